Background: an optimization exercise with open tools, aiming at small area. Do not read the settings as production practice.
Where RTL was checked, it was by simulation tests only, not by an equivalence proof against the original.
Runs are listed by start time; runs that overlapped did not see each other's results, and the first one shown may already differ from the original design.
Not every run is shown, and edits may drop behaviour that the tests do not exercise.
No functional check of the RTL was part of runs 1 to 3.
Power and IR drop assume default switching activity.

--- flow/constraint.sdc ---
create_clock -name core_clock -period 10.0 [get_ports {clk}]
set_input_delay 2.0000 -clock core_clock [delete_from_list [all_inputs] [get_ports {clk}]]
set_output_delay 2.0000 -clock core_clock [all_outputs]
set_load 0.01 [all_outputs]
--- flow/run.sh ---
#!/bin/bash
# synth_recipe.tcl (not shown) runs the flow's synth.tcl, then flattens the netlist and writes it again
# the make line also repeats each setting of config.mk as NAME=value (left out here)
make -C /OpenROAD-flow-scripts/flow DESIGN_CONFIG=/design/flow/config.mk WORK_HOME=/design/flow/orfs CLKGATE_MAP_FILE= SYNTH_SCRIPT=/design/flow/synth_recipe.tcl finish
--- flow/config.mk ---
export PLATFORM = sky130hd
export DESIGN_NAME = irlink
export DESIGN_NICKNAME = irlink
export VERILOG_FILES = /design/flow/design.v
export SDC_FILE = /design/flow/constraint.sdc
export NUM_CORES = 4
export LEC_CHECK = 0
export CAP_MARGIN = 20
export CORE_MARGIN = 2
export CORE_UTILIZATION = 40
export SLEW_MARGIN = 20
--- flow/design.v ---
module nib_rom (
    input  wire [3:0] v,
    output reg  [5:0] code
);
    always @(*) begin
        case (v)
            4'h0: code = 6'h0B;
            4'h1: code = 6'h0D;
            4'h2: code = 6'h13;
            4'h3: code = 6'h15;
            4'h4: code = 6'h16;
            4'h5: code = 6'h19;
            4'h6: code = 6'h1A;
            4'h7: code = 6'h23;
            4'h8: code = 6'h25;
            4'h9: code = 6'h26;
            4'hA: code = 6'h29;
            4'hB: code = 6'h2A;
            4'hC: code = 6'h2C;
            4'hD: code = 6'h31;
            4'hE: code = 6'h32;
            default: code = 6'h34;
        endcase
    end
endmodule
module ir_pa_tx (
    input  wire       clk,
    input  wire       rst,
    input  wire       start,       
    input  wire [9:0] len,
    input  wire [7:0] p,
    output wire [9:0] addr,
    input  wire [7:0] rdata,
    output reg        busy,
    output wire       line,
    output reg        done
);
    reg [9:0] n;         
    reg [7:0] p_q;
    reg [9:0] bi;        
    reg [2:0] k;         
    reg       term;      
    reg       half;      
    reg [9:0] cnt;       
    wire [9:0] n_clamped = (len > 10'd512) ? 10'd512 : len;
    wire [9:0] p1 = {2'b00, p_q} - 10'd1;
    wire [9:0] p3 = {2'b00, p_q} * 10'd3 - 10'd1;
    wire [9:0] p4 = {2'b00, p_q} * 10'd4 - 10'd1;
    assign addr = bi;
    assign line = busy & ~half;
    always @(posedge clk) begin
        if (rst) begin
            busy <= 1'b0;
            done <= 1'b0;
            n    <= 10'd0;
            p_q  <= 8'd0;
            bi   <= 10'd0;
            k    <= 3'd0;
            term <= 1'b0;
            half <= 1'b0;
            cnt  <= 10'd0;
        end else begin
            done <= 1'b0;
            if (!busy) begin
                if (start) begin
                    busy <= 1'b1;
                    n    <= n_clamped;
                    p_q  <= p;
                    bi   <= 10'd0;
                    k    <= 3'd0;
                    half <= 1'b0;
                    if (n_clamped == 10'd0) begin
                        term <= 1'b1;
                        cnt  <= {2'b00, p} * 10'd3 - 10'd1;
                    end else begin
                        term <= 1'b0;
                        cnt  <= {2'b00, p} - 10'd1;
                    end
                end
            end else if (cnt != 10'd0) begin
                cnt <= cnt - 10'd1;
            end else if (!half) begin
                half <= 1'b1;
                if (term)
                    cnt <= p1;
                else if (rdata[k])
                    cnt <= p4;
                else
                    cnt <= p1;
            end else begin
                half <= 1'b0;
                if (term) begin
                    busy <= 1'b0;
                    done <= 1'b1;
                    term <= 1'b0;
                    bi   <= 10'd0;
                    k    <= 3'd0;
                end else if (k == 3'd7) begin
                    k  <= 3'd0;
                    bi <= bi + 10'd1;
                    if (bi + 10'd1 == n) begin
                        term <= 1'b1;
                        cnt  <= p3;
                    end else begin
                        cnt  <= p1;
                    end
                end else begin
                    k   <= k + 3'd1;
                    cnt <= p1;
                end
            end
        end
    end
endmodule
module ir_pb_tx (
    input  wire       clk,
    input  wire       rst,
    input  wire       start,       
    input  wire [9:0] len,
    input  wire [7:0] h,
    input  wire [3:0] npre,
    input  wire       pre_aa,      
    output wire [9:0] addr,
    input  wire [7:0] rdata,
    output reg        busy,
    output wire       line,
    output reg        done
);
    reg [9:0] n;         
    reg [7:0] h_q;
    reg [7:0] pre_byte;
    reg [3:0] pre_left;  
    reg [9:0] in_ptr;    
    reg [1:0] grp_o;     
    reg [7:0] hold;      
    reg [7:0] shreg;     
    reg [2:0] k;         
    reg [8:0] cnt;       
    /*verilator lint_off UNUSEDSIGNAL*/
    wire [5:0] t_rd_hi, t_rd_lo, t_hd_hi, t_hd_lo;
    /*verilator lint_on UNUSEDSIGNAL*/
    nib_rom u_rom0 (.v(rdata[7:4]), .code(t_rd_hi));
    nib_rom u_rom1 (.v(rdata[3:0]), .code(t_rd_lo));
    nib_rom u_rom2 (.v(hold[7:4]),  .code(t_hd_hi));
    nib_rom u_rom3 (.v(hold[3:0]),  .code(t_hd_lo));
    wire [8:0] bit_len = {h_q, 1'b0} - 9'd1;
    wire       last_byte = (pre_left == 4'd0) && (in_ptr == n) && (grp_o == 2'd0);
    assign addr = in_ptr;
    assign line = busy & ~shreg[7];
    always @(posedge clk) begin
        if (rst) begin
            busy     <= 1'b0;
            done     <= 1'b0;
            n        <= 10'd0;
            h_q      <= 8'd0;
            pre_byte <= 8'd0;
            pre_left <= 4'd0;
            in_ptr   <= 10'd0;
            grp_o    <= 2'd0;
            hold     <= 8'd0;
            shreg    <= 8'd0;
            k        <= 3'd0;
            cnt      <= 9'd0;
        end else begin
            done <= 1'b0;
            if (!busy) begin
                if (start) begin
                    busy     <= 1'b1;
                    n        <= len;
                    h_q      <= h;
                    pre_byte <= pre_aa ? 8'hAA : 8'h55;
                    grp_o    <= 2'd0;
                    k        <= 3'd0;
                    cnt      <= {h, 1'b0} - 9'd1;
                    if (npre != 4'd0) begin
                        shreg    <= pre_aa ? 8'hAA : 8'h55;
                        pre_left <= npre - 4'd1;
                        in_ptr   <= 10'd0;
                    end else begin
                        shreg    <= rdata;         
                        pre_left <= 4'd0;
                        in_ptr   <= 10'd1;
                    end
                end
            end else if (cnt != 9'd0) begin
                cnt <= cnt - 9'd1;
            end else if (k != 3'd7) begin
                k     <= k + 3'd1;
                shreg <= {shreg[6:0], 1'b0};
                cnt   <= bit_len;
            end else if (last_byte) begin
                busy   <= 1'b0;
                done   <= 1'b1;
                in_ptr <= 10'd0;
                k      <= 3'd0;
                shreg  <= 8'd0;
            end else begin
                k   <= 3'd0;
                cnt <= bit_len;
                if (pre_left != 4'd0) begin
                    shreg    <= pre_byte;
                    pre_left <= pre_left - 4'd1;
                end else if (in_ptr < 10'd4) begin
                    shreg  <= rdata;
                    in_ptr <= in_ptr + 10'd1;
                end else begin
                    case (grp_o)
                        2'd0: begin
                            shreg  <= {t_rd_hi, t_rd_lo[5:4]};
                            hold   <= rdata;
                            in_ptr <= in_ptr + 10'd1;
                            grp_o  <= 2'd1;
                        end
                        2'd1: begin
                            shreg  <= {t_hd_lo[3:0], t_rd_hi[5:2]};
                            hold   <= rdata;
                            in_ptr <= in_ptr + 10'd1;
                            grp_o  <= 2'd2;
                        end
                        default: begin
                            shreg  <= {t_hd_hi[1:0], t_hd_lo};
                            grp_o  <= 2'd0;
                        end
                    endcase
                end
            end
        end
    end
endmodule
module ir_rx (
    input  wire       clk,
    input  wire       rst,
    input  wire       rearm,       
    input  wire       pin,
    input  wire       clear,       
    input  wire [3:0] rd_idx,
    output wire [7:0] rd_data,
    output wire [3:0] buf_len,
    output wire       active,
    output reg        boot_jump,
    output reg        booted
);
    localparam [11:0] TMR_MAX = 12'hFFF;
    localparam [3:0]  RX_CAP  = 4'd10;
    reg        pin_prev;
    reg [11:0] tmr;
    reg [11:0] ref_len;
    reg [7:0]  rx_byte;
    reg [2:0]  rx_bits;
    reg [3:0]  rx_idx;
    reg [3:0]  rx_len;
    reg        comm_active;
    reg [7:0]  rx_buf [0:9];
    wire fall = pin_prev & ~pin;
    wire rise = ~pin_prev & pin;
    wire take = (fall | rise) & ~booted & (rx_len == 4'd0);
    wire        over   = {1'b0, tmr} > {ref_len, 1'b0};
    wire        have_ref = (ref_len != 12'd0);
    wire        bit_in = have_ref & over;
    wire [7:0]  byte_next = rx_byte | ({7'd0, bit_in} << rx_bits);
    wire boot_match = (rx_idx == 4'd4) &&
                      (rx_buf[0] == 8'h42) && (rx_buf[1] == 8'h4F) &&
                      (rx_buf[2] == 8'h4F) && (rx_buf[3] == 8'h54);
    assign rd_data = (rd_idx < RX_CAP) ? rx_buf[rd_idx] : 8'h00;
    assign buf_len = rx_len;
    assign active  = comm_active & ~booted;
    always @(posedge clk) begin
        if (rst)
            pin_prev <= 1'b1;
        else
            pin_prev <= pin;
    end
    always @(posedge clk) begin
        if (rst || rearm) begin
            tmr         <= 12'd0;
            ref_len     <= 12'd0;
            rx_byte     <= 8'd0;
            rx_bits     <= 3'd0;
            rx_idx      <= 4'd0;
            rx_len      <= 4'd0;
            comm_active <= 1'b0;
            boot_jump   <= 1'b0;
            booted      <= 1'b0;
        end else begin
            boot_jump <= 1'b0;
            if (clear && !booted)
                rx_len <= 4'd0;
            if (take) begin
                tmr <= 12'd1;
                if (fall) begin
                    comm_active <= 1'b1;
                    if (have_ref) begin
                        if (rx_bits == 3'd7) begin
                            if (rx_idx < RX_CAP)
                                rx_idx <= rx_idx + 4'd1;
                            rx_bits <= 3'd0;
                            rx_byte <= 8'd0;
                        end else begin
                            rx_bits <= rx_bits + 3'd1;
                            rx_byte <= byte_next;
                        end
                    end
                end else begin
                    if (have_ref && over) begin
                        rx_idx  <= 4'd0;
                        rx_bits <= 3'd0;
                        rx_byte <= 8'd0;
                        if (boot_match) begin
                            rx_len    <= 4'd0;
                            booted    <= 1'b1;
                            boot_jump <= 1'b1;
                        end else begin
                            rx_len <= rx_idx;
                        end
                    end else begin
                        ref_len <= tmr;
                    end
                end
            end else if (tmr == TMR_MAX) begin
                tmr <= 12'd0;
                if (!booted) begin
                    ref_len     <= 12'd0;
                    rx_byte     <= 8'd0;
                    rx_bits     <= 3'd0;
                    rx_idx      <= 4'd0;
                    comm_active <= 1'b0;
                end
            end else begin
                tmr <= tmr + 12'd1;
            end
        end
    end
    always @(posedge clk) begin
        if (!rst && !rearm && take && fall && have_ref &&
            rx_bits == 3'd7 && rx_idx < RX_CAP)
            rx_buf[rx_idx] <= byte_next;
    end
endmodule
module irlink (
    input  wire       clk,
    input  wire       rst,
    input  wire       tx_start,
    input  wire       tx_proto,    
    input  wire [9:0] tx_len,
    input  wire [7:0] cfg_p,
    input  wire [7:0] cfg_h,
    input  wire [3:0] cfg_npre,
    input  wire       cfg_pre_aa,
    output wire [9:0] tx_addr,
    input  wire [7:0] tx_rdata,
    output wire       tx_busy,
    output wire       tx_line,
    output wire       tx_done,
    output reg  [1:0] tx_err,
    input  wire       rx_pin,
    input  wire       rx_rearm,
    input  wire       rx_clear,
    input  wire [3:0] rx_rd_idx,
    output wire [7:0] rx_rd_data,
    output wire [3:0] rx_len,
    output wire       rx_active,
    output wire       boot_jump,
    output wire       booted
);
    localparam [1:0] ST_OK    = 2'd0;
    localparam [1:0] ST_ALIGN = 2'd1;
    localparam [1:0] ST_CAP   = 2'd2;
    localparam [1:0] ST_TRUNC = 2'd3;
    localparam [10:0] B_OUT_CAP = 11'd256;
    wire a_busy, a_line, a_done;
    wire b_busy, b_line, b_done;
    wire [9:0] a_addr, b_addr;
    wire [9:0]  m        = tx_len - 10'd4;
    wire        b_short  = (tx_len < 10'd4);
    wire        b_odd    = m[0];
    wire [10:0] b_frame  = {7'd0, cfg_npre} + 11'd4 + {1'b0, m[9:1]} * 11'd3;
    wire        b_big    = (b_frame > B_OUT_CAP);
    wire accept  = tx_start & ~tx_busy;
    wire start_a = accept & ~tx_proto;
    wire start_b = accept & tx_proto & ~b_short & ~b_odd & ~b_big;
    ir_pa_tx u_pa (
        .clk(clk), .rst(rst), .start(start_a), .len(tx_len), .p(cfg_p),
        .addr(a_addr), .rdata(tx_rdata),
        .busy(a_busy), .line(a_line), .done(a_done)
    );
    ir_pb_tx u_pb (
        .clk(clk), .rst(rst), .start(start_b), .len(tx_len), .h(cfg_h),
        .npre(cfg_npre), .pre_aa(cfg_pre_aa),
        .addr(b_addr), .rdata(tx_rdata),
        .busy(b_busy), .line(b_line), .done(b_done)
    );
    assign tx_busy = a_busy | b_busy;
    assign tx_line = a_line | b_line;
    assign tx_addr = b_busy ? b_addr : a_addr;
    assign tx_done = a_done | b_done;
    always @(posedge clk) begin
        if (rst) begin
            tx_err  <= ST_OK;
        end else begin
            if (accept) begin
                if (!tx_proto)
                    tx_err <= (tx_len > 10'd512) ? ST_TRUNC : ST_OK;
                else if (b_short || b_odd)
                    tx_err <= ST_ALIGN;
                else if (b_big)
                    tx_err <= ST_CAP;
                else
                    tx_err <= ST_OK;
            end
        end
    end
    ir_rx u_rx (
        .clk(clk), .rst(rst), .rearm(rx_rearm), .pin(rx_pin),
        .clear(rx_clear), .rd_idx(rx_rd_idx), .rd_data(rx_rd_data),
        .buf_len(rx_len), .active(rx_active),
        .boot_jump(boot_jump), .booted(booted)
    );
endmodule
==> reports/metrics.yaml, run 1 <==
synth_ff_type: "dfxtp_1"
start_util_pct: 40.3
place.gp.congestion: 0.839
path_class: "in2reg"
num_rows: 71
layout_common_cells: "nand2_1 (193), dfxtp_1 (167), nor2_1 (148)"
setup_tns_ps: 0
cts-buffers-inserted: 29
syn_avg_cell_area_sq_um: 8.77
insertion_delay_ps: 560
min_from: "u_pa.p_q[4]"
syn-num-nets: 1865
crit_fanout: 13
post-place-cells: 2201
reg2reg_from: "u_pb.cnt[0]"
fp.dieArea_sq_um: 39200
fin_crit_sh_pct: 68.3
portBuffers: 79
clockBufferDepth: 3
syn2layout_area_growth_pct: 14.5
cts_root_buf: "clkbuf_16"
wl_um: 38300
hold_viol: 0
io_pins: 80
irDropWorstVdd_mv: 0.115
core_sq_um: 37300
maxCapViolations: 0
p_per_area_nw_per_um2: 152
htree_levels: 1
grt_max_degree: 63
critPathLaunch: "tx_len[2]"
status: "finished clean"
start_kind: "input pin"
max_slew_margin_pct: 30.0
synth_edf_count: 80
grt_pass1_wl_um: 62300
vias: 12503
avgViaCountPerCell: 5.54
max_freq_ghz: 0.146
drc: 0
place_area_sq_um: 16200
arrival_ps: 7250
cts_tree: "done"
ys_ff_latch: 248
ant_nets: 0
min_path_type: "reg2reg"
drtIter0Drc: 834
tightest_slew_ps: 1050
layout_commonest_cell: "nand2_1"
holdBufCountCts: 0
p_leak_nw: 6.37
synthArstFlopShare_pct: 0
routedWlPerCell_um: 17.0
final_area_sq_um: 17200
syn-cell-area_sq_um: 15000
dp_hpwl_um: 27500
ys_seq_area_share_pct: 38.3
grt_overflow: 0
drtPass1Iterations: 5
final_cell_count_no_fill: 2255
syn_inst: 1714
cts.clk_slew.worst_paths_ps: 60
synthDistinctLibCells: 82
numClockSinks: 248
die_x_um: 198
drive_gt1_share_pct: 7.42
final_nets: 1909
die_y_um: 198
maxSlewViolCount: 0
grt_pass1_vias: 11856
antenna_found_initial: 2
end_kind: "register"
yosys_warnings: 5
grt_use_total_pct: 19.6
rsz0062_at_grt: "false"
cp.required_ps: 10420
cts_setup_buffers: 0
power.total_w: 0.00262
fin_crit_ps: 6830
setup-violations-final: 0
clock_skew_ps: 11.8
cts.repair.resized: 0
cell type report:
class,count,area [sq um]
Timing Repair Buffer,93,893
Clock inverter,14,148
Multi-Input combinational cell,1267,8530
Antenna cell,2,5.00
Sequential cell,248,5770
Clock buffer,38,830
Fill cell,3576,20100
Tap cell,474,593
Inverter,119,447
report_power, final:
group          switching (W)  leakage, nW  total [W]  internal, W
Clock               0.000444        0.484    0.00108     0.000637
Sequential         0.0000219         2.14    0.00107      0.00105
Combinational       0.000276         3.75   0.000460     0.000185
critical path, cell delays in order:
cell and delay, ps:
clkdlybuf4s50_1 700, inv_1 90, ha_1 220, xor2_1 180, inv_1 80, fa_1 500
inv_1 40, ha_1 330, fa_1 490, a21o_1 200, a211oi_1 250, o22ai_1 110
nor4_1 540, o2111ai_1 470, a21boi_2 700, mux2i_1 280, nor2_1 50
routing by layer:
| layer | share of wire [%] | vias up | global-route usage, % |
|---|---|---|---|
| met5 | 0 | - | 0 |
| li1 | - | 6250 | - |
| met3 | 4.4 | 57 | 2.21 |
| met1 | 47 | 5916 | 26.8 |
| met4 | 2.1 | 0 | 5.24 |
| met2 | 47 | 280 | 32.8 |
per-stage QoR:
| step | hold slack (ps) | utilization [%] | setup WS [ps] |
|---|---|---|---|
| after CTS | 456 | 46.1 | 3090 |
| after global routing | 479 | 46.1 | 2740 |
| final | 454 | 46.1 | 3170 |
| after floorplan | 436 | - | 4160 |
| after global placement | 443 | 43.5 | 2730 |
| after detailed placement | 448 | 43.5 | 2640 |
cell usage after synthesis (5+ instances only):
master	count	area, sq um
nand2_1	193	724
dfxtp_1	168	3360
nor2_1	149	559
a21oi_1	136	681
inv_1	115	432
ha_1	95	1190
edfxtp_1	80	2400
o21ai_0	73	365
clkbuf_1	69	259
xnor2_1	65	569
nand3_1	61	305
nor3_1	42	210
nand4_1	32	200
xor2_1	31	272
mux2i_1	29	290
a211oi_1	22	165
a31oi_1	20	125
a21o_1	19	143
mux2_2	19	214
mux4_2	19	428
nor4_1	17	106
o31ai_1	17	128
a22oi_1	16	120
and2_1	16	100
o211ai_1	15	113
and3_1	12	75.1
nand2b_1	12	75.1
o22ai_1	12	75.1
nor2b_1	9	56.3
o21ai_1	9	45.0
o21a_1	7	52.6
or4_1	7	52.6
fa_1	6	120
nand3b_1	6	45.0
or3_1	6	37.5
a211o_1	5	43.8
buf_2	5	25.0
nor3_2	5	50.1
o211a_1	5	50.1
o21bai_1	5	37.5
or2_2	5	31.3
or3b_1	5	43.8
registers in the layout (all words and copies together), names as in the netlist, 4 cells and up:
name and flops:
u_rx.rx_idx 4, u_pa.p_q 8, u_pb.h_q 8, u_pb.in_ptr 10, u_rx.tmr 12, u_pa.bi 10
u_pb.hold 8, u_rx.rx_buf 80, u_rx.ref_len 12, u_pb.cnt 9, u_pb.n 10, u_pa.n 10
u_pb.pre_left 4, u_rx.rx_byte 8, u_rx.rx_len 4, u_pa.cnt 10, u_pb.t_hd_lo 6, u_pb.shreg 8
cells by family (layout without fill, tap and decap cells):
group	Yosys count	in the layout	share of synthesized area, %
simple gates	602	602	19.3
compound gates	400	400	16.6
flops	248	248	38.3
buf+inv	199	264	5.08
fa+ha+maj	101	101	8.71
xor+xnor	97	97	5.74
mux	67	67	6.20
other cells	0	2	0
path summary, 6_finish.rpt:
path | to | slack (ps) | depth (start not counted)
hold / removal | u_pa.p_q[4] | 450 | 2
hold reg to reg | u_pa.p_q[4] | 450 | 2
setup / recovery | u_pb.cnt[4] | 3170 | 17
setup reg to reg | u_pb.t_hd_lo[3] | 6220 | 13
==> run 2, diff against run 1 <==
==> flow/design.v (replaced) <==
module nib_rom (
    input  wire [3:0] v,
    output reg  [5:0] code
);
    always @(*) begin
        case (v)
            4'h0: code = 6'h0B;
            4'h1: code = 6'h0D;
            4'h2: code = 6'h13;
            4'h3: code = 6'h15;
            4'h4: code = 6'h16;
            4'h5: code = 6'h19;
            4'h6: code = 6'h1A;
            4'h7: code = 6'h23;
            4'h8: code = 6'h25;
            4'h9: code = 6'h26;
            4'hA: code = 6'h29;
            4'hB: code = 6'h2A;
            4'hC: code = 6'h2C;
            4'hD: code = 6'h31;
            4'hE: code = 6'h32;
            default: code = 6'h34;
        endcase
    end
endmodule
module ir_tx (
    input  wire       clk,
    input  wire       rst,
    input  wire       start,       
    input  wire       proto,       
    input  wire [9:0] len,
    input  wire [7:0] p,
    input  wire [7:0] h,
    input  wire [3:0] npre,
    input  wire       pre_aa,
    output wire [9:0] addr,
    input  wire [7:0] rdata,
    output reg        busy,
    output wire       line,
    output reg        done
);
    reg       pb;        
    reg       aa;        
    reg [7:0] cfg;       
    reg [7:0] cnt;       
    reg [1:0] u;         
    reg [2:0] pos;       
    reg       hsel;      
    reg [9:0] ptr;       
    reg [9:0] last;      
    wire unit_end = (cnt == cfg);
    wire at_last  = (ptr == last);
    wire bit_a = rdata[pos];
    wire       pre  = ptr[9];
    wire       verb = ~ptr[9] & (ptr[8:2] == 7'd0);
    wire [5:0] code;
    nib_rom u_rom (.v(hsel ? rdata[3:0] : rdata[7:4]), .code(code));
    wire bit_b = pre  ? (aa ^ pos[0]) :
                 verb ? rdata[~pos] :
                        code[3'd5 - pos];
    reg [1:0] last_u;
    always @(*) begin
        if (pb)
            last_u = 2'd1;
        else if (!hsel)
            last_u = at_last ? 2'd2 : 2'd0;
        else
            last_u = (!at_last && bit_a) ? 2'd3 : 2'd0;
    end
    wire seg_end = unit_end & (u == last_u);
    wire byte_end_b = (pre | verb) ? (pos == 3'd7) : (hsel & (pos == 3'd5));
    wire finish = seg_end & (pb ? (byte_end_b & at_last) : (hsel & at_last));
    wire [9:0] n_a = len[9] ? 10'd512 : len;
    assign addr = ptr;
    assign line = busy & (pb ? ~bit_b : ~hsel);
    always @(posedge clk) begin
        if (rst) begin
            busy <= 1'b0;
            done <= 1'b0;
        end else begin
            done <= busy & finish;
            if (start)
                busy <= 1'b1;
            else if (finish)
                busy <= 1'b0;
        end
    end
    always @(posedge clk) begin
        if (start) begin
            pb   <= proto;
            aa   <= pre_aa;
            cfg  <= proto ? h : p;
            cnt  <= 8'd1;
            u    <= 2'd0;
            pos  <= 3'd0;
            hsel <= 1'b0;
            ptr  <= proto ? 10'd0 - {6'd0, npre} : 10'd0;
            last <= proto ? {2'b00, len[7:1] - 7'd1, 1'b1} : n_a;
        end else begin
            cnt <= unit_end ? 8'd1 : cnt + 8'd1;
            if (unit_end)
                u <= seg_end ? 2'd0 : u + 2'd1;
            if (seg_end) begin
                if (!pb) begin
                    hsel <= ~hsel;
                    if (hsel) begin
                        pos <= pos + 3'd1;
                        if (pos == 3'd7)
                            ptr <= ptr + 10'd1;
                    end
                end else if (byte_end_b) begin
                    pos  <= 3'd0;
                    hsel <= 1'b0;
                    ptr  <= ptr + 10'd1;
                end else if (!pre && !verb && pos == 3'd5) begin
                    pos  <= 3'd0;
                    hsel <= 1'b1;
                end else begin
                    pos <= pos + 3'd1;
                end
            end
        end
    end
endmodule
module ir_rx (
    input  wire       clk,
    input  wire       rst,
    input  wire       rearm,       
    input  wire       pin,
    input  wire       clear,       
    input  wire [3:0] rd_idx,
    output wire [7:0] rd_data,
    output wire [3:0] buf_len,
    output reg        active,
    output reg        boot_jump,
    output reg        booted
);
    reg        pin_prev;
    reg [11:0] tmr;
    reg [11:0] ref_len;
    reg [6:0]  sh;
    reg [2:0]  rx_bits;
    reg [3:0]  rx_idx;
    reg [3:0]  rx_len;
    reg [79:0] chain;         
    wire fall = pin_prev & ~pin;
    wire rise = ~pin_prev & pin;
    wire take = (fall | rise) & ~booted & (rx_len == 4'd0);
    wire over     = {1'b0, tmr} > {ref_len, 1'b0};
    wire have_ref = (ref_len != 12'd0);
    wire bit_in   = have_ref & over;
    wire shift    = take & fall & have_ref;
    wire room     = ~(rx_idx[3] & rx_idx[1]);    
    wire push     = shift & (rx_bits == 3'd7) & room;
    wire boot_match = (rx_idx == 4'd4) &&
                      (chain[31:0] == 32'h424F4F54);
    wire [3:0] rpos = rx_len + ~rd_idx;           
    assign rd_data = rpos[3] ? (rpos[0] ? chain[79:72] : chain[71:64])
                             : chain[{rpos[2:0], 3'b000} +: 8];
    assign buf_len = rx_len;
    always @(posedge clk) begin
        if (rst)
            pin_prev <= 1'b1;
        else
            pin_prev <= pin;
    end
    always @(posedge clk) begin
        if (rst || rearm) begin
            tmr       <= 12'd0;
            ref_len   <= 12'd0;
            rx_bits   <= 3'd0;
            rx_idx    <= 4'd0;
            rx_len    <= 4'd0;
            active    <= 1'b0;
            boot_jump <= 1'b0;
            booted    <= 1'b0;
        end else begin
            boot_jump <= 1'b0;
            if (clear && !booted)
                rx_len <= 4'd0;
            if (take) begin
                tmr <= 12'd1;
                if (fall) begin
                    active <= 1'b1;
                    if (have_ref) begin
                        rx_bits <= rx_bits + 3'd1;
                        if (rx_bits == 3'd7 && room)
                            rx_idx <= rx_idx + 4'd1;
                    end
                end else if (have_ref && over) begin
                    rx_idx  <= 4'd0;
                    rx_bits <= 3'd0;
                    if (boot_match) begin
                        booted    <= 1'b1;
                        boot_jump <= 1'b1;
                        active    <= 1'b0;
                    end else begin
                        rx_len <= rx_idx;
                    end
                end else begin
                    ref_len <= tmr;
                end
            end else begin
                tmr <= tmr + 12'd1;
                if (tmr == 12'hFFF && !booted) begin
                    ref_len <= 12'd0;
                    rx_bits <= 3'd0;
                    rx_idx  <= 4'd0;
                    active  <= 1'b0;
                end
            end
        end
    end
    always @(posedge clk) begin
        if (shift)
            sh <= {bit_in, sh[6:1]};
        if (push)
            chain <= {chain[71:0], bit_in, sh};
    end
endmodule
module irlink (
    input  wire       clk,
    input  wire       rst,
    input  wire       tx_start,
    input  wire       tx_proto,    
    input  wire [9:0] tx_len,
    input  wire [7:0] cfg_p,
    input  wire [7:0] cfg_h,
    input  wire [3:0] cfg_npre,
    input  wire       cfg_pre_aa,
    output wire [9:0] tx_addr,
    input  wire [7:0] tx_rdata,
    output wire       tx_busy,
    output wire       tx_line,
    output wire       tx_done,
    output reg  [1:0] tx_err,
    input  wire       rx_pin,
    input  wire       rx_rearm,
    input  wire       rx_clear,
    input  wire [3:0] rx_rd_idx,
    output wire [7:0] rx_rd_data,
    output wire [3:0] rx_len,
    output wire       rx_active,
    output wire       boot_jump,
    output wire       booted
);
    localparam [1:0] ST_OK    = 2'd0;
    localparam [1:0] ST_ALIGN = 2'd1;
    localparam [1:0] ST_CAP   = 2'd2;
    localparam [1:0] ST_TRUNC = 2'd3;
    wire [8:0] hn      = tx_len[9:1];
    wire       b_short = (tx_len[9:2] == 8'd0);
    wire       b_odd   = tx_len[0];
    wire       b_big   = (hn >= 9'd87) ||
                         (hn == 9'd86 && cfg_npre > 4'd0) ||
                         (hn == 9'd85 && cfg_npre > 4'd3) ||
                         (hn == 9'd84 && cfg_npre > 4'd6) ||
                         (hn == 9'd83 && cfg_npre > 4'd9) ||
                         (hn == 9'd82 && cfg_npre > 4'd12);
    wire accept = tx_start & ~tx_busy;
    wire go     = accept & (~tx_proto | ~(b_short | b_odd | b_big));
    ir_tx u_tx (
        .clk(clk), .rst(rst), .start(go), .proto(tx_proto), .len(tx_len),
        .p(cfg_p), .h(cfg_h), .npre(cfg_npre), .pre_aa(cfg_pre_aa),
        .addr(tx_addr), .rdata(tx_rdata),
        .busy(tx_busy), .line(tx_line), .done(tx_done)
    );
    always @(posedge clk) begin
        if (rst) begin
            tx_err <= ST_OK;
        end else if (accept) begin
            if (!tx_proto)
                tx_err <= (tx_len[9] && tx_len[8:0] != 9'd0) ? ST_TRUNC : ST_OK;
            else if (b_short || b_odd)
                tx_err <= ST_ALIGN;
            else if (b_big)
                tx_err <= ST_CAP;
            else
                tx_err <= ST_OK;
        end
    end
    ir_rx u_rx (
        .clk(clk), .rst(rst), .rearm(rx_rearm), .pin(rx_pin),
        .clear(rx_clear), .rd_idx(rx_rd_idx), .rd_data(rx_rd_data),
        .buf_len(rx_len), .active(rx_active),
        .boot_jump(boot_jump), .booted(booted)
    );
endmodule
==> run 2 against run 1 <==
Via count shrank 53%. Register-to-register slack better by 510 ps. Still clean. First-iteration DRC count shrank 64%. Critical path type is now in2out. Clock skew is 3.6 ps higher. Total power shrank 39%. Count of clock-buffer cells in the layout shrank 20. Cell area shrank 39%. Sequential power is 25% lower. Clock power fell by about 40%. Area after synthesis is 42% lower. Die area shrank 41%.
==> reports/metrics.yaml, run 2 <==
ff2ff_setup_slack_ps: 6730
drtPass1Iterations: 4
synth-xor-area-share_pct: 5.08
ff_latch_area_sq_um: 4650
insertion_delay_ps: 430
grt_max_degree: 81
fin_hold_ws_ps: 435
max_freq_ghz: 0.142
holdPathEnd: "u_rx.chain[0]"
num-fill-cells: 1990
irDropWorstVdd_mv: 0.102
r2r-end: "u_rx.ref_len[1]"
num_rows: 54
cts_setup_buffers: 0
end_kind: "output pin"
top_register: "u_rx.chain"
maxSlewViolCount: 0
clock_skew_ps: 15.4
start_util_pct: 40.5
numClockSinks: 174
ant_nets: 0
synth_compound_area_share_pct: 11.3
synthTopCellsByCount: "edfxtp_1 (117), dfxtp_1 (57), nor2_1 (50), ha_1 (39), xor2_1 (36)"
maxCapViolations: 0
syn_inst: 749
cts-buffers-inserted: 17
min_from: "u_rx.sh[0]"
htree_levels: 4
final_nets: 914
min_path_type: "reg2reg"
reg2reg_from: "u_rx.tmr[2]"
status: "finished clean"
path_class: "in2out"
syn2layout_area_growth_pct: 18.8
crit_fanout: 16
synth_simple_gate_area_share_pct: 13.5
largest_reg_flops: 80
portBuffers: 79
p_leak_nw: 3.67
synth_top_cell_area_share_pct: 40.0
clockBufferDepth: 2
fin_crit_ps: 7040
power.total_w: 0.00161
dp_hpwl_um: 12300
grt_overflow: 0
p_per_area_nw_per_um2: 154
max_slew_margin_pct: 33.9
setup-violations-final: 0
drive_gt1_share_pct: 10.4
insertedDiodeCount: 0
grt_pass1_wl_um: 29700
layout_common_cells: "edfxtp_1 (117), clkdlybuf4s50_1 (79), dfxtp_1 (57)"
yosysMostFrequentCell: "edfxtp_1"
synthDistinctLibCells: 68
synthAdderAreaFrac_pct: 5.78
ys_ff_latch: 174
synth_ff_type: "edfxtp_1"
syn_avg_cell_area_sq_um: 11.7
holdBufCountCts: 0
reg2reg_depth: 9
place.gp.congestion: 0.825
multi_input_area_sq_um: 3890
cts.repair.resized: 0
die_x_um: 152
fp.dieArea_sq_um: 23200
grt_use_total_pct: 15.7
synth_comb_area_leader: "simple AND/OR/NAND/NOR gates"
drc: 0
cts_tree: "done"
routedWlPerCell_um: 15.6
setup_tns_ps: 0
layout_commonest_cell: "edfxtp_1"
cts_root_buf: "clkbuf_16"
synthArstFlopShare_pct: 0
hold_depth: 0
syn-cell-area_sq_um: 8790
cp.required_ps: 8000
vias: 5912
final_util_pct: 48.2
core_sq_um: 21700
rsz0062_at_grt: "false"
synth_edf_count: 117
muxShareOfSynthArea_pct: 8.57
die_y_um: 152
arrival_ps: 5040
avgViaCountPerCell: 5.29
wl_um: 17400
tightest_slew_ps: 986
start_kind: "input pin"
yosys_warnings: 4
io_pins: 80
hold_viol: 0
ys_seq_area_share_pct: 52.9
cts.clk_slew.worst_paths_ps: 70
drtIter0Drc: 303
top_regs: "u_rx.chain (80), u_rx.ref_len (12), u_rx.tmr (12)"
synth_area_leader_cell: "edfxtp_1"
fin_crit_sh_pct: 70.4
syn-num-nets: 839
antenna_found_initial: 0
synthTopCellsByArea: "edfxtp_1 (40%), dfxtp_1 (13%), ha_1 (5.6%)"
grt_pass1_vias: 5809
run 2: cell count changes in the layout (fill, tap and decap cells not counted), sizes merged, moves of 56 or more:
cell   delta
nor2    -100
inv      -76
a21oi   -100
nand2   -158
dfxtp   -111
ha       -56
run 2: power by group:
part	switching, W	total (W)	internal, W
Combinational	0.0000751	0.000153	0.0000776
Sequential	0.0000223	0.000804	0.000781
Clock	0.000314	0.000651	0.000337
run 2: area by class of cell:
| cell class | instances | share of cell area (%) |
|---|---|---|
| Sequential cell | 174 | 44.6 |
| Multi-Input combinational cell | 511 | 37.2 |
| Timing Repair Buffer | 84 | 7.93 |
| Clock buffer | 18 | 4.11 |
| Tap cell | 280 | 3.35 |
| Clock inverter | 14 | 1.52 |
| Inverter | 36 | 1.29 |
run 2: worst max-delay path by stage:
stage,from,end,slack (ps),depth (start not counted)
CTS,rx_rd_idx[0],rx_rd_data[6],2920,9
floorplan,rx_pin,u_rx.chain[0],3150,7
global placement,rx_rd_idx[0],rx_rd_data[6],3030,9
finish,rx_rd_idx[0],rx_rd_data[6],2960,9
detailed placement,rx_rd_idx[0],rx_rd_data[7],2930,9
global route,rx_rd_idx[0],rx_rd_data[7],2770,9
run 2: routing by layer:
layer  up-vias  global-route usage, %  part of all wire (%)
met5         -                      0                     0
met4         0                   5.70                   1.6
met3        19                   2.67                   2.5
met2        88                   24.3                    46
met1      2830                   22.1                    50
li1       2975                      -                     -
run 2: kinds of logic after synthesis:
logic type,Yosys count
multiplexers,48
AND/OR/NAND/NOR,222
AO/OA/AOI/OAI,150
buffers and inverters,64
adder cells (fa/ha/maj),40
flip-flops,174
XOR/XNOR,51
run 2: worst max-delay path, cell delays in order:
cell and delay [ps]:
clkdlybuf4s50_1 450, inv_1 40, ha_1 210, fa_1 1000, mux4_2 400, mux2_2 270, nor2_1 120, a21oi_1 50
clkdlybuf4s50_1 480
run 2: metrics by stage:
stage / std cells / worst slack [ps] / area [sq um]
floorplan: 749 / 3150 / 8790
global placement: 1085 / 3030 / 9860
detailed placement: 1085 / 2930 / 9860
CTS: 1117 / 2920 / 10400
global route: 1117 / 2770 / 10400
finish: 1117 / 2960 / 10400
==> run 3, diff against run 2 <==
--- a/flow/design.v
+++ b/flow/design.v
@@ -138,7 +138,7 @@
     reg        pin_prev;
     reg [11:0] tmr;
     reg [11:0] ref_len;
-    reg [6:0]  sh;
+    reg        part;
     reg [2:0]  rx_bits;
     reg [3:0]  rx_idx;
     reg [3:0]  rx_len;
@@ -151,10 +151,11 @@
     wire bit_in   = have_ref & over;
     wire shift    = take & fall & have_ref;
     wire room     = ~(rx_idx[3] & rx_idx[1]);    
-    wire push     = shift & (rx_bits == 3'd7) & room;
+    wire store    = shift & room;
+    wire partial  = (rx_bits != 3'd0);
     wire boot_match = (rx_idx == 4'd4) &&
-                      (chain[31:0] == 32'h424F4F54);
-    wire [3:0] rpos = rx_len + ~rd_idx;           
+                      ((partial ? chain[39:8] : chain[31:0]) == 32'h424F4F54);
+    wire [3:0] rpos = rx_len + ~rd_idx + {3'd0, part};    
     assign rd_data = rpos[3] ? (rpos[0] ? chain[79:72] : chain[71:64])
                              : chain[{rpos[2:0], 3'b000} +: 8];
     assign buf_len = rx_len;
@@ -190,6 +191,7 @@
                 end else if (have_ref && over) begin
                     rx_idx  <= 4'd0;
                     rx_bits <= 3'd0;
+                    part    <= partial & room;
                     if (boot_match) begin
                         booted    <= 1'b1;
                         boot_jump <= 1'b1;
@@ -212,10 +214,11 @@
         end
     end
     always @(posedge clk) begin
-        if (shift)
-            sh <= {bit_in, sh[6:1]};
-        if (push)
-            chain <= {chain[71:0], bit_in, sh};
+        if (store) begin
+            chain[7:0] <= {bit_in, chain[7:1]};
+            if (!partial)
+                chain[79:8] <= chain[71:0];
+        end
     end
 endmodule
 module irlink (
--- a/flow/config.mk
+++ b/flow/config.mk
@@ -8,4 +8,5 @@
 export CAP_MARGIN = 20
 export CORE_MARGIN = 2
 export CORE_UTILIZATION = 40
+export CTS_BUF_LIST = sky130_fd_sc_hd__clkbuf_8
 export SLEW_MARGIN = 20
==> run 3 against run 2 <==
Synthesized cell count is 1.6% higher. Clock power is 22% lower. Still clean. Critical endpoint is now rx_rd_data[5]. Die area is 0.52% lower. Final cell count is 0.63% higher.
==> reports/metrics.yaml, run 3 <==
drive_gt1_share_pct: 10.5
synth_edf_count: 111
syn-num-nets: 852
top_register: "u_rx.chain"
synth_comb_area_leader: "simple AND/OR/NAND/NOR gates"
pre_cts_slack_ps: 2840
max_stage_delay_ps: 970
holdBufCountCts: 0
arrival_ps: 5040
rsz0062_at_grt: "false"
setup_tns_ps: 0
routedWlPerCell_um: 16.0
fp.dieArea_sq_um: 23100
num_rows: 54
drtIter0Drc: 381
min_from: "u_rx.chain[49]"
synthArstFlopShare_pct: 0
tightest_slew_ps: 1020
synth_compound_area_share_pct: 9.09
end_kind: "output pin"
synth_ff_type: "edfxtp_1"
die_y_um: 152
layout_commonest_cell: "edfxtp_1"
numClockSinks: 168
htree_levels: 4
ys_ff_latch: 168
max_slew_margin_pct: 31.7
vias: 5895
yosysMostFrequentCell: "edfxtp_1"
insertion_delay_ps: 480
grt_overflow: 0
start_util_pct: 40.4
grt_use_total_pct: 15.7
maxSlewViolCount: 0
synthTopCellsByCount: "edfxtp_1 (111), dfxtp_1 (57), nand2_1 (55), nor2_1 (52), a21oi_1 (47)"
cts_setup_buffers: 0
r2r-end: "u_rx.chain[44]"
wl_um: 18000
final_cell_count_no_fill: 1124
irDropWorstVdd_mv: 0.0688
grt_pass1_wl_um: 29800
reg2reg_from: "u_rx.pin_prev"
synthTopCellsByArea: "edfxtp_1 (38%), dfxtp_1 (13%), ha_1 (5.6%)"
worstPathCellList: "clkdlybuf4s50_1, fa_2, fa_1, mux4_2, mux2i_1, a21oi_1, clkdlybuf4s50_1"
worst_slack_ps: 2960
cp.required_ps: 8000
clockBufferDepth: 2
hold_viol: 0
io_pins: 80
post-place-cells: 1092
reg2reg_depth: 6
top_regs: "u_rx.chain (80), u_rx.ref_len (12), u_rx.tmr (12)"
p_leak_nw: 3.60
cts_tree: "done"
syn-cell-area_sq_um: 8740
cts_root_buf: "clkbuf_8"
avgViaCountPerCell: 5.24
cts-buffers-inserted: 17
synth-xor-area-share_pct: 5.31
status: "finished clean"
die_x_um: 152
layout_common_cells: "edfxtp_1 (111), clkdlybuf4s50_1 (79), dfxtp_1 (57)"
antenna_found_initial: 0
clock_skew_ps: 20.9
min_path_type: "reg2reg"
syn2layout_area_growth_pct: 16.6
synth_area_leader_cell: "edfxtp_1"
holdPathEnd: "u_rx.chain[57]"
synthAdderAreaFrac_pct: 6.04
fin_crit_ps: 7040
start_kind: "input pin"
crit_fanout: 16
insertedDiodeCount: 0
setup-violations-final: 0
ant_nets: 0
fin_crit_sh_pct: 70.4
ff2ff_setup_slack_ps: 7150
cts.repair.resized: 0
grt_pass1_vias: 5678
max_freq_ghz: 0.142
synthDistinctLibCells: 68
syn_avg_cell_area_sq_um: 11.5
drc: 0
drtPass1Iterations: 4
cts.clk_slew.worst_paths_ps: 120
maxCapViolations: 0
muxShareOfSynthArea_pct: 9.44
syn_inst: 761
ys_seq_area_share_pct: 51.2
hold_depth: 0
portBuffers: 79
cpMostUsedCell: "clkdlybuf4s50_1"
path_class: "in2out"
grt_max_degree: 73
place.gp.congestion: 0.830
dp_hpwl_um: 12800
final_util_pct: 47.2
core_sq_um: 21600
final_nets: 922
yosys_warnings: 4
largest_reg_flops: 80
critPathSlowestCell: "fa_1"
synth_top_cell_area_share_pct: 38.1
synth_simple_gate_area_share_pct: 15.2
p_per_area_nw_per_um2: 142
==> run 3: cell types whose count changed after synthesis, sizes merged, moves of 7 or more <==
cell / previous run / this run
o21ai: 36 / 23
nand3: 29 / 44
nand2: 35 / 55
inv: 35 / 42
o211ai: 9 / 1
a22o: 13 / 6
a21oi: 36 / 48
nand4: 15 / 6
mux2i: 13 / 21
==> run 3: metrics by stage <==
step	instance area [sq um]	hold slack, ps	total power (W)
floorplan	8740	421	0.000890
detailed placement	9750	433	0.000955
finish	10200	453	0.00144
global placement	9750	429	0.000952
global route	10200	459	0.00151
CTS	10200	450	0.00146
==> run 3: power by group <==
| group | internal, W | switching, W |
|---|---|---|
| clock network | 0.000200 | 0.000307 |
| registers | 0.000755 | 0.0000232 |
| logic | 0.0000806 | 0.0000782 |
==> run 3: cells by family after synthesis <==
group,after synthesis
and+or+nand+nor,248
DFF,168
AOI/OAI and AO/OA,123
buffers and inverters,74
muxes,54
xor gates and xnor gates,53
adders and majority gates,41
==> run 3: worst max-delay path: cells and delay by family <==
| kind | cells | cell delay (ps) |
|---|---|---|
| muxes | 2 | 590 |
| buffers and inverters | 2 | 950 |
| adders and majority gates | 2 | 1390 |
| AOI/OAI and AO/OA | 1 | 90 |
==> run 3: worst max-delay path by stage <==
| stage | start | end | cells past startpoint |
|---|---|---|---|
| floorplan | rx_rd_idx[0] | rx_rd_data[5] | 7 |
| global placement | rx_rd_idx[0] | rx_rd_data[5] | 7 |
| detailed placement | rx_rd_idx[0] | rx_rd_data[5] | 7 |
| CTS | rx_rd_idx[0] | rx_rd_data[5] | 7 |
| global route | rx_rd_idx[0] | rx_rd_data[3] | 6 |
| finish | rx_rd_idx[0] | rx_rd_data[5] | 7 |
==> run 3: routing by layer <==
layer | vias to the layer above | GRT usage, % | wire length (um)
met3 | 16 | 2.62 | 500
li1 | 2951 | - | -
met4 | 0 | 4.94 | 227
met5 | - | 0 | 0
met2 | 81 | 24.1 | 8200
met1 | 2847 | 22.9 | 9050
==> run 3: area by class of cell <==
type / count / area (sq um)
clock buffer: 17 / 234
clock inverter: 15 / 199
fill: 2028 / 11400
inverter: 42 / 158
multi-input combinational: 519 / 3960
sequential: 168 / 4470
tap: 280 / 350
timing repair buffer: 83 / 821
==> run 4, diff against run 3 <==
--- a/flow/design.v
+++ b/flow/design.v
@@ -50,14 +50,14 @@
     reg [9:0] last;      
     wire unit_end = (cnt == cfg);
     wire at_last  = (ptr == last);
-    wire bit_a = rdata[pos];
     wire       pre  = ptr[9];
     wire       verb = ~ptr[9] & (ptr[8:2] == 7'd0);
+    wire       enc  = ~pre & ~verb;
     wire [5:0] code;
     nib_rom u_rom (.v(hsel ? rdata[3:0] : rdata[7:4]), .code(code));
-    wire bit_b = pre  ? (aa ^ pos[0]) :
-                 verb ? rdata[~pos] :
-                        code[3'd5 - pos];
+    wire [7:0] word  = enc ? {code, 2'b00} : rdata;
+    wire       bit_a = rdata[~pos];
+    wire       bit_b = pre ? ~(aa ^ pos[0]) : word[pos];
     reg [1:0] last_u;
     always @(*) begin
         if (pb)
@@ -68,7 +68,8 @@
             last_u = (!at_last && bit_a) ? 2'd3 : 2'd0;
     end
     wire seg_end = unit_end & (u == last_u);
-    wire byte_end_b = (pre | verb) ? (pos == 3'd7) : (hsel & (pos == 3'd5));
+    wire nib_end_b  = enc ? (pos == 3'd2) : (pos == 3'd0);
+    wire byte_end_b = nib_end_b & (~enc | hsel);
     wire finish = seg_end & (pb ? (byte_end_b & at_last) : (hsel & at_last));
     wire [9:0] n_a = len[9] ? 10'd512 : len;
     assign addr = ptr;
@@ -92,7 +93,7 @@
             cfg  <= proto ? h : p;
             cnt  <= 8'd1;
             u    <= 2'd0;
-            pos  <= 3'd0;
+            pos  <= 3'd7;
             hsel <= 1'b0;
             ptr  <= proto ? 10'd0 - {6'd0, npre} : 10'd0;
             last <= proto ? {2'b00, len[7:1] - 7'd1, 1'b1} : n_a;
@@ -104,19 +105,17 @@
                 if (!pb) begin
                     hsel <= ~hsel;
                     if (hsel) begin
-                        pos <= pos + 3'd1;
-                        if (pos == 3'd7)
+                        pos <= pos - 3'd1;
+                        if (pos == 3'd0)
                             ptr <= ptr + 10'd1;
                     end
-                end else if (byte_end_b) begin
-                    pos  <= 3'd0;
-                    hsel <= 1'b0;
-                    ptr  <= ptr + 10'd1;
-                end else if (!pre && !verb && pos == 3'd5) begin
-                    pos  <= 3'd0;
-                    hsel <= 1'b1;
                 end else begin
-                    pos <= pos + 3'd1;
+                    pos <= nib_end_b ? 3'd7 : pos - 3'd1;
+                    if (nib_end_b) begin
+                        hsel <= enc & ~hsel;
+                        if (byte_end_b)
+                            ptr <= ptr + 10'd1;
+                    end
                 end
             end
         end
@@ -132,7 +131,7 @@
     output wire [7:0] rd_data,
     output wire [3:0] buf_len,
     output reg        active,
-    output reg        boot_jump,
+    output wire       boot_jump,
     output reg        booted
 );
     reg        pin_prev;
@@ -159,6 +158,7 @@
     assign rd_data = rpos[3] ? (rpos[0] ? chain[79:72] : chain[71:64])
                              : chain[{rpos[2:0], 3'b000} +: 8];
     assign buf_len = rx_len;
+    assign boot_jump = booted & rx_idx[2];
     always @(posedge clk) begin
         if (rst)
             pin_prev <= 1'b1;
@@ -173,10 +173,10 @@
             rx_idx    <= 4'd0;
             rx_len    <= 4'd0;
             active    <= 1'b0;
-            boot_jump <= 1'b0;
             booted    <= 1'b0;
         end else begin
-            boot_jump <= 1'b0;
+            if (booted)
+                rx_idx <= 4'd0;
             if (clear && !booted)
                 rx_len <= 4'd0;
             if (take) begin
@@ -189,14 +189,13 @@
                             rx_idx <= rx_idx + 4'd1;
                     end
                 end else if (have_ref && over) begin
-                    rx_idx  <= 4'd0;
                     rx_bits <= 3'd0;
                     part    <= partial & room;
                     if (boot_match) begin
-                        booted    <= 1'b1;
-                        boot_jump <= 1'b1;
-                        active    <= 1'b0;
+                        booted <= 1'b1;
+                        active <= 1'b0;
                     end else begin
+                        rx_idx <= 4'd0;
                         rx_len <= rx_idx;
                     end
                 end else begin
--- a/flow/config.mk
+++ b/flow/config.mk
@@ -7,6 +7,7 @@
 export LEC_CHECK = 0
 export CAP_MARGIN = 20
 export CORE_MARGIN = 2
-export CORE_UTILIZATION = 40
+export CORE_UTILIZATION = 70
 export CTS_BUF_LIST = sky130_fd_sc_hd__clkbuf_8
+export PLACE_DENSITY = 0.85
 export SLEW_MARGIN = 20
==> run 4 against run 3 <==
Largest power group unchanged. Sequential power barely moved. Worst setup slack lost 300 ps. Critical path type unchanged. Largest cell class unchanged. Critical path depth up 4.
==> reports/metrics.yaml, run 4 <==
layout_commonest_cell: "edfxtp_1"
clockBufferDepth: 2
end_kind: "output pin"
rsz0062_at_grt: "false"
top_regs: "u_rx.chain (80), u_rx.ref_len (12), u_rx.tmr (12)"
grt_pass1_wl_um: 30700
synth_area_leader_cell: "edfxtp_1"
cts_root_buf: "clkbuf_8"
core_sq_um: 12100
dp_hpwl_um: 13400
die_x_um: 115
maxSlewViolCount: 0
synth_comb_area_leader: "simple AND/OR/NAND/NOR gates"
avgViaCountPerCell: 6.38
clock_skew_ps: 12.5
htree_levels: 4
vias: 6493
drc: 0
io_pins: 80
grt_overflow: 0
ys_seq_area_share_pct: 51.3
pre_cts_slack_ps: 2690
cts.repair.resized: 0
syn-cell-area_sq_um: 8680
drive_gt1_share_pct: 9.76
wl_um: 19000
syn_inst: 765
max_freq_ghz: 0.136
hold_viol: 0
ant_nets: 0
maxCapViolations: 0
muxShareOfSynthArea_pct: 9.27
path_class: "in2out"
synth_simple_gate_area_share_pct: 13.9
status: "finished clean"
final_util_pct: 83.1
place.gp.congestion: 0.887
start_kind: "input pin"
synthArstFlopShare_pct: 0
top_register: "u_rx.chain"
synth-xor-area-share_pct: 5.45
fin_crit_sh_pct: 73.3
routedWlPerCell_um: 18.7
min_path_type: "reg2reg"
insertion_delay_ps: 470
yosysMostFrequentCell: "edfxtp_1"
setup-violations-final: 0
num-fill-cells: 689
holdBufCountCts: 0
num_rows: 40
cts_setup_buffers: 0
cp.required_ps: 8000
arrival_ps: 5330
layout_common_cells: "edfxtp_1 (111), clkdlybuf4s50_1 (79), a21oi_1 (61)"
synth_top_cell_area_share_pct: 38.4
fin_crit_ps: 7330
synth_compound_area_share_pct: 10.4
drtPass1Iterations: 6
grt_use_total_pct: 29.9
setup_tns_ps: 0
drtIter0Drc: 736
fp.dieArea_sq_um: 13300
cts-buffers-inserted: 17
crit_fanout: 7
synthDistinctLibCells: 65
syn-num-nets: 855
synth_ff_type: "edfxtp_1"
ys_ff_latch: 167
antenna_found_initial: 0
synthTopCellsByCount: "edfxtp_1 (111), a21oi_1 (61), dfxtp_1 (56), inv_1 (48), nor2_1 (48)"
synthTopCellsByArea: "edfxtp_1 (38%), dfxtp_1 (13%), ha_1 (5.5%)"
die_y_um: 115
tightest_slew_ps: 967
synthAdderAreaFrac_pct: 5.94
final_nets: 927
cts_tree: "done"
synth_edf_count: 111
largest_reg_flops: 80
grt_max_degree: 73
yosys_warnings: 4
grt_pass1_vias: 6313
start_util_pct: 72.0
cts.clk_slew.worst_paths_ps: 90
power.total_w: 0.00148
insertedDiodeCount: 0
worst_slack_ps: 2670
syn_avg_cell_area_sq_um: 11.3
numClockSinks: 167
syn2layout_area_growth_pct: 15.6
p_leak_nw: 3.52
max_slew_margin_pct: 35.3
portBuffers: 79
p_per_area_nw_per_um2: 148
irDropWorstVdd_mv: 0.0967
==> run 4: cell count changes in the layout (fill, tap and decap cells not counted), sizes merged, moves of 8 or more <==
cell   change
a21oi     +13
nand4     +12
nand3     -10
and3       -9
nand2      -9
xnor2      +8
==> run 4: worst max-delay path: stages <==
cell and delay (ps):
clkdlybuf4s50_1 470, mux2i_2 380, inv_1 130, ha_1 320, inv_1 40, mux4_2 460
mux4_2 480, a31oi_1 180, nor2_1 60, nor3_1 240, clkdlybuf4s50_1 580
==> run 4: per-layer routing <==
layer | global-route usage [%] | vias to the layer above | routed length (um)
met2 | 49.6 | 352 | 9530
met4 | 10.8 | 0 | 420
li1 | - | 2979 | -
met3 | 7.43 | 56 | 1360
met1 | 38.4 | 3106 | 7740
met5 | 0 | - | 0
==> run 4: path summary, 6_finish.rpt <==
check        cells after the start              to      startpoint  slack [ps]
max                             11         tx_line     tx_rdata[5]        2670
min                              0  u_rx.chain[56]  u_rx.chain[48]         460
max reg2reg                      7     u_tx.ptr[0]     u_tx.ptr[9]        6740
min reg2reg                      0  u_rx.chain[56]  u_rx.chain[48]         460
==> run 4: stage by stage <==
stage / hold WS (ps) / cells / area, sq um
2_1_floorplan: 421 / 765 / 8680
3_3_place_gp: 423 / 986 / 9570
3_5_place_dp: 433 / 986 / 9580
4_1_cts: 455 / 1018 / 10000
5_1_grt: 472 / 1018 / 10000
6_report: 455 / 1018 / 10000
==> run 4: logic make-up (layout without fill, tap and decap cells) <==
logic type / Yosys count / after routing
simple gates: 229 / 229
compound gates: 144 / 144
fa+ha+maj: 40 / 40
mux: 51 / 51
buf+inv: 80 / 165
xor+xnor: 54 / 54
flops: 167 / 167
==> run 4: power breakdown <==
part / switching, W / internal (W) / total (W)
Combinational: 0.0000858 / 0.0000839 / 0.000170
Sequential: 0.0000233 / 0.000752 / 0.000776
Clock: 0.000260 / 0.000278 / 0.000537
Total: 0.000369 / 0.00111 / 0.00148
==> run 4: final cells by class <==
type / instances / area (sq um) / share of cell area, %
sequential: 167 / 4450 / 44.4
multi-input combinational: 518 / 3910 / 39.0
timing repair buffer: 83 / 821 / 8.18
clock buffer: 17 / 234 / 2.33
clock inverter: 15 / 211 / 2.11
tap: 168 / 210 / 2.10
inverter: 50 / 188 / 1.87
==> run 5, diff against run 4 <==
==> flow/flow/run.sh (new file) <==
#!/bin/bash
# Own layout flow: the standard flow (standard.sh, unchanged synthesis,
# floorplan, power grid, placement, routing), with two ORFS settings that
# only change which cells some steps insert:
#  - port buffers are sky130_fd_sc_hd__buf_1 (buffer_ports -buffer_cell)
#  - clock tree synthesis uses clkbuf_8 buffers and no dummy loads
# The whole make run's output goes to standard.log; ORFS keeps each step's
# own log under orfs/logs/.
set -euo pipefail
export BUFFER_PORTS_ARGS="-buffer_cell sky130_fd_sc_hd__buf_1"
export CTS_ARGS="-sink_clustering_enable -repair_clock_nets -dont_use_dummy_load -buf_list sky130_fd_sc_hd__clkbuf_8"
bash standard.sh > standard.log 2>&1
==> flow/standard.sh (new file) <==
#!/bin/bash
# synth_recipe.tcl (not shown) runs the flow's synth.tcl, then flattens the netlist and writes it again
# the make line also repeats each setting of config.mk as NAME=value (left out here)
make -C /OpenROAD-flow-scripts/flow DESIGN_CONFIG=/design/flow/config.mk WORK_HOME=/design/flow/orfs CLKGATE_MAP_FILE= SYNTH_SCRIPT=/design/flow/synth_recipe.tcl "${@:-finish}"
--- a/flow/config.mk
+++ b/flow/config.mk
@@ -7,7 +7,5 @@
 export LEC_CHECK = 0
 export CAP_MARGIN = 20
 export CORE_MARGIN = 2
-export CORE_UTILIZATION = 70
-export CTS_BUF_LIST = sky130_fd_sc_hd__clkbuf_8
-export PLACE_DENSITY = 0.85
+export CORE_UTILIZATION = 40
 export SLEW_MARGIN = 20
removed: flow/run.sh
==> run 5 against run 4 <==
Final cell count up 9.1%. Sequential power about the same. Die area up 72%. Non-clock buffer count up 1. Routed wire length down 2.7%. Critical path type unchanged. Critical endpoint unchanged. Clock power down 33%. Critical path depth unchanged. Highest routed layer unchanged. Synthesized cell count unchanged. Core utilization down 38 points. Clock skew up 25 ps. Via count down 6.7%. Combinational power down 14%.
==> reports/metrics.yaml, run 5 <==
status: "finished clean"
maxSlewViolCount: 0
syn-cell-area_sq_um: 8680
layout_common_cells: "edfxtp_1 (111), buf_1 (79), a21oi_1 (61)"
cts_tree: "done"
critPathSlowestCell: "mux4_2"
crit_buf_inv: 4
yosys_warnings: 4
insertedDiodeCount: 0
final_area_sq_um: 9450
final_nets: 928
hold_viol: 0
seq_power_share_pct: 60.6
clockBufferDepth: 2
layout_commonest_cell: "edfxtp_1"
worstPathCellList: "buf_1, mux2i_2, inv_1, ha_1, inv_1, mux4_2, mux4_2, a31oi_1, nor2_1, nor3_1, buf_1"
fin_crit_ps: 6480
p_per_area_nw_per_um2: 136
power.total_w: 0.00128
numClockSinks: 167
cts-buffers-inserted: 17
synth_area_leader_cell: "edfxtp_1"
insertion_delay_ps: 470
cts_root_buf: "clkbuf_8"
ys_seq_area_share_pct: 51.3
synth_top_cell_area_share_pct: 38.4
min_path_type: "reg2reg"
holdBufCountCts: 0
cts.repair.resized: 0
drtPass1Iterations: 6
p_int_w: 0.000966
synth_edf_count: 111
critPathTopFamily: "multiplexers"
syn_inst: 765
yosysMostFrequentCell: "edfxtp_1"
tightest_slew_ps: 1100
num_rows: 53
vias: 6061
place_area_sq_um: 9220
swShare_pct: 24.7
syn2layout_area_growth_pct: 8.94
rsz0062_at_grt: "false"
start_util_pct: 41.0
setup_tns_ps: 0
grt_pass1_vias: 5825
ys_ff_latch: 167
grt_use_total_pct: 16.8
clkPwrFrac_pct: 28.0
drtIter0Drc: 423
maxCapViolations: 0
grt_max_degree: 73
max_slew_margin_pct: 26.3
top_regs: "u_rx.chain (80), u_rx.ref_len (12), u_rx.tmr (12)"
final_util_pct: 44.7
path_class: "in2out"
max_stage_delay_ps: 480
num-fill-cells: 1987
grt_overflow: 0
grt_pass1_wl_um: 30200
irDropWorstVdd_mv: 0.0648
max_freq_ghz: 0.154
p_switching_w: 0.000317
synthTopCellsByCount: "edfxtp_1 (111), a21oi_1 (61), dfxtp_1 (56), inv_1 (48), nor2_1 (48)"
synthDistinctLibCells: 65
end_kind: "output pin"
cts.clk_slew.worst_paths_ps: 110
syn-num-nets: 855
synth_ff_type: "edfxtp_1"
io_pins: 80
multi_input_area_sq_um: 3900
cts_setup_buffers: 0
pwr-share-comb_pct: 11.4
drc: 0
fin_crit_sh_pct: 64.8
htree_levels: 4
dp_hpwl_um: 13100
place.gp.congestion: 0.801
cp.required_ps: 8000
worst_slack_ps: 3520
start_kind: "input pin"
syn_avg_cell_area_sq_um: 11.3
crit_fanout: 7
antenna_found_initial: 0
arrival_ps: 4480
synthArstFlopShare_pct: 0
fp.dieArea_sq_um: 22900
pre_cts_slack_ps: 3550
die_x_um: 151
setup-violations-final: 0
wl_um: 18500
avgViaCountPerCell: 5.46
largest_reg_flops: 80
synthTopCellsByArea: "edfxtp_1 (38%), dfxtp_1 (13%), ha_1 (5.5%)"
die_y_um: 151
top_register: "u_rx.chain"
core_sq_um: 21200
routedWlPerCell_um: 16.7
ant_nets: 0
drive_gt1_share_pct: 8.13
clock_skew_ps: 37.1
portBuffers: 79
p_leak_nw: 3.20
ff_latch_area_sq_um: 4450
## run 5: cell types whose count changed in the layout (fill, tap and decap cells not counted), sizes merged
cell and change:
buf +80, clkdlybuf4s50 -79, inv -7, bufinv -4, clkinv -3, clkinvlp -1
## run 5: worst paths after layout
check | slack (ps) | cells past startpoint | start | to
setup / recovery | 3520 | 11 | tx_rdata[5] | tx_line
setup reg to reg | 6680 | 7 | u_tx.ptr[9] | u_tx.ptr[6]
hold reg to reg | 430 | 0 | u_rx.chain[41] | u_rx.chain[49]
hold / removal | 430 | 0 | u_rx.chain[41] | u_rx.chain[49]
## run 5: power groups by stage
stage               logic (W)  registers [W]  clock network (W)
global placement     0.000144       0.000794                  0
CTS                  0.000147       0.000778           0.000372
finish               0.000146       0.000778           0.000359
floorplan            0.000106       0.000785                  0
detailed placement   0.000146       0.000794                  0
global route         0.000165       0.000781           0.000400
## run 5: metrics by stage
stage | hold slack [ps] | std cells
floorplan | 421 | 765
global placement | 427 | 1094
detailed placement | 429 | 1094
CTS | 426 | 1111
global route | 431 | 1111
finish | 429 | 1111
## run 5: final cells by class
type                    count  share of cell area, %
inverters                  50                   1.99
clock buffers              17                   2.47
flip-flops and latches    167                   47.1
multi-input cells         518                   41.3
well taps                 275                   3.64
repair buffers             84                   3.53
## run 5: cells by family (layout without fill, tap and decap cells)
logic type | Yosys count | count (layout) | synth area share, %
simple gates | 229 | 229 | 13.9
flops | 167 | 167 | 51.3
compound gates | 144 | 144 | 10.4
buf+inv | 80 | 151 | 3.78
xor+xnor | 54 | 54 | 5.45
mux | 51 | 51 | 9.27
fa+ha+maj | 40 | 40 | 5.94
## run 5: routing by layer
layer  global-route usage, %  part of all wire, %
met4                    4.44                  1.2
met1                    24.4                   50
met5                       0                    0
met2                    25.5                   45
met3                    3.49                  3.7
==> run 6, diff against run 5 <==
--- a/flow/flow/run.sh
+++ b/flow/flow/run.sh
@@ -8,5 +8,5 @@
 # own log under orfs/logs/.
 set -euo pipefail
 export BUFFER_PORTS_ARGS="-buffer_cell sky130_fd_sc_hd__buf_1"
-export CTS_ARGS="-sink_clustering_enable -repair_clock_nets -dont_use_dummy_load -buf_list sky130_fd_sc_hd__clkbuf_8"
+export CTS_ARGS="-sink_clustering_enable -repair_clock_nets -dont_use_dummy_load -buf_list sky130_fd_sc_hd__clkbuf_16 -sink_clustering_size 40 -sink_clustering_max_diameter 200"
 bash standard.sh > standard.log 2>&1
==> run 6 against run 5 <==
Still clean on timing, DRC and antenna. First-iteration DRC count is 1.9% lower. Total power is 13% higher. Register-to-register slack hardly changed. Die area stayed put. Combinational power hardly changed. Clock skew is 12 ps lower. Sequential share of layout area is 0.94 points lower. Critical path depth stayed put. Core utilization is 0.91 points higher. Maximum frequency is 0.22% lower. Non-clock buffer count stayed put. Routed wire length is 0.16% lower. Critical path type unchanged. Largest cell class unchanged. Highest routed layer unchanged.
==> reports/metrics.yaml, run 6 <==
status: "finished clean"
worstPathCellList: "buf_1, mux2i_2, inv_1, ha_1, inv_1, mux4_2, mux4_2, a31oi_1, nor2_1, nor3_1, buf_1"
maxSlewViolCount: 0
htree_levels: 4
ys_ff_latch: 167
top_register: "u_rx.chain"
routedWlPerCell_um: 16.6
max_slew_margin_pct: 27.2
fin_crit_sh_pct: 65.0
io_pins: 80
grt_use_total_pct: 16.8
end_kind: "output pin"
cts-buffers-inserted: 17
layout_common_cells: "edfxtp_1 (111), buf_1 (79), a21oi_1 (61)"
holdBufCountCts: 0
dp_hpwl_um: 13100
syn-num-nets: 855
wl_met1_um: 9180
insertedDiodeCount: 0
syn2layout_area_growth_pct: 11.1
cp.required_ps: 8000
syn-cell-area_sq_um: 8680
drtPass1Iterations: 4
arrival_ps: 4500
num-fill-cells: 1986
fin_crit_ps: 6500
routed-wl-met3_um: 695
hold_viol: 0
synthTopCellsByArea: "edfxtp_1 (38%), dfxtp_1 (13%), ha_1 (5.5%)"
setup-violations-final: 0
drc: 0
drive_gt1_share_pct: 8.13
largest_reg_flops: 80
grt_max_degree: 73
rsz0062_at_grt: "false"
cts.clk_slew.worst_paths_ps: 80
wl_um: 18500
grt_overflow: 0
syn_inst: 765
die_y_um: 151
fp.dieArea_sq_um: 22900
tightest_slew_ps: 1090
maxCapViolations: 0
synthDistinctLibCells: 65
grt_pass1_wl_um: 30300
place_area_sq_um: 9220
path_class: "in2out"
yosysMostFrequentCell: "edfxtp_1"
min_path_type: "reg2reg"
synthTopCellsByCount: "edfxtp_1 (111), a21oi_1 (61), dfxtp_1 (56), inv_1 (48), nor2_1 (48)"
multi_input_area_sq_um: 3900
start_kind: "input pin"
final_nets: 928
cts.repair.resized: 0
max_stage_delay_ps: 490
synth_area_leader_cell: "edfxtp_1"
layout_commonest_cell: "edfxtp_1"
synth_edf_count: 111
critPathSlowestCell: "mux4_2"
top_regs: "u_rx.chain (80), u_rx.ref_len (12), u_rx.tmr (12)"
clock_skew_ps: 25.1
ys_seq_area_share_pct: 51.3
final_util_pct: 45.6
cts_setup_buffers: 0
clockBufferDepth: 2
antenna_found_initial: 0
synth_top_cell_area_share_pct: 38.4
wl_met2_um: 8400
cts_root_buf: "clkbuf_16"
avgViaCountPerCell: 5.44
grt_pass1_vias: 5838
start_util_pct: 41.0
drtIter0Drc: 415
final_area_sq_um: 9650
setup_tns_ps: 0
vias: 6048
fin_hold_ws_ps: 430
top_layer_used: "met4"
core_sq_um: 21200
die_x_um: 151
critPathTopFamily: "multiplexers"
max_freq_ghz: 0.154
ff_latch_area_sq_um: 4450
place.gp.congestion: 0.801
p_per_area_nw_per_um2: 150
cts_tree: "done"
syn_avg_cell_area_sq_um: 11.3
crit_fanout: 7
portBuffers: 79
irDropWorstVdd_mv: 0.0816
synthArstFlopShare_pct: 0
crit_buf_inv: 4
numClockSinks: 167
p_leak_nw: 3.29
synth_ff_type: "edfxtp_1"
ant_nets: 0
yosys_warnings: 4
insertion_delay_ps: 430
num_rows: 53
run 6: final cells by class:
cell class | instances | area share, %
Clock buffer | 17 | 4.41
Inverter | 50 | 1.95
Sequential cell | 167 | 46.2
Multi-Input combinational cell | 518 | 40.4
Tap cell | 275 | 3.57
Timing Repair Buffer | 84 | 3.46
run 6: logic make-up after synthesis:
| kind of cell | count (synthesis) | synth area share, % |
|---|---|---|
| flops | 167 | 51.3 |
| mux | 51 | 9.27 |
| xor+xnor | 54 | 5.45 |
| buf+inv | 80 | 3.78 |
| simple gates | 229 | 13.9 |
| compound gates | 144 | 10.4 |
| fa+ha+maj | 40 | 5.94 |
run 6: path summary, 6_finish.rpt:
path | startpoint | endpoint | slack, ps | cells after the start
setup / recovery | tx_rdata[5] | tx_line | 3500 | 11
setup reg to reg | u_tx.ptr[9] | u_tx.ptr[6] | 6680 | 7
hold / removal | u_rx.chain[41] | u_rx.chain[49] | 430 | 0
hold reg to reg | u_rx.chain[41] | u_rx.chain[49] | 430 | 0
run 6: worst reg2reg max path: stages (launching register included):
cell and delay [ps]:
edfxtp_1 580, xnor2_1 220, nand4_1 120, nor4_1 620, o21ai_0 190, nand3_1 330
nand3_1 110, o21ai_1 770
run 6: through the flow:
| step | total power (W) | instances | setup WS, ps |
|---|---|---|---|
| floorplan | 0.000891 | 765 | 3870 |
| global placement | 0.000938 | 1094 | 3580 |
| detailed placement | 0.000940 | 1094 | 3550 |
| CTS | 0.00147 | 1111 | 3530 |
| global route | 0.00151 | 1111 | 3380 |
| finish | 0.00145 | 1111 | 3500 |
run 6: per-layer routing:
layer	GRT usage, %	vias to the layer above
li1	-	2996
met1	24.5	2901
met2	25.7	128
met3	3.25	23
met4	4.58	0
met5	0	-
run 6: report_power, final:
part | switching [W] | internal [W]
Sequential | 0.0000256 | 0.000754
Combinational | 0.0000829 | 0.0000630
Clock | 0.000228 | 0.000295
==> run 7, diff against run 6 <==
--- a/flow/design.v
+++ b/flow/design.v
@@ -48,6 +48,33 @@
     reg       hsel;      
     reg [9:0] ptr;       
     reg [9:0] last;      
+    function [9:0] inc10(input [9:0] x);
+        integer i;
+        reg c;
+        begin
+            c = 1'b1;
+            for (i = 0; i < 10; i = i + 1) begin
+                inc10[i] = x[i] ^ c;
+                c = c & x[i];
+            end
+        end
+    endfunction
+    function [7:0] dec8(input [7:0] x);
+        integer i;
+        reg b;
+        begin
+            b = 1'b1;
+            for (i = 0; i < 8; i = i + 1) begin
+                dec8[i] = x[i] ^ b;
+                b = b & ~x[i];
+            end
+        end
+    endfunction
+    wire [9:0] cnt_inc = inc10({2'b00, cnt});
+    wire [9:0] ptr_inc = inc10(ptr);
+    wire [7:0] pos_dec = dec8({5'd0, pos});
+    wire [9:0] npre_neg = inc10({6'h3F, ~npre});           
+    wire [7:0] hn_dec  = dec8({1'b0, len[7:1]});           
     wire unit_end = (cnt == cfg);
     wire at_last  = (ptr == last);
     wire       pre  = ptr[9];
@@ -95,26 +122,26 @@
             u    <= 2'd0;
             pos  <= 3'd7;
             hsel <= 1'b0;
-            ptr  <= proto ? 10'd0 - {6'd0, npre} : 10'd0;
-            last <= proto ? {2'b00, len[7:1] - 7'd1, 1'b1} : n_a;
+            ptr  <= proto ? npre_neg : 10'd0;
+            last <= proto ? {2'b00, hn_dec[6:0], 1'b1} : n_a;
         end else begin
-            cnt <= unit_end ? 8'd1 : cnt + 8'd1;
+            cnt <= unit_end ? 8'd1 : cnt_inc[7:0];
             if (unit_end)
-                u <= seg_end ? 2'd0 : u + 2'd1;
+                u <= seg_end ? 2'd0 : {u[1] ^ u[0], ~u[0]};
             if (seg_end) begin
                 if (!pb) begin
                     hsel <= ~hsel;
                     if (hsel) begin
-                        pos <= pos - 3'd1;
+                        pos <= pos_dec[2:0];
                         if (pos == 3'd0)
-                            ptr <= ptr + 10'd1;
+                            ptr <= ptr_inc;
                     end
                 end else begin
-                    pos <= nib_end_b ? 3'd7 : pos - 3'd1;
+                    pos <= nib_end_b ? 3'd7 : pos_dec[2:0];
                     if (nib_end_b) begin
                         hsel <= enc & ~hsel;
                         if (byte_end_b)
-                            ptr <= ptr + 10'd1;
+                            ptr <= ptr_inc;
                     end
                 end
             end
@@ -142,10 +169,45 @@
     reg [3:0]  rx_idx;
     reg [3:0]  rx_len;
     reg [79:0] chain;         
+    function [11:0] inc12(input [11:0] x);
+        integer i;
+        reg c;
+        begin
+            c = 1'b1;
+            for (i = 0; i < 12; i = i + 1) begin
+                inc12[i] = x[i] ^ c;
+                c = c & x[i];
+            end
+        end
+    endfunction
+    function gt13(input [12:0] a, input [12:0] b);
+        integer i;
+        reg g;
+        begin
+            g = 1'b0;
+            for (i = 0; i < 13; i = i + 1)
+                g = (a[i] & ~b[i]) | (~(a[i] ^ b[i]) & g);
+            gt13 = g;
+        end
+    endfunction
+    function [3:0] add4(input [3:0] a, input [3:0] b, input ci);
+        integer i;
+        reg c;
+        begin
+            c = ci;
+            for (i = 0; i < 4; i = i + 1) begin
+                add4[i] = a[i] ^ b[i] ^ c;
+                c = (a[i] & b[i]) | (c & (a[i] ^ b[i]));
+            end
+        end
+    endfunction
+    wire [11:0] tmr_inc  = inc12(tmr);
+    wire [11:0] bits_inc = inc12({9'd0, rx_bits});
+    wire [11:0] idx_inc  = inc12({8'd0, rx_idx});
     wire fall = pin_prev & ~pin;
     wire rise = ~pin_prev & pin;
     wire take = (fall | rise) & ~booted & (rx_len == 4'd0);
-    wire over     = {1'b0, tmr} > {ref_len, 1'b0};
+    wire over     = gt13({1'b0, tmr}, {ref_len, 1'b0});
     wire have_ref = (ref_len != 12'd0);
     wire bit_in   = have_ref & over;
     wire shift    = take & fall & have_ref;
@@ -154,7 +216,7 @@
     wire partial  = (rx_bits != 3'd0);
     wire boot_match = (rx_idx == 4'd4) &&
                       ((partial ? chain[39:8] : chain[31:0]) == 32'h424F4F54);
-    wire [3:0] rpos = rx_len + ~rd_idx + {3'd0, part};    
+    wire [3:0] rpos = add4(rx_len, ~rd_idx, part);    
     assign rd_data = rpos[3] ? (rpos[0] ? chain[79:72] : chain[71:64])
                              : chain[{rpos[2:0], 3'b000} +: 8];
     assign buf_len = rx_len;
@@ -184,9 +246,9 @@
                 if (fall) begin
                     active <= 1'b1;
                     if (have_ref) begin
-                        rx_bits <= rx_bits + 3'd1;
+                        rx_bits <= bits_inc[2:0];
                         if (rx_bits == 3'd7 && room)
-                            rx_idx <= rx_idx + 4'd1;
+                            rx_idx <= idx_inc[3:0];
                     end
                 end else if (have_ref && over) begin
                     rx_bits <= 3'd0;
@@ -202,7 +264,7 @@
                     ref_len <= tmr;
                 end
             end else begin
-                tmr <= tmr + 12'd1;
+                tmr <= tmr_inc;
                 if (tmr == 12'hFFF && !booted) begin
                     ref_len <= 12'd0;
                     rx_bits <= 3'd0;
@@ -251,14 +313,16 @@
     localparam [1:0] ST_CAP   = 2'd2;
     localparam [1:0] ST_TRUNC = 2'd3;
     wire [8:0] hn      = tx_len[9:1];
+    wire       hn_hi   = (hn[8:7] != 2'd0);
+    wire       hn_ge87 = hn_hi | (hn[6:5] == 2'b11) | (hn[6:0] == 7'b1010111) | (hn[6:3] == 4'b1011);
     wire       b_short = (tx_len[9:2] == 8'd0);
     wire       b_odd   = tx_len[0];
-    wire       b_big   = (hn >= 9'd87) ||
-                         (hn == 9'd86 && cfg_npre > 4'd0) ||
-                         (hn == 9'd85 && cfg_npre > 4'd3) ||
-                         (hn == 9'd84 && cfg_npre > 4'd6) ||
-                         (hn == 9'd83 && cfg_npre > 4'd9) ||
-                         (hn == 9'd82 && cfg_npre > 4'd12);
+    wire       b_big   = hn_ge87 ||
+                         (hn == 9'd86 && cfg_npre != 4'd0) ||                        
+                         (hn == 9'd85 && (cfg_npre[3] | cfg_npre[2])) ||             
+                         (hn == 9'd84 && (cfg_npre[3] | (&cfg_npre[2:0]))) ||        
+                         (hn == 9'd83 && cfg_npre[3] && (cfg_npre[2] | cfg_npre[1])) ||            
+                         (hn == 9'd82 && cfg_npre[3] && cfg_npre[2] && (cfg_npre[1] | cfg_npre[0]));  
     wire accept = tx_start & ~tx_busy;
     wire go     = accept & (~tx_proto | ~(b_short | b_odd | b_big));
     ir_tx u_tx (
--- a/flow/flow/run.sh
+++ b/flow/flow/run.sh
@@ -8,5 +8,5 @@
 # own log under orfs/logs/.
 set -euo pipefail
 export BUFFER_PORTS_ARGS="-buffer_cell sky130_fd_sc_hd__buf_1"
-export CTS_ARGS="-sink_clustering_enable -repair_clock_nets -dont_use_dummy_load -buf_list sky130_fd_sc_hd__clkbuf_16 -sink_clustering_size 40 -sink_clustering_max_diameter 200"
+export CTS_ARGS="-sink_clustering_enable -repair_clock_nets -dont_use_dummy_load -buf_list sky130_fd_sc_hd__clkbuf_8"
 bash standard.sh > standard.log 2>&1
==> run 7 against run 6 <==
Hold slack worse by 12 ps. Cell area shrank 2.7%. Sequential cell count is the same. Die area down 1.4%. Core utilization down 0.96 points. Non-clock buffer count is 2 higher. Count of clock-buffer cells in the layout unchanged. First-iteration DRC count shrank 16%. Sequential share of layout area is 1.3 points higher. Critical path type unchanged. Largest power group unchanged.
==> reports/metrics.yaml, run 7 <==
status: "finished clean"
synth_top_cell_area_share_pct: 39.0
routed-wl-met3_um: 522
grt_pass1_vias: 5427
cts_root_buf: "clkbuf_8"
wl_met1_um: 8460
wl_met2_um: 7440
numClockSinks: 167
tightest_slew_ps: 894
dp_hpwl_um: 11900
grt_use_total_pct: 15.4
cts.clk_slew.worst_paths_ps: 80
cts.repair.resized: 0
layout_commonest_cell: "edfxtp_1"
cts_setup_buffers: 0
core_sq_um: 21000
path_class: "in2out"
crit_buf_inv: 3
die_y_um: 150
max_freq_ghz: 0.157
avgViaCountPerCell: 5.22
synth_ff_type: "edfxtp_1"
drive_gt1_share_pct: 9.32
top_layer_used: "met4"
grt_overflow: 0
ff2ff_setup_slack_ps: 7160
top_register: "u_rx.chain"
critPathSlowestCell: "fa_1"
r2r-end: "u_rx.ref_len[0]"
vias: 5528
drc: 0
min_path_type: "reg2reg"
hold_viol: 0
num_rows: 53
maxCapViolations: 0
htree_levels: 4
synthTopCellsByArea: "edfxtp_1 (39%), dfxtp_1 (13%), ha_1 (9.1%)"
synthTopCellsByCount: "edfxtp_1 (111), ha_1 (62), dfxtp_1 (56), inv_1 (52)"
yosysMostFrequentCell: "edfxtp_1"
fin_crit_sh_pct: 63.6
antenna_found_initial: 0
max_slew_margin_pct: 40.4
place.gp.congestion: 0.871
reg2reg_depth: 10
grt_pass1_wl_um: 27600
clock_skew_ps: 49.6
syn-cell-area_sq_um: 8550
critPathLaunch: "rx_rd_idx[0]"
clockBufferDepth: 2
final_util_pct: 44.6
syn_inst: 704
max_stage_delay_ps: 1010
layout_common_cells: "edfxtp_1 (111), buf_1 (79), ha_1 (62)"
setup_tns_ps: 0
die_x_um: 150
largest_reg_flops: 80
drtIter0Drc: 349
irDropWorstVdd_mv: 0.0756
start_util_pct: 40.7
fin_hold_ws_ps: 418
critPathTopFamily: "adder cells"
synthArstFlopShare_pct: 0
fin_crit_ps: 6360
yosys_warnings: 4
routedWlPerCell_um: 15.6
cp.required_ps: 8000
cts-buffers-inserted: 17
ys_ff_latch: 167
start_kind: "input pin"
drtPass1Iterations: 5
top_regs: "u_rx.chain (80), u_rx.ref_len (12), u_rx.tmr (12)"
reg2reg_from: "u_rx.ref_len[0]"
pre_cts_slack_ps: 3570
setup-violations-final: 0
fp.dieArea_sq_um: 22600
io_pins: 80
final_nets: 900
p_per_area_nw_per_um2: 135
crit_path_end: "rx_rd_data[7]"
syn2layout_area_growth_pct: 9.68
syn-num-nets: 819
worst_slack_ps: 3640
ant_nets: 0
cp.depth: 8
cts_tree: "done"
end_kind: "output pin"
maxSlewViolCount: 0
rsz0062_at_grt: "false"
power.total_w: 0.00126
p_leak_nw: 3.50
holdBufCountCts: 0
worstPathCellList: "buf_1, fa_1, inv_1, fa_1, mux4_2, a211oi_1, a21oi_1, buf_1"
synth_edf_count: 111
wl_um: 16500
ys_seq_area_share_pct: 52.1
crit_fanout: 16
insertion_delay_ps: 460
arrival_ps: 4360
portBuffers: 79
syn_avg_cell_area_sq_um: 12.2
insertedDiodeCount: 0
grt_max_degree: 73
synth_area_leader_cell: "edfxtp_1"
num-fill-cells: 1934
synthDistinctLibCells: 68
==> run 7: cell families (layout without fill, tap and decap cells) <==
kind of cell / count (synthesis) / in the layout / synth area share [%]
AND/OR/NAND/NOR: 189 / 189 / 12.1
flip-flops: 167 / 167 / 52.1
AO/OA/AOI/OAI: 126 / 126 / 10.0
buffers and inverters: 79 / 158 / 3.73
adder cells (fa/ha/maj): 65 / 65 / 9.77
multiplexers: 50 / 50 / 9.39
XOR/XNOR: 28 / 28 / 2.87
==> run 7: area by class of cell <==
| type | count | area [sq um] | area share, % |
|---|---|---|---|
| clock buffers | 17 | 234 | 2.49 |
| repair buffers | 86 | 349 | 3.72 |
| flip-flops and latches | 167 | 4450 | 47.5 |
| multi-input cells | 458 | 3790 | 40.4 |
| inverters | 55 | 206 | 2.20 |
| well taps | 275 | 344 | 3.67 |
==> run 7: where the power goes <==
group          internal [W]  switching (W)
registers          0.000753      0.0000172
clock network      0.000150       0.000206
logic             0.0000618      0.0000754
total              0.000965       0.000298
==> run 7: worst min-delay path by stage <==
stage / start / to / slack [ps] / depth (start not counted)
global route: u_rx.chain[65] / u_rx.chain[73] / 440 / 0
global placement: u_tx.cnt[0] / u_tx.cnt[0] / 400 / 1
finish: u_tx.cnt[0] / u_tx.cnt[0] / 420 / 1
floorplan: u_tx.cnt[0] / u_tx.cnt[0] / 390 / 1
detailed placement: u_tx.cnt[0] / u_tx.cnt[0] / 410 / 1
CTS: u_tx.cnt[0] / u_tx.cnt[0] / 430 / 1
==> run 7: through the flow <==
stage	std cells	area (sq um)
4_1_cts	1057	9380
6_report	1058	9380
3_3_place_gp	1040	9140
3_5_place_dp	1040	9140
2_1_floorplan	704	8550
5_1_grt	1058	9380
==> run 7: per-layer routing <==
metal	vias to the layer above	track usage, %
li1	2779	-
met4	0	3.92
met5	-	0
met2	102	23.4
met1	2639	22.4
met3	8	3.24
==> run 8, diff against run 7 <==
==> flow/flow/run.sh (replaced) <==
#!/bin/bash
# Own layout flow: the standard flow (standard.sh: ORFS synthesis,
# floorplan, power grid, placement, clock tree, routing), with settings added
# to config.mk that only change which cells some steps may use:
#  - synthesis maps no half/full-adder cells (they are added to the platform's
#    DONT_USE_CELLS), so the gate mapper builds the few counters from plain
#    gates, which is smaller here; registers are mapped exactly as before
#  - port buffers are sky130_fd_sc_hd__buf_1 (buffer_ports -buffer_cell)
#  - clock tree synthesis uses clkbuf_8 buffers and no dummy loads
# The make run's output goes to standard.log; ORFS keeps each step's own log
# under orfs/logs/.
set -euo pipefail
cat >> config.mk <<'EOT'
export DONT_USE_CELLS += sky130_fd_sc_hd__ha_1 sky130_fd_sc_hd__ha_2 sky130_fd_sc_hd__ha_4 sky130_fd_sc_hd__fa_1 sky130_fd_sc_hd__fa_2 sky130_fd_sc_hd__fa_4
export BUFFER_PORTS_ARGS = -buffer_cell sky130_fd_sc_hd__buf_1
export CTS_ARGS = -sink_clustering_enable -repair_clock_nets -dont_use_dummy_load -buf_list sky130_fd_sc_hd__clkbuf_8
EOT
bash standard.sh > standard.log 2>&1
--- a/flow/config.mk
+++ b/flow/config.mk
@@ -9,3 +9,6 @@
 export CORE_MARGIN = 2
 export CORE_UTILIZATION = 40
 export SLEW_MARGIN = 20
+export DONT_USE_CELLS += sky130_fd_sc_hd__ha_1 sky130_fd_sc_hd__ha_2 sky130_fd_sc_hd__ha_4 sky130_fd_sc_hd__fa_1 sky130_fd_sc_hd__fa_2 sky130_fd_sc_hd__fa_4
+export BUFFER_PORTS_ARGS = -buffer_cell sky130_fd_sc_hd__buf_1
+export CTS_ARGS = -sink_clustering_enable -repair_clock_nets -dont_use_dummy_load -buf_list sky130_fd_sc_hd__clkbuf_8
==> run 8 against run 7 <==
Still clean on timing, DRC and antenna. Cell area decreased by 3.5%. Sequential share of layout area increased by 1.7 points. Total power increased by 0.96%. Worst setup slack improved by 490 ps. Largest cell class unchanged.
==> reports/metrics.yaml, run 8 <==
routedWlPerCell_um: 16.2
ant_nets: 0
place.gp.congestion: 0.824
synthArstFlopShare_pct: 0
wl_um: 16900
start_util_pct: 40.9
drtIter0Drc: 321
p_leak_nw: 3.11
avgViaCountPerCell: 5.56
irDropWorstVdd_mv: 0.0740
fin_crit_sh_pct: 58.7
drtPass1Iterations: 4
syn-num-nets: 751
dp_hpwl_um: 11900
synthTopCellsByArea: "edfxtp_1 (40%), dfxtp_1 (14%), mux4_2 (5.2%)"
synthDistinctLibCells: 71
end_kind: "output pin"
cts_setup_buffers: 0
final_nets: 826
max_slew_margin_pct: 41.5
yosys_warnings: 4
htree_levels: 4
numClockSinks: 167
status: "finished clean"
top_regs: "u_rx.chain (80), u_rx.ref_len (12), u_rx.tmr (12)"
grt_pass1_vias: 5692
grt_max_degree: 73
core_sq_um: 20200
arrival_ps: 3870
num_rows: 52
die_x_um: 148
cts.repair.resized: 0
max_freq_ghz: 0.170
cts_root_buf: "clkbuf_8"
clock_skew_ps: 35.9
antenna_found_initial: 0
cts_tree: "done"
syn_inst: 701
start_kind: "input pin"
insertion_delay_ps: 450
io_pins: 80
layout_common_cells: "edfxtp_1 (111), buf_1 (78), dfxtp_1 (56)"
drc: 0
setup-violations-final: 0
clockBufferDepth: 2
yosysMostFrequentCell: "edfxtp_1"
drive_gt1_share_pct: 12.1
die_y_um: 148
syn-cell-area_sq_um: 8270
holdBufCountCts: 0
synth_ff_type: "edfxtp_1"
maxCapViolations: 0
min_from: "u_rx.chain[42]"
fin_crit_ps: 5870
ys_ff_latch: 167
insertedDiodeCount: 0
portBuffers: 79
path_class: "in2out"
tightest_slew_ps: 878
top_register: "u_rx.chain"
reg2reg_from: "u_tx.pos[0]"
setup_tns_ps: 0
vias: 5802
hold_viol: 0
grt_overflow: 0
crit_fanout: 8
rsz0062_at_grt: "false"
cp.required_ps: 8000
fp.dieArea_sq_um: 21800
layout_commonest_cell: "edfxtp_1"
p_per_area_nw_per_um2: 141
synthTopCellsByCount: "edfxtp_1 (111), dfxtp_1 (56), nand2_1 (47), nor2_1 (42), a21oi_1 (38)"
syn_avg_cell_area_sq_um: 11.8
synth_top_cell_area_share_pct: 40.3
syn2layout_area_growth_pct: 9.51
fin_hold_ws_ps: 446
critPathLaunch: "rx_rd_idx[0]"
largest_reg_flops: 80
grt_use_total_pct: 15.8
maxSlewViolCount: 0
synth_edf_count: 111
min_path_type: "reg2reg"
cts.clk_slew.worst_paths_ps: 70
grt_pass1_wl_um: 27900
cts-buffers-inserted: 17
ys_seq_area_share_pct: 53.8
synth_area_leader_cell: "edfxtp_1"
-- run 8: cell types whose count changed in the layout (fill, tap and decap cells not counted), sizes merged, moves of 14 or more --
cell	change
xor2	+28
ha	-62
mux2i	+21
nand2	+14
a21oi	+14
inv	-30
-- run 8: report_power, final --
part	switching (W)	total, W	internal, W
sequential	0.0000217	0.000773	0.000752
combinational	0.0000807	0.000146	0.0000654
clock	0.000206	0.000356	0.000150
-- run 8: cell type report --
class | instances | area, sq um
clock buffer | 17 | 234
timing repair buffer | 84 | 335
tap | 270 | 338
fill | 1892 | 11200
sequential | 167 | 4450
inverter | 25 | 93.8
multi-input combinational | 481 | 3600
-- run 8: routing by layer --
metal | up-vias | track usage [%] | share of wire, %
li1 | 2793 | - | -
met1 | 2815 | 20.6 | 46
met2 | 174 | 26.4 | 49
met3 | 20 | 3.52 | 4.4
met4 | 0 | 5.00 | 1.3
met5 | - | 0 | 0
-- run 8: cell families (layout without fill, tap and decap cells) --
family	Yosys count	after routing	share of synthesized area [%]
simple gates	218	218	14.2
flops	167	167	53.8
compound gates	134	134	11.1
mux	70	70	11.6
xor+xnor	58	58	6.32
buf+inv	53	126	2.78
fa+ha+maj	1	1	0.121
-- run 8: critical path, cell delays in order --
cell	delay (ps)
buf_1	110
nand2_1	60
o21ai_1	160
o21ai_1	170
maj3_1	410
xnor2_2	530
mux2i_1	260
buf_1	170
-- run 8: worst paths after layout --
kind	to	slack [ps]	depth (start not counted)
max reg2reg	u_tx.ptr[6]	6970	8
max	rx_rd_data[0]	4130	8
min	u_rx.chain[50]	450	0
min reg2reg	u_rx.chain[50]	450	0
-- run 8: per-stage QoR --
stage	total power [W]	setup WS (ps)	instance area [sq um]	utilization, %	cells
2_1_floorplan	0.000893	4240	8270	-	701
3_3_place_gp	0.000928	4080	8820	43.6	1027
3_5_place_dp	0.000935	4000	8820	43.6	1027
4_1_cts	0.00129	4010	9050	44.7	1044
5_1_grt	0.00134	3920	9060	44.8	1044
6_report	0.00128	4130	9060	44.8	1044
==> run 9, diff against run 8 <==
--- a/flow/design.v
+++ b/flow/design.v
@@ -215,7 +215,8 @@
     wire store    = shift & room;
     wire partial  = (rx_bits != 3'd0);
     wire boot_match = (rx_idx == 4'd4) &&
-                      ((partial ? chain[39:8] : chain[31:0]) == 32'h424F4F54);
+                      (partial ? (chain[39:8] == 32'h424F4F54)
+                                : (chain[31:0] == 32'h424F4F54));
     wire [3:0] rpos = add4(rx_len, ~rd_idx, part);    
     assign rd_data = rpos[3] ? (rpos[0] ? chain[79:72] : chain[71:64])
                              : chain[{rpos[2:0], 3'b000} +: 8];
==> flow/flow/run.sh (replaced) <==
#!/bin/bash
# Own layout flow: the standard flow (standard.sh: ORFS synthesis,
# floorplan, power grid, placement, clock tree, routing) with these changes:
#  - synthesis is synth_recipe.tcl unchanged, except that the gate mapping
#    (Yosys's abc call) runs the area-oriented script flow/area.abc instead
#    of ORFS's delay-oriented one; registers are mapped before abc, exactly
#    as in the standard synthesis
#  - half/full-adder cells are added to the platform's DONT_USE_CELLS, so the
#    few counters are mapped from plain gates, which is smaller here
#  - port buffers are sky130_fd_sc_hd__buf_1 (buffer_ports -buffer_cell)
#  - clock tree synthesis uses clkbuf_8 buffers and no dummy loads
# The make run's output goes to standard.log; ORFS keeps each step's own log
# under orfs/logs/.
set -euo pipefail
WORK=$PWD
cat > "$WORK/area_synth.tcl" <<EOT
# synth_recipe.tcl with the abc call's -script replaced by flow/area.abc
proc abc {args} {
  set i [lsearch -exact \$args -script]
  if { \$i >= 0 } {
    set args [lreplace \$args [expr {\$i + 1}] [expr {\$i + 1}] {$WORK/flow/area.abc}]
  }
  yosys abc {*}\$args
}
source {$WORK/synth_recipe.tcl}
EOT
cat >> config.mk <<'EOT'
export DONT_USE_CELLS += sky130_fd_sc_hd__ha_1 sky130_fd_sc_hd__ha_2 sky130_fd_sc_hd__ha_4 sky130_fd_sc_hd__fa_1 sky130_fd_sc_hd__fa_2 sky130_fd_sc_hd__fa_4
export BUFFER_PORTS_ARGS = -buffer_cell sky130_fd_sc_hd__buf_1
export CTS_ARGS = -sink_clustering_enable -repair_clock_nets -dont_use_dummy_load -buf_list sky130_fd_sc_hd__clkbuf_8
EOT
bash standard.sh "SYNTH_SCRIPT=$WORK/area_synth.tcl" finish > standard.log 2>&1
==> flow/flow/area.abc (new file) <==
strash
&get -n
&fraig -x
&st
&syn2
&synch2
&dch -f
&nf -R 1000 -F 8 -C 32
&st
&syn2
&synch2
&dch -f
&nf -R 1000 -F 8 -C 32
&put
buffer -c
topo
stime -c
upsize -c
dnsize -c
==> run 9 against run 8 <==
Register-to-register slack got worse by 380 ps. Core utilization decreased by 0.15 points. Die area down 4.2%. Sequential power is essentially flat. First-iteration DRC count up 32%. Clock power about the same.
==> reports/metrics.yaml, run 9 <==
start_kind: "input pin"
ant_nets: 0
tightest_slew_ps: 903
synthTopCellsByCount: "edfxtp_1 (111), nor2_1 (67), dfxtp_1 (56), a21oi_1 (50), nand2_1 (40)"
drive_gt1_share_pct: 9.93
wl_um: 16400
setup-violations-final: 0
synthArstFlopShare_pct: 0
min_path_type: "reg2reg"
maxSlewViolCount: 0
cts_root_buf: "clkbuf_8"
grt_pass1_vias: 5214
ys_seq_area_share_pct: 56.3
cp.required_ps: 8000
top_register: "u_rx.chain"
yosysMostFrequentCell: "edfxtp_1"
clockBufferDepth: 2
yosys_warnings: 4
antenna_found_initial: 0
routedWlPerCell_um: 16.1
setup_tns_ps: 0
fp.dieArea_sq_um: 20900
numClockSinks: 167
arrival_ps: 4210
drtPass1Iterations: 5
avgViaCountPerCell: 5.43
crit_fanout: 22
synth_area_leader_cell: "edfxtp_1"
grt_pass1_wl_um: 26600
rsz0062_at_grt: "false"
max_freq_ghz: 0.161
drtIter0Drc: 424
synthTopCellsByArea: "edfxtp_1 (42%), dfxtp_1 (14%), mux4_2 (4.8%)"
vias: 5536
layout_common_cells: "edfxtp_1 (111), buf_1 (79), nor2_1 (67)"
cts-buffers-inserted: 17
grt_use_total_pct: 16.2
fin_crit_sh_pct: 62.1
grt_overflow: 0
hold_viol: 0
num_rows: 51
worstPathCellList: "buf_1, o21ai_0, xnor2_2, buf_4, mux4_2, mux4_2, buf_1"
cts_tree: "done"
syn-num-nets: 729
max_stage_delay_ps: 540
top_regs: "u_rx.chain (80), u_rx.ref_len (12), u_rx.tmr (12)"
drc: 0
clock_skew_ps: 36.4
path_class: "in2out"
die_y_um: 145
syn_inst: 679
synth_edf_count: 111
irDropWorstVdd_mv: 0.0671
start_util_pct: 40.7
cts_setup_buffers: 0
end_kind: "output pin"
syn-cell-area_sq_um: 7910
die_x_um: 145
final_area_sq_um: 8680
maxCapViolations: 0
syn_avg_cell_area_sq_um: 11.7
insertedDiodeCount: 0
syn2layout_area_growth_pct: 9.76
holdBufCountCts: 0
synth_top_cell_area_share_pct: 42.1
final_nets: 807
cts.repair.resized: 0
synth_ff_type: "edfxtp_1"
io_pins: 80
core_sq_um: 19500
portBuffers: 79
p_per_area_nw_per_um2: 144
ys_ff_latch: 167
layout_commonest_cell: "edfxtp_1"
htree_levels: 4
fin_crit_ps: 6210
place.gp.congestion: 0.866
p_leak_nw: 2.79
place_area_sq_um: 8450
grt_max_degree: 73
synthDistinctLibCells: 68
insertion_delay_ps: 450
dp_hpwl_um: 11700
critPathSlowestCell: "mux4_2"
max_slew_margin_pct: 39.8
largest_reg_flops: 80
cts.clk_slew.worst_paths_ps: 100
status: "finished clean"
[run 9: where the power goes]
group / internal, W / switching, W / total (W)
logic: 0.0000571 / 0.0000685 / 0.000126
clock network: 0.000150 / 0.000205 / 0.000356
registers: 0.000752 / 0.0000208 / 0.000773
[run 9: kinds of logic after synthesis]
family          share of synthesized area [%]
compound gates                           11.4
fa+ha+maj                               0.411
flops                                    56.3
mux                                      9.84
simple gates                             13.9
buf+inv                                  2.91
xor+xnor                                 5.20
[run 9: metal layers]
layer | wire [um] | global-route usage [%] | up-vias
met1 | 7720 | 22.2 | 2691
li1 | - | - | 2685
met4 | 337 | 5.52 | 0
met3 | 765 | 4.24 | 33
met2 | 7590 | 24.9 | 127
met5 | 0 | 0 | -
[run 9: final timing paths]
kind                   startpoint                to  slack, ps  cells after the start
setup reg to reg  u_rx.ref_len[1]  u_rx.ref_len[11]       6590                     16
hold / removal     u_rx.chain[44]    u_rx.chain[52]        440                      0
hold reg to reg    u_rx.chain[44]    u_rx.chain[52]        440                      0
setup / recovery     rx_rd_idx[0]     rx_rd_data[5]       3790                      7
[run 9: area by class of cell]
cell class	instances	area (sq um)
clock buffers	17	234
fillers	1808	10800
inverters	21	78.8
multi-input cells	464	3240
flip-flops and latches	167	4450
well taps	265	332
repair buffers	86	349
[run 9: worst max-delay path: cells and delay by family]
kind	cells	cell delay [ps]
AO/OA/AOI/OAI	1	440
XOR/XNOR	1	170
buffers and inverters	3	600
multiplexers	2	1000
[run 9: stage by stage]
stage          hold WS, ps  cells  setup slack, ps  total power [W]  utilization, %
2_1_floorplan          415    679             3920         0.000876               -
3_3_place_gp           426   1003             3810         0.000907            43.4
3_5_place_dp           433   1003             3750         0.000914            43.4
4_1_cts                450   1020             3750          0.00127            44.6
5_1_grt                462   1020             3640          0.00131            44.6
6_report               443   1020             3790          0.00125            44.6
==> run 10, diff against run 9 <==
--- a/flow/flow/run.sh
+++ b/flow/flow/run.sh
@@ -27,6 +27,6 @@
 cat >> config.mk <<'EOT'
 export DONT_USE_CELLS += sky130_fd_sc_hd__ha_1 sky130_fd_sc_hd__ha_2 sky130_fd_sc_hd__ha_4 sky130_fd_sc_hd__fa_1 sky130_fd_sc_hd__fa_2 sky130_fd_sc_hd__fa_4
 export BUFFER_PORTS_ARGS = -buffer_cell sky130_fd_sc_hd__buf_1
-export CTS_ARGS = -sink_clustering_enable -repair_clock_nets -dont_use_dummy_load -buf_list sky130_fd_sc_hd__clkbuf_8
+export CTS_ARGS = -sink_clustering_enable -repair_clock_nets -dont_use_dummy_load -buf_list sky130_fd_sc_hd__clkbuf_8 -sink_clustering_size 30 -sink_clustering_max_diameter 100
 EOT
 bash standard.sh "SYNTH_SCRIPT=$WORK/area_synth.tcl" finish > standard.log 2>&1
--- a/flow/config.mk
+++ b/flow/config.mk
@@ -11,4 +11,4 @@
 export SLEW_MARGIN = 20
 export DONT_USE_CELLS += sky130_fd_sc_hd__ha_1 sky130_fd_sc_hd__ha_2 sky130_fd_sc_hd__ha_4 sky130_fd_sc_hd__fa_1 sky130_fd_sc_hd__fa_2 sky130_fd_sc_hd__fa_4
 export BUFFER_PORTS_ARGS = -buffer_cell sky130_fd_sc_hd__buf_1
-export CTS_ARGS = -sink_clustering_enable -repair_clock_nets -dont_use_dummy_load -buf_list sky130_fd_sc_hd__clkbuf_8
+export CTS_ARGS = -sink_clustering_enable -repair_clock_nets -dont_use_dummy_load -buf_list sky130_fd_sc_hd__clkbuf_8 -sink_clustering_size 30 -sink_clustering_max_diameter 100
==> run 10 against run 9 <==
Hold slack unchanged. Sequential share of layout area unchanged. Critical endpoint unchanged. Largest power group unchanged. Critical path depth unchanged. Clock power barely moved. Largest cell class unchanged. Cell area is the same. Routed wire length did not move.
==> reports/metrics.yaml, run 10 <==
antenna_found_initial: 0
htree_levels: 4
die_y_um: 145
maxCapViolations: 0
start_kind: "input pin"
cp.required_ps: 8000
top_register: "u_rx.chain"
routedWlPerCell_um: 16.1
final_nets: 807
drc: 0
final_area_sq_um: 8680
place.gp.congestion: 0.866
cts_root_buf: "clkbuf_8"
dp_hpwl_um: 11700
p_per_area_nw_per_um2: 144
drive_gt1_share_pct: 9.93
num-fill-cells: 1808
syn-cell-area_sq_um: 7910
largest_reg_flops: 80
vias: 5536
io_pins: 80
yosys_warnings: 4
rsz0062_at_grt: "false"
synth_area_leader_cell: "edfxtp_1"
grt_pass1_wl_um: 26600
layout_common_cells: "edfxtp_1 (111), buf_1 (79), nor2_1 (67)"
synthTopCellsByCount: "edfxtp_1 (111), nor2_1 (67), dfxtp_1 (56), a21oi_1 (50), nand2_1 (40)"
fp.dieArea_sq_um: 20900
crit_fanout: 22
grt_overflow: 0
cts.clk_slew.worst_paths_ps: 100
synth_edf_count: 111
synthTopCellsByArea: "edfxtp_1 (42%), dfxtp_1 (14%), mux4_2 (4.8%)"
critPathLaunch: "rx_rd_idx[0]"
max_stage_delay_ps: 540
syn-num-nets: 729
worstPathCellList: "buf_1, o21ai_0, xnor2_2, buf_4, mux4_2, mux4_2, buf_1"
grt_max_degree: 73
tightest_slew_ps: 903
synthArstFlopShare_pct: 0
final_cell_count_no_fill: 1020
cts_setup_buffers: 0
synth_top_cell_area_share_pct: 42.1
syn_inst: 679
cts.repair.resized: 0
holdBufCountCts: 0
path_class: "in2out"
grt_pass1_vias: 5214
p_leak_nw: 2.79
min_path_type: "reg2reg"
ant_nets: 0
top_regs: "u_rx.chain (80), u_rx.ref_len (12), u_rx.tmr (12)"
drtPass1Iterations: 5
start_util_pct: 40.7
clockBufferDepth: 2
critPathSlowestCell: "mux4_2"
hold_viol: 0
numClockSinks: 167
syn_avg_cell_area_sq_um: 11.7
status: "finished clean"
worst_slack_ps: 3790
wl_um: 16400
maxSlewViolCount: 0
drtIter0Drc: 424
setup_tns_ps: 0
reg2reg_from: "u_rx.ref_len[1]"
synth_ff_type: "edfxtp_1"
pre_cts_slack_ps: 3750
irDropWorstVdd_mv: 0.0671
layout_commonest_cell: "edfxtp_1"
ff2ff_setup_slack_ps: 6590
cts-buffers-inserted: 17
yosysMostFrequentCell: "edfxtp_1"
max_slew_margin_pct: 39.8
num_rows: 51
max_freq_ghz: 0.161
end_kind: "output pin"
setup-violations-final: 0
grt_use_total_pct: 16.2
syn2layout_area_growth_pct: 9.76
power.total_w: 0.00125
insertion_delay_ps: 450
die_x_um: 145
synthDistinctLibCells: 68
arrival_ps: 4210
clock_skew_ps: 36.4
ys_seq_area_share_pct: 56.3
ys_ff_latch: 167
fin_crit_sh_pct: 62.1
portBuffers: 79
fin_crit_ps: 6210
avgViaCountPerCell: 5.43
insertedDiodeCount: 0
post-place-cells: 1003
min_from: "u_rx.chain[44]"
cts_tree: "done"
core_sq_um: 19500
place_area_sq_um: 8450
## run 10: cell counts in the layout (fill, tap and decap cells not counted)
No cell type changed its count.
## run 10: critical path: cells and delay by family
kind                      cells  cell delay [ps]
muxes                         2             1000
buffers and inverters         3              600
AOI/OAI and AO/OA             1              440
xor gates and xnor gates      1              170
## run 10: through the flow
step                utilization (%)  hold WS, ps
floorplan                         -          415
global placement               43.4          426
detailed placement             43.4          433
CTS                            44.6          450
global route                   44.6          462
finish                         44.6          443
## run 10: layout make-up
| class | count | area, sq um | area share (%) |
|---|---|---|---|
| inverters | 21 | 78.8 | 0.908 |
| flip-flops and latches | 167 | 4450 | 51.3 |
| clock buffers | 17 | 234 | 2.69 |
| multi-input cells | 464 | 3240 | 37.3 |
| well taps | 265 | 332 | 3.82 |
| repair buffers | 86 | 349 | 4.02 |
## run 10: routing by layer
| metal | global-route usage, % | share of wire (%) |
|---|---|---|
| met3 | 4.24 | 4.7 |
| met2 | 24.9 | 46 |
| met1 | 22.2 | 47 |
| met5 | 0 | 0 |
| met4 | 5.52 | 2.1 |
## run 10: final timing paths
path,cells after the start,end
worst max-delay path,7,rx_rd_data[5]
worst min-delay path,0,u_rx.chain[52]
worst min register to register,0,u_rx.chain[52]
worst max register to register,16,u_rx.ref_len[11]
## run 10: cells by family (layout without fill, tap and decap cells)
kind of cell | Yosys count | count (layout) | share of synthesized area, %
AND/OR/NAND/NOR | 219 | 219 | 13.9
multiplexers | 55 | 55 | 9.84
adder cells (fa/ha/maj) | 3 | 3 | 0.411
XOR/XNOR | 47 | 47 | 5.20
flip-flops | 167 | 167 | 56.3
AO/OA/AOI/OAI | 140 | 140 | 11.4
buffers and inverters | 48 | 124 | 2.91
## run 10: power breakdown
part | switching (W) | internal, W | total [W]
clock network | 0.000205 | 0.000150 | 0.000356
logic | 0.0000685 | 0.0000571 | 0.000126
registers | 0.0000208 | 0.000752 | 0.000773
==> run 11, diff against run 10 <==
--- a/flow/flow/run.sh
+++ b/flow/flow/run.sh
@@ -27,6 +27,6 @@
 cat >> config.mk <<'EOT'
 export DONT_USE_CELLS += sky130_fd_sc_hd__ha_1 sky130_fd_sc_hd__ha_2 sky130_fd_sc_hd__ha_4 sky130_fd_sc_hd__fa_1 sky130_fd_sc_hd__fa_2 sky130_fd_sc_hd__fa_4
 export BUFFER_PORTS_ARGS = -buffer_cell sky130_fd_sc_hd__buf_1
-export CTS_ARGS = -sink_clustering_enable -repair_clock_nets -dont_use_dummy_load -buf_list sky130_fd_sc_hd__clkbuf_8 -sink_clustering_size 30 -sink_clustering_max_diameter 100
+export CTS_ARGS = -sink_clustering_enable -repair_clock_nets -dont_use_dummy_load -buf_list sky130_fd_sc_hd__clkbuf_8
 EOT
 bash standard.sh "SYNTH_SCRIPT=$WORK/area_synth.tcl" finish > standard.log 2>&1
==> flow/flow/area.abc (replaced) <==
strash
&get -n
&fraig -x
&st
&syn2
&synch2
&dch -f
&nf -R 1000 -F 8 -C 32
&st
&syn2
&synch2
&dch -f
&nf -R 1000 -F 8 -C 32
&put
topo
--- a/flow/config.mk
+++ b/flow/config.mk
@@ -11,4 +11,4 @@
 export SLEW_MARGIN = 20
 export DONT_USE_CELLS += sky130_fd_sc_hd__ha_1 sky130_fd_sc_hd__ha_2 sky130_fd_sc_hd__ha_4 sky130_fd_sc_hd__fa_1 sky130_fd_sc_hd__fa_2 sky130_fd_sc_hd__fa_4
 export BUFFER_PORTS_ARGS = -buffer_cell sky130_fd_sc_hd__buf_1
-export CTS_ARGS = -sink_clustering_enable -repair_clock_nets -dont_use_dummy_load -buf_list sky130_fd_sc_hd__clkbuf_8 -sink_clustering_size 30 -sink_clustering_max_diameter 100
+export CTS_ARGS = -sink_clustering_enable -repair_clock_nets -dont_use_dummy_load -buf_list sky130_fd_sc_hd__clkbuf_8
==> run 11 against run 10 <==
Still clean on timing, DRC and antenna. Routed wire length down 3.4%. Count of clock-buffer cells in the layout stayed put. Synthesized cell count down 3.8%. Sequential cell count did not move. Combinational power down 3%. Critical endpoint unchanged. Largest power group unchanged.
==> reports/metrics.yaml, run 11 <==
cts.clk_slew.worst_paths_ps: 80
synthTopCellsByCount: "edfxtp_1 (111), nor2_1 (67), dfxtp_1 (56), a21oi_1 (51), nand2_1 (40)"
antenna_found_initial: 0
max_slew_margin_pct: 32.7
reg2reg_depth: 16
ant_nets: 0
synth_edf_count: 111
core_sq_um: 18800
pre_cts_slack_ps: 3740
cts_root_buf: "clkbuf_8"
portBuffers: 79
drtIter0Drc: 385
irDropWorstVdd_mv: 0.0750
cts.repair.resized: 0
ff_latch_area_sq_um: 4450
place.gp.congestion: 0.821
synth_area_leader_cell: "edfxtp_1"
insertedDiodeCount: 0
cts_tree: "done"
met1_usage_pct: 21.9
ys_seq_area_share_pct: 57.7
top_register: "u_rx.chain"
cp.required_ps: 8000
worstPathCellList: "buf_1, o21ai_0, xnor2_2, buf_4, mux4_2, mux4_2, buf_1"
syn2layout_area_growth_pct: 11.9
synth_ff_type: "edfxtp_1"
numClockSinks: 167
hold_depth: 0
grt_most_used_layer: "met2"
start_kind: "input pin"
start_util_pct: 41.0
grt_overflow: 0
routedWlPerCell_um: 15.6
syn-cell-area_sq_um: 7720
p_leak_nw: 2.74
tightest_slew_ps: 1000
largest_reg_flops: 80
path_class: "in2out"
num-fill-cells: 1730
min_from: "u_rx.chain[57]"
worst_slack_ps: 3750
synthTopCellsByArea: "edfxtp_1 (43%), dfxtp_1 (15%), mux4_2 (5.0%)"
critPathSlowestCell: "mux4_2"
maxCapViolations: 0
grt_max_degree: 73
top_regs: "u_rx.chain (80), u_rx.ref_len (12), u_rx.tmr (12)"
clockBufferDepth: 2
grt_pass1_vias: 5328
cts_setup_buffers: 0
yosysMostFrequentCell: "edfxtp_1"
maxSlewViolCount: 0
synthDistinctLibCells: 52
syn_inst: 653
wl_um: 15900
clock_skew_ps: 29.3
rsz0062_at_grt: "false"
vias: 5502
dp_hpwl_um: 11200
final_nets: 808
status: "finished clean"
drive_gt1_share_pct: 5.82
syn_avg_cell_area_sq_um: 11.8
fp.dieArea_sq_um: 20400
reg2reg_from: "u_rx.tmr[0]"
die_y_um: 143
critPathTopFamily: "multiplexers"
min_path_type: "reg2reg"
met2_usage_pct: 26.7
r2r-end: "u_rx.ref_len[2]"
power.total_w: 0.00125
synthArstFlopShare_pct: 0
avgViaCountPerCell: 5.42
htree_levels: 4
max_freq_ghz: 0.160
fin_crit_ps: 6250
cts-buffers-inserted: 17
max_stage_delay_ps: 560
ff2ff_setup_slack_ps: 5920
p_per_area_nw_per_um2: 145
crit_fanout: 22
grt_use_total_pct: 16.4
layout_common_cells: "edfxtp_1 (111), buf_1 (79), nor2_1 (67)"
holdBufCountCts: 0
setup_tns_ps: 0
synth_top_cell_area_share_pct: 43.2
num_rows: 50
drtPass1Iterations: 5
grt_use_met3_pct: 3.92
grt_pass1_wl_um: 26500
end_kind: "output pin"
fin_crit_sh_pct: 62.5
final_area_sq_um: 8630
place_area_sq_um: 8400
drc: 0
syn-num-nets: 703
hold_viol: 0
arrival_ps: 4250
yosys_warnings: 4
io_pins: 80
die_x_um: 143
crit_buf_inv: 3
layout_commonest_cell: "edfxtp_1"
setup-violations-final: 0
multi_input_area_sq_um: 3180
ys_ff_latch: 167
insertion_delay_ps: 450
holdPathEnd: "u_rx.chain[65]"
run 11: cell count changes after synthesis, sizes merged:
cell / previous run / this run
and2b: 1 / 0
buf: 5 / 1
clkbuf: 20 / 0
clkdlybuf4s50: 1 / 0
clkinv: 0 / 21
dlygate4sd3: 1 / 0
inv: 21 / 0
nor2b: 10 / 11
run 11: worst max path at each step:
stage	start	to	cells after the start
3_3_place_gp	rx_rd_idx[0]	rx_rd_data[5]	7
6_report	rx_rd_idx[0]	rx_rd_data[5]	7
5_1_grt	rx_rd_idx[0]	rx_rd_data[5]	7
2_1_floorplan	rx_rd_idx[0]	rx_rd_data[5]	4
3_5_place_dp	rx_rd_idx[0]	rx_rd_data[5]	7
4_1_cts	rx_rd_idx[0]	rx_rd_data[5]	7
run 11: cell type report:
class	count	share of cell area, %
clock buffer	17	2.71
inverter	21	0.913
multi-input combinational	464	36.9
sequential	167	51.6
tap	260	3.77
timing repair buffer	87	4.13
run 11: where the power goes:
part           switching [W]  internal, W  leakage, nW
logic              0.0000665    0.0000556         1.16
clock network       0.000209     0.000150        0.122
registers          0.0000213     0.000752         1.46
run 11: metal layers:
layer / wire (um) / vias to the layer above
li1: - / 2688
met1: 7320 / 2668
met2: 7680 / 127
met3: 654 / 19
met4: 207 / 0
met5: 0 / -
run 11: metrics by stage:
step	instances	utilization [%]	hold slack, ps
after detailed placement	999	44.6	435
after global routing	1016	45.8	442
after floorplan	653	-	415
after CTS	1016	45.8	437
after global placement	999	44.6	425
final	1016	45.8	430
run 11: cells by family (layout without fill, tap and decap cells):
kind of cell | after synthesis | after routing | share of synthesized area (%)
AOI/OAI and AO/OA | 140 | 140 | 11.3
muxes | 55 | 55 | 10.1
adders and majority gates | 3 | 3 | 0.389
xor gates and xnor gates | 47 | 47 | 5.33
DFF | 167 | 167 | 57.7
buffers and inverters | 22 | 125 | 1.12
and+or+nand+nor | 219 | 219 | 14.1
==> run 12, diff against run 11 <==
--- a/flow/flow/run.sh
+++ b/flow/flow/run.sh
@@ -27,6 +27,6 @@
 cat >> config.mk <<'EOT'
 export DONT_USE_CELLS += sky130_fd_sc_hd__ha_1 sky130_fd_sc_hd__ha_2 sky130_fd_sc_hd__ha_4 sky130_fd_sc_hd__fa_1 sky130_fd_sc_hd__fa_2 sky130_fd_sc_hd__fa_4
 export BUFFER_PORTS_ARGS = -buffer_cell sky130_fd_sc_hd__buf_1
-export CTS_ARGS = -sink_clustering_enable -repair_clock_nets -dont_use_dummy_load -buf_list sky130_fd_sc_hd__clkbuf_8
+export CTS_ARGS = -sink_clustering_enable -repair_clock_nets -dont_use_dummy_load -buf_list sky130_fd_sc_hd__clkbuf_16 -root_buf sky130_fd_sc_hd__clkbuf_16 -sink_clustering_levels 1 -sink_clustering_size 50 -sink_clustering_max_diameter 400
 EOT
 bash standard.sh "SYNTH_SCRIPT=$WORK/area_synth.tcl" finish > standard.log 2>&1
--- a/flow/config.mk
+++ b/flow/config.mk
@@ -11,4 +11,4 @@
 export SLEW_MARGIN = 20
 export DONT_USE_CELLS += sky130_fd_sc_hd__ha_1 sky130_fd_sc_hd__ha_2 sky130_fd_sc_hd__ha_4 sky130_fd_sc_hd__fa_1 sky130_fd_sc_hd__fa_2 sky130_fd_sc_hd__fa_4
 export BUFFER_PORTS_ARGS = -buffer_cell sky130_fd_sc_hd__buf_1
-export CTS_ARGS = -sink_clustering_enable -repair_clock_nets -dont_use_dummy_load -buf_list sky130_fd_sc_hd__clkbuf_8
+export CTS_ARGS = -sink_clustering_enable -repair_clock_nets -dont_use_dummy_load -buf_list sky130_fd_sc_hd__clkbuf_16 -root_buf sky130_fd_sc_hd__clkbuf_16 -sink_clustering_levels 1 -sink_clustering_size 50 -sink_clustering_max_diameter 400
==> run 12 against run 11 <==
Critical path depth unchanged. Via count down 0.16%. Worst setup slack worse by 8.5 ps. Maximum frequency down 0.14%. Sequential power about the same. Total power up 13%. Final cell count unchanged. Sequential cell count unchanged. Cell area up 2.2%. Hold slack better by 4.6 ps. Register-to-register slack better by 60 ps. Clock skew down 8.3 ps.
==> reports/metrics.yaml, run 12 <==
grt_pass1_vias: 5340
pre_cts_slack_ps: 3740
insertion_delay_ps: 410
final_nets: 808
worstPathCellList: "buf_1, o21ai_0, xnor2_2, buf_4, mux4_2, mux4_2, buf_1"
cp.required_ps: 8000
max_stage_delay_ps: 560
drtPass1Iterations: 5
syn_avg_cell_area_sq_um: 11.8
muxShareOfSynthArea_pct: 10.1
status: "finished clean"
tightest_slew_ps: 969
cts_tree: "done"
place.gp.congestion: 0.821
synth-xor-area-share_pct: 5.33
synthTopCellsByArea: "edfxtp_1 (43%), dfxtp_1 (15%), mux4_2 (5.0%)"
clockBufferDepth: 2
top_regs: "u_rx.chain (80), u_rx.ref_len (12), u_rx.tmr (12)"
largest_reg_flops: 80
worst_slack_ps: 3740
synth_compound_area_share_pct: 11.3
critPathSlowestCell: "mux4_2"
cts.clk_slew.worst_paths_ps: 60
synthTopCellsByCount: "edfxtp_1 (111), nor2_1 (67), dfxtp_1 (56), a21oi_1 (51), nand2_1 (40)"
p_leak_nw: 2.83
layout_common_cells: "edfxtp_1 (111), buf_1 (79), nor2_1 (67)"
fp.dieArea_sq_um: 20400
crit_fanout: 22
cts_root_buf: "clkbuf_16"
maxCapViolations: 0
avgViaCountPerCell: 5.41
synth_area_leader_cell: "edfxtp_1"
drc: 0
multi_input_area_sq_um: 3180
syn2layout_area_growth_pct: 14.4
io_pins: 80
routedWlPerCell_um: 15.5
clock_skew_ps: 20.9
fin_crit_sh_pct: 62.6
cts.repair.resized: 0
start_kind: "input pin"
max_freq_ghz: 0.160
top_register: "u_rx.chain"
power.total_w: 0.00142
ys_seq_area_share_pct: 57.7
numClockSinks: 167
setup-violations-final: 0
antenna_found_initial: 0
ff_latch_area_sq_um: 4450
synthAdderAreaFrac_pct: 0.389
num-fill-cells: 1702
vias: 5493
hold_viol: 0
ff2ff_setup_slack_ps: 5980
ant_nets: 0
ys_ff_latch: 167
wl_um: 15800
r2r-end: "u_rx.ref_len[2]"
reg2reg_depth: 16
fin_crit_ps: 6260
dp_hpwl_um: 11200
yosys_warnings: 4
die_y_um: 143
setup_tns_ps: 0
synth_top_cell_area_share_pct: 43.2
cts-buffers-inserted: 17
core_sq_um: 18800
drtIter0Drc: 377
grt_overflow: 0
drive_gt1_share_pct: 5.82
yosysMostFrequentCell: "edfxtp_1"
min_path_type: "reg2reg"
arrival_ps: 4260
grt_pass1_wl_um: 26600
start_util_pct: 41.0
synthArstFlopShare_pct: 0
syn-cell-area_sq_um: 7720
grt_max_degree: 73
synth_edf_count: 111
p_per_area_nw_per_um2: 160
end_kind: "output pin"
synth_simple_gate_area_share_pct: 14.1
layout_commonest_cell: "edfxtp_1"
die_x_um: 143
insertedDiodeCount: 0
portBuffers: 79
syn-num-nets: 703
cts_setup_buffers: 0
grt_use_total_pct: 16.4
irDropWorstVdd_mv: 0.111
rsz0062_at_grt: "false"
max_slew_margin_pct: 35.4
synthDistinctLibCells: 52
num_rows: 50
holdBufCountCts: 0
synth_ff_type: "edfxtp_1"
synth_comb_area_leader: "simple AND/OR/NAND/NOR gates"
syn_inst: 653
reg2reg_from: "u_rx.tmr[0]"
critPathLaunch: "rx_rd_idx[0]"
path_class: "in2out"
crit_path_end: "rx_rd_data[5]"
maxSlewViolCount: 0
htree_levels: 4
==> run 12: routing by layer <==
metal / vias up / global-route usage [%] / part of all wire, %
li1: 2691 / - / -
met1: 2659 / 21.7 / 46
met2: 124 / 27.0 / 49
met3: 19 / 3.52 / 3.7
met4: 0 / 5.05 / 1.3
met5: - / 0 / 0
==> run 12: worst min-delay path by stage <==
| stage | startpoint | end | slack [ps] | cells after the start |
|---|---|---|---|---|
| finish | u_rx.chain[57] | u_rx.chain[65] | 430 | 0 |
| global route | u_rx.chain[57] | u_rx.chain[65] | 450 | 0 |
| detailed placement | u_rx.chain[47] | u_rx.chain[55] | 430 | 0 |
| global placement | u_rx.chain[41] | u_rx.chain[49] | 430 | 0 |
| floorplan | u_tx.cnt[0] | u_tx.cnt[0] | 410 | 1 |
| CTS | u_rx.chain[47] | u_rx.chain[55] | 440 | 0 |
==> run 12: area by class of cell <==
cell class	instances	area share (%)
Clock buffer	17	4.82
Inverter	21	0.893
Multi-Input combinational cell	464	36.1
Sequential cell	167	50.5
Tap cell	260	3.69
Timing Repair Buffer	87	4.04
==> run 12: worst max-delay path, delay by kind of cell <==
kind | cells | cell delay (ps)
AO/OA/AOI/OAI | 1 | 470
multiplexers | 2 | 1010
XOR/XNOR | 1 | 170
buffers and inverters | 3 | 610
==> run 12: kinds of logic after synthesis <==
group                      Yosys count
AOI/OAI and AO/OA                  140
xor gates and xnor gates            47
and+or+nand+nor                    219
buffers and inverters               22
DFF                                167
muxes                               55
adders and majority gates            3
==> run 12: metrics by stage <==
stage               area, sq um  hold slack [ps]  utilization (%)  instances
global route               8820              450             46.9       1016
detailed placement         8400              435             44.6        999
global placement           8400              425             44.6        999
finish                     8820              434             46.9       1016
floorplan                  7720              415                -        653
CTS                        8820              439             46.9       1016
==> run 12: power by group <==
part           switching (W)  internal (W)
clock network       0.000224      0.000295
logic              0.0000668     0.0000556
registers          0.0000213      0.000753
total               0.000312       0.00110
==> run 13, diff against run 12 <==
--- a/flow/flow/run.sh
+++ b/flow/flow/run.sh
@@ -27,6 +27,6 @@
 cat >> config.mk <<'EOT'
 export DONT_USE_CELLS += sky130_fd_sc_hd__ha_1 sky130_fd_sc_hd__ha_2 sky130_fd_sc_hd__ha_4 sky130_fd_sc_hd__fa_1 sky130_fd_sc_hd__fa_2 sky130_fd_sc_hd__fa_4
 export BUFFER_PORTS_ARGS = -buffer_cell sky130_fd_sc_hd__buf_1
-export CTS_ARGS = -sink_clustering_enable -repair_clock_nets -dont_use_dummy_load -buf_list sky130_fd_sc_hd__clkbuf_16 -root_buf sky130_fd_sc_hd__clkbuf_16 -sink_clustering_levels 1 -sink_clustering_size 50 -sink_clustering_max_diameter 400
+export CTS_ARGS = -sink_clustering_enable -repair_clock_nets -dont_use_dummy_load -buf_list sky130_fd_sc_hd__clkbuf_8 -sink_clustering_buffer sky130_fd_sc_hd__clkbuf_4
 EOT
 bash standard.sh "SYNTH_SCRIPT=$WORK/area_synth.tcl" finish > standard.log 2>&1
==> flow/config.mk (replaced) <==
export PLATFORM = sky130hd
export DESIGN_NAME = irlink
export DESIGN_NICKNAME = irlink
export VERILOG_FILES = /design/flow/design.v
export SDC_FILE = /design/flow/constraint.sdc
export NUM_CORES = 4
export LEC_CHECK = 0
export CAP_MARGIN = 20
export CORE_MARGIN = 2
export CORE_UTILIZATION = 40
export SLEW_MARGIN = 20
export DONT_USE_CELLS += sky130_fd_sc_hd__ha_1 sky130_fd_sc_hd__ha_2 sky130_fd_sc_hd__ha_4 sky130_fd_sc_hd__fa_1 sky130_fd_sc_hd__fa_2 sky130_fd_sc_hd__fa_4
export BUFFER_PORTS_ARGS = -buffer_cell sky130_fd_sc_hd__buf_1
export CTS_ARGS = -sink_clustering_enable -repair_clock_nets -dont_use_dummy_load -buf_list sky130_fd_sc_hd__clkbuf_8 -sink_clustering_buffer sky130_fd_sc_hd__clkbuf_4
==> run 13 against run 12 <==
Synthesized cell count stayed put. Critical endpoint unchanged. Sequential cell count is the same. Largest cell class unchanged. First-iteration DRC count is 2.1% higher. Still clean on timing, DRC and antenna. Routed wire length increased by 0.67%. Count of clock-buffer cells in the layout did not move. Combinational power barely moved. Hold slack got worse by 4.6 ps. Core utilization decreased by 1.0 points. Critical path depth unchanged. Highest routed layer unchanged.
==> reports/metrics.yaml, run 13 <==
status: "finished clean"
reg2reg_from: "u_rx.tmr[0]"
synthDistinctLibCells: 52
max_freq_ghz: 0.160
numClockSinks: 167
tightest_slew_ps: 1000
yosysMostFrequentCell: "edfxtp_1"
rsz0062_at_grt: "false"
layout_common_cells: "edfxtp_1 (111), buf_1 (79), nor2_1 (67)"
cts.repair.resized: 0
cp.required_ps: 8000
synthTopCellsByArea: "edfxtp_1 (43%), dfxtp_1 (15%), mux4_2 (5.0%)"
num-fill-cells: 1730
synth_comb_area_leader: "simple AND/OR/NAND/NOR gates"
critPathTopFamily: "multiplexers"
crit_buf_inv: 3
p_per_area_nw_per_um2: 145
antenna_found_initial: 0
top_regs: "u_rx.chain (80), u_rx.ref_len (12), u_rx.tmr (12)"
fin_crit_ps: 6250
p_switching_w: 0.000296
final_nets: 808
max_stage_delay_ps: 560
grt_most_used_layer: "met2"
swShare_pct: 23.6
grt_overflow: 0
synthTopCellsByCount: "edfxtp_1 (111), nor2_1 (67), dfxtp_1 (56), a21oi_1 (51), nand2_1 (40)"
pwr-share-comb_pct: 9.7
critPathLaunch: "rx_rd_idx[0]"
avgViaCountPerCell: 5.42
synth_simple_gate_area_share_pct: 14.1
largest_reg_flops: 80
synthAdderAreaFrac_pct: 0.389
ys_ff_latch: 167
vias: 5502
p_leak_nw: 2.74
htree_levels: 4
muxShareOfSynthArea_pct: 10.1
synth_area_leader_cell: "edfxtp_1"
clockBufferDepth: 2
seq_power_share_pct: 61.7
met2_usage_pct: 26.7
min_from: "u_rx.chain[57]"
num_rows: 50
drc: 0
synth_compound_area_share_pct: 11.3
cts_root_buf: "clkbuf_8"
ant_nets: 0
place.gp.congestion: 0.821
cts_tree: "done"
fin_hold_ws_ps: 430
start_kind: "input pin"
clock_skew_ps: 29.3
cts_setup_buffers: 0
grt_pass1_wl_um: 26500
critPathSlowestCell: "mux4_2"
die_y_um: 143
grt_pass1_vias: 5328
io_pins: 80
wl_um: 15900
syn-num-nets: 703
ys_seq_area_share_pct: 57.7
max_slew_margin_pct: 32.7
top_register: "u_rx.chain"
maxCapViolations: 0
synth_top_cell_area_share_pct: 43.2
core_sq_um: 18800
holdBufCountCts: 0
met1_usage_pct: 21.9
ff_latch_area_sq_um: 4450
path_class: "in2out"
portBuffers: 79
syn_avg_cell_area_sq_um: 11.8
crit_fanout: 22
cts-buffers-inserted: 17
clkPwrFrac_pct: 28.6
start_util_pct: 41.0
synthArstFlopShare_pct: 0
arrival_ps: 4250
yosys_warnings: 4
cts.clk_slew.worst_paths_ps: 80
end_kind: "output pin"
drive_gt1_share_pct: 5.82
setup_tns_ps: 0
multi_input_area_sq_um: 3180
syn_inst: 653
insertion_delay_ps: 450
hold_viol: 0
synth-xor-area-share_pct: 5.33
grt_max_degree: 73
fp.dieArea_sq_um: 20400
routedWlPerCell_um: 15.6
synth_edf_count: 111
insertedDiodeCount: 0
maxSlewViolCount: 0
setup-violations-final: 0
grt_use_met3_pct: 3.92
drtIter0Drc: 385
fin_crit_sh_pct: 62.5
dp_hpwl_um: 11200
drtPass1Iterations: 5
synth_ff_type: "edfxtp_1"
grt_use_total_pct: 16.4
p_int_w: 0.000958
syn-cell-area_sq_um: 7720
syn2layout_area_growth_pct: 11.9
irDropWorstVdd_mv: 0.0750
min_path_type: "reg2reg"
layout_commonest_cell: "edfxtp_1"
die_x_um: 143
worstPathCellList: "buf_1, o21ai_0, xnor2_2, buf_4, mux4_2, mux4_2, buf_1"
run 13: final timing paths:
path | slack (ps) | cells past startpoint | end
setup / recovery | 3750 | 7 | rx_rd_data[5]
hold / removal | 430 | 0 | u_rx.chain[65]
setup reg to reg | 5920 | 16 | u_rx.ref_len[2]
hold reg to reg | 430 | 0 | u_rx.chain[65]
run 13: cells by family after synthesis:
group,count (synthesis)
DFF,167
adders and majority gates,3
muxes,55
buffers and inverters,22
xor gates and xnor gates,47
AOI/OAI and AO/OA,140
and+or+nand+nor,219
run 13: routing by layer:
metal  vias up  share of wire (%)  wire (um)
met5         -                  0          0
met4         0                1.3        207
met3        19                4.1        654
met2       127                 48       7680
met1      2668                 46       7320
li1       2688                  -          -
run 13: stage by stage:
stage          total power (W)  cells  area [sq um]  utilization [%]  worst slack (ps)
3_3_place_gp          0.000905    999          8400             44.6              3790
2_1_floorplan         0.000869    653          7720                -              2850
6_report               0.00125   1016          8630             45.8              3750
4_1_cts                0.00127   1016          8630             45.8              3740
3_5_place_dp          0.000911    999          8400             44.6              3740
5_1_grt                0.00131   1016          8630             45.8              3620
run 13: final cells by class:
type,count,share of cell area [%]
repair buffers,87,4.13
inverters,21,0.913
multi-input cells,464,36.9
clock buffers,17,2.71
well taps,260,3.77
flip-flops and latches,167,51.6
run 13: worst reg2reg max path, stage by stage, from the launching register on:
cell and delay, ps:
dfxtp_1 440, nand2_1 100, a21oi_1 150, a221oi_1 60, o2bb2ai_1 180, maj3_1 200, maj3_1 160, a21oi_1 60
a21oi_1 130, a21oi_1 60, a211o_1 280, a211oi_1 800, nor3_1 120, buf_4 230, a21oi_1 750, a22oi_1 160
nor2_1 130
run 13: power groups by stage:
| stage | sequential (W) | clock (W) | combinational (W) |
|---|---|---|---|
| after floorplan | 0.000784 | 0 | 0.0000854 |
| after global placement | 0.000787 | 0 | 0.000118 |
| after detailed placement | 0.000788 | 0 | 0.000122 |
| after CTS | 0.000773 | 0.000370 | 0.000123 |
| after global routing | 0.000777 | 0.000397 | 0.000138 |
| final | 0.000773 | 0.000359 | 0.000122 |
==> run 14, diff against run 13 <==
--- a/flow/flow/run.sh
+++ b/flow/flow/run.sh
@@ -27,6 +27,6 @@
 cat >> config.mk <<'EOT'
 export DONT_USE_CELLS += sky130_fd_sc_hd__ha_1 sky130_fd_sc_hd__ha_2 sky130_fd_sc_hd__ha_4 sky130_fd_sc_hd__fa_1 sky130_fd_sc_hd__fa_2 sky130_fd_sc_hd__fa_4
 export BUFFER_PORTS_ARGS = -buffer_cell sky130_fd_sc_hd__buf_1
-export CTS_ARGS = -sink_clustering_enable -repair_clock_nets -dont_use_dummy_load -buf_list sky130_fd_sc_hd__clkbuf_8 -sink_clustering_buffer sky130_fd_sc_hd__clkbuf_4
+export CTS_ARGS = -sink_clustering_enable -repair_clock_nets -dont_use_dummy_load -buf_list sky130_fd_sc_hd__clkbuf_8
 EOT
 bash standard.sh "SYNTH_SCRIPT=$WORK/area_synth.tcl" finish > standard.log 2>&1
==> flow/config.mk (replaced) <==
export PLATFORM = sky130hd
export DESIGN_NAME = irlink
export DESIGN_NICKNAME = irlink
export VERILOG_FILES = /design/flow/design.v
export SDC_FILE = /design/flow/constraint.sdc
export NUM_CORES = 4
export LEC_CHECK = 0
export CAP_MARGIN = 20
export CORE_MARGIN = 2
export CORE_UTILIZATION = 70
export PLACE_DENSITY = 0.85
export SLEW_MARGIN = 20
export DONT_USE_CELLS += sky130_fd_sc_hd__ha_1 sky130_fd_sc_hd__ha_2 sky130_fd_sc_hd__ha_4 sky130_fd_sc_hd__fa_1 sky130_fd_sc_hd__fa_2 sky130_fd_sc_hd__fa_4
export BUFFER_PORTS_ARGS = -buffer_cell sky130_fd_sc_hd__buf_1
export CTS_ARGS = -sink_clustering_enable -repair_clock_nets -dont_use_dummy_load -buf_list sky130_fd_sc_hd__clkbuf_8
==> run 14 against run 13 <==
Global-route usage up 12 points. Count of clock-buffer cells in the layout unchanged. Maximum frequency down 1.5%. Cell area down 1.8%. Final cell count down 12%. Largest cell class unchanged. Largest power group unchanged. Highest routed layer unchanged.
==> reports/metrics.yaml, run 14 <==
status: "finished clean"
wl_met1_um: 6470
p_switching_w: 0.000288
routed-wl-met3_um: 876
layout_commonest_cell: "edfxtp_1"
synth_area_leader_cell: "edfxtp_1"
worst_slack_ps: 3660
setup_tns_ps: 0
dp_hpwl_um: 11400
syn_inst: 653
portBuffers: 79
hold_viol: 0
grt_overflow: 0
synth_edf_count: 111
r2r-end: "u_rx.ref_len[0]"
num-fill-cells: 666
cts.clk_slew.worst_paths_ps: 60
top_layer_used: "met4"
drtIter0Drc: 509
hold_depth: 0
insertion_delay_ps: 450
top_regs: "u_rx.chain (80), u_rx.ref_len (12), u_rx.tmr (12)"
grt_pass1_wl_um: 26100
arrival_ps: 4340
htree_levels: 4
final_nets: 807
ys_ff_latch: 167
p_per_area_nw_per_um2: 147
clock_skew_ps: 21.6
max_freq_ghz: 0.158
maxCapViolations: 0
num_rows: 38
pre_cts_slack_ps: 3650
syn-cell-area_sq_um: 7720
setup-violations-final: 0
grt_pass1_vias: 5484
min_from: "u_rx.chain[59]"
layout_common_cells: "edfxtp_1 (111), buf_1 (79), nor2_1 (67)"
syn2layout_area_growth_pct: 9.84
die_x_um: 109
fin_crit_ps: 6340
end_kind: "output pin"
seq_power_share_pct: 62.2
fin_crit_sh_pct: 63.4
die_y_um: 109
drtPass1Iterations: 5
crit_fanout: 22
rsz0062_at_grt: "false"
grt_max_degree: 73
min_path_type: "reg2reg"
cts.repair.resized: 0
cts_setup_buffers: 0
p_leak_nw: 2.74
holdPathEnd: "u_rx.chain[67]"
ys_seq_area_share_pct: 57.7
wl_met2_um: 8160
yosys_warnings: 4
numClockSinks: 167
tightest_slew_ps: 936
synthTopCellsByCount: "edfxtp_1 (111), nor2_1 (67), dfxtp_1 (56), a21oi_1 (51), nand2_1 (40)"
swShare_pct: 23.1
synthDistinctLibCells: 52
routedWlPerCell_um: 17.7
drc: 0
reg2reg_depth: 16
synthTopCellsByArea: "edfxtp_1 (43%), dfxtp_1 (15%), mux4_2 (5.0%)"
avgViaCountPerCell: 6.39
holdBufCountCts: 0
grt_use_total_pct: 28.6
place.gp.congestion: 0.964
cts-buffers-inserted: 17
ff2ff_setup_slack_ps: 5990
clockBufferDepth: 2
antenna_found_initial: 0
vias: 5722
cts_tree: "done"
start_util_pct: 71.5
cts_root_buf: "clkbuf_8"
max_slew_margin_pct: 37.6
io_pins: 80
synth_ff_type: "edfxtp_1"
pwr-share-comb_pct: 10.0
wl_um: 15800
core_sq_um: 10800
maxSlewViolCount: 0
reg2reg_from: "u_rx.tmr[0]"
drive_gt1_share_pct: 5.70
insertedDiodeCount: 0
fin_hold_ws_ps: 450
synthArstFlopShare_pct: 0
syn_avg_cell_area_sq_um: 11.8
path_class: "in2out"
p_int_w: 0.000957
top_register: "u_rx.chain"
fp.dieArea_sq_um: 11900
clkPwrFrac_pct: 27.8
irDropWorstVdd_mv: 0.0848
largest_reg_flops: 80
synth_top_cell_area_share_pct: 43.2
syn-num-nets: 703
ant_nets: 0
yosysMostFrequentCell: "edfxtp_1"
start_kind: "input pin"
cp.required_ps: 8000
[run 14: cell families after synthesis]
group	synth area share (%)
and+or+nand+nor	14.1
AOI/OAI and AO/OA	11.3
buffers and inverters	1.12
DFF	57.7
xor gates and xnor gates	5.33
adders and majority gates	0.389
muxes	10.1
[run 14: worst max-delay path, stage by stage]
cell and delay, ps:
buf_1 100, o21ai_0 510, xnor2_2 180, buf_4 370
mux4_2 560, mux4_2 480, buf_1 140
[run 14: cell type report]
cell class / instances / area (sq um) / area share, %
clock buffers: 17 / 234 / 2.76
inverters: 21 / 78.8 / 0.930
multi-input cells: 464 / 3180 / 37.6
flip-flops and latches: 167 / 4450 / 52.6
well taps: 140 / 175 / 2.07
repair buffers: 86 / 349 / 4.12
[run 14: worst max path at each step]
stage	start	to	slack (ps)	cells past startpoint
finish	rx_rd_idx[0]	rx_rd_data[5]	3660	7
global route	tx_rdata[1]	tx_line	3520	13
CTS	rx_rd_idx[0]	rx_rd_data[5]	3650	7
detailed placement	rx_rd_idx[0]	rx_rd_data[5]	3650	7
global placement	rx_rd_idx[0]	rx_rd_data[5]	3830	7
floorplan	rx_rd_idx[0]	rx_rd_data[5]	2850	4
[run 14: through the flow]
step	cell area, sq um	total power (W)	cells	util [%]
final	8480	0.00125	895	78.5
after global routing	8480	0.00129	895	78.5
after global placement	8240	0.000902	878	76.4
after CTS	8480	0.00125	895	78.5
after floorplan	7720	0.000869	653	-
after detailed placement	8240	0.000912	878	76.4
[run 14: power by group through the flow]
stage / logic [W] / clock network [W] / registers (W)
3_5_place_dp: 0.000123 / 0 / 0.000788
3_3_place_gp: 0.000115 / 0 / 0.000787
5_1_grt: 0.000138 / 0.000377 / 0.000776
2_1_floorplan: 0.0000854 / 0 / 0.000784
6_report: 0.000124 / 0.000347 / 0.000774
4_1_cts: 0.000124 / 0.000351 / 0.000774
[run 14: layer usage]
metal / track usage [%] / up-vias
met4: 11.5 / 0
met1: 36.8 / 2793
met5: 0 / -
li1: - / 2695
met2: 48.0 / 202
met3: 5.50 / 32
==> run 15, diff against run 14 <==
--- a/flow/config.mk
+++ b/flow/config.mk
@@ -7,8 +7,7 @@
 export LEC_CHECK = 0
 export CAP_MARGIN = 20
 export CORE_MARGIN = 2
-export CORE_UTILIZATION = 70
-export PLACE_DENSITY = 0.85
+export CORE_UTILIZATION = 55
 export SLEW_MARGIN = 20
 export DONT_USE_CELLS += sky130_fd_sc_hd__ha_1 sky130_fd_sc_hd__ha_2 sky130_fd_sc_hd__ha_4 sky130_fd_sc_hd__fa_1 sky130_fd_sc_hd__fa_2 sky130_fd_sc_hd__fa_4
 export BUFFER_PORTS_ARGS = -buffer_cell sky130_fd_sc_hd__buf_1
==> run 15 against run 14 <==
Count of clock-buffer cells in the layout stayed put. Sequential power about the same. Synthesized cell count is the same. Non-clock buffer count increased by 3. Critical endpoint unchanged. Largest power group unchanged.
==> reports/metrics.yaml, run 15 <==
p_int_w: 0.000957
synth_area_leader_cell: "edfxtp_1"
crit_fanout: 22
hold_viol: 0
htree_levels: 4
clockBufferDepth: 2
setup_tns_ps: 0
die_x_um: 122
io_pins: 80
grt_pass1_wl_um: 25500
place.gp.congestion: 0.832
drc: 0
layout_commonest_cell: "edfxtp_1"
fin_crit_sh_pct: 62.9
syn_avg_cell_area_sq_um: 11.8
critPathLaunch: "rx_rd_idx[0]"
synth_ff_type: "edfxtp_1"
swShare_pct: 23.5
arrival_ps: 4290
numClockSinks: 167
ant_nets: 0
layout_common_cells: "edfxtp_1 (111), buf_1 (79), nor2_1 (67)"
yosysMostFrequentCell: "edfxtp_1"
clock_skew_ps: 21.8
pwr-share-comb_pct: 9.9
power.total_w: 0.00125
end_kind: "output pin"
syn-num-nets: 703
antenna_found_initial: 0
ys_ff_latch: 167
final_cell_count_no_fill: 938
synthArstFlopShare_pct: 0
clkPwrFrac_pct: 28.4
max_freq_ghz: 0.159
avgViaCountPerCell: 5.95
fp.dieArea_sq_um: 15000
fin_crit_ps: 6290
p_leak_nw: 2.75
crit_path_end: "rx_rd_data[5]"
die_y_um: 122
final_nets: 810
r2r-end: "u_rx.ref_len[9]"
path_class: "in2out"
ys_seq_area_share_pct: 57.7
routedWlPerCell_um: 17.0
dp_hpwl_um: 11300
wl_um: 16000
drtPass1Iterations: 5
synthTopCellsByArea: "edfxtp_1 (43%), dfxtp_1 (15%), mux4_2 (5.0%)"
p_per_area_nw_per_um2: 147
largest_reg_flops: 80
vias: 5584
top_register: "u_rx.chain"
grt_overflow: 0
worst_slack_ps: 3710
syn2layout_area_growth_pct: 10.8
rsz0062_at_grt: "false"
pre_cts_slack_ps: 3730
cts.clk_slew.worst_paths_ps: 70
insertedDiodeCount: 0
min_path_type: "reg2reg"
max_slew_margin_pct: 36.4
cts_tree: "done"
reg2reg_from: "u_rx.tmr[0]"
grt_max_degree: 73
holdBufCountCts: 0
cts.repair.resized: 0
num_rows: 43
synthTopCellsByCount: "edfxtp_1 (111), nor2_1 (67), dfxtp_1 (56), a21oi_1 (51), nand2_1 (40)"
maxSlewViolCount: 0
setup-violations-final: 0
cts-buffers-inserted: 17
syn-cell-area_sq_um: 7720
cts_root_buf: "clkbuf_8"
irDropWorstVdd_mv: 0.0872
drive_gt1_share_pct: 6.07
cp.required_ps: 8000
insertion_delay_ps: 450
yosys_warnings: 4
grt_pass1_vias: 5204
grt_use_total_pct: 22.1
reg2reg_depth: 17
drtIter0Drc: 496
post-place-cells: 921
start_util_pct: 56.0
maxCapViolations: 0
seq_power_share_pct: 61.7
tightest_slew_ps: 954
portBuffers: 79
start_kind: "input pin"
syn_inst: 653
core_sq_um: 13800
cts_setup_buffers: 0
p_switching_w: 0.000295
synth_edf_count: 111
synth_top_cell_area_share_pct: 43.2
top_regs: "u_rx.chain (80), u_rx.ref_len (12), u_rx.tmr (12)"
ff2ff_setup_slack_ps: 6380
num-fill-cells: 1156
synthDistinctLibCells: 52
status: "finished clean"
run 15: stage by stage:
step | cell area (sq um) | hold slack (ps) | utilization, %
2_1_floorplan | 7720 | 415 | -
3_3_place_gp | 8310 | 429 | 60.4
3_5_place_dp | 8310 | 435 | 60.4
4_1_cts | 8550 | 448 | 62.1
5_1_grt | 8550 | 468 | 62.1
6_report | 8550 | 449 | 62.1
run 15: power groups by stage:
| stage | clock network [W] | logic, W | registers, W |
|---|---|---|---|
| finish | 0.000356 | 0.000124 | 0.000773 |
| global route | 0.000394 | 0.000138 | 0.000775 |
| CTS | 0.000366 | 0.000125 | 0.000772 |
| detailed placement | 0 | 0.000124 | 0.000788 |
| global placement | 0 | 0.000119 | 0.000787 |
| floorplan | 0 | 0.0000854 | 0.000784 |
run 15: worst min-delay path by stage:
stage / start / end / cells after the start
after global placement: u_rx.chain[64] / u_rx.chain[72] / 0
final: u_rx.chain[68] / u_rx.chain[76] / 0
after detailed placement: u_rx.chain[51] / u_rx.chain[59] / 0
after CTS: u_rx.chain[68] / u_rx.chain[76] / 0
after floorplan: u_tx.cnt[0] / u_tx.cnt[0] / 1
after global routing: u_rx.chain[54] / u_rx.chain[62] / 0
run 15: layout make-up:
| cell class | instances | area, sq um | share of cell area [%] |
|---|---|---|---|
| well taps | 180 | 225 | 2.63 |
| clock buffers | 17 | 234 | 2.74 |
| flip-flops and latches | 167 | 4450 | 52.1 |
| inverters | 21 | 78.8 | 0.922 |
| multi-input cells | 464 | 3180 | 37.3 |
| repair buffers | 89 | 372 | 4.35 |
run 15: metal layers:
layer  wire length, um  global-route usage [%]
met4               222                    7.90
met5                 0                       0
met2              7380                    33.1
met3               860                    5.58
met1              7520                    31.5
run 15: cell families after synthesis:
kind of cell               share of synthesized area, %
AOI/OAI and AO/OA                                  11.3
xor gates and xnor gates                           5.33
adders and majority gates                         0.389
buffers and inverters                              1.12
DFF                                                57.7
muxes                                              10.1
and+or+nand+nor                                    14.1
run 15: critical path: stages:
cell     delay (ps)
buf_1           100
o21ai_0         460
xnor2_2         170
buf_4           390
mux4_2          550
mux4_2          450
buf_1           140
==> run 16, diff against run 15 <==
--- a/flow/flow/run.sh
+++ b/flow/flow/run.sh
@@ -27,6 +27,6 @@
 cat >> config.mk <<'EOT'
 export DONT_USE_CELLS += sky130_fd_sc_hd__ha_1 sky130_fd_sc_hd__ha_2 sky130_fd_sc_hd__ha_4 sky130_fd_sc_hd__fa_1 sky130_fd_sc_hd__fa_2 sky130_fd_sc_hd__fa_4
 export BUFFER_PORTS_ARGS = -buffer_cell sky130_fd_sc_hd__buf_1
-export CTS_ARGS = -sink_clustering_enable -repair_clock_nets -dont_use_dummy_load -buf_list sky130_fd_sc_hd__clkbuf_8
+export CTS_ARGS = -sink_clustering_enable -repair_clock_nets -dont_use_dummy_load -buf_list sky130_fd_sc_hd__clkbuf_4 -root_buf sky130_fd_sc_hd__clkbuf_8
 EOT
 bash standard.sh "SYNTH_SCRIPT=$WORK/area_synth.tcl" finish > standard.log 2>&1
==> flow/config.mk (replaced) <==
export PLATFORM = sky130hd
export DESIGN_NAME = irlink
export DESIGN_NICKNAME = irlink
export VERILOG_FILES = /design/flow/design.v
export SDC_FILE = /design/flow/constraint.sdc
export NUM_CORES = 4
export LEC_CHECK = 0
export CAP_MARGIN = 20
export CORE_MARGIN = 2
export CORE_UTILIZATION = 70
export PLACE_DENSITY = 0.85
export SLEW_MARGIN = 20
export DONT_USE_CELLS += sky130_fd_sc_hd__ha_1 sky130_fd_sc_hd__ha_2 sky130_fd_sc_hd__ha_4 sky130_fd_sc_hd__fa_1 sky130_fd_sc_hd__fa_2 sky130_fd_sc_hd__fa_4
export BUFFER_PORTS_ARGS = -buffer_cell sky130_fd_sc_hd__buf_1
export CTS_ARGS = -sink_clustering_enable -repair_clock_nets -dont_use_dummy_load -buf_list sky130_fd_sc_hd__clkbuf_4 -root_buf sky130_fd_sc_hd__clkbuf_8
==> run 16 against run 15 <==
Maximum frequency shrank 0.87%. Critical path type unchanged. Global-route usage grew 6.4 points. Hold slack gained 7.7 ps. Largest cell class unchanged. First-iteration DRC count grew 13%. Worst setup slack lost 55 ps. Cell area shrank 2.0%. Final cell count shrank 4.6%. Count of clock-buffer cells in the layout is the same.
==> reports/metrics.yaml, run 16 <==
final_nets: 807
ant_nets: 0
arrival_ps: 4350
cts_setup_buffers: 0
setup_tns_ps: 0
yosysMostFrequentCell: "edfxtp_1"
yosys_warnings: 4
clock_skew_ps: 33.7
p_switching_w: 0.000278
status: "finished clean"
numClockSinks: 167
io_pins: 80
fp.dieArea_sq_um: 11900
start_kind: "input pin"
dp_hpwl_um: 11400
syn-cell-area_sq_um: 7720
pwr-share-comb_pct: 10.6
clkPwrFrac_pct: 23.2
synth_top_cell_area_share_pct: 43.2
grt_overflow: 0
hold_viol: 0
maxCapViolations: 0
maxSlewViolCount: 0
final_util_pct: 77.6
place.gp.congestion: 0.964
num-fill-cells: 694
vias: 5652
layout_common_cells: "edfxtp_1 (111), buf_1 (79), nor2_1 (67)"
path_class: "in2out"
largest_reg_flops: 80
syn_avg_cell_area_sq_um: 11.8
holdBufCountCts: 0
max_slew_margin_pct: 38.4
fin_crit_sh_pct: 63.5
htree_levels: 4
num_rows: 38
cts.clk_slew.worst_paths_ps: 90
ys_ff_latch: 167
end_kind: "output pin"
synth_ff_type: "edfxtp_1"
fin_crit_ps: 6350
rsz0062_at_grt: "false"
cts-buffers-inserted: 17
syn2layout_area_growth_pct: 8.55
cp.required_ps: 8000
irDropWorstVdd_mv: 0.0941
max_freq_ghz: 0.158
grt_use_total_pct: 28.5
p_leak_nw: 2.69
portBuffers: 79
syn-num-nets: 703
avgViaCountPerCell: 6.32
min_path_type: "reg2reg"
cts.repair.resized: 0
die_x_um: 109
drtPass1Iterations: 5
cts_root_buf: "clkbuf_8"
synth_area_leader_cell: "edfxtp_1"
synthDistinctLibCells: 52
grt_max_degree: 73
wl_um: 15800
insertedDiodeCount: 0
synthArstFlopShare_pct: 0
drtIter0Drc: 558
p_int_w: 0.000890
top_register: "u_rx.chain"
grt_pass1_vias: 5476
insertion_delay_ps: 440
crit_fanout: 22
die_y_um: 109
drc: 0
antenna_found_initial: 0
final_cell_count_no_fill: 895
core_sq_um: 10800
start_util_pct: 71.5
post-place-cells: 878
p_per_area_nw_per_um2: 139
clockBufferDepth: 2
grt_pass1_wl_um: 26100
ys_seq_area_share_pct: 57.7
tightest_slew_ps: 924
routedWlPerCell_um: 17.7
top_regs: "u_rx.chain (80), u_rx.ref_len (12), u_rx.tmr (12)"
setup-violations-final: 0
synthTopCellsByArea: "edfxtp_1 (43%), dfxtp_1 (15%), mux4_2 (5.0%)"
syn_inst: 653
swShare_pct: 23.8
synthTopCellsByCount: "edfxtp_1 (111), nor2_1 (67), dfxtp_1 (56), a21oi_1 (51), nand2_1 (40)"
cts_tree: "done"
seq_power_share_pct: 66.2
layout_commonest_cell: "edfxtp_1"
synth_edf_count: 111
drive_gt1_share_pct: 5.70
## run 16: cell counts after synthesis
No cell type changed its count.
## run 16: critical path, cell delays in order
cell and delay [ps]:
buf_1 100, o21ai_0 510, xnor2_2 180, buf_4 370
mux4_2 560, mux4_2 480, buf_1 140
## run 16: worst paths after layout
path / start / end / depth (start not counted) / slack, ps
min: u_rx.chain[59] / u_rx.chain[67] / 0 / 460
min reg2reg: u_rx.chain[59] / u_rx.chain[67] / 0 / 460
max reg2reg: u_rx.tmr[0] / u_rx.ref_len[0] / 16 / 6000
max: rx_rd_idx[0] / rx_rd_data[5] / 7 / 3650
## run 16: logic make-up after synthesis
group	after synthesis	synth area share (%)
compound gates	140	11.3
xor+xnor	47	5.33
fa+ha+maj	3	0.389
buf+inv	22	1.12
flops	167	57.7
mux	55	10.1
simple gates	219	14.1
## run 16: cell type report
type	count	area (sq um)	area share, %
Sequential cell	167	4450	53.2
Multi-Input combinational cell	464	3180	38.0
Timing Repair Buffer	86	349	4.17
Tap cell	140	175	2.09
Clock buffer	17	134	1.60
Inverter	21	78.8	0.941
## run 16: routing by layer
metal | routed length (um) | global-route usage [%]
met5 | 0 | 0
met4 | 281 | 10.9
met3 | 824 | 5.44
met2 | 8190 | 48.1
met1 | 6550 | 36.9
## run 16: metrics by stage
stage | setup WS (ps) | total power, W | hold WS, ps | cell area (sq um)
floorplan | 2850 | 0.000869 | 415 | 7720
global placement | 3830 | 0.000902 | 424 | 8240
detailed placement | 3650 | 0.000912 | 434 | 8240
CTS | 3650 | 0.00117 | 458 | 8380
global route | 3520 | 0.00121 | 468 | 8380
finish | 3650 | 0.00117 | 457 | 8380
## run 16: power by group through the flow
stage / Clock, W / Combinational (W) / Sequential (W)
floorplan: 0 / 0.0000854 / 0.000784
global placement: 0 / 0.000115 / 0.000787
detailed placement: 0 / 0.000123 / 0.000788
CTS: 0.000275 / 0.000124 / 0.000773
global route: 0.000299 / 0.000138 / 0.000776
finish: 0.000270 / 0.000124 / 0.000774
==> run 17, diff against run 16 <==
--- a/flow/flow/run.sh
+++ b/flow/flow/run.sh
@@ -27,6 +27,6 @@
 cat >> config.mk <<'EOT'
 export DONT_USE_CELLS += sky130_fd_sc_hd__ha_1 sky130_fd_sc_hd__ha_2 sky130_fd_sc_hd__ha_4 sky130_fd_sc_hd__fa_1 sky130_fd_sc_hd__fa_2 sky130_fd_sc_hd__fa_4
 export BUFFER_PORTS_ARGS = -buffer_cell sky130_fd_sc_hd__buf_1
-export CTS_ARGS = -sink_clustering_enable -repair_clock_nets -dont_use_dummy_load -buf_list sky130_fd_sc_hd__clkbuf_4 -root_buf sky130_fd_sc_hd__clkbuf_8
+export CTS_ARGS = -sink_clustering_enable -repair_clock_nets -dont_use_dummy_load -buf_list sky130_fd_sc_hd__clkbuf_8
 EOT
 bash standard.sh "SYNTH_SCRIPT=$WORK/area_synth.tcl" finish > standard.log 2>&1
==> flow/flow/area.abc (replaced) <==
strash
&get -n
&fraig -x
&deepsyn -J 100
&st
&dch -f
&nf -R 1000 -F 8 -C 32
&put
topo
==> flow/config.mk (replaced) <==
export PLATFORM = sky130hd
export DESIGN_NAME = irlink
export DESIGN_NICKNAME = irlink
export VERILOG_FILES = /design/flow/design.v
export SDC_FILE = /design/flow/constraint.sdc
export NUM_CORES = 4
export LEC_CHECK = 0
export CAP_MARGIN = 20
export CORE_MARGIN = 2
export CORE_UTILIZATION = 40
export SLEW_MARGIN = 20
export DONT_USE_CELLS += sky130_fd_sc_hd__ha_1 sky130_fd_sc_hd__ha_2 sky130_fd_sc_hd__ha_4 sky130_fd_sc_hd__fa_1 sky130_fd_sc_hd__fa_2 sky130_fd_sc_hd__fa_4
export BUFFER_PORTS_ARGS = -buffer_cell sky130_fd_sc_hd__buf_1
export CTS_ARGS = -sink_clustering_enable -repair_clock_nets -dont_use_dummy_load -buf_list sky130_fd_sc_hd__clkbuf_8
==> run 17 against run 16 <==
Still clean on timing, DRC and antenna. Count of clock-buffer cells in the layout stayed put. First-iteration DRC count is 16% lower. Die area is 67% higher. Combinational power is 9% lower. Clock power is 31% higher.
==> reports/metrics.yaml, run 17 <==
wl_um: 16100
path_class: "in2out"
routedWlPerCell_um: 16.1
grt_use_met3_pct: 4.25
reg2reg_from: "u_tx.ptr[9]"
maxSlewViolCount: 0
muxShareOfSynthArea_pct: 1.89
met1_usage_pct: 21.7
min_from: "u_rx.chain[40]"
start_kind: "input pin"
arrival_ps: 4810
pwr-share-comb_pct: 9.1
drtPass1Iterations: 7
rsz0062_at_grt: "false"
drtIter0Drc: 466
status: "finished clean"
reg2reg_depth: 11
seq_power_share_pct: 62.1
syn_avg_cell_area_sq_um: 11.1
synth_area_leader_cell: "edfxtp_1"
clkPwrFrac_pct: 28.8
clockBufferDepth: 2
num_rows: 49
numClockSinks: 167
final_nets: 826
place_area_sq_um: 8080
pre_cts_slack_ps: 3210
r2r-end: "u_tx.ptr[4]"
grt_pass1_vias: 5369
start_util_pct: 41.2
synth_edf_count: 111
clock_skew_ps: 30.4
ant_nets: 0
end_kind: "output pin"
hold_depth: 0
fp.dieArea_sq_um: 19800
p_leak_nw: 2.65
io_pins: 80
core_sq_um: 18100
yosysMostFrequentCell: "edfxtp_1"
layout_common_cells: "edfxtp_1 (111), buf_1 (79), nor2_1 (62)"
yosys_warnings: 4
top_register: "u_rx.chain"
ys_ff_latch: 167
syn_inst: 675
htree_levels: 4
cp.required_ps: 8000
top_regs: "u_rx.chain (80), u_rx.ref_len (12), u_rx.tmr (12)"
syn-cell-area_sq_um: 7470
max_freq_ghz: 0.147
synthAdderAreaFrac_pct: 0.134
min_path_type: "reg2reg"
grt_use_total_pct: 16.5
p_switching_w: 0.000290
avgViaCountPerCell: 5.72
synth_simple_gate_area_share_pct: 15.7
final_area_sq_um: 8320
vias: 5741
antenna_found_initial: 0
insertion_delay_ps: 450
synthTopCellsByCount: "edfxtp_1 (111), nor2_1 (64), dfxtp_1 (56), nand2_1 (54), o21ai_0 (44)"
met2_usage_pct: 27.3
portBuffers: 79
synthArstFlopShare_pct: 0
cts.clk_slew.worst_paths_ps: 80
syn-num-nets: 725
synth_ff_type: "edfxtp_1"
synthDistinctLibCells: 52
cts-buffers-inserted: 17
grt_max_degree: 73
swShare_pct: 23.5
synth_comb_area_leader: "compound AO/OA/AOI/OAI gates"
max_slew_margin_pct: 23.1
synth_compound_area_share_pct: 16.2
holdPathEnd: "u_rx.chain[48]"
maxCapViolations: 0
critPathLaunch: "rx_rd_idx[1]"
num-fill-cells: 1694
insertedDiodeCount: 0
cts_setup_buffers: 0
die_x_um: 141
cts_root_buf: "clkbuf_8"
setup_tns_ps: 0
p_per_area_nw_per_um2: 148
fin_crit_sh_pct: 68.1
setup-violations-final: 0
worst_slack_ps: 3190
irDropWorstVdd_mv: 0.0803
layout_commonest_cell: "edfxtp_1"
ff2ff_setup_slack_ps: 5670
holdBufCountCts: 0
drive_gt1_share_pct: 3.10
fin_hold_ws_ps: 449
grt_most_used_layer: "met2"
dp_hpwl_um: 11400
die_y_um: 141
p_int_w: 0.000944
drc: 0
cts_tree: "done"
synth_top_cell_area_share_pct: 44.6
grt_pass1_wl_um: 26700
cts.repair.resized: 0
place.gp.congestion: 0.830
crit_fanout: 16
synthTopCellsByArea: "edfxtp_1 (45%), dfxtp_1 (15%), nor2_1 (3.2%)"
ys_seq_area_share_pct: 59.6
synth-xor-area-share_pct: 4.34
tightest_slew_ps: 1150
grt_overflow: 0
power.total_w: 0.00123
fin_crit_ps: 6810
syn2layout_area_growth_pct: 11.4
largest_reg_flops: 80
hold_viol: 0
-- run 17: changes by cell type after synthesis, moves of 14 or more --
cell and change:
mux4_2 -17, mux2i_1 -22, nand2_1 +14, clkinv_1 +19, a222oi_1 +17, o21ai_0 +18
a21oi_1 -17, a22o_1 +14
-- run 17: through the flow --
step	instances	utilization [%]
after floorplan	675	-
after global placement	986	44.5
after detailed placement	986	44.5
after CTS	1003	45.8
after global routing	1003	45.8
final	1003	45.8
-- run 17: worst max path at each step --
stage	endpoint	slack [ps]
floorplan	u_rx.chain[10]	2190
global placement	rx_rd_data[4]	3430
detailed placement	rx_rd_data[5]	3210
CTS	rx_rd_data[5]	3170
global route	rx_rd_data[6]	3030
finish	rx_rd_data[4]	3190
-- run 17: cell type report --
type                            count  area [sq um]  area share [%]
Inverter                           40           150            1.80
Multi-Input combinational cell    467          2870            34.5
Timing Repair Buffer               83           327            3.92
Sequential cell                   167          4450            53.5
Tap cell                          229           287            3.44
Clock buffer                       17           234            2.81
-- run 17: cells by family after synthesis --
kind of cell,count (synthesis)
adders and majority gates,1
xor gates and xnor gates,37
and+or+nand+nor,236
buffers and inverters,41
DFF,167
AOI/OAI and AO/OA,180
muxes,13
-- run 17: layer usage --
metal,up-vias,wire (um)
met3,13,803
met4,0,141
li1,2783,-
met1,2777,7310
met2,168,7870
met5,-,0
-- run 17: power by group through the flow --
stage	Sequential [W]	Clock [W]	Combinational (W)
floorplan	0.000778	0	0.0000753
global placement	0.000780	0	0.000108
detailed placement	0.000782	0	0.000112
CTS	0.000766	0.000370	0.000113
global route	0.000769	0.000396	0.000127
finish	0.000766	0.000355	0.000113
-- run 17: critical path, cell delays in order --
cell      delay, ps
buf_1           100
xnor2_1         270
o21ai_0         170
o21a_1          420
nor2_1          960
a222oi_1        230
nand2_1         150
nor2_1           60
a311oi_1        260
buf_1           190
==> run 18, diff against run 17 <==
==> flow/flow/area.abc (replaced) <==
strash
&get -n
&fraig -x
&deepsyn -J 500
&st
&dch -f
&nf -R 1000 -F 8 -C 32
&put
topo
==> run 18 against run 17 <==
Count of clock-buffer cells in the layout is the same. Non-clock buffer count shrank 2. Synthesized cell count shrank 5.2%. Maximum frequency grew 5.8%. Largest cell class unchanged. Sequential cell count is the same. Hold slack lost 15 ps.
==> reports/metrics.yaml, run 18 <==
status: "finished clean"
worstPathCellList: "buf_1, xnor2_1, clkinv_1, nor2_1, a221o_1, a221oi_1, a311oi_1, buf_1"
cts_tree: "done"
syn_inst: 640
grt_max_degree: 73
ant_nets: 0
insertion_delay_ps: 460
place.gp.congestion: 0.877
cpMostUsedCell: "buf_1"
ys_seq_area_share_pct: 60.2
p_per_area_nw_per_um2: 151
drtIter0Drc: 552
syn2layout_area_growth_pct: 11.2
fp.dieArea_sq_um: 19600
hold_viol: 0
critPathSlowestCell: "nor2_1"
top_register: "u_rx.chain"
drive_gt1_share_pct: 2.99
wl_um: 16400
p_leak_nw: 2.61
synth_edf_count: 111
synth_compound_area_share_pct: 17.6
crit_fanout: 15
min_path_type: "reg2reg"
p_switching_w: 0.000293
syn-cell-area_sq_um: 7400
synth_simple_gate_area_share_pct: 14.1
insertedDiodeCount: 0
path_class: "in2out"
cts-buffers-inserted: 17
tightest_slew_ps: 1030
fin_crit_ps: 6440
synthDistinctLibCells: 56
io_pins: 80
grt_use_total_pct: 16.7
max_stage_delay_ps: 810
clkPwrFrac_pct: 29.0
synthArstFlopShare_pct: 0
max_freq_ghz: 0.155
cts.repair.resized: 0
layout_commonest_cell: "edfxtp_1"
die_y_um: 140
ys_ff_latch: 167
max_slew_margin_pct: 30.8
grt_pass1_wl_um: 26700
cts_root_buf: "clkbuf_8"
yosys_warnings: 4
final_nets: 789
drc: 0
maxCapViolations: 0
synth_comb_area_leader: "compound AO/OA/AOI/OAI gates"
routedWlPerCell_um: 16.9
yosysMostFrequentCell: "edfxtp_1"
maxSlewViolCount: 0
irDropWorstVdd_mv: 0.0807
top_regs: "u_rx.chain (80), u_rx.ref_len (12), u_rx.tmr (12)"
syn_avg_cell_area_sq_um: 11.6
start_util_pct: 41.0
core_sq_um: 18000
num_rows: 49
multi_input_area_sq_um: 2790
grt_pass1_vias: 5386
htree_levels: 4
seq_power_share_pct: 62.0
swShare_pct: 23.7
synth_top_cell_area_share_pct: 45.1
largest_reg_flops: 80
holdBufCountCts: 0
cts.clk_slew.worst_paths_ps: 80
rsz0062_at_grt: "false"
setup_tns_ps: 0
start_kind: "input pin"
ff_latch_area_sq_um: 4450
pwr-share-comb_pct: 9.0
portBuffers: 79
synthTopCellsByArea: "edfxtp_1 (45%), dfxtp_1 (15%), a21oi_1 (2.8%)"
layout_common_cells: "edfxtp_1 (111), buf_1 (79), dfxtp_1 (56)"
arrival_ps: 4440
p_int_w: 0.000946
clock_skew_ps: 36.9
muxShareOfSynthArea_pct: 2.08
synthAdderAreaFrac_pct: 0.135
die_x_um: 140
synth_ff_type: "edfxtp_1"
numClockSinks: 167
synth-xor-area-share_pct: 3.67
final_util_pct: 45.6
setup-violations-final: 0
drtPass1Iterations: 5
grt_overflow: 0
synth_area_leader_cell: "edfxtp_1"
num-fill-cells: 1714
cts_setup_buffers: 0
vias: 5638
antenna_found_initial: 0
cp.required_ps: 8000
dp_hpwl_um: 11700
fin_crit_sh_pct: 64.4
end_kind: "output pin"
syn-num-nets: 690
synthTopCellsByCount: "edfxtp_1 (111), dfxtp_1 (56), nor2_1 (49), a21oi_1 (41), nand2_1 (41)"
clockBufferDepth: 2
avgViaCountPerCell: 5.84
-- run 18: cells by family (layout without fill, tap and decap cells) --
kind of cell | count (synthesis) | count (layout)
flip-flops | 167 | 167
buffers and inverters | 41 | 138
multiplexers | 13 | 13
XOR/XNOR | 31 | 31
AND/OR/NAND/NOR | 204 | 204
AO/OA/AOI/OAI | 183 | 183
adder cells (fa/ha/maj) | 1 | 1
-- run 18: final cells by class --
cell class              instances  share of cell area [%]
multi-input cells             432                    33.9
clock buffers                  17                    2.84
repair buffers                 81                    3.79
inverters                      40                    1.83
flip-flops and latches        167                    54.1
well taps                     229                    3.48
-- run 18: power by group through the flow --
| stage | clock, W | combinational, W | sequential [W] |
|---|---|---|---|
| 2_1_floorplan | 0 | 0.0000748 | 0.000780 |
| 3_3_place_gp | 0 | 0.000106 | 0.000783 |
| 3_5_place_dp | 0 | 0.000111 | 0.000784 |
| 4_1_cts | 0.000366 | 0.000112 | 0.000768 |
| 5_1_grt | 0.000393 | 0.000125 | 0.000771 |
| 6_report | 0.000359 | 0.000111 | 0.000769 |
-- run 18: path summary, 6_finish.rpt --
path,slack [ps],from,cells after the start,endpoint
setup / recovery,3560,rx_rd_idx[0],8,rx_rd_data[3]
hold / removal,430,u_rx.chain[67],0,u_rx.chain[75]
setup reg to reg,6190,u_tx.ptr[9],14,u_tx.ptr[2]
hold reg to reg,430,u_rx.chain[67],0,u_rx.chain[75]
-- run 18: metrics by stage --
step	hold slack (ps)	setup WS, ps	area, sq um	std cells	power (W)
after floorplan	415	4230	7400	640	0.000855
after global placement	429	3650	7990	949	0.000889
after detailed placement	437	3560	7990	949	0.000895
after CTS	433	3550	8230	966	0.00125
after global routing	446	3220	8230	966	0.00129
final	434	3560	8230	966	0.00124
-- run 18: routing by layer --
layer	global-route usage [%]	vias up	routed length, um
met5	0	-	0
met4	6.32	0	266
met3	3.25	23	743
met2	26.2	196	7690
met1	23.0	2718	7650
li1	-	2701	-
-- run 18: worst max-delay path: cells and delay by family --
| kind | cells | cell delay, ps |
|---|---|---|
| and+or+nand+nor | 1 | 810 |
| AOI/OAI and AO/OA | 3 | 660 |
| buffers and inverters | 3 | 490 |
| xor gates and xnor gates | 1 | 480 |
==> run 19, diff against run 18 <==
--- a/flow/design.v
+++ b/flow/design.v
@@ -165,6 +165,7 @@
     reg [11:0] tmr;
     reg [11:0] ref_len;
     reg        part;
+    reg        boot_ok;
     reg [2:0]  rx_bits;
     reg [3:0]  rx_idx;
     reg [3:0]  rx_len;
@@ -214,9 +215,7 @@
     wire room     = ~(rx_idx[3] & rx_idx[1]);    
     wire store    = shift & room;
     wire partial  = (rx_bits != 3'd0);
-    wire boot_match = (rx_idx == 4'd4) &&
-                      (partial ? (chain[39:8] == 32'h424F4F54)
-                                : (chain[31:0] == 32'h424F4F54));
+    wire boot_match = (rx_idx == 4'd4) && boot_ok;
     wire [3:0] rpos = add4(rx_len, ~rd_idx, part);    
     assign rd_data = rpos[3] ? (rpos[0] ? chain[79:72] : chain[71:64])
                              : chain[{rpos[2:0], 3'b000} +: 8];
@@ -276,6 +275,9 @@
         end
     end
     always @(posedge clk) begin
+        if (store && rx_bits == 3'd7)
+            boot_ok <= (rx_idx == 4'd3) &&
+                       ({chain[31:8], bit_in, chain[7:1]} == 32'h424F4F54);
         if (store) begin
             chain[7:0] <= {bit_in, chain[7:1]};
             if (!partial)
==> run 19 against run 18 <==
Area after synthesis shrank 0.39%. Sequential share of layout area increased by 0.37 points. Cell area did not move. Maximum frequency fell by 3.3%. Routed wire length down 5.4%. First-iteration DRC count decreased by 19%. Critical path type unchanged.
==> reports/metrics.yaml, run 19 <==
status: "finished clean"
synthTopCellsByArea: "edfxtp_1 (46%), dfxtp_1 (15%), xnor2_1 (3.3%)"
reg2reg_depth: 14
setup-violations-final: 0
syn_avg_cell_area_sq_um: 11.7
grt_use_met3_pct: 4.68
irDropWorstVdd_mv: 0.0827
rsz0062_at_grt: "false"
grt_use_total_pct: 16.0
num_rows: 49
fin_crit_ps: 6660
die_x_um: 140
grt_overflow: 0
cts.clk_slew.worst_paths_ps: 80
top_register: "u_rx.chain"
max_freq_ghz: 0.150
vias: 5420
cts_tree: "done"
grt_most_used_layer: "met2"
final_cell_count_no_fill: 959
numClockSinks: 168
min_path_type: "reg2reg"
max_slew_margin_pct: 28.7
top_regs: "u_rx.chain (80), u_rx.ref_len (12), u_rx.tmr (12)"
wl_um: 15500
drive_gt1_share_pct: 3.15
avgViaCountPerCell: 5.65
drtIter0Drc: 446
dp_hpwl_um: 11100
grt_pass1_vias: 5235
layout_common_cells: "edfxtp_1 (112), buf_1 (79), dfxtp_1 (56)"
drtPass1Iterations: 5
ys_seq_area_share_pct: 60.9
grt_max_degree: 73
start_kind: "input pin"
clock_skew_ps: 39.0
portBuffers: 79
place.gp.congestion: 0.812
num-fill-cells: 1696
largest_reg_flops: 80
cp.depth: 13
synth_top_cell_area_share_pct: 45.6
maxCapViolations: 0
drc: 0
critPathTopFamily: "compound AO/OA/AOI/OAI gates"
critPathSlowestCell: "a21oi_1"
die_y_um: 140
p_per_area_nw_per_um2: 161
start_util_pct: 40.9
max_stage_delay_ps: 570
post-place-cells: 941
setup_tns_ps: 0
cp.required_ps: 8000
synthDistinctLibCells: 55
tightest_slew_ps: 1070
synth_ff_type: "edfxtp_1"
path_class: "in2out"
syn-num-nets: 681
ff2ff_setup_slack_ps: 6150
cpMostUsedCell: "nand2_1"
reg2reg_from: "u_tx.ptr[7]"
synthTopCellsByCount: "edfxtp_1 (112), dfxtp_1 (56), nor2_1 (50), nand2_1 (45), a21oi_1 (35)"
cts_setup_buffers: 0
fin_crit_sh_pct: 66.6
synthArstFlopShare_pct: 0
r2r-end: "u_tx.ptr[3]"
holdBufCountCts: 0
ant_nets: 0
fp.dieArea_sq_um: 19500
cts-buffers-inserted: 17
antenna_found_initial: 0
routedWlPerCell_um: 16.1
met2_usage_pct: 25.7
layout_commonest_cell: "edfxtp_1"
yosysMostFrequentCell: "edfxtp_1"
core_sq_um: 18000
end_kind: "output pin"
io_pins: 80
syn_inst: 631
final_util_pct: 45.6
htree_levels: 4
insertion_delay_ps: 460
crit_buf_inv: 2
hold_viol: 0
syn-cell-area_sq_um: 7370
clockBufferDepth: 2
ys_ff_latch: 168
synth_edf_count: 112
crit_fanout: 9
yosys_warnings: 4
worstPathCellList: "buf_1, xnor2_1, nand2_1, o21ai_0, nand2_1, o21ai_0, a31oi_1, a21oi_1, nor2_1, nand2_1, o22ai_1, a311oi_1, buf_1"
critPathLaunch: "rx_rd_idx[0]"
final_nets: 782
cts.repair.resized: 0
met1_usage_pct: 20.5
synth_area_leader_cell: "edfxtp_1"
syn2layout_area_growth_pct: 11.6
maxSlewViolCount: 0
grt_pass1_wl_um: 25300
cts_root_buf: "clkbuf_8"
insertedDiodeCount: 0
crit_path_end: "rx_rd_data[5]"
p_leak_nw: 2.60
arrival_ps: 4660
run 19: how the worst min path moves through the flow:
stage	slack (ps)	end	startpoint	cells past startpoint
final	440	u_rx.chain[67]	u_rx.chain[59]	0
after global routing	450	u_rx.chain[43]	u_rx.chain[35]	0
after CTS	440	u_rx.chain[67]	u_rx.chain[59]	0
after detailed placement	440	u_rx.chain[67]	u_rx.chain[59]	0
after global placement	430	u_rx.chain[56]	u_rx.chain[48]	0
after floorplan	410	u_tx.cnt[0]	u_tx.cnt[0]	1
run 19: cell type report:
cell class	count	area (sq um)	area share (%)
Sequential cell	168	4480	54.5
Multi-Input combinational cell	428	2770	33.6
Timing Repair Buffer	83	327	3.97
Tap cell	229	287	3.48
Clock buffer	17	234	2.84
Inverter	34	128	1.55
run 19: cells by family (layout without fill, tap and decap cells):
kind of cell / count (synthesis) / in the layout / synth area share [%]
multiplexers: 14 / 14 / 2.05
adder cells (fa/ha/maj): 1 / 1 / 0.136
AND/OR/NAND/NOR: 202 / 202 / 13.7
XOR/XNOR: 35 / 35 / 4.16
flip-flops: 168 / 168 / 60.9
buffers and inverters: 35 / 134 / 1.83
AO/OA/AOI/OAI: 176 / 176 / 17.2
run 19: per-stage QoR:
step	area, sq um	hold WS [ps]	power, W	worst slack [ps]
CTS	8220	443	0.00134	3350
finish	8230	443	0.00133	3340
global route	8230	455	0.00140	3040
detailed placement	7990	436	0.000988	3360
global placement	7990	429	0.000978	3460
floorplan	7370	415	0.000931	2600
run 19: report_power, final:
group          leakage (nW)  switching, W  total, W  internal (W)
registers              1.47     0.0000305  0.000793      0.000762
clock network         0.122      0.000202  0.000353      0.000150
logic                  1.00      0.000104  0.000181     0.0000765
total                  2.60      0.000337   0.00133      0.000989
run 19: layer usage:
| metal | part of all wire (%) | vias up | routed length [um] |
|---|---|---|---|
| met3 | 5.1 | 19 | 783 |
| met1 | 46 | 2593 | 7050 |
| li1 | - | 2669 | - |
| met4 | 1.7 | 0 | 258 |
| met5 | 0 | - | 0 |
| met2 | 48 | 139 | 7370 |
==> run 20, diff against run 19 <==
--- a/flow/design.v
+++ b/flow/design.v
@@ -40,7 +40,6 @@
     output reg        done
 );
     reg       pb;        
-    reg       aa;        
     reg [7:0] cfg;       
     reg [7:0] cnt;       
     reg [1:0] u;         
@@ -76,7 +75,9 @@
     wire [9:0] npre_neg = inc10({6'h3F, ~npre});           
     wire [7:0] hn_dec  = dec8({1'b0, len[7:1]});           
     wire unit_end = (cnt == cfg);
-    wire at_last  = (ptr == last);
+    wire eq9      = (ptr[8:0] == last[8:0]);
+    wire at_last  = pb ? eq9 : (ptr[9] | (~last[9] & eq9));
+    wire aa       = last[9];
     wire       pre  = ptr[9];
     wire       verb = ~ptr[9] & (ptr[8:2] == 7'd0);
     wire       enc  = ~pre & ~verb;
@@ -98,7 +99,6 @@
     wire nib_end_b  = enc ? (pos == 3'd2) : (pos == 3'd0);
     wire byte_end_b = nib_end_b & (~enc | hsel);
     wire finish = seg_end & (pb ? (byte_end_b & at_last) : (hsel & at_last));
-    wire [9:0] n_a = len[9] ? 10'd512 : len;
     assign addr = ptr;
     assign line = busy & (pb ? ~bit_b : ~hsel);
     always @(posedge clk) begin
@@ -116,14 +116,13 @@
     always @(posedge clk) begin
         if (start) begin
             pb   <= proto;
-            aa   <= pre_aa;
             cfg  <= proto ? h : p;
             cnt  <= 8'd1;
             u    <= 2'd0;
             pos  <= 3'd7;
             hsel <= 1'b0;
             ptr  <= proto ? npre_neg : 10'd0;
-            last <= proto ? {2'b00, hn_dec[6:0], 1'b1} : n_a;
+            last <= proto ? {pre_aa, 1'b0, hn_dec[6:0], 1'b1} : len;
         end else begin
             cnt <= unit_end ? 8'd1 : cnt_inc[7:0];
             if (unit_end)
@@ -164,11 +163,10 @@
     reg        pin_prev;
     reg [11:0] tmr;
     reg [11:0] ref_len;
-    reg        part;
     reg        boot_ok;
     reg [2:0]  rx_bits;
     reg [3:0]  rx_idx;
-    reg [3:0]  rx_len;
+    reg        sealed;    
     reg [79:0] chain;         
     function [11:0] inc12(input [11:0] x);
         integer i;
@@ -207,7 +205,7 @@
     wire [11:0] idx_inc  = inc12({8'd0, rx_idx});
     wire fall = pin_prev & ~pin;
     wire rise = ~pin_prev & pin;
-    wire take = (fall | rise) & ~booted & (rx_len == 4'd0);
+    wire take = (fall | rise) & ~booted & ~sealed;
     wire over     = gt13({1'b0, tmr}, {ref_len, 1'b0});
     wire have_ref = (ref_len != 12'd0);
     wire bit_in   = have_ref & over;
@@ -216,10 +214,11 @@
     wire store    = shift & room;
     wire partial  = (rx_bits != 3'd0);
     wire boot_match = (rx_idx == 4'd4) && boot_ok;
-    wire [3:0] rpos = add4(rx_len, ~rd_idx, part);    
+    wire       part = partial & room;
+    wire [3:0] rpos = add4(rx_idx, ~rd_idx, part);    
     assign rd_data = rpos[3] ? (rpos[0] ? chain[79:72] : chain[71:64])
                              : chain[{rpos[2:0], 3'b000} +: 8];
-    assign buf_len = rx_len;
+    assign buf_len = sealed ? rx_idx : 4'd0;
     assign boot_jump = booted & rx_idx[2];
     always @(posedge clk) begin
         if (rst)
@@ -233,14 +232,17 @@
             ref_len   <= 12'd0;
             rx_bits   <= 3'd0;
             rx_idx    <= 4'd0;
-            rx_len    <= 4'd0;
+            sealed    <= 1'b0;
             active    <= 1'b0;
             booted    <= 1'b0;
         end else begin
             if (booted)
                 rx_idx <= 4'd0;
-            if (clear && !booted)
-                rx_len <= 4'd0;
+            if (clear && sealed) begin
+                sealed  <= 1'b0;
+                rx_idx  <= 4'd0;
+                rx_bits <= 3'd0;
+            end
             if (take) begin
                 tmr <= 12'd1;
                 if (fall) begin
@@ -251,14 +253,14 @@
                             rx_idx <= idx_inc[3:0];
                     end
                 end else if (have_ref && over) begin
-                    rx_bits <= 3'd0;
-                    part    <= partial & room;
                     if (boot_match) begin
-                        booted <= 1'b1;
-                        active <= 1'b0;
+                        rx_bits <= 3'd0;
+                        booted  <= 1'b1;
+                        active  <= 1'b0;
+                    end else if (rx_idx != 4'd0) begin
+                        sealed  <= 1'b1;
                     end else begin
-                        rx_idx <= 4'd0;
-                        rx_len <= rx_idx;
+                        rx_bits <= 3'd0;
                     end
                 end else begin
                     ref_len <= tmr;
@@ -267,8 +269,10 @@
                 tmr <= tmr_inc;
                 if (tmr == 12'hFFF && !booted) begin
                     ref_len <= 12'd0;
-                    rx_bits <= 3'd0;
-                    rx_idx  <= 4'd0;
+                    if (!sealed) begin
+                        rx_bits <= 3'd0;
+                        rx_idx  <= 4'd0;
+                    end
                     active  <= 1'b0;
                 end
             end
==> run 20 against run 19 <==
Count of clock-buffer cells in the layout did not move. Sequential power decreased by 6.1%. Largest cell class unchanged. Critical path depth fell by 2. Final cell count is 0.10% higher. Highest routed layer unchanged. Critical endpoint is now tx_line. Clock power down 2%.
==> reports/metrics.yaml, run 20 <==
crit_fanout: 5
top_regs: "u_rx.chain (80), u_rx.ref_len (12), u_rx.tmr (12)"
max_freq_ghz: 0.162
syn-num-nets: 681
synthTopCellsByCount: "edfxtp_1 (110), nor2_1 (57), dfxtp_1 (53), o22ai_1 (44), clkinv_1 (37)"
drtPass1Iterations: 5
path_class: "in2out"
maxSlewViolCount: 0
final_area_sq_um: 8050
power.total_w: 0.00119
worstPathCellList: "buf_1, mux2_1, nor2_1, nor3_1, nand2b_1, and3_1, o311ai_0, a31oi_1, o22ai_1, and2_0, buf_1"
ant_nets: 0
max_stage_delay_ps: 490
setup_tns_ps: 0
worst_slack_ps: 3810
wl_um: 14900
ys_ff_latch: 163
rsz0062_at_grt: "false"
grt_max_degree: 73
start_util_pct: 40.4
status: "finished clean"
grt_use_total_pct: 15.7
drtIter0Drc: 382
io_pins: 80
tightest_slew_ps: 957
p_per_area_nw_per_um2: 148
synthTopCellsByArea: "edfxtp_1 (46%), dfxtp_1 (15%), o22ai_1 (3.8%)"
avgViaCountPerCell: 5.54
cts.clk_slew.worst_paths_ps: 80
routedWlPerCell_um: 15.5
clockBufferDepth: 2
htree_levels: 4
largest_reg_flops: 80
fin_crit_ps: 6190
die_y_um: 138
critPathTopFamily: "compound AO/OA/AOI/OAI gates"
yosysMostFrequentCell: "edfxtp_1"
syn-cell-area_sq_um: 7190
cts.repair.resized: 0
critPathSlowestCell: "o311ai_0"
setup-violations-final: 0
synthArstFlopShare_pct: 0
cts_root_buf: "clkbuf_8"
clock_skew_ps: 29.2
grt_pass1_vias: 5201
portBuffers: 79
irDropWorstVdd_mv: 0.0984
synth_edf_count: 110
p_leak_nw: 2.54
antenna_found_initial: 0
synth_area_leader_cell: "edfxtp_1"
cts_setup_buffers: 0
drc: 0
max_slew_margin_pct: 36.2
final_nets: 783
end_kind: "output pin"
top_register: "u_rx.chain"
fin_hold_ws_ps: 455
yosys_warnings: 4
vias: 5314
pre_cts_slack_ps: 3890
place_area_sq_um: 7820
fp.dieArea_sq_um: 19100
grt_pass1_wl_um: 24900
syn2layout_area_growth_pct: 12.0
syn_inst: 631
insertedDiodeCount: 0
holdBufCountCts: 0
min_path_type: "reg2reg"
numClockSinks: 163
insertion_delay_ps: 440
drive_gt1_share_pct: 3.28
cpMostUsedCell: "buf_1"
die_x_um: 138
synthDistinctLibCells: 52
num_rows: 49
synth_ff_type: "edfxtp_1"
place.gp.congestion: 0.863
layout_commonest_cell: "edfxtp_1"
crit_buf_inv: 2
syn_avg_cell_area_sq_um: 11.4
hold_viol: 0
maxCapViolations: 0
ys_seq_area_share_pct: 60.7
arrival_ps: 4190
cts_tree: "done"
layout_common_cells: "edfxtp_1 (110), buf_1 (79), nor2_1 (56)"
cts-buffers-inserted: 17
fin_crit_sh_pct: 61.9
cp.required_ps: 8000
grt_overflow: 0
dp_hpwl_um: 10800
start_kind: "input pin"
synth_top_cell_area_share_pct: 45.9
core_sq_um: 17800
==> run 20: kinds of logic (layout without fill, tap and decap cells) <==
group                    Yosys count  in the layout  share of synthesized area [%]
flip-flops                       163            163                           60.7
XOR/XNOR                          34             34                           4.14
buffers and inverters             38            138                           2.04
multiplexers                      12             12                           1.86
AO/OA/AOI/OAI                    164            164                           15.5
AND/OR/NAND/NOR                  218            218                           15.5
adder cells (fa/ha/maj)            2              2                          0.278
==> run 20: worst register-to-register path: cells and delay by family (launching register included) <==
family	cells	cell delay, ps
and+or+nand+nor	5	820
DFF	1	580
buffers and inverters	2	460
AOI/OAI and AO/OA	6	1330
==> run 20: area by class of cell <==
cell class | instances | area [sq um]
fill | 1645 | 9730
inverter | 37 | 139
multi-input combinational | 430 | 2700
clock buffer | 17 | 234
timing repair buffer | 84 | 334
tap | 229 | 287
sequential | 163 | 4360
==> run 20: through the flow <==
| step | utilization [%] | std cells |
|---|---|---|
| after CTS | 45.3 | 960 |
| after global placement | 44.0 | 943 |
| after detailed placement | 44.0 | 943 |
| after floorplan | - | 631 |
| final | 45.3 | 960 |
| after global routing | 45.3 | 960 |
==> run 20: routing by layer <==
metal | global-route usage (%) | vias to the layer above | wire length, um
li1 | - | 2623 | -
met1 | 20.4 | 2558 | 6930
met2 | 26.1 | 127 | 7230
met3 | 4.33 | 6 | 650
met4 | 4.14 | 0 | 96
met5 | 0 | - | 0
==> run 20: path summary, 6_finish.rpt <==
path | from | to | slack, ps | cells past startpoint
max | tx_rdata[1] | tx_line | 3810 | 11
min | u_rx.chain[59] | u_rx.chain[67] | 460 | 0
max reg2reg | u_tx.pos[0] | u_tx.ptr[8] | 6580 | 13
min reg2reg | u_rx.chain[59] | u_rx.chain[67] | 460 | 0
==> run 20: report_power, final <==
| group | switching, W | total, W | internal [W] |
|---|---|---|---|
| sequential | 0.0000144 | 0.000745 | 0.000731 |
| clock | 0.000195 | 0.000345 | 0.000150 |
| combinational | 0.0000589 | 0.000101 | 0.0000421 |
| total | 0.000268 | 0.00119 | 0.000923 |
==> run 21, diff against run 20 <==
==> flow/design.v: back to that of run 9 <==
--- a/flow/flow/run.sh
+++ b/flow/flow/run.sh
@@ -27,6 +27,6 @@
 cat >> config.mk <<'EOT'
 export DONT_USE_CELLS += sky130_fd_sc_hd__ha_1 sky130_fd_sc_hd__ha_2 sky130_fd_sc_hd__ha_4 sky130_fd_sc_hd__fa_1 sky130_fd_sc_hd__fa_2 sky130_fd_sc_hd__fa_4
 export BUFFER_PORTS_ARGS = -buffer_cell sky130_fd_sc_hd__buf_1
-export CTS_ARGS = -sink_clustering_enable -repair_clock_nets -dont_use_dummy_load -buf_list sky130_fd_sc_hd__clkbuf_8
+export CTS_ARGS = -repair_clock_nets -dont_use_dummy_load -buf_list sky130_fd_sc_hd__clkbuf_8
 EOT
 bash standard.sh "SYNTH_SCRIPT=$WORK/area_synth.tcl" finish > standard.log 2>&1
==> flow/flow/area.abc (replaced) <==
strash
&get -n
&fraig -x
&st
&syn2
&synch2
&dch -f
&nf -R 1000 -F 8 -C 32
&st
&syn2
&synch2
&dch -f
&nf -R 1000 -F 8 -C 32
&put
topo
--- a/flow/config.mk
+++ b/flow/config.mk
@@ -11,4 +11,4 @@
 export SLEW_MARGIN = 20
 export DONT_USE_CELLS += sky130_fd_sc_hd__ha_1 sky130_fd_sc_hd__ha_2 sky130_fd_sc_hd__ha_4 sky130_fd_sc_hd__fa_1 sky130_fd_sc_hd__fa_2 sky130_fd_sc_hd__fa_4
 export BUFFER_PORTS_ARGS = -buffer_cell sky130_fd_sc_hd__buf_1
-export CTS_ARGS = -sink_clustering_enable -repair_clock_nets -dont_use_dummy_load -buf_list sky130_fd_sc_hd__clkbuf_8
+export CTS_ARGS = -repair_clock_nets -dont_use_dummy_load -buf_list sky130_fd_sc_hd__clkbuf_8
==> run 21 against run 20 <==
Still clean. Critical path depth fell by 4. Register-to-register slack worse by 660 ps. First-iteration DRC count is 0.79% higher. Highest routed layer unchanged.
==> reports/metrics.yaml, run 21 <==
status: "finished clean"
syn2layout_area_growth_pct: 11.9
drtIter0Drc: 385
yosys_warnings: 4
syn-cell-area_sq_um: 7720
cts_root_buf: "clkbuf_8"
synth_compound_area_share_pct: 11.3
irDropWorstVdd_mv: 0.0750
synthAdderAreaFrac_pct: 0.389
setup_tns_ps: 0
io_pins: 80
num_rows: 50
synth-xor-area-share_pct: 5.33
drc: 0
syn_avg_cell_area_sq_um: 11.8
cts.repair.resized: 0
hold_viol: 0
synth_edf_count: 111
synthArstFlopShare_pct: 0
p_int_w: 0.000958
fin_crit_sh_pct: 62.5
synth_ff_type: "edfxtp_1"
maxCapViolations: 0
synth_top_cell_area_share_pct: 43.2
cts.clk_slew.worst_paths_ps: 80
grt_overflow: 0
antenna_found_initial: 0
start_util_pct: 41.0
setup-violations-final: 0
wl_um: 15900
seq_power_share_pct: 61.7
holdBufCountCts: 0
fp.dieArea_sq_um: 20400
final_nets: 808
drive_gt1_share_pct: 5.82
synth_simple_gate_area_share_pct: 14.1
yosysMostFrequentCell: "edfxtp_1"
max_freq_ghz: 0.160
top_register: "u_rx.chain"
synthTopCellsByArea: "edfxtp_1 (43%), dfxtp_1 (15%), mux4_2 (5.0%)"
pwr-share-comb_pct: 9.7
end_kind: "output pin"
top_regs: "u_rx.chain (80), u_rx.ref_len (12), u_rx.tmr (12)"
grt_max_degree: 73
die_y_um: 143
ys_ff_latch: 167
tightest_slew_ps: 1000
clkPwrFrac_pct: 28.6
numClockSinks: 167
grt_pass1_wl_um: 26500
power.total_w: 0.00125
clockBufferDepth: 2
insertion_delay_ps: 450
min_path_type: "reg2reg"
grt_pass1_vias: 5328
place.gp.congestion: 0.821
cp.required_ps: 8000
die_x_um: 143
synth_area_leader_cell: "edfxtp_1"
grt_use_total_pct: 16.4
layout_common_cells: "edfxtp_1 (111), buf_1 (79), nor2_1 (67)"
syn_inst: 653
vias: 5502
arrival_ps: 4250
fin_crit_ps: 6250
synthTopCellsByCount: "edfxtp_1 (111), nor2_1 (67), dfxtp_1 (56), a21oi_1 (51), nand2_1 (40)"
p_switching_w: 0.000296
dp_hpwl_um: 11200
max_slew_margin_pct: 32.7
start_kind: "input pin"
cts_tree: "done"
p_leak_nw: 2.74
crit_fanout: 22
portBuffers: 79
cts_setup_buffers: 0
num-fill-cells: 1730
ant_nets: 0
htree_levels: 4
core_sq_um: 18800
syn-num-nets: 703
swShare_pct: 23.6
cts-buffers-inserted: 17
p_per_area_nw_per_um2: 145
maxSlewViolCount: 0
routedWlPerCell_um: 15.6
drtPass1Iterations: 5
largest_reg_flops: 80
insertedDiodeCount: 0
avgViaCountPerCell: 5.42
muxShareOfSynthArea_pct: 10.1
ys_seq_area_share_pct: 57.7
path_class: "in2out"
synthDistinctLibCells: 52
clock_skew_ps: 29.3
synth_comb_area_leader: "simple AND/OR/NAND/NOR gates"
layout_commonest_cell: "edfxtp_1"
rsz0062_at_grt: "false"
## run 21: cells by family after synthesis
logic type / after synthesis
AO/OA/AOI/OAI: 140
XOR/XNOR: 47
adder cells (fa/ha/maj): 3
buffers and inverters: 22
flip-flops: 167
multiplexers: 55
AND/OR/NAND/NOR: 219
## run 21: metal layers
metal  vias to the layer above  track usage (%)  part of all wire (%)
met4                         0             4.90                   1.3
met2                       127             26.7                    48
met1                      2668             21.9                    46
met3                        19             3.92                   4.1
met5                         -                0                     0
li1                       2688                -                     -
## run 21: layout make-up
| class | instances | area, sq um | share of cell area [%] |
|---|---|---|---|
| Multi-Input combinational cell | 464 | 3180 | 36.9 |
| Tap cell | 260 | 325 | 3.77 |
| Clock buffer | 17 | 234 | 2.71 |
| Timing Repair Buffer | 87 | 357 | 4.13 |
| Sequential cell | 167 | 4450 | 51.6 |
| Inverter | 21 | 78.8 | 0.913 |
## run 21: path summary, 6_finish.rpt
path	cells past startpoint	from	slack (ps)	to
worst max-delay path	7	rx_rd_idx[0]	3750	rx_rd_data[5]
worst min-delay path	0	u_rx.chain[57]	430	u_rx.chain[65]
worst max register to register	16	u_rx.tmr[0]	5920	u_rx.ref_len[2]
worst min register to register	0	u_rx.chain[57]	430	u_rx.chain[65]
## run 21: power by group through the flow
stage	registers, W	clock network (W)	logic [W]
global placement	0.000787	0	0.000118
finish	0.000773	0.000359	0.000122
detailed placement	0.000788	0	0.000122
global route	0.000777	0.000397	0.000138
floorplan	0.000784	0	0.0000854
CTS	0.000773	0.000370	0.000123
## run 21: worst max-delay path, cell delays in order
cell     delay, ps
buf_1          100
o21ai_0        470
xnor2_2        170
buf_4          360
mux4_2         560
mux4_2         450
buf_1          140
## run 21: metrics by stage
step | std cells | area, sq um | worst slack [ps] | utilization (%) | hold WS (ps)
after detailed placement | 999 | 8400 | 3740 | 44.6 | 435
final | 1016 | 8630 | 3750 | 45.8 | 430
after global placement | 999 | 8400 | 3790 | 44.6 | 425
after global routing | 1016 | 8630 | 3620 | 45.8 | 442
after CTS | 1016 | 8630 | 3740 | 45.8 | 437
after floorplan | 653 | 7720 | 2850 | - | 415

what the ideal ports hide:
In the flow no input, the clock included, has a driving cell. The finished layouts below were timed again as built, in two steps.
Step 1: set_driving_cell puts a clkbuf_16 on clk and a buf_2 on each other input, an assumption about the parent block.
Step 2 adds t to the input delays and takes it off the output delays; t is the mean of the earliest and latest rising clock arrival at the registers after step 1. Input paths then give back, and output paths get back, about the clock's delay inside the block.
Slacks: ideal / step 1 / step 2; pairs: ideal / step 1.
| run | shift t [ns] | setup slack, ns | hold WS [ns] | worst setup path after step 2 | latest minus earliest clock arrival (ns) |
|---|---|---|---|---|---|
| run 1 | 0.605 | 3.172 / 3.157 / 2.597 | 0.454 / 0.454 / 0.454 | input to register | 0.012 / 0.012 |
| run 2 | 0.470 | 2.964 / 2.941 / 2.941 | 0.435 / 0.435 / 0.435 | input to output | 0.016 / 0.015 |
| run 3 | 0.506 | 2.964 / 2.942 / 2.942 | 0.453 / 0.453 / 0.453 | input to output | 0.027 / 0.026 |
| run 4 | 0.500 | 2.667 / 2.644 / 2.644 | 0.455 / 0.455 / 0.455 | input to output | 0.014 / 0.014 |
| run 5 | 0.482 | 3.517 / 3.498 / 3.498 | 0.429 / 0.429 / 0.429 | input to output | 0.047 / 0.047 |
| run 6 | 0.457 | 3.502 / 3.483 / 3.483 | 0.430 / 0.430 / 0.430 | input to output | 0.031 / 0.032 |
| run 7 | 0.474 | 3.640 / 3.614 / 3.614 | 0.418 / 0.418 / 0.418 | input to output | 0.054 / 0.054 |
| run 8 | 0.473 | 4.134 / 4.101 / 4.101 | 0.446 / 0.446 / 0.446 | input to output | 0.042 / 0.042 |
| run 9 | 0.469 | 3.788 / 3.767 / 3.767 | 0.443 / 0.443 / 0.443 | input to output | 0.044 / 0.043 |
| run 10 | 0.469 | 3.788 / 3.767 / 3.767 | 0.443 / 0.443 / 0.443 | input to output | 0.044 / 0.043 |
| run 11 | 0.478 | 3.750 / 3.724 / 3.724 | 0.430 / 0.430 / 0.430 | input to output | 0.035 / 0.035 |
| run 12 | 0.447 | 3.742 / 3.716 / 3.716 | 0.434 / 0.434 / 0.434 | input to output | 0.021 / 0.021 |
| run 13 | 0.478 | 3.750 / 3.724 / 3.724 | 0.430 / 0.430 / 0.430 | input to output | 0.035 / 0.035 |
| run 14 | 0.472 | 3.657 / 3.636 / 3.636 | 0.450 / 0.450 / 0.450 | input to output | 0.022 / 0.022 |
| run 15 | 0.480 | 3.708 / 3.687 / 3.687 | 0.449 / 0.449 / 0.449 | input to output | 0.025 / 0.025 |
| run 16 | 0.460 | 3.653 / 3.631 / 3.631 | 0.457 / 0.457 / 0.457 | input to output | 0.035 / 0.034 |
| run 17 | 0.472 | 3.192 / 3.167 / 3.167 | 0.449 / 0.449 / 0.449 | input to output | 0.030 / 0.031 |
| run 18 | 0.478 | 3.563 / 3.537 / 3.537 | 0.434 / 0.434 / 0.434 | input to output | 0.040 / 0.040 |
| run 19 | 0.483 | 3.341 / 3.318 / 3.318 | 0.443 / 0.443 / 0.443 | input to output | 0.039 / 0.039 |
| run 20 | 0.465 | 3.811 / 3.786 / 3.786 | 0.455 / 0.455 / 0.455 | input to output | 0.029 / 0.029 |
| run 21 | 0.478 | 3.750 / 3.724 / 3.724 | 0.430 / 0.430 / 0.430 | input to output | 0.035 / 0.035 |
After both steps every run listed still meets setup and hold. The setup slack of run 1, which loses most, moves by -0.015 ns with the drivers and by -0.575 ns with both steps.
